Source: an optimization exercise on an open RTL-to-GDS flow (aim: small area, a short achievable clock period and few clock cycles). Production flows keep margins and buffers that such runs may drop.
At most, simulation tests tie the RTL to the original design; equivalence was not proved.
Order is by start time. A run may have started before the one above it ended, and the first run may already hold edits.
Some runs may be left out. An edit can pass the tests and still lose a function that they never use.
For runs 7 to 10, 14 and 15, only the layout was checked, not whether the RTL still works. The clock port is modelled as an ideal driver; clocking choices that lean on that would not hold on a real chip.

`design/flow/design.v`:
```
module c2b_rx (
    input  wire       clk,
    input  wire       rst,           
    input  wire       rx_valid,
    input  wire [8:0] rx_word,
    output wire       rx_ready,
    output wire       out_valid,
    output reg  [7:0] out_data,
    output wire       out_sof,
    output wire       out_eof,
    output reg        err_crc,
    output reg        err_overrun
);
    function [15:0] crc_byte;
        input [15:0] crc;
        input [7:0]  b;
        integer i;
        reg [15:0] c;
        begin
            c = crc ^ {b, 8'h00};
            for (i = 0; i < 8; i = i + 1)
                c = c[15] ? ((c << 1) ^ 16'h1021) : (c << 1);
            crc_byte = c;
        end
    endfunction
    reg        collecting;
    reg [8:0]  pos;           
    reg [7:0]  m_type;
    reg [7:0]  m_addr;
    reg [7:0]  m_len;
    reg [7:0]  m_crc_hi;
    reg [15:0] crc_run;       
    reg [7:0]  m_data [0:254];
    reg        streaming;
    reg [8:0]  out_idx;       
    reg [7:0]  out_crc_lo;
    assign rx_ready = ~streaming;
    wire       accept  = rx_valid & rx_ready;
    wire       marker  = rx_word[8];
    wire [7:0] b       = rx_word[7:0];
    wire [9:0] body_end = 10'd3 + {2'b00, m_len};    
    wire       at_data  = (pos >= 9'd3) && ({1'b0, pos} < body_end);
    wire       at_crchi = ({1'b0, pos} == body_end);
    wire       at_crclo = ({1'b0, pos} == body_end + 10'd1);
    wire       crc_ok   = ({m_crc_hi, b} == crc_run);
    always @(posedge clk) begin
        if (rst) begin
            collecting  <= 1'b0;
            pos         <= 9'd0;
            streaming   <= 1'b0;
            out_idx     <= 9'd0;
            err_crc     <= 1'b0;
            err_overrun <= 1'b0;
        end else begin
            err_crc     <= 1'b0;
            err_overrun <= 1'b0;
            if (accept) begin
                if (marker) begin
                    collecting <= 1'b1;
                    pos        <= 9'd1;
                    m_type     <= b;
                    crc_run    <= crc_byte(16'h0000, b);
                end else if (!collecting) begin
                    err_overrun <= 1'b1;
                end else begin
                    pos <= pos + 9'd1;
                    if (pos == 9'd1) begin
                        m_addr  <= b;
                        crc_run <= crc_byte(crc_run, b);
                    end else if (pos == 9'd2) begin
                        m_len   <= b;
                        crc_run <= crc_byte(crc_run, b);
                    end else if (at_data) begin
                        m_data[pos - 9'd3] <= b;
                        crc_run <= crc_byte(crc_run, b);
                    end else if (at_crchi) begin
                        m_crc_hi <= b;
                    end else if (at_crclo) begin
                        collecting <= 1'b0;
                        if (crc_ok) begin
                            streaming  <= 1'b1;
                            out_idx    <= 9'd0;
                            out_crc_lo <= b;
                        end else begin
                            err_crc <= 1'b1;
                        end
                    end
                end
            end
            if (streaming) begin
                if (out_eof)
                    streaming <= 1'b0;
                else
                    out_idx <= out_idx + 9'd1;
            end
        end
    end
    wire [9:0] out_crchi_idx = 10'd3 + {2'b00, m_len};
    assign out_valid = streaming;
    assign out_sof   = streaming && (out_idx == 9'd0);
    assign out_eof   = streaming && ({1'b0, out_idx} == out_crchi_idx + 10'd1);
    always @(*) begin
        if (out_idx == 9'd0)
            out_data = m_type;
        else if (out_idx == 9'd1)
            out_data = m_addr;
        else if (out_idx == 9'd2)
            out_data = m_len;
        else if ({1'b0, out_idx} == out_crchi_idx)
            out_data = m_crc_hi;
        else if ({1'b0, out_idx} == out_crchi_idx + 10'd1)
            out_data = out_crc_lo;
        else
            out_data = m_data[out_idx - 9'd3];
    end
endmodule
```
`design/flow/run.sh`:
```
#!/bin/bash
# synth_recipe.tcl (not shown) runs the flow's synth.tcl, then flattens the netlist and writes it again
# the make line also repeats each setting of config.mk as NAME=value (left out here)
make -C /OpenROAD-flow-scripts/flow DESIGN_CONFIG=/design/flow/config.mk WORK_HOME=/design/flow/orfs CLKGATE_MAP_FILE= SYNTH_SCRIPT=/design/flow/synth_recipe.tcl finish
```
`design/flow/config.mk`:
```
export PLATFORM = sky130hd
export DESIGN_NAME = c2b_rx
export DESIGN_NICKNAME = c2b_rx
export VERILOG_FILES = /design/flow/design.v
export SDC_FILE = /design/flow/constraint.sdc
export NUM_CORES = 4
export LEC_CHECK = 0
export CAP_MARGIN = 20
export CORE_MARGIN = 2
export CORE_UTILIZATION = 40
export PLACE_DENSITY = 0.6
export SLEW_MARGIN = 20
```
`design/flow/constraint.sdc`:
```
create_clock -name core_clock -period 9.0 [get_ports {clk}]
set_input_delay 1.8000 -clock core_clock [delete_from_list [all_inputs] [get_ports {clk}]]
set_output_delay 1.8000 -clock core_clock [all_outputs]
set_load 0.01 [all_outputs]
```
==> results of run 1 <==
area by class of cell:
class	instances	area, um^2	area share (%)
Clock inverter	127	1020	1.06
Sequential cell	2118	63400	65.5
Tap cell	2821	3530	3.65
Multi-Input combinational cell	1858	20600	21.2
Timing Repair Buffer	350	2930	3.03
Inverter	21	78.8	0.0814
Antenna cell	1	2.50	0.00258
Clock buffer	247	5330	5.50
layer usage:
| layer | track usage [%] | up-vias | wire length [um] |
|---|---|---|---|
| met5 | 0 | - | 14 |
| met4 | 6.14 | 2 | 6760 |
| met3 | 4.59 | 325 | 21200 |
| met2 | 30.7 | 2156 | 102000 |
| met1 | 30.9 | 23600 | 96400 |
| li1 | - | 18300 | - |
flip-flops by register name, summed over array words and instances (netlist names):
name         count
err_overrun      1
streaming        1
err_crc          1
m_type           8
crc_run         16
m_data        2040
out_idx          9
out_crc_lo       8
m_len            8
collecting       1
m_addr           8
pos              9
m_crc_hi         8
how the worst max path moves through the flow:
stage / endpoint / start / slack, ns
CTS: out_data[4] / out_idx[0]$_SDFF_PP0_ / 0.23
global route: out_data[4] / out_idx[0]$_SDFF_PP0_ / 0.21
global placement: out_data[4] / out_idx[0]$_SDFF_PP0_ / 1.33
finish: out_data[4] / out_idx[0]$_SDFF_PP0_ / 0.36
detailed placement: out_data[4] / out_idx[0]$_SDFF_PP0_ / 1.18
floorplan: out_data[1] / out_idx[0]$_SDFF_PP0_ / 3.62
placed cells by master, fill, tap and decap left out, types with 32 or more instances in the layout:
cell       netlist  routed
edfxtp_1      2096    2096
mux4_2         546     546
buf_4           46     309
nor3_1         290     259
nand2_1        245     244
clkbuf_16        0     207
nor2_1          90      84
clkinv_1         1      65
mux2i_1         60      60
nand3_1         62      58
xnor2_1         56      53
o21ai_0         51      51
a21oi_1         47      47
xor2_1          45      44
clkbuf_1       118      40
nor3_2           1      32
through the flow:
stage	cell area [um^2]	hold WS (ns)	std cells
after detailed placement	90400	0.563	7165
after global placement	90400	0.551	7165
final	96800	0.582	7543
after floorplan	85200	0.503	4265
after CTS	96800	0.566	7539
after global routing	96800	0.598	7543
cells by family (layout without fill, tap and decap cells):
logic type / count (synthesis) / count (layout) / synth area share, %
flops: 2118 / 2118 / 74.4
simple gates: 809 / 809 / 4.50
mux: 609 / 609 / 15.2
compound gates: 316 / 316 / 2.70
buf+inv: 289 / 745 / 1.77
xor+xnor: 105 / 105 / 1.14
fa+ha+maj: 19 / 19 / 0.279
other cells: 0 / 1 / 0
==> results.cfg, run 1 <==
[job]
cap_violations = 0

[global_routing]
track_usage_pct = 20.8
grt_max_degree = 191
antenna_found_initial = 5
grt_first_pass_wirelength_um = 325000
grt_pass1_vias = 43500
grt-ovfl-total = 0

[synthesis]
ys_async_sr_fraction_pct = 0
syn_area_mm2 = 0.0852
synth_top_area_share_pct = 73.9
ys.warnings.count = 1
synth_cells = 4265
synth_common_cells = 2,096 x edfxtp_1, 546 x mux4_2, 290 x nor3_1, 245 x nand2_1, 118 x clkbuf_1
ys_top_cells_by_area = edfxtp_1 74%, mux4_2 14%, nor3_1 1.7%
yosysSeqAreaShare_pct = 74.4
synth_cell_types = 89
synth_seq_cells = 2118
synth_area_per_cell_um2 = 20.0
synth_edf_count = 2096
yosys.area.top_type = edfxtp_1
syn_nets = 4296
synth_most_common_cell = edfxtp_1
ys.flop_type = edfxtp_1

[worst_setup_path]
max_stage_delay_ns = 1.00
start_kind = register
critPathTopFamily = buffers and inverters
crit_path_end_kind = output port
cp.arrival_ns = 6.84
rr_endpoint = m_data[30][7]$_DFFE_PP_
cp.depth = 10
cp_num_buf_inv = 3
r2r_start = m_len[0]$_DFFE_PP_
crit_fanout = 44
reg2reg_depth = 13
crit_type = register to output port
cp_common_cell = mux4_2
cp.required_ns = 7.20
slowest_stage = a2111oi_0
r2r_slack_ns = 3.63
cp_cell_sequence = inv_2 -> ha_4 -> buf_4 -> mux4_2 -> mux4_2 -> a21oi_1 -> nand2_1 -> a2111oi_0 -> o31ai_2 -> clkdlybuf4s50_1

[die]
dieWidth_um = 465
num_rows = 169
core_mm2 = 0.212
die_area_mm2 = 0.217
boundaryPins = 26
die_h_um = 465
start_util_pct = 40.2

[route]
totalWireLength_um = 226000
drtIter0Drc = 5916
antenna_left = 0
drc = 0
first_pass_iters = 8
num_vias = 44400
wl_per_cell_um = 30.0
vias_per_cell = 5.88

[placement]
place_congestion = 0.876
portBuffers = 25
place_ws_ns = 1.18
dp_hpwl_um = 142000

[timing]
hold_viol = 0
fin_skew_ns = 0.0306
fmax_mhz = 116
setup_viol = 0
period_needed_ns = 8.64
drv_slew = 0
worst_pin_slew_ns = 1.24
rsz0062_at_grt = no
tns_ns = 0
worst_slack_ns = 0.357
finalCritPeriodShare_pct = 96.0
timing.slew.headroom_pct = 17.0

[clocking]
root_buffer = clkbuf_16
cts.sinks = 2118
insertion_delay_ns = 0.85
cts-resized-gates = 0
htreeDepth = 4
clk_path_buf_depth = 3
post_cts_buffers = 0
tritoncts = done
clkTransAtPathRegs_ns = 0.06
ctsHoldBuffers = 0
cts_buffers = 205

[layout]
layout-drive-gt1-share_pct = 25.9
final_nets = 4585
fillers = 17800
post-route-util_pct = 45.7
syn_to_final_growth_pct = 13.7

[hold_path]
hold_path.class = register to register
worstHoldStart = pos[0]$_SDFFE_PP0P_
worstHoldPathCells = 1
worstHoldEndpoint = pos[0]$_SDFFE_PP0P_

[run_status]
status = complete, no violations
Testbench counts, summed over its fixed seeds: cycles 119,122.
Power of run 1 is not shown: the default activity estimate is doubtful for this run.
==> inputs of run 2 (changes only) <==
==> design/flow/design.v (replaced) <==
module c2b_rx (
    input  wire       clk,
    input  wire       rst,           
    input  wire       rx_valid,
    input  wire [8:0] rx_word,
    output wire       rx_ready,
    output wire       out_valid,
    output wire [7:0] out_data,
    output wire       out_sof,
    output wire       out_eof,
    output wire       err_crc,
    output wire       err_overrun
);
    localparam integer K  = 10;           
    localparam integer D  = 26;           
    localparam integer R  = K * D;        
    localparam integer IW = 4;            
    localparam integer PW = 5;            
    function [15:0] crc_byte;
        input [15:0] crc;
        input [7:0]  b;
        integer i;
        reg [15:0] c;
        begin
            c = crc ^ {b, 8'h00};
            for (i = 0; i < 8; i = i + 1)
                c = c[15] ? ((c << 1) ^ 16'h1021) : (c << 1);
            crc_byte = c;
        end
    endfunction
    reg  [7:0]   ring [0:R-1];
    wire [K-1:0] wen;
    wire [7:0]   wdata;
    genvar gi;
    generate
        for (gi = 0; gi < R; gi = gi + 1) begin : g_ring
            if ((gi % D) == 1) begin : g_tap
                always @(posedge clk)
                    ring[gi] <= wen[gi / D] ? wdata : ring[gi - 1];
            end else begin : g_pass
                always @(posedge clk)
                    ring[gi] <= ring[(gi + R - 1) % R];
            end
        end
    endgenerate
    reg        rst_q;
    reg        ready_r;
    reg        pv;             
    reg  [8:0] pw;
    reg        ovr_q, lq, bq, eqa, eqb, good_h;
    reg        open;           
    reg  [1:0] hcnt;           
    reg  [8:0] rem;            
    reg        nl;             
    reg [15:0] crc;
    reg        hi_ok;
    reg [IW-1:0] ti, ci, hi;   
    reg [PW-1:0] tp, cp, hp;   
    reg  [8:0] occ;            
    reg  [8:0] avail;          
    reg        sp, sp2, anz;      
    reg        ov_r, sof_r, eof_r;
    reg  [7:0] od_r;
    reg  [1:0] ohdr;
    reg  [8:0] ocnt, oend;
    reg        lenq;
    wire m        = pw[8];
    wire c_start  =  m & ~open;
    wire c_rest   =  m &  open;
    wire c_ovr    = ~m & ~open;
    wire c_last   = ~m &  open &  nl;
    wire c_data   = ~m &  open & ~nl;
    wire alT      = (tp == 0);
    wire alC      = (cp == 0);
    wire can      = c_rest ? (alC & sp) : (c_ovr | (alT & sp));
    wire cons     = pv & can;
    wire good     = lq ? (eqa & eqb & ~bq) : good_h;
    wire wr_t     = cons & (c_start | c_data | (c_last & good));
    wire wr_c     = cons & c_rest;
    wire commit   = cons & c_last & good;
    wire rewind   = cons & c_last & ~good;
    wire fire     = anz & (hp == 0);
    assign wdata = pw[7:0];
    generate
        for (gi = 0; gi < K; gi = gi + 1) begin : g_wen
            assign wen[gi] = (wr_t & (ti == gi)) | (wr_c & (ci == gi));
        end
    endgenerate
    reg [7:0] tap_rd;
    integer k;
    always @(*) begin
        tap_rd = ring[0];
        for (k = 1; k < K; k = k + 1)
            if (hi == k) tap_rd = ring[k * D];
    end
    function [IW+PW-1:0] pinc;
        input [IW-1:0] i;
        input [PW-1:0] p;
        begin
            if (p == D - 1)
                pinc = {(i == K - 1) ? {IW{1'b0}} : i + 1'b1, {PW{1'b0}}};
            else
                pinc = {i, p + 1'b1};
        end
    endfunction
    wire [IW+PW-1:0] t_inc = pinc(ti, tp);
    wire [IW+PW-1:0] c_inc = pinc(ci, cp);
    wire [IW+PW-1:0] h_inc = pinc(hi, hp);
    wire [IW+PW-1:0] n_t = (wr_t)   ? {ti, tp} :
                           (wr_c)   ? {ci, cp} :
                           (rewind) ? c_inc : t_inc;
    wire [IW+PW-1:0] n_c = commit ? {ti, tp} : c_inc;
    wire [IW+PW-1:0] n_h = fire ? {hi, hp} : h_inc;
    wire [8:0] a_base = commit ? occ + 9'd1 : avail;
    wire [8:0] o_base = wr_t ? occ + 9'd1 : wr_c ? avail + 9'd1 : rewind ? avail : occ;
    wire [8:0] n_avail = a_base - {8'd0, fire};
    wire [8:0] n_occ   = o_base - {8'd0, fire};
    reg        n_open, n_nl, n_hiok;
    reg  [1:0] n_hcnt;
    reg  [8:0] n_rem;
    reg [15:0] n_crc;
    always @(*) begin
        n_open = open; n_nl = nl; n_hiok = hi_ok;
        n_hcnt = hcnt; n_rem = rem; n_crc = crc;
        if (cons) begin
            if (m) begin
                n_open = 1'b1; n_hcnt = 2'd1; n_nl = 1'b0;
                n_crc  = crc_byte(16'h0000, pw[7:0]);
            end else if (open) begin
                if (nl) begin
                    n_open = 1'b0; n_nl = 1'b0;
                end else if (hcnt == 2'd1) begin
                    n_hcnt = 2'd2;
                    n_crc  = crc_byte(crc, pw[7:0]);
                end else if (hcnt == 2'd2) begin
                    n_hcnt = 2'd3;
                    n_rem  = {1'b0, pw[7:0]} + 9'd2;
                    n_crc  = crc_byte(crc, pw[7:0]);
                end else begin
                    n_rem  = rem - 9'd1;
                    n_nl   = (rem == 9'd2);
                    if (rem == 9'd2)
                        n_hiok = (pw[7:0] == crc[15:8]);
                    else
                        n_crc = crc_byte(crc, pw[7:0]);
                end
            end
        end
    end
    wire acc    = rx_valid & ready_r & ~rst;
    wire n_alT  = (n_t[PW-1:0] == 0);
    wire n_alC  = (n_c[PW-1:0] == 0);
    wire hold   = pv & ~cons;
    wire n_sp   = (wr_t | wr_c) ? sp2 : sp;
    wire consX  = rx_word[8] ? (n_open ? (n_alC & n_sp) : (n_alT & n_sp))
                             : (n_open ? (n_alT & n_sp) : 1'b1);
    wire consP  = c_rest ? (n_alC & n_sp) : (c_ovr | (n_alT & n_sp));
    wire n_ready = ~rst & (rst_q | (acc ? consX : (hold ? consP : 1'b1)));
    always @(posedge clk) begin
        rst_q   <= rst;
        ready_r <= n_ready;
        if (acc) pw <= rx_word;
        ovr_q   <= acc & ~rx_word[8] & ~n_open;
        lq      <= acc & ~rx_word[8] & n_open & n_nl;
        bq      <= ~n_hiok;
        eqa     <= (rx_word[3:0] == crc[3:0]);
        eqb     <= (rx_word[7:4] == crc[7:4]);
        good_h  <= good;
        od_r    <= tap_rd;
        sof_r   <= fire & (ohdr == 2'd0);
        eof_r   <= fire & (ohdr == 2'd3) & (ocnt == oend);
        lenq    <= fire & (ohdr == 2'd2);
        if (lenq) oend <= {1'b0, od_r} + 9'd4;
        if (rst_q) begin
            pv    <= 1'b0;
            open  <= 1'b0;
            nl    <= 1'b0;
            hcnt  <= 2'd0;
            ti <= 0; tp <= 0; ci <= 0; cp <= 0; hi <= 0; hp <= 0;
            occ   <= 9'd0;
            avail <= 9'd0;
            sp    <= 1'b1;
            sp2   <= 1'b1;
            anz   <= 1'b0;
            ov_r  <= 1'b0;
            ohdr  <= 2'd0;
            ocnt  <= 9'd0;
            oend  <= 9'd0;
        end else begin
            pv    <= acc | hold;
            open  <= n_open;
            nl    <= n_nl;
            hcnt  <= n_hcnt;
            rem   <= n_rem;
            crc   <= n_crc;
            hi_ok <= n_hiok;
            {ti, tp} <= n_t;
            {ci, cp} <= n_c;
            {hi, hp} <= n_h;
            occ   <= n_occ;
            avail <= n_avail;
            sp    <= (n_occ <= R - 1);
            sp2   <= (n_occ <= R - 2);
            anz   <= (n_avail != 9'd0);
            ov_r  <= fire & ~rst;
            if (fire) begin
                if (ohdr == 2'd3) begin
                    if (ocnt == oend) ohdr <= 2'd0;
                    ocnt <= ocnt + 9'd1;
                end else begin
                    ohdr <= ohdr + 2'd1;
                    ocnt <= {7'd0, ohdr} + 9'd1;
                end
            end
        end
    end
    assign rx_ready    = ready_r;
    assign out_valid   = ov_r;
    assign out_data    = od_r;
    assign out_sof     = sof_r;
    assign out_eof     = eof_r;
    assign err_overrun = ovr_q;
    assign err_crc     = lq & ~(eqa & eqb & ~bq);
endmodule
==> results.cfg, run 2 <==
[die]
boundaryPins = 26
die_area_mm2 = 0.130
num_rows = 130
core_mm2 = 0.126
die_h_um = 360
start_util_pct = 40.4
dieWidth_um = 360

[clocking]
ctsHoldBuffers = 0
cts-resized-gates = 0
insertion_delay_ns = 0.77
htreeDepth = 4
cts_buffers = 193
clk_path_buf_depth = 3
root_buffer = clkbuf_16
cts.sinks = 2208
post_cts_buffers = 0
clkTransAtPathRegs_ns = 0.06
tritoncts = done

[worst_setup_path]
cp.required_ns = 9.61
cp_common_cell = a21oi_1
crit_type = register to register
crit_path_end = anz$_SDFF_PP0_
reg2reg_depth = 14
start_kind = register
cp_cell_sequence = buf_4 -> nand4_1 -> or3b_2 -> nand2_1 -> nand3_1 -> a21oi_1 -> ha_1 -> ha_1 -> nand3_1 -> xor2_1 -> a21oi_1 -> nand4_1 -> nor4b_1 -> a21oi_1
r2r_start = pw[8]$_DFFE_PP_
r2r_slack_ns = 4.82
setup.worst_path.start = pw[8]$_DFFE_PP_
cp.arrival_ns = 4.79
crit_path_end_kind = register
rr_endpoint = anz$_SDFF_PP0_
max_stage_delay_ns = 0.65
slowest_stage = or3b_2
crit_fanout = 25

[synthesis]
synth_most_common_cell = dfxtp_1
synth_cell_types = 74
syn_nets = 3188
synth_area_per_cell_um2 = 16.1
yosysSeqAreaShare_pct = 87.7
synth_cells = 3153
ys_async_sr_fraction_pct = 0
synth_seq_cells = 2208
synth_edf_count = 35
syn_area_mm2 = 0.0508
yosys.area.top_type = dfxtp_1
synth_top_area_share_pct = 85.6
ys.warnings.count = 2
ys.flop_type = dfxtp_1
ys_top_cells_by_area = dfxtp_1 86%, edfxtp_1 2.1%, mux2_2 1.8%
synth_common_cells = 2,173 x dfxtp_1, 139 x nor2_1, 82 x mux2_2, 75 x xnor2_1, 61 x nand2_1

[job]
cap_violations = 0

[layout]
final_nets = 3363
layout_commonest_cell = dfxtp_1
largestRegisters = ring (2080), crc (16)
syn_to_final_growth_pct = 17.5
stdcell_count = 5144
regMostFlops = ring
post-route-util_pct = 47.4
layout_common_cells = 2,172 x dfxtp_1, 198 x clkbuf_16, 139 x nor2_1, 82 x mux2_2, 75 x xnor2_1
largest_reg_flops = 2080
layout-drive-gt1-share_pct = 12.6

[hold_path]
hold_path.class = register to register
worstHoldStart = ring[223][3]$_DFF_P_

[timing]
fin_skew_ns = 0.0223
period_needed_ns = 4.18
worst_slack_ns = 4.82
worst_pin_slew_ns = 1.14
drv_slew = 0
setup_viol = 0
timing.slew.headroom_pct = 24.1
finalCritPeriodShare_pct = 46.4
rsz0062_at_grt = no
fmax_mhz = 239
hold_viol = 0
tns_ns = 0

[route]
num_vias = 21300
first_pass_iters = 5
drtIter0Drc = 1150
totalWireLength_um = 73000
drc = 0
antenna_left = 0
wl_per_cell_um = 14.2
vias_per_cell = 4.15

[placement]
placed_cells = 4783
portBuffers = 25
place_congestion = 0.832
place_ws_ns = 4.87
dp_hpwl_um = 44300

[global_routing]
grt_first_pass_wirelength_um = 115000
grt_max_degree = 48
grt-ovfl-total = 0
grt_pass1_vias = 20900
antenna_found_initial = 0
track_usage_pct = 11.4

[run_status]
status = complete, no violations
==> run 2: cell types whose count changed in the layout (fill, tap and decap cells not counted), sizes merged, moves of 59 or more <==
cell / before / now
buf: 333 / 18
nand2: 246 / 61
dfxtp: 22 / 2173
mux2: 3 / 82
clkinv: 99 / 40
edfxtp: 2096 / 35
mux4: 546 / 0
nor3: 291 / 41
==> run 2: critical path, delay by kind of cell, from the launching register on <==
family                   cells  cell delay [ns]
XOR/XNOR                     1             0.18
adder cells (fa/ha/maj)      2             0.53
AO/OA/AOI/OAI                3             0.63
AND/OR/NAND/NOR              7             2.07
buffers and inverters        1             0.28
flip-flops                   1             0.33
==> run 2: cell families (layout without fill, tap and decap cells) <==
kind of cell | after synthesis | after routing | share of synthesized area [%]
compound gates | 216 | 216 | 2.92
xor+xnor | 122 | 122 | 2.10
fa+ha+maj | 23 | 23 | 0.566
buf+inv | 92 | 428 | 0.702
flops | 2208 | 2208 | 87.7
mux | 112 | 112 | 2.41
other cells | 0 | 5 | 0
simple gates | 380 | 380 | 3.63
==> run 2: worst min-delay path by stage <==
stage	cells after the start	endpoint	slack, ns
detailed placement	0	ring[116][4]$_DFF_P_	0.31
global route	0	ring[252][2]$_DFF_P_	0.31
floorplan	0	ring[0][0]$_DFF_P_	0.31
global placement	0	ring[89][3]$_DFF_P_	0.31
CTS	0	ring[147][0]$_DFF_P_	0.31
finish	0	ring[224][3]$_DFF_P_	0.31
==> run 2: final cells by class <==
type	count	area, um^2
Fill cell	10700	66200
Inverter	29	109
Clock buffer	279	5700
Antenna cell	5	12.5
Tap cell	1650	2060
Sequential cell	2208	44600
Multi-Input combinational cell	853	5930
Clock inverter	77	968
Timing Repair Buffer	43	385
==> run 2: metrics by stage <==
step / area [um^2] / hold slack [ns]
detailed placement: 53000 / 0.312
finish: 59700 / 0.308
floorplan: 50800 / 0.310
global placement: 53000 / 0.310
CTS: 59700 / 0.308
global route: 59700 / 0.307
==> run 2: routing by layer <==
layer	global-route usage [%]	vias up	wire length (um)
met3	3.12	162	3400
met4	5.09	0	2240
met5	0	-	0
met2	16.7	357	30700
met1	15.7	10100	36600
li1	-	10700	-
Testbench counts for the RTL of run 2, summed over its fixed seeds: cycles 66,990.
Power of run 2 is not shown: the default activity estimate is doubtful for this run.
==> inputs of run 3 (changes only) <==
==> design/flow/design.v (replaced) <==
module c2b_rx (
    input  wire       clk,
    input  wire       rst,           
    input  wire       rx_valid,
    input  wire [8:0] rx_word,
    output wire       rx_ready,
    output wire       out_valid,
    output wire [7:0] out_data,
    output wire       out_sof,
    output wire       out_eof,
    output wire       err_crc,
    output wire       err_overrun
);
    localparam integer K  = 10;           
    localparam integer D  = 26;           
    localparam integer R  = K * D;        
    localparam integer IW = 4;            
    localparam integer PW = 5;            
    function [15:0] crc_byte;
        input [15:0] crc;
        input [7:0]  b;
        integer i;
        reg [15:0] c;
        begin
            c = crc ^ {b, 8'h00};
            for (i = 0; i < 8; i = i + 1)
                c = c[15] ? ((c << 1) ^ 16'h1021) : (c << 1);
            crc_byte = c;
        end
    endfunction
    reg  [7:0]   ring [0:R-1];
    wire [K-1:0] wen;
    reg  [7:0]   pw;             
    genvar gi;
    generate
        for (gi = 0; gi < R; gi = gi + 1) begin : g_ring
            if ((gi % D) == 1) begin : g_tap
                always @(posedge clk)
                    ring[gi] <= wen[gi / D] ? pw : ring[gi - 1];
            end else begin : g_pass
                always @(posedge clk)
                    ring[gi] <= ring[(gi + R - 1) % R];
            end
        end
    endgenerate
    reg        rst_q;
    reg        ready_r;
    reg        ovr_r, crc_r;     
    reg        open;             
    reg  [1:0] hcnt;             
    reg  [8:0] rem;              
    reg        nl;               
    reg        r2;               
    reg        pv;               
    reg        k_t;              
    reg        k_c;              
    reg        k_b;              
    reg        k_g;              
    reg        k_m;              
    reg        k_d;              
    reg [15:0] crc;              
    reg [IW-1:0] ti, ci, hi;     
    reg [PW-1:0] tp, cp, hp;     
    reg  [8:0] occ;              
    reg  [8:0] avail;            
    reg        sp, sp2, anz;     
    reg        ov_r, sof_r, eof_r;
    reg  [7:0] od_r;
    reg  [1:0] ohdr;
    reg  [8:0] ocnt, oend;
    reg        lenq;
    wire alT    = (tp == 0);
    wire alC    = (cp == 0);
    wire alH    = (hp == 0);
    wire t_end  = (tp == D - 1);
    wire c_end  = (cp == D - 1);
    wire a_t    = pv & k_t & alT & sp;         
    wire a_c    = pv & k_c & alC & sp;         
    wire a_b    = pv & k_b;                    
    wire a_g    = a_t & k_g;                   
    wire cons   = a_t | a_c | a_b;
    wire hold   = pv & ~cons;
    wire fire   = anz & alH;
    generate
        for (gi = 0; gi < K; gi = gi + 1) begin : g_wen
            assign wen[gi] = (a_t & (ti == gi)) | (a_c & (ci == gi));
        end
    endgenerate
    reg [7:0] tap_rd;
    integer k;
    always @(*) begin
        tap_rd = 8'd0;
        for (k = 0; k < K; k = k + 1)
            tap_rd = tap_rd | (ring[k * D] & {8{hi == k}});
    end
    function [IW+PW-1:0] pinc;
        input [IW-1:0] i;
        input [PW-1:0] p;
        begin
            if (p == D - 1)
                pinc = {(i == K - 1) ? {IW{1'b0}} : i + 1'b1, {PW{1'b0}}};
            else
                pinc = {i, p + 1'b1};
        end
    endfunction
    wire [IW+PW-1:0] t_inc = pinc(ti, tp);
    wire [IW+PW-1:0] c_inc = pinc(ci, cp);
    wire [IW+PW-1:0] h_inc = pinc(hi, hp);
    wire [IW+PW-1:0] n_t = a_t ? {ti, tp} : a_c ? {ci, cp} : a_b ? c_inc : t_inc;
    wire [IW+PW-1:0] n_c = a_g ? {ti, tp} : c_inc;
    wire [IW+PW-1:0] n_h = fire ? {hi, hp} : h_inc;
    wire n_alT = a_t ? alT : a_c ? alC : a_b ? c_end : t_end;
    wire n_alC = a_g ? alT : c_end;
    wire [8:0] occ_p = occ + 9'd1;
    wire [8:0] occ_m = occ - 9'd1;
    wire [8:0] av_p  = avail + 9'd1;
    wire [8:0] av_m  = avail - 9'd1;
    wire [8:0] n_occ = a_t ? (fire ? occ   : occ_p) :
                       a_c ? (fire ? avail : av_p)  :
                       a_b ? (fire ? av_m  : avail) :
                             (fire ? occ_m : occ);
    wire [8:0] n_avail = a_g ? (fire ? occ : occ_p) : (fire ? av_m : avail);
    wire acc    = rx_valid & ready_r & ~rst;
    wire mk     = rx_word[8];
    wire [7:0] b = rx_word[7:0];
    wire ovr    = ~mk & ~open;
    wire lo_ok  = (b == crc[7:0]) & (pw == crc[15:8]);
    wire n_sp   = (a_t | a_c) ? sp2 : sp;
    wire consX  = (mk & open) ? (n_alC & n_sp) : (ovr | (n_alT & n_sp));
    wire consP  = k_c ? (n_alC & n_sp) : (k_b | (n_alT & n_sp));
    wire n_ready = ~rst & (rst_q | (acc ? consX : (hold ? consP : 1'b1)));
    always @(posedge clk) begin
        rst_q   <= rst;
        ready_r <= n_ready;
        ovr_r   <= acc & ovr;
        crc_r   <= acc & ~mk & nl & ~lo_ok;
        if (acc) begin
            pw  <= b;
            k_m <= mk;
            k_c <= mk & open;
            k_t <= ~(mk & open) & ~(~mk & nl & ~lo_ok);
            k_b <= ~mk & nl & ~lo_ok;
            k_g <= ~mk & nl;
            k_d <= ~mk & ~r2 & ~nl;
            if (mk) begin
                open <= 1'b1; hcnt <= 2'd1; nl <= 1'b0; r2 <= 1'b0;
            end else if (open) begin
                if (nl) begin
                    open <= 1'b0; nl <= 1'b0;
                end else if (hcnt == 2'd1) begin
                    hcnt <= 2'd2;
                end else if (hcnt == 2'd2) begin
                    hcnt <= 2'd3;
                    rem  <= {1'b0, b} + 9'd2;
                    r2   <= (b == 8'd0);
                end else begin
                    rem  <= rem - 9'd1;
                    nl   <= r2;
                    r2   <= (rem == 9'd3);
                end
            end
        end
        if (cons & k_m)
            crc <= crc_byte(16'h0000, pw);
        else if (cons & k_d)
            crc <= crc_byte(crc, pw);
        od_r    <= tap_rd;
        sof_r   <= fire & (ohdr == 2'd0);
        eof_r   <= fire & (ohdr == 2'd3) & (ocnt == oend);
        lenq    <= fire & (ohdr == 2'd2);
        if (lenq) oend <= {1'b0, od_r} + 9'd4;
        ov_r    <= fire & ~rst & ~rst_q;
        if (rst_q) begin
            pv    <= 1'b0;
            open  <= 1'b0;
            nl    <= 1'b0;
            r2    <= 1'b0;
            hcnt  <= 2'd0;
            ti <= 0; tp <= 0; ci <= 0; cp <= 0; hi <= 0; hp <= 0;
            occ   <= 9'd0;
            avail <= 9'd0;
            sp    <= 1'b1;
            sp2   <= 1'b1;
            anz   <= 1'b0;
            ohdr  <= 2'd0;
            ocnt  <= 9'd0;
            oend  <= 9'd0;
        end else begin
            pv    <= (acc & ~ovr) | hold;
            {ti, tp} <= n_t;
            {ci, cp} <= n_c;
            {hi, hp} <= n_h;
            occ   <= n_occ;
            avail <= n_avail;
            sp    <= (n_occ <= R - 1);
            sp2   <= (n_occ <= R - 2);
            anz   <= (n_avail != 9'd0);
            if (fire) begin
                if (ohdr == 2'd3) begin
                    if (ocnt == oend) ohdr <= 2'd0;
                    ocnt <= ocnt + 9'd1;
                end else begin
                    ohdr <= ohdr + 2'd1;
                    ocnt <= {7'd0, ohdr} + 9'd1;
                end
            end
        end
    end
    assign rx_ready    = ready_r;
    assign out_valid   = ov_r;
    assign out_data    = od_r;
    assign out_sof     = sof_r;
    assign out_eof     = eof_r;
    assign err_overrun = ovr_r;
    assign err_crc     = crc_r;
endmodule
==> results.cfg, run 3 <==
[synthesis]
synthAdderAreaFrac_pct = 0.518
synth_common_cells = 2,170 x dfxtp_1, 94 x nor2_1, 89 x mux2_2, 81 x nand2_1, 62 x xor2_1
ys_top_cells_by_area = dfxtp_1 86%, edfxtp_1 2.3%, mux2_2 2.0%
synth_cells = 3102
synth_most_common_cell = dfxtp_1
yosys.area.top_type = dfxtp_1
synth_cell_types = 78
synth_compound_area_share_pct = 2.69
ys.warnings.count = 2
synth_comb_area_leader = simple AND/OR/NAND/NOR gates
synth_top_area_share_pct = 85.7
synth_seq_cells = 2209
synthXorXnorAreaFrac_pct = 2.07
synthMuxAreaShare_pct = 2.54
yosysSeqAreaShare_pct = 88.0
synth_area_per_cell_um2 = 16.3
ys.flop_type = dfxtp_1
syn_nets = 3135
synth_edf_count = 39
syn_area_mm2 = 0.0507
synthSimpleGateAreaFrac_pct = 3.36
ys_async_sr_fraction_pct = 0

[timing]
fmax_mhz = 267
finalCritPeriodShare_pct = 41.6
tns_ns = 0
worst_pin_slew_ns = 1.03
timing.slew.headroom_pct = 31.1
period_needed_ns = 3.74
setup_viol = 0
drv_slew = 0
hold_viol = 0
fin_skew_ns = 0.0254
rsz0062_at_grt = no

[route]
drc = 0
drtIter0Drc = 1125
antenna_left = 0
wl_per_cell_um = 14.2
vias_per_cell = 4.13
num_vias = 21000
totalWireLength_um = 71800
first_pass_iters = 5

[worst_setup_path]
crit_path_end = out_data[4]
rr_endpoint = ring[183][7]$_DFF_P_
r2r_slack_ns = 5.74
cp.required_ns = 7.20
cp.arrival_ns = 1.94
slowest_stage = clkdlybuf4s50_1
cp_num_buf_inv = 1
r2r_start = tp[0]$_SDFFE_PP0N_
setup.worst_path.start = od_r[4]$_DFF_P_
cp.depth = 1
crit_path_end_kind = output port
critPathTopFamily = buffers and inverters
max_stage_delay_ns = 0.66
start_kind = register
crit_fanout = 4
cp_cell_sequence = clkdlybuf4s50_1
reg2reg_depth = 7
crit_type = register to output port

[run_status]
status = complete, no violations

[placement]
portBuffers = 25
place_congestion = 0.820
dp_hpwl_um = 43800

[die]
core_mm2 = 0.126
num_rows = 130
boundaryPins = 26
start_util_pct = 40.3
die_h_um = 360
dieWidth_um = 360
die_area_mm2 = 0.130

[clocking]
root_buffer = clkbuf_16
post_cts_buffers = 0
cts_buffers = 189
clkTransAtPathRegs_ns = 0.06
insertion_delay_ns = 0.77
cts.sinks = 2209
cts-resized-gates = 0
ctsHoldBuffers = 0
tritoncts = done
clk_path_buf_depth = 3
htreeDepth = 4

[global_routing]
grt_max_degree = 72
track_usage_pct = 11.2
grt_first_pass_wirelength_um = 112000
grt-ovfl-total = 0
grt_pass1_vias = 20600
antenna_found_initial = 7

[layout]
layout_commonest_cell = dfxtp_1
layout-drive-gt1-share_pct = 12.6
syn_to_final_growth_pct = 16.9
layout_common_cells = 2,169 x dfxtp_1, 193 x clkbuf_16, 94 x nor2_1, 89 x mux2_2, 81 x nand2_1
regMostFlops = ring
largestRegisters = ring (2080), crc (16)
final_nets = 3290
largest_reg_flops = 2080

[hold_path]
hold_path.class = register to register

[job]
cap_violations = 0
[run 3: metrics by stage]
step	cells	utilization, %	setup WS [ns]	area (um^2)	hold slack (ns)
after global routing	5065	47.1	5.16	59200	0.311
after detailed placement	4716	42.0	5.29	52800	0.312
final	5072	47.1	5.26	59300	0.303
after global placement	4716	42.0	5.33	52800	0.309
after floorplan	3102	-	4.68	50700	0.310
after CTS	5065	47.1	5.13	59200	0.302
[run 3: cells by family (layout without fill, tap and decap cells)]
family / Yosys count / after routing
compound gates: 197 / 197
xor+xnor: 120 / 120
fa+ha+maj: 21 / 21
buf+inv: 99 / 412
flops: 2209 / 2209
mux: 114 / 114
other cells: 0 / 7
simple gates: 342 / 342
[run 3: worst min path at each step]
stage,startpoint,to,cells past startpoint
CTS,ring[83][3]$_DFF_P_,ring[84][3]$_DFF_P_,0
global placement,ring[38][0]$_DFF_P_,ring[39][0]$_DFF_P_,0
floorplan,ring[259][0]$_DFF_P_,ring[0][0]$_DFF_P_,0
finish,ring[231][3]$_DFF_P_,ring[232][3]$_DFF_P_,0
detailed placement,ring[259][0]$_DFF_P_,ring[0][0]$_DFF_P_,0
global route,ring[254][7]$_DFF_P_,ring[255][7]$_DFF_P_,0
[run 3: routing by layer]
metal	GRT usage [%]	vias to the layer above	routed length (um)
li1	-	10500	-
met1	15.6	9935	36700
met2	16.4	381	29700
met3	2.81	163	3150
met4	5.25	0	2340
met5	0	-	0
[run 3: area by class of cell]
cell class | instances | area, um^2
repair buffers | 36 | 333
well taps | 1650 | 2060
diodes | 7 | 17.5
inverters | 27 | 101
clock inverters | 67 | 772
multi-input cells | 794 | 5700
fillers | 10700 | 66500
clock buffers | 282 | 5650
flip-flops and latches | 2209 | 44600
Testbench counts for the RTL of run 3, summed over its fixed seeds: cycles 66,990.
Power of run 3 is not shown: the default activity estimate is doubtful for this run.
==> inputs of run 4 (changes only) <==
--- a/design/flow/config.mk
+++ b/design/flow/config.mk
@@ -11,2 +11,3 @@
 export PLACE_DENSITY = 0.6
+export SETUP_SLACK_MARGIN = 5
 export SLEW_MARGIN = 20
==> results.cfg, run 4 <==
[run_status]
status = complete, no violations

[worst_setup_path]
crit_fanout = 4
critPathTopFamily = buffers and inverters
crit_type = register to output port
cp_num_buf_inv = 1
max_stage_delay_ns = 0.63
start_kind = register
cp.required_ns = 7.20
slowest_stage = clkdlybuf4s50_1
cp.arrival_ns = 1.96
crit_path_end_kind = output port
cp_cell_sequence = clkdlybuf4s50_1

[layout]
layout_commonest_cell = dfxtp_1
regMostFlops = ring
largest_reg_flops = 2080
fillers = 10700
final_nets = 3287
layout-drive-gt1-share_pct = 12.3
largestRegisters = ring (2080), crc (16)
syn_to_final_growth_pct = 16.5
layout_common_cells = 2,169 x dfxtp_1, 188 x clkbuf_16, 94 x nor2_1, 89 x mux2_2, 81 x nand2_1

[timing]
rsz0062_at_grt = no
finalCritPeriodShare_pct = 41.8
worst_pin_slew_ns = 1.02
period_needed_ns = 3.76
setup_viol = 0
fin_skew_ns = 0.0259
tns_ns = 0
timing.slew.headroom_pct = 31.8
drv_slew = 0
fmax_mhz = 266
hold_viol = 0

[die]
boundaryPins = 26
start_util_pct = 40.3
num_rows = 130
die_h_um = 360
dieWidth_um = 360
die_area_mm2 = 0.130
core_mm2 = 0.126

[route]
drtIter0Drc = 1235
first_pass_iters = 5
totalWireLength_um = 71900
drc = 0
num_vias = 21100
wl_per_cell_um = 14.2
vias_per_cell = 4.16
antenna_left = 0

[synthesis]
ys_async_sr_fraction_pct = 0
synth_edf_count = 39
synth_cell_types = 78
synth_seq_cells = 2209
ys_top_cells_by_area = dfxtp_1 86%, edfxtp_1 2.3%, mux2_2 2.0%
synth_cells = 3102
yosysSeqAreaShare_pct = 88.0
syn_nets = 3135
ys.warnings.count = 2
synth_most_common_cell = dfxtp_1
synth_top_area_share_pct = 85.7
yosys.area.top_type = dfxtp_1
ys.flop_type = dfxtp_1
syn_area_mm2 = 0.0507
synth_area_per_cell_um2 = 16.3
synth_common_cells = 2,170 x dfxtp_1, 94 x nor2_1, 89 x mux2_2, 81 x nand2_1, 62 x xor2_1

[global_routing]
antenna_found_initial = 7
grt_max_degree = 72
grt-ovfl-total = 0
grt_pass1_vias = 20600
grt_first_pass_wirelength_um = 113000
track_usage_pct = 11.3

[clocking]
cts-resized-gates = 0
insertion_delay_ns = 0.79
cts.sinks = 2209
clk_path_buf_depth = 3
root_buffer = clkbuf_16
tritoncts = done
ctsHoldBuffers = 0
htreeDepth = 4
clkTransAtPathRegs_ns = 0.07
post_cts_buffers = 0
cts_buffers = 186

[hold_path]
hold_path.class = register to register

[placement]
dp_hpwl_um = 44000
place_congestion = 0.857
portBuffers = 25

[job]
cap_violations = 0
[run 4: changes by cell type in the layout (fill, tap and decap cells not counted), moves of 3 or more]
cell       change
clkbuf_8      -15
clkbuf_1      +12
clkbuf_16      -5
clkinv_8       +5
clkinv_1       -4
diode_2        -3
inv_6          -3
[run 4: area by class of cell]
cell class / count / area, um^2 / area share, %
clock inverters: 69 / 851 / 1.44
repair buffers: 36 / 333 / 0.564
flip-flops and latches: 2209 / 44600 / 75.6
well taps: 1650 / 2060 / 3.50
clock buffers: 274 / 5370 / 9.09
multi-input cells: 794 / 5710 / 9.66
diodes: 4 / 10.0 / 0.0170
inverters: 27 / 101 / 0.172
[run 4: kinds of logic after synthesis]
kind of cell,share of synthesized area [%]
buf+inv,0.795
fa+ha+maj,0.518
simple gates,3.36
compound gates,2.69
mux,2.54
xor+xnor,2.07
flops,88.0
[run 4: layer usage]
metal | GRT usage, % | part of all wire, % | wire, um | up-vias
met5 | 0 | 0 | 0 | -
met4 | 5.54 | 3.5 | 2500 | 0
met3 | 2.80 | 4.6 | 3280 | 161
met2 | 16.3 | 42 | 30100 | 434
met1 | 15.7 | 50 | 36100 | 10000
li1 | - | - | - | 10400
[run 4: final timing paths]
kind         slack [ns]  cells past startpoint                 start                   end
min                0.31                      0  ring[257][2]$_DFF_P_  ring[258][2]$_DFF_P_
max                5.24                      1       od_r[4]$_DFF_P_           out_data[4]
max reg2reg        5.72                      7    tp[0]$_SDFFE_PP0N_  ring[183][2]$_DFF_P_
min reg2reg        0.31                      0  ring[257][2]$_DFF_P_  ring[258][2]$_DFF_P_
[run 4: per-stage QoR]
| step | worst slack, ns | cell area, um^2 | utilization, % | cells | hold slack, ns |
|---|---|---|---|---|---|
| finish | 5.24 | 59000 | 47.0 | 5063 | 0.305 |
| global route | 5.17 | 59000 | 47.0 | 5059 | 0.316 |
| CTS | 5.16 | 59000 | 46.9 | 5059 | 0.307 |
| detailed placement | 5.29 | 52800 | 42.0 | 4716 | 0.312 |
| global placement | 5.36 | 52800 | 42.0 | 4716 | 0.309 |
| floorplan | 5.20 | 50700 | - | 3102 | 0.310 |
Power of run 4 is not shown: the default activity estimate is doubtful for this run.
==> inputs of run 5 (changes only) <==
--- a/design/flow/design.v
+++ b/design/flow/design.v
@@ -31,3 +31,3 @@
     reg  [7:0]   ring [0:R-1];
-    wire [K-1:0] wen;
+    reg  [K-1:0] wen;            
     reg  [7:0]   pw;             
@@ -56,4 +56,4 @@
     reg        k_c;              
-    reg        k_b;              
     reg        k_g;              
+    reg        k_bad;            
     reg        k_m;              
@@ -61,2 +61,5 @@
     reg [15:0] crc;              
+    reg        at;               
+    reg        ac;               
+    reg        fire;             
     reg [IW-1:0] ti, ci, hi;     
@@ -65,3 +68,3 @@
     reg  [8:0] avail;            
-    reg        sp, sp2, anz;     
+    reg        sp, sp2;          
     reg        ov_r, sof_r, eof_r;
@@ -70,3 +73,2 @@
     reg  [8:0] ocnt, oend;
-    reg        lenq;
     wire alT    = (tp == 0);
@@ -76,21 +78,7 @@
     wire c_end  = (cp == D - 1);
-    wire a_t    = pv & k_t & alT & sp;         
-    wire a_c    = pv & k_c & alC & sp;         
-    wire a_b    = pv & k_b;                    
-    wire a_g    = a_t & k_g;                   
-    wire cons   = a_t | a_c | a_b;
-    wire hold   = pv & ~cons;
-    wire fire   = anz & alH;
-    generate
-        for (gi = 0; gi < K; gi = gi + 1) begin : g_wen
-            assign wen[gi] = (a_t & (ti == gi)) | (a_c & (ci == gi));
-        end
-    endgenerate
-    reg [7:0] tap_rd;
-    integer k;
-    always @(*) begin
-        tap_rd = 8'd0;
-        for (k = 0; k < K; k = k + 1)
-            tap_rd = tap_rd | (ring[k * D] & {8{hi == k}});
-    end
+    wire h_end  = (hp == D - 1);
+    wire commit = at & k_g & ~k_bad;
+    wire rewind = at & k_g &  k_bad;
+    wire adv    = at & ~rewind;          
+    wire hold   = pv & ~(at | ac);
     function [IW+PW-1:0] pinc;
@@ -108,7 +96,8 @@
     wire [IW+PW-1:0] h_inc = pinc(hi, hp);
-    wire [IW+PW-1:0] n_t = a_t ? {ti, tp} : a_c ? {ci, cp} : a_b ? c_inc : t_inc;
-    wire [IW+PW-1:0] n_c = a_g ? {ti, tp} : c_inc;
+    wire [IW+PW-1:0] n_t = adv ? {ti, tp} : rewind ? c_inc : ac ? {ci, cp} : t_inc;
+    wire [IW+PW-1:0] n_c = commit ? {ti, tp} : c_inc;
     wire [IW+PW-1:0] n_h = fire ? {hi, hp} : h_inc;
-    wire n_alT = a_t ? alT : a_c ? alC : a_b ? c_end : t_end;
-    wire n_alC = a_g ? alT : c_end;
+    wire n_alT = adv ? alT : rewind ? c_end : ac ? alC : t_end;
+    wire n_alC = commit ? alT : c_end;
+    wire n_alH = fire ? alH : h_end;
     wire [8:0] occ_p = occ + 9'd1;
@@ -117,8 +106,9 @@
     wire [8:0] av_m  = avail - 9'd1;
-    wire [8:0] n_occ = a_t ? (fire ? occ   : occ_p) :
-                       a_c ? (fire ? avail : av_p)  :
-                       a_b ? (fire ? av_m  : avail) :
-                             (fire ? occ_m : occ);
-    wire [8:0] n_avail = a_g ? (fire ? occ : occ_p) : (fire ? av_m : avail);
-    wire acc    = rx_valid & ready_r & ~rst;
+    wire [8:0] n_occ = adv    ? (fire ? occ   : occ_p) :
+                       ac     ? (fire ? avail : av_p)  :
+                       rewind ? (fire ? av_m  : avail) :
+                                (fire ? occ_m : occ);
+    wire [8:0] n_avail = commit ? (fire ? occ : occ_p) : (fire ? av_m : avail);
+    wire n_sp = (at | ac) ? sp2 : sp;
+    wire acc    = rx_valid & ~rst & ~rst_q & ~hold;
     wire mk     = rx_word[8];
@@ -127,9 +117,11 @@
     wire lo_ok  = (b == crc[7:0]) & (pw == crc[15:8]);
-    wire n_sp   = (a_t | a_c) ? sp2 : sp;
-    wire consX  = (mk & open) ? (n_alC & n_sp) : (ovr | (n_alT & n_sp));
-    wire consP  = k_c ? (n_alC & n_sp) : (k_b | (n_alT & n_sp));
-    wire n_ready = ~rst & (rst_q | (acc ? consX : (hold ? consP : 1'b1)));
+    wire n_pv   = (acc & ~ovr) | hold;
+    wire n_kt   = acc ? ~(mk & open) : k_t;
+    wire n_kc   = acc ?  (mk & open) : k_c;
+    wire n_at   = n_pv & n_kt & n_alT & n_sp;
+    wire n_ac   = n_pv & n_kc & n_alC & n_sp;
+    integer k;
     always @(posedge clk) begin
         rst_q   <= rst;
-        ready_r <= n_ready;
+        ready_r <= ~rst & (rst_q | ~n_pv | n_at | n_ac);
         ovr_r   <= acc & ovr;
@@ -137,9 +129,9 @@
         if (acc) begin
-            pw  <= b;
-            k_m <= mk;
-            k_c <= mk & open;
-            k_t <= ~(mk & open) & ~(~mk & nl & ~lo_ok);
-            k_b <= ~mk & nl & ~lo_ok;
-            k_g <= ~mk & nl;
-            k_d <= ~mk & ~r2 & ~nl;
+            pw    <= b;
+            k_m   <= mk;
+            k_c   <= mk & open;
+            k_t   <= ~(mk & open);
+            k_g   <= ~mk & nl;
+            k_bad <= ~lo_ok;
+            k_d   <= ~mk & ~r2 & ~nl;
             if (mk) begin
@@ -162,14 +154,19 @@
         end
-        if (cons & k_m)
+        if ((at | ac) & k_m)
             crc <= crc_byte(16'h0000, pw);
-        else if (cons & k_d)
+        else if ((at | ac) & k_d)
             crc <= crc_byte(crc, pw);
-        od_r    <= tap_rd;
-        sof_r   <= fire & (ohdr == 2'd0);
-        eof_r   <= fire & (ohdr == 2'd3) & (ocnt == oend);
-        lenq    <= fire & (ohdr == 2'd2);
-        if (lenq) oend <= {1'b0, od_r} + 9'd4;
-        ov_r    <= fire & ~rst & ~rst_q;
+        for (k = 0; k < K; k = k + 1)
+            if (hi == k) od_r <= ring[k * D];
+        sof_r <= fire & (ohdr == 2'd0);
+        eof_r <= fire & (ohdr == 2'd3) & (ocnt == oend);
+        ov_r  <= fire & ~rst & ~rst_q;
+        for (k = 0; k < K; k = k + 1)
+            if (fire & (ohdr == 2'd2) & (hi == k)) oend <= {1'b0, ring[k * D]} + 9'd4;
         if (rst_q) begin
             pv    <= 1'b0;
+            at    <= 1'b0;
+            ac    <= 1'b0;
+            wen   <= {K{1'b0}};
+            fire  <= 1'b0;
             open  <= 1'b0;
@@ -183,3 +180,2 @@
             sp2   <= 1'b1;
-            anz   <= 1'b0;
             ohdr  <= 2'd0;
@@ -188,3 +184,8 @@
         end else begin
-            pv    <= (acc & ~ovr) | hold;
+            pv    <= n_pv;
+            at    <= n_at;
+            ac    <= n_ac;
+            for (k = 0; k < K; k = k + 1)
+                wen[k] <= (n_at & (n_t[IW+PW-1:PW] == k)) | (n_ac & (n_c[IW+PW-1:PW] == k));
+            fire  <= (n_avail != 9'd0) & n_alH;
             {ti, tp} <= n_t;
@@ -196,3 +197,2 @@
             sp2   <= (n_occ <= R - 2);
-            anz   <= (n_avail != 9'd0);
             if (fire) begin
--- a/design/flow/config.mk
+++ b/design/flow/config.mk
@@ -11,3 +11,2 @@
 export PLACE_DENSITY = 0.6
-export SETUP_SLACK_MARGIN = 5
 export SLEW_MARGIN = 20
==> results.cfg, run 5 <==
[layout]
regMostFlops = ring
layout_commonest_cell = dfxtp_1
largest_reg_flops = 2080
largestRegisters = ring (2080), crc (16), wen (10)
syn_to_final_growth_pct = 16.3
layout_common_cells = 2,171 x dfxtp_1, 193 x clkbuf_16, 122 x nand2_1, 120 x nor2_1, 80 x a21oi_1
layout-drive-gt1-share_pct = 11.6
final_nets = 3527

[worst_setup_path]
crit_type = primary input to register
crit_path_end = wen[4]$_SDFF_PP0_
r2r_start = at$_SDFF_PP0_
cp_cell_sequence = clkdlybuf4s50_1 -> nor3b_1 -> nand2_1 -> inv_1 -> o21a_1 -> o2111ai_1 -> or3_4 -> or2_1 -> a21oi_1
setup.worst_path.start = rst
max_stage_delay_ns = 0.53
reg2reg_depth = 7
cp.depth = 9
slowest_stage = nor3b_1
crit_fanout = 16
cp.arrival_ns = 4.72
r2r_slack_ns = 5.29
start_kind = primary input
crit_path_end_kind = register
cp_num_buf_inv = 2
rr_endpoint = wen[4]$_SDFF_PP0_
cp.required_ns = 9.68
critPathTopFamily = simple AND/OR/NAND/NOR gates

[synthesis]
synth_edf_count = 45
syn_nets = 3402
synthXorXnorAreaFrac_pct = 2.04
yosys.area.top_type = dfxtp_1
synth_seq_cells = 2220
ys_async_sr_fraction_pct = 0
syn_area_mm2 = 0.0524
synth_cells = 3369
synth_cell_types = 82
synth_comb_area_leader = simple AND/OR/NAND/NOR gates
synth_compound_area_share_pct = 3.67
synthAdderAreaFrac_pct = 0.502
ys.warnings.count = 2
synth_common_cells = 2,175 x dfxtp_1, 122 x nand2_1, 120 x nor2_1, 80 x a21oi_1, 74 x mux2_2
yosysSeqAreaShare_pct = 85.7
synthSimpleGateAreaFrac_pct = 4.79
ys.flop_type = dfxtp_1
synth_area_per_cell_um2 = 15.5
synthMuxAreaShare_pct = 2.16
ys_top_cells_by_area = dfxtp_1 83%, edfxtp_1 2.6%, mux2_2 1.6%
synth_top_area_share_pct = 83.1
synth_most_common_cell = dfxtp_1

[timing]
fmax_mhz = 247
timing.slew.headroom_pct = 28.4
tns_ns = 0
drv_slew = 0
rsz0062_at_grt = no
fin_skew_ns = 0.0205
period_needed_ns = 4.04
worst_pin_slew_ns = 1.07
worst_slack_ns = 4.96
finalCritPeriodShare_pct = 44.9
holdWs_ns = 0.308
setup_viol = 0
hold_viol = 0

[clocking]
root_buffer = clkbuf_16
insertion_delay_ns = 0.77
cts_buffers = 188
clkTransAtPathRegs_ns = 0.06
tritoncts = done
clk_path_buf_depth = 3
post_cts_buffers = 0
cts.sinks = 2220
cts-resized-gates = 0
htreeDepth = 4
ctsHoldBuffers = 0

[job]
cap_violations = 0

[die]
start_util_pct = 40.4
die_area_mm2 = 0.134
die_h_um = 366
core_mm2 = 0.130
num_rows = 132
boundaryPins = 26
dieWidth_um = 366

[route]
num_vias = 22900
drtIter0Drc = 1468
antenna_left = 0
drc = 0
totalWireLength_um = 78500
vias_per_cell = 4.24
wl_per_cell_um = 14.6
first_pass_iters = 5

[global_routing]
grt_first_pass_wirelength_um = 121000
antenna_found_initial = 5
met3_usage_pct = 2.75
grt-ovfl-total = 0
grt_max_degree = 84
grt_most_used_layer = met1
met1_usage_pct = 16.7
gr-usage-met2_pct = 16.5
track_usage_pct = 11.7
grt_pass1_vias = 22100

[placement]
dp_hpwl_um = 47800
place_ws_ns = 4.22
place_congestion = 0.869
portBuffers = 25

[hold_path]
hold_path.class = register to register

[run_status]
status = complete, no violations
run 5: cell count changes after synthesis, sizes merged, moves of 11 or more:
cell | previous run | this run
a21oi | 44 | 80
a22oi | 16 | 5
buf | 15 | 32
clkbuf | 57 | 71
inv | 26 | 37
mux2 | 89 | 74
nand2 | 81 | 122
nand2b | 7 | 21
nor2 | 95 | 120
o21ai | 42 | 61
run 5: how the worst min path moves through the flow:
stage | cells past startpoint | from | endpoint | slack [ns]
2_1_floorplan | 0 | ring[259][0]$_DFF_P_ | ring[0][0]$_DFF_P_ | 0.31
3_3_place_gp | 0 | ring[10][3]$_DFF_P_ | ring[11][3]$_DFF_P_ | 0.31
3_5_place_dp | 0 | ring[183][6]$_DFF_P_ | ring[184][6]$_DFF_P_ | 0.31
4_1_cts | 0 | ring[80][0]$_DFF_P_ | ring[81][0]$_DFF_P_ | 0.31
5_1_grt | 0 | ring[133][0]$_DFF_P_ | ring[134][0]$_DFF_P_ | 0.31
6_report | 0 | ring[125][0]$_DFF_P_ | ring[126][0]$_DFF_P_ | 0.31
run 5: cell families after synthesis:
family          Yosys count
xor+xnor                122
fa+ha+maj                21
compound gates          290
simple gates            476
buf+inv                 140
flops                  2220
mux                     100
run 5: routing by layer:
metal	share of wire (%)	vias to the layer above
met4	3.5	2
met3	4.8	169
li1	-	11400
met1	51	10800
met5	0.011	-
met2	41	496
run 5: cell type report:
type                    instances  area (um^2)
fillers                     11100        68900
flip-flops and latches       2220        44900
multi-input cells            1009         6900
clock buffers                 270         5490
well taps                    1742         2180
clock inverters                73          958
repair buffers                 38          348
inverters                      37          139
diodes                          5         12.5
run 5: through the flow:
step | utilization [%] | instances | area [um^2]
6_report | 46.9 | 5394 | 60900
3_3_place_gp | 42.0 | 5046 | 54500
2_1_floorplan | - | 3369 | 52400
4_1_cts | 46.9 | 5389 | 60900
3_5_place_dp | 42.0 | 5046 | 54500
5_1_grt | 46.9 | 5389 | 60900
Testbench counts for the RTL of run 5, summed over its fixed seeds: cycles 66,990.
Power of run 5 is not shown: the default activity estimate is doubtful for this run.
==> inputs of run 6 (changes only) <==
==> design/flow/flow/run.sh (new file) <==
#!/bin/bash
# Standard layout (standard.sh: ORFS synthesis through finish), with
# the port buffers made of plain buffers instead of the delay cells that
# buffer_ports picks by default.
set -euo pipefail
export BUFFER_PORTS_ARGS="-buffer_cell sky130_fd_sc_hd__buf_4"
bash standard.sh > standard.log 2>&1
==> design/flow/standard.sh (new file) <==
#!/bin/bash
# synth_recipe.tcl (not shown) runs the flow's synth.tcl, then flattens the netlist and writes it again
# the make line also repeats each setting of config.mk as NAME=value (left out here)
make -C /OpenROAD-flow-scripts/flow DESIGN_CONFIG=/design/flow/config.mk WORK_HOME=/design/flow/orfs CLKGATE_MAP_FILE= SYNTH_SCRIPT=/design/flow/synth_recipe.tcl "${@:-finish}"
--- a/design/flow/config.mk
+++ b/design/flow/config.mk
@@ -9,4 +9,6 @@
 export CORE_MARGIN = 2
-export CORE_UTILIZATION = 40
-export PLACE_DENSITY = 0.6
+export CORE_UTILIZATION = 65
+export CTS_CLUSTER_DIAMETER = 60
+export CTS_CLUSTER_SIZE = 28
+export PLACE_DENSITY = 0.75
 export SLEW_MARGIN = 20
removed: design/flow/run.sh
==> results.cfg, run 6 <==
[placement]
portBuffers = 25
place_ws_ns = 4.48
dp_hpwl_um = 54500
place_congestion = 0.838

[route]
wl_per_cell_um = 21.0
antenna_left = 0
drc = 0
num_vias = 23000
drtIter0Drc = 1433
first_pass_iters = 5
vias_per_cell = 5.07
totalWireLength_um = 95100

[worst_setup_path]
r2r_start = at$_SDFF_PP0_
reg2reg_depth = 7
crit_type = primary input to register
cp.arrival_ns = 4.51
crit_path_end_kind = register
critPathTopFamily = simple AND/OR/NAND/NOR gates
slowest_stage = nor3b_1
cp.required_ns = 9.58
setup.worst_path.start = rst
max_stage_delay_ns = 0.51
cp.depth = 9
cp_num_buf_inv = 2
crit_fanout = 16
start_kind = primary input
crit_path_end = wen[7]$_SDFF_PP0_
cp_cell_sequence = buf_4 -> nor3b_1 -> nand2_1 -> inv_1 -> o21a_1 -> o2111ai_1 -> or3_4 -> o32a_1 -> nor2_1
r2r_slack_ns = 5.23
rr_endpoint = wen[7]$_SDFF_PP0_

[synthesis]
synth_cell_types = 82
ys_async_sr_fraction_pct = 0
yosysSeqAreaShare_pct = 85.7
synth_top_area_share_pct = 83.1
synth_cells = 3369
ys.flop_type = dfxtp_1
yosys.area.top_type = dfxtp_1
synth_area_per_cell_um2 = 15.5
synth_most_common_cell = dfxtp_1
synth_edf_count = 45
syn_area_mm2 = 0.0524
syn_nets = 3402
ys_top_cells_by_area = dfxtp_1 83%, edfxtp_1 2.6%, mux2_2 1.6%
ys.warnings.count = 2
synth_common_cells = 2,175 x dfxtp_1, 122 x nand2_1, 120 x nor2_1, 80 x a21oi_1, 74 x mux2_2
synth_seq_cells = 2220

[die]
dieWidth_um = 288
boundaryPins = 26
die_h_um = 288
num_rows = 104
die_area_mm2 = 0.0829
core_mm2 = 0.0802
start_util_pct = 65.4

[job]
cap_violations = 0

[clocking]
htreeDepth = 3
clk_path_buf_depth = 3
root_buffer = clkbuf_16
ctsHoldBuffers = 0
tritoncts = done
clkTransAtPathRegs_ns = 0.10
cts.sinks = 2220
cts-resized-gates = 0
insertion_delay_ns = 0.72
post_cts_buffers = 0
cts_buffers = 104

[global_routing]
grt_pass1_vias = 24100
grt_first_pass_wirelength_um = 145000
antenna_found_initial = 7
grt_max_degree = 73
track_usage_pct = 23.1
grt-ovfl-total = 0

[timing]
worst_pin_slew_ns = 1.02
fmax_mhz = 254
drv_slew = 0
tns_ns = 0
fin_skew_ns = 0.0805
hold_viol = 0
period_needed_ns = 3.93
timing.slew.headroom_pct = 31.7
worst_slack_ns = 5.07
rsz0062_at_grt = no
setup_viol = 0
holdWs_ns = 0.293
finalCritPeriodShare_pct = 43.7

[layout]
layout_common_cells = 2,172 x dfxtp_1, 122 x nand2_1, 120 x nor2_1, 107 x clkbuf_16, 80 x a21oi_1
largestRegisters = ring (2080), crc (16), wen (10)
layout-drive-gt1-share_pct = 8.58
layout_commonest_cell = dfxtp_1
largest_reg_flops = 2080
syn_to_final_growth_pct = 8.58
final_nets = 3446
regMostFlops = ring

[run_status]
status = complete, no violations

[hold_path]
hold_path.class = register to register
[run 6: final cells by class]
class                           instances  area (um^2)
Antenna cell                            2         5.00
Clock buffer                          115         2740
Clock inverter                         40          577
Fill cell                            4760        23300
Inverter                               37          139
Multi-Input combinational cell       1009         6890
Sequential cell                      2220        44900
Tap cell                             1060         1330
Timing Repair Buffer                   41          308
[run 6: cells by family (layout without fill, tap and decap cells)]
| family | after synthesis | in the layout | synth area share, % |
|---|---|---|---|
| AOI/OAI and AO/OA | 290 | 290 | 3.67 |
| xor gates and xnor gates | 122 | 122 | 2.04 |
| adders and majority gates | 21 | 21 | 0.502 |
| buffers and inverters | 140 | 233 | 1.15 |
| DFF | 2220 | 2220 | 85.7 |
| muxes | 100 | 100 | 2.16 |
| other | 0 | 2 | 0 |
| and+or+nand+nor | 476 | 476 | 4.79 |
[run 6: layer usage]
layer / track usage, % / share of wire (%) / vias up
met1: 30.9 / 45 / 11100
li1: - / - / 11100
met3: 3.18 / 3.8 / 172
met2: 39.0 / 49 / 582
met5: 0 / 0.014 / -
met4: 7.89 / 3.0 / 2
[run 6: worst register-to-register path: cells and delay by family, from the launching register on]
family	cells	cell delay [ns]
compound gates	3	0.84
flops	1	0.83
simple gates	4	2.03
[run 6: how the worst min path moves through the flow]
stage                    startpoint                    to  cells after the start
2_1_floorplan  ring[259][0]$_DFF_P_    ring[0][0]$_DFF_P_                      0
3_3_place_gp    ring[46][2]$_DFF_P_   ring[47][2]$_DFF_P_                      0
3_5_place_dp   ring[158][1]$_DFF_P_  ring[159][1]$_DFF_P_                      0
4_1_cts         ring[25][7]$_DFF_P_   ring[26][7]$_DFF_P_                      0
5_1_grt         ring[40][4]$_DFF_P_   ring[41][4]$_DFF_P_                      0
6_report        ring[25][7]$_DFF_P_   ring[26][7]$_DFF_P_                      0
[run 6: per-stage QoR]
step / util (%) / instances / instance area [um^2]
floorplan: - / 3369 / 52400
global placement: 66.8 / 4367 / 53600
detailed placement: 66.8 / 4367 / 53600
CTS: 71.0 / 4522 / 56900
global route: 71.0 / 4522 / 56900
finish: 71.0 / 4524 / 56900
Power of run 6 is not shown: the default activity estimate is doubtful for this run.
==> inputs of run 7 (changes only) <==
--- a/design/flow/design.v
+++ b/design/flow/design.v
@@ -71,4 +71,4 @@
     reg  [7:0] od_r;
-    reg  [1:0] ohdr;
-    reg  [8:0] ocnt, oend;
+    reg  [1:0] ohdr;             
+    reg  [8:0] orem;             
     wire alT    = (tp == 0);
@@ -112,3 +112,4 @@
     wire n_sp = (at | ac) ? sp2 : sp;
-    wire acc    = rx_valid & ~rst & ~rst_q & ~hold;
+    wire acc_i  = rx_valid & ~rst_q & ~hold;
+    wire acc    = acc_i & ~rst;
     wire mk     = rx_word[8];
@@ -117,5 +118,5 @@
     wire lo_ok  = (b == crc[7:0]) & (pw == crc[15:8]);
-    wire n_pv   = (acc & ~ovr) | hold;
-    wire n_kt   = acc ? ~(mk & open) : k_t;
-    wire n_kc   = acc ?  (mk & open) : k_c;
+    wire n_pv   = (acc_i & ~ovr) | hold;
+    wire n_kt   = acc_i ? ~(mk & open) : k_t;
+    wire n_kc   = acc_i ?  (mk & open) : k_c;
     wire n_at   = n_pv & n_kt & n_alT & n_sp;
@@ -128,3 +129,3 @@
         crc_r   <= acc & ~mk & nl & ~lo_ok;
-        if (acc) begin
+        if (acc_i) begin
             pw    <= b;
@@ -154,6 +155,4 @@
         end
-        if ((at | ac) & k_m)
-            crc <= crc_byte(16'h0000, pw);
-        else if ((at | ac) & k_d)
-            crc <= crc_byte(crc, pw);
+        if ((at | ac) & (k_m | k_d))
+            crc <= crc_byte(crc & {16{~k_m}}, pw);
         for (k = 0; k < K; k = k + 1)
@@ -161,6 +160,12 @@
         sof_r <= fire & (ohdr == 2'd0);
-        eof_r <= fire & (ohdr == 2'd3) & (ocnt == oend);
+        eof_r <= fire & (ohdr == 2'd3) & (orem == 9'd1);
         ov_r  <= fire & ~rst & ~rst_q;
-        for (k = 0; k < K; k = k + 1)
-            if (fire & (ohdr == 2'd2) & (hi == k)) oend <= {1'b0, ring[k * D]} + 9'd4;
+        if (fire) begin
+            if (ohdr == 2'd2) begin
+                for (k = 0; k < K; k = k + 1)
+                    if (hi == k) orem <= {1'b0, ring[k * D]} + 9'd2;
+            end else begin
+                orem <= orem - 9'd1;
+            end
+        end
         if (rst_q) begin
@@ -181,4 +186,2 @@
             ohdr  <= 2'd0;
-            ocnt  <= 9'd0;
-            oend  <= 9'd0;
         end else begin
@@ -197,11 +200,4 @@
             sp2   <= (n_occ <= R - 2);
-            if (fire) begin
-                if (ohdr == 2'd3) begin
-                    if (ocnt == oend) ohdr <= 2'd0;
-                    ocnt <= ocnt + 9'd1;
-                end else begin
-                    ohdr <= ohdr + 2'd1;
-                    ocnt <= {7'd0, ohdr} + 9'd1;
-                end
-            end
+            if (fire & ((ohdr != 2'd3) | (orem == 9'd1)))
+                ohdr <= ohdr + 2'd1;
         end
==> design/flow/flow/run.sh (replaced) <==
#!/bin/bash
# Standard layout (standard.sh: ORFS synthesis through finish), with
# the port buffers made of plain buffers instead of the delay cells that
# buffer_ports picks by default, and timing repair aimed 5 ns below the
# clock period.
set -euo pipefail
export BUFFER_PORTS_ARGS="-buffer_cell sky130_fd_sc_hd__buf_4"
export SETUP_SLACK_MARGIN=5
bash standard.sh > standard.log 2>&1
==> results.cfg, run 7 <==
[timing]
fmax_mhz = 311
worst_pin_slew_ns = 1.01
fin_skew_ns = 0.0360
finalCritPeriodShare_pct = 35.8
rsz0062_at_grt = no
hold_viol = 0
tns_ns = 0
setup_viol = 0
drv_slew = 0
period_needed_ns = 3.22
timing.slew.headroom_pct = 32.4

[synthesis]
synthSimpleGateAreaFrac_pct = 4.15
synth_most_common_cell = dfxtp_1
yosys.area.top_type = dfxtp_1
synth_area_per_cell_um2 = 16.1
synth_cell_types = 84
ys.warnings.count = 2
synth_top_area_share_pct = 84.3
synthMuxAreaShare_pct = 2.24
synth_comb_area_leader = simple AND/OR/NAND/NOR gates
syn_area_mm2 = 0.0512
ys.flop_type = dfxtp_1
synthXorXnorAreaFrac_pct = 1.81
synth_edf_count = 54
synth_common_cells = 2,157 x dfxtp_1, 100 x nor2_1, 82 x mux2_2, 79 x nand2_1, 64 x xnor2_1
synth_compound_area_share_pct = 2.87
synthAdderAreaFrac_pct = 0.537
synth_cells = 3180
synth_seq_cells = 2211
syn_nets = 3214
yosysSeqAreaShare_pct = 87.4
ys_top_cells_by_area = dfxtp_1 84%, edfxtp_1 3.2%, mux2_2 1.8%
ys_async_sr_fraction_pct = 0

[placement]
portBuffers = 25
place_congestion = 0.827
placed_area_mm2 = 0.0524
dp_hpwl_um = 51300
placed_cells = 4168

[layout]
regMostFlops = ring
final_cell_area_mm2 = 0.0557
fillers = 4590
largest_reg_flops = 2080
layout-drive-gt1-share_pct = 8.83
syn_to_final_growth_pct = 8.59
layout_common_cells = 2,153 x dfxtp_1, 102 x clkbuf_16, 100 x nor2_1, 82 x mux2_2, 79 x nand2_1
layout_commonest_cell = dfxtp_1
final_nets = 3264
layout.area.seq_mm2 = 0.0448
multi_input_area_mm2 = 0.00595
stdcell_count = 4316
largestRegisters = ring (2080), crc (16), wen (10)

[global_routing]
track_usage_pct = 21.7
grt-ovfl-total = 0
grt_pass1_vias = 22300
grt_first_pass_wirelength_um = 133000
antenna_found_initial = 7
grt_max_degree = 57

[worst_setup_path]
crit_fanout = 56
cp.required_ns = 9.51
r2r_slack_ns = 5.78
r2r_start = hi[0]$_SDFFE_PP0P_
cp.arrival_ns = 3.73
start_kind = register
cp_num_buf_inv = 0
critPathTopFamily = compound AO/OA/AOI/OAI gates
reg2reg_depth = 8
crit_path_end_kind = register
slowest_stage = dfxtp_2
max_stage_delay_ns = 1.01
rr_endpoint = orem[7]$_DFFE_PP_
crit_type = register to register
cp_common_cell = a21oi_1
cp_cell_sequence = nand2b_1 -> o31ai_1 -> a21oi_1 -> a21oi_1 -> ha_1 -> nand4_1 -> o211a_1 -> a211oi_1

[route]
drtIter0Drc = 1280
antenna_left = 0
vias_per_cell = 4.94
first_pass_iters = 5
num_vias = 21300
totalWireLength_um = 86900
drc = 0
wl_per_cell_um = 20.1

[hold_path]
hold_path.class = register to register
worstHoldPathCells = 0
worstHoldEndpoint = ring[133][2]$_DFF_P_
worstHoldStart = ring[132][2]$_DFF_P_

[clocking]
cts_buffers = 100
post_cts_buffers = 0
ctsHoldBuffers = 0
clk_path_buf_depth = 3
insertion_delay_ns = 0.69
cts.sinks = 2211
clkTransAtPathRegs_ns = 0.11
root_buffer = clkbuf_16
htreeDepth = 3
cts-resized-gates = 0
tritoncts = done

[die]
die_h_um = 285
core_mm2 = 0.0777
start_util_pct = 65.9
die_area_mm2 = 0.0811
num_rows = 102
boundaryPins = 26
dieWidth_um = 285

[job]
cap_violations = 0

[run_status]
status = complete, no violations
==> run 7: cell count changes in the layout (fill, tap and decap cells not counted), sizes merged, moves of 10 or more <==
cell / delta
nand2: -43
inv: -10
a21oi: -30
o21ai: -11
nor2: -19
xor2: -23
dfxtp: -18
==> run 7: cell type report <==
cell class | instances | area share (%)
flip-flops and latches | 2211 | 80.5
multi-input cells | 849 | 10.7
clock buffers | 110 | 4.68
well taps | 1040 | 2.34
clock inverters | 36 | 1.09
repair buffers | 33 | 0.445
inverters | 35 | 0.236
diodes | 2 | 0.00899
==> run 7: worst register-to-register path: cells and delay by family (launching register included) <==
kind,cells,cell delay [ns]
adder cells (fa/ha/maj),1,0.27
AO/OA/AOI/OAI,5,1.33
flip-flops,1,1.01
AND/OR/NAND/NOR,2,0.47
==> run 7: worst max-delay path by stage <==
stage / startpoint / endpoint / slack, ns / depth (start not counted)
CTS: hi[2]$_SDFFE_PP0P_ / orem[7]$_DFFE_PP_ / 5.67 / 7
global route: hi[0]$_SDFFE_PP0P_ / orem[7]$_DFFE_PP_ / 5.54 / 8
detailed placement: rx_valid / wen[6]$_SDFF_PP0_ / 5.45 / 8
floorplan: rx_valid / wen[6]$_SDFF_PP0_ / 5.84 / 7
global placement: rx_valid / wen[6]$_SDFF_PP0_ / 5.48 / 8
finish: hi[0]$_SDFFE_PP0P_ / orem[7]$_DFFE_PP_ / 5.78 / 8
==> run 7: metal layers <==
metal	part of all wire, %	routed length (um)	global-route usage, %
met1	46	39600	29.3
met2	49	42900	37.3
met3	2.9	2500	2.79
met4	2.1	1860	5.54
met5	0	0	0
==> run 7: stage by stage <==
stage          hold slack (ns)  utilization [%]  setup WS (ns)
2_1_floorplan            0.310                -           5.84
6_report                 0.299             71.6           5.78
4_1_cts                  0.292             71.6           5.67
3_3_place_gp             0.310             67.5           5.48
5_1_grt                  0.304             71.6           5.54
3_5_place_dp             0.312             67.5           5.45
==> run 7: cell families after synthesis <==
logic type	count (synthesis)
AOI/OAI and AO/OA	223
DFF	2211
xor gates and xnor gates	106
adders and majority gates	22
muxes	102
buffers and inverters	120
and+or+nand+nor	396
Power of run 7 is not shown: the default activity estimate is doubtful for this run.
==> inputs of run 8 (changes only) <==
==> design/flow/flow/run.sh (replaced) <==
#!/bin/bash
# Standard layout (standard.sh: ORFS synthesis through finish), with
# the port buffers made of plain buffers instead of the delay cells that
# buffer_ports picks by default, and timing repair aimed 6 ns below the
# clock period.
set -euo pipefail
export BUFFER_PORTS_ARGS="-buffer_cell sky130_fd_sc_hd__buf_4"
export SETUP_SLACK_MARGIN=6
bash standard.sh > standard.log 2>&1
==> results.cfg, run 8 <==
[worst_setup_path]
r2r_slack_ns = 6.16
crit_type = register to output port
max_stage_delay_ns = 0.47
crit_path_end_kind = output port
cp_cell_sequence = buf_6
slowest_stage = edfxtp_1
cp_num_buf_inv = 1
critPathTopFamily = flip-flops
cp.arrival_ns = 1.32
start_kind = register
cp.required_ns = 7.20
crit_fanout = 1

[route]
vias_per_cell = 4.93
num_vias = 21300
drtIter0Drc = 1278
drc = 0
wl_per_cell_um = 19.6
antenna_left = 0
totalWireLength_um = 84800
first_pass_iters = 5

[timing]
fmax_mhz = 321
hold_viol = 0
worst_pin_slew_ns = 0.945
rsz0062_at_grt = yes
drv_slew = 0
timing.slew.headroom_pct = 36.5
period_needed_ns = 3.12
fin_skew_ns = 0.0625
finalCritPeriodShare_pct = 34.6
tns_ns = 0
setup_viol = 0
holdWs_ns = 0.287

[clocking]
clk_path_buf_depth = 3
cts_buffers = 100
root_buffer = clkbuf_16
cts.sinks = 2211
tritoncts = done
insertion_delay_ns = 0.71
post_cts_buffers = 0
clkTransAtPathRegs_ns = 0.09
htreeDepth = 3

[job]
cap_violations = 0

[global_routing]
antenna_found_initial = 8
grt-ovfl-total = 0
grt_first_pass_wirelength_um = 129000
track_usage_pct = 21.1
grt_max_degree = 57
grt_pass1_vias = 22100

[synthesis]
synth_most_common_cell = dfxtp_1
syn_area_mm2 = 0.0512
ys_async_sr_fraction_pct = 0
synthAdderAreaFrac_pct = 0.537
ys.flop_type = dfxtp_1
ys_top_cells_by_area = dfxtp_1 84%, edfxtp_1 3.2%, mux2_2 1.8%
yosysSeqAreaShare_pct = 87.4
synthXorXnorAreaFrac_pct = 1.81
synth_common_cells = 2,157 x dfxtp_1, 100 x nor2_1, 82 x mux2_2, 79 x nand2_1, 64 x xnor2_1
synth_compound_area_share_pct = 2.87
synth_area_per_cell_um2 = 16.1
yosys.area.top_type = dfxtp_1
syn_nets = 3214
synth_cells = 3180
synth_top_area_share_pct = 84.3
synth_comb_area_leader = simple AND/OR/NAND/NOR gates
synth_edf_count = 54
synth_cell_types = 84
synthMuxAreaShare_pct = 2.24
synthSimpleGateAreaFrac_pct = 4.15
synth_seq_cells = 2211
ys.warnings.count = 2

[run_status]
status = complete, no violations

[die]
core_mm2 = 0.0777
die_h_um = 285
boundaryPins = 26
dieWidth_um = 285
start_util_pct = 65.9
num_rows = 102
die_area_mm2 = 0.0811

[layout]
largest_reg_flops = 2080
layout_common_cells = 2,153 x dfxtp_1, 100 x nor2_1, 100 x clkbuf_16, 82 x mux2_2, 79 x nand2_1
fillers = 4592
regMostFlops = ring
final_nets = 3264
layout-drive-gt1-share_pct = 9.06
largestRegisters = ring (2080), crc (16), wen (10)
stdcell_count = 4321
syn_to_final_growth_pct = 8.89
layout_commonest_cell = dfxtp_1

[hold_path]
hold_path.class = register to register

[placement]
dp_hpwl_um = 50000
place_congestion = 0.807
portBuffers = 25
placed_cells = 4168
-- run 8: cell counts after synthesis --
Identical to the previous run, type by type.
-- run 8: per-stage QoR --
| step | utilization (%) | cell area [um^2] | setup WS, ns |
|---|---|---|---|
| after global placement | 67.5 | 52500 | 5.67 |
| final | 71.8 | 55800 | 5.88 |
| after CTS | 71.8 | 55800 | 5.84 |
| after global routing | 71.8 | 55800 | 5.85 |
| after detailed placement | 67.5 | 52500 | 5.61 |
| after floorplan | - | 51300 | 6.01 |
-- run 8: final timing paths --
check | from | to | cells past startpoint
max | od_r[2]$_DFFE_PP_ | out_data[2] | 1
min | ring[132][2]$_DFF_P_ | ring[133][2]$_DFF_P_ | 0
max reg2reg | hi[0]$_SDFFE_PP0P_ | orem[6]$_DFFE_PP_ | 7
min reg2reg | ring[132][2]$_DFF_P_ | ring[133][2]$_DFF_P_ | 0
-- run 8: layout make-up --
class,count,area (um^2),area share [%]
antenna,2,5.00,0.00897
clock buffer,115,2600,4.66
clock inverter,36,684,1.23
inverter,35,135,0.242
multi-input combinational,849,5990,10.7
sequential,2211,44800,80.3
tap,1040,1300,2.33
timing repair buffer,33,278,0.498
-- run 8: metal layers --
metal / part of all wire, % / routed length [um] / track usage, % / up-vias
met5: 0 / 0 / 0 / -
met4: 3.1 / 2600 / 6.97 / 0
met3: 3.7 / 3100 / 3.28 / 141
met2: 48 / 40500 / 35.0 / 368
met1: 46 / 38600 / 28.7 / 10400
li1: - / - / - / 10400
-- run 8: kinds of logic after synthesis --
group	count (synthesis)
AND/OR/NAND/NOR	396
AO/OA/AOI/OAI	223
flip-flops	2211
buffers and inverters	120
adder cells (fa/ha/maj)	22
XOR/XNOR	106
multiplexers	102
-- run 8: timing repair --
action / CTS / global route
setup endpoints to repair: 15 / 18
hold buffers: 0 / 0
endpoints found under the hold margin: 0 / 0
gates resized for setup: 12 / 6
pin swaps: 0 / 0
Power of run 8 is not shown: the default activity estimate is doubtful for this run.
==> inputs of run 9 (changes only) <==
--- a/design/flow/design.v
+++ b/design/flow/design.v
@@ -124,2 +124,8 @@
     integer k;
+    reg [7:0] tap_rd;
+    always @(*) begin
+        tap_rd = 8'd0;
+        for (k = 0; k < K; k = k + 1)
+            tap_rd = tap_rd | (ring[k * D] & {8{hi == k}});
+    end
     always @(posedge clk) begin
@@ -157,4 +163,3 @@
             crc <= crc_byte(crc & {16{~k_m}}, pw);
-        for (k = 0; k < K; k = k + 1)
-            if (hi == k) od_r <= ring[k * D];
+        od_r  <= tap_rd;
         sof_r <= fire & (ohdr == 2'd0);
@@ -164,4 +169,3 @@
             if (ohdr == 2'd2) begin
-                for (k = 0; k < K; k = k + 1)
-                    if (hi == k) orem <= {1'b0, ring[k * D]} + 9'd2;
+                orem <= {1'b0, tap_rd} + 9'd2;
             end else begin
==> results.cfg, run 9 <==
[timing]
worst_pin_slew_ns = 0.984
fin_skew_ns = 0.0436
timing.slew.headroom_pct = 33.9
period_needed_ns = 2.99
fmax_mhz = 335
hold_viol = 0
rsz0062_at_grt = yes
setup_viol = 0
tns_ns = 0
finalCritPeriodShare_pct = 33.2
drv_slew = 0

[clocking]
clkTransAtPathRegs_ns = 0.10
cts_buffers = 100
cts.sinks = 2211
tritoncts = done
insertion_delay_ns = 0.70
htreeDepth = 3
clk_path_buf_depth = 3
root_buffer = clkbuf_16
ctsHoldBuffers = 0

[synthesis]
synth_common_cells = 2,165 x dfxtp_1, 90 x nor2_1, 84 x mux2_2, 56 x clkbuf_1, 55 x xnor2_1
synth_edf_count = 46
syn_area_mm2 = 0.0508
yosysSeqAreaShare_pct = 88.0
ys.flop_type = dfxtp_1
syn_nets = 3124
ys.warnings.count = 2
yosys.area.top_type = dfxtp_1
synth_top_area_share_pct = 85.3
synth_cells = 3090
ys_top_cells_by_area = dfxtp_1 85%, edfxtp_1 2.7%, mux2_2 1.9%
synth_cell_types = 86
synth_most_common_cell = dfxtp_1
ys_async_sr_fraction_pct = 0
synth_seq_cells = 2211
synth_area_per_cell_um2 = 16.4

[placement]
dp_hpwl_um = 45900
place_congestion = 0.846
portBuffers = 25
placed_area_mm2 = 0.0521

[die]
boundaryPins = 26
dieWidth_um = 284
core_mm2 = 0.0775
start_util_pct = 65.6
num_rows = 102
die_h_um = 284
die_area_mm2 = 0.0804

[layout]
final_nets = 3184
syn_to_final_growth_pct = 8.94
final_cell_area_mm2 = 0.0554
post-route-util_pct = 71.5
regMostFlops = ring
layout_commonest_cell = dfxtp_1
largest_reg_flops = 2080
layout-drive-gt1-share_pct = 9.42
largestRegisters = ring (2080), crc (16), wen (10)
layout_common_cells = 2,156 x dfxtp_1, 100 x clkbuf_16, 88 x nor2_1, 84 x mux2_2, 55 x xnor2_1

[worst_setup_path]
start_kind = register
crit_type = register to output port
max_stage_delay_ns = 0.38
cp.required_ns = 7.20
crit_fanout = 1
crit_path_end_kind = output port
cp.arrival_ns = 1.19
slowest_stage = dfxtp_4
cp_num_buf_inv = 1
cp_cell_sequence = buf_6
critPathTopFamily = flip-flops

[global_routing]
track_usage_pct = 20.1
grt-ovfl-total = 0
grt_pass1_vias = 21400
grt_max_degree = 50
grt_first_pass_wirelength_um = 124000
antenna_found_initial = 9

[job]
cap_violations = 0

[route]
totalWireLength_um = 79700
wl_per_cell_um = 18.8
antenna_left = 0
first_pass_iters = 6
vias_per_cell = 4.87
num_vias = 20600
drtIter0Drc = 1179
drc = 0

[run_status]
status = complete, no violations

[hold_path]
hold_path.class = register to register
## run 9: cell types whose count changed after synthesis, sizes merged, moves of 7 or more
| cell | previous run | this run |
|---|---|---|
| dfxtp | 2157 | 2165 |
| xnor2 | 64 | 55 |
| o21ai | 50 | 35 |
| mux4 | 2 | 9 |
| a21oi | 50 | 42 |
| nand2 | 79 | 52 |
| o2bb2ai | 11 | 1 |
| nand2b | 21 | 13 |
| buf | 29 | 20 |
| edfxtp | 54 | 46 |
| nor2 | 101 | 90 |
| nor2b | 26 | 18 |
## run 9: worst paths after layout
| check | start | endpoint | slack [ns] | cells past startpoint |
|---|---|---|---|---|
| setup / recovery | od_r[2]$_DFF_P_ | out_data[2] | 6.01 | 1 |
| hold / removal | ring[70][1]$_DFF_P_ | ring[71][1]$_DFF_P_ | 0.30 | 0 |
| setup reg to reg | hi[0]$_SDFFE_PP0P_ | orem[7]$_DFFE_PP_ | 6.20 | 8 |
| hold reg to reg | ring[70][1]$_DFF_P_ | ring[71][1]$_DFF_P_ | 0.30 | 0 |
## run 9: final cells by class
class                      count  area [um^2]
tap                         1040         1300
multi-input combinational    764         5650
antenna                        3         7.51
clock buffer                 108         2570
sequential                  2211        44700
timing repair buffer          34          282
inverter                      39          150
clock inverter                39          654
fill                        4625        22100
## run 9: repair_timing
item                       in CTS  in global routing
cloned                          0                  0
gates resized for setup        19                  6
setup buffers                   0                  0
setup endpoints to repair       8                 11
## run 9: logic make-up (layout without fill, tap and decap cells)
logic type | count (synthesis) | count (layout) | share of synthesized area [%]
AOI/OAI and AO/OA | 187 | 187 | 2.54
xor gates and xnor gates | 98 | 98 | 1.69
adders and majority gates | 22 | 22 | 0.542
buffers and inverters | 115 | 220 | 0.918
DFF | 2211 | 2211 | 88.0
muxes | 117 | 117 | 2.75
other | 0 | 3 | 0
and+or+nand+nor | 340 | 340 | 3.57
## run 9: routing by layer
layer / up-vias / routed length (um) / GRT usage, %
met5: - / 0 / 0
met4: 0 / 2230 / 6.24
met3: 130 / 2400 / 2.84
met2: 368 / 37600 / 33.1
met1: 10000 / 37500 / 27.9
li1: 10100 / - / -
## run 9: per-stage QoR
step	hold slack, ns	instances	setup WS (ns)
2_1_floorplan	0.310	3090	5.78
3_3_place_gp	0.310	4088	5.58
3_5_place_dp	0.312	4088	5.46
4_1_cts	0.299	4235	5.98
5_1_grt	0.300	4235	5.98
6_report	0.301	4238	6.01
Power of run 9 is not shown: the default activity estimate is doubtful for this run.
==> inputs of run 10 (changes only) <==
==> design/flow/flow/run.sh (replaced) <==
#!/bin/bash
# Standard layout (standard.sh: ORFS synthesis through finish), with
# the port buffers made of plain buffers instead of the delay cells that
# buffer_ports picks by default, and timing repair aimed 6.3 ns below the
# clock period.
set -euo pipefail
export BUFFER_PORTS_ARGS="-buffer_cell sky130_fd_sc_hd__buf_4"
export SETUP_SLACK_MARGIN=6.3
bash standard.sh > standard.log 2>&1
==> results.cfg, run 10 <==
[timing]
rsz0062_at_grt = yes
fin_skew_ns = 0.0263
setup_viol = 0
hold_viol = 0
worst_pin_slew_ns = 0.885
finalCritPeriodShare_pct = 33.3
period_needed_ns = 3.00
timing.slew.headroom_pct = 41.0
drv_slew = 0
fmax_mhz = 333
tns_ns = 0

[route]
wl_per_cell_um = 19.0
drc = 0
vias_per_cell = 4.90
first_pass_iters = 7
antenna_left = 0
drtIter0Drc = 1114
totalWireLength_um = 80600
num_vias = 20800

[synthesis]
ys_top_cells_by_area = dfxtp_1 85%, edfxtp_1 2.7%, mux2_2 1.9%
yosys.area.top_type = dfxtp_1
synth_edf_count = 46
ys.warnings.count = 2
synth_seq_cells = 2211
synth_area_per_cell_um2 = 16.4
syn_area_mm2 = 0.0508
synth_common_cells = 2,165 x dfxtp_1, 90 x nor2_1, 84 x mux2_2, 56 x clkbuf_1, 55 x xnor2_1
yosysSeqAreaShare_pct = 88.0
synth_cell_types = 86
synth_most_common_cell = dfxtp_1
synth_cells = 3090
ys_async_sr_fraction_pct = 0
ys.flop_type = dfxtp_1
syn_nets = 3124
synth_top_area_share_pct = 85.3

[layout]
fillers = 4628
regMostFlops = ring
largestRegisters = ring (2080), crc (16), wen (10)
layout.area.seq_mm2 = 0.0448
final_nets = 3194
largest_reg_flops = 2080
layout_commonest_cell = dfxtp_1
layout-drive-gt1-share_pct = 10.5
n_antenna_cell = 0
multi_input_area_mm2 = 0.00579
layout_common_cells = 2,147 x dfxtp_1, 104 x clkbuf_16, 86 x nor2_1, 84 x mux2_2, 55 x xnor2_1
syn_to_final_growth_pct = 9.61

[hold_path]
hold_path.class = register to register

[clocking]
ctsHoldBuffers = 0
htreeDepth = 3
root_buffer = clkbuf_16
tritoncts = done
cts_buffers = 102
clkTransAtPathRegs_ns = 0.10
clk_path_buf_depth = 3
insertion_delay_ns = 0.69
cts.sinks = 2211

[die]
dieWidth_um = 284
boundaryPins = 26
start_util_pct = 65.6
die_h_um = 284
core_mm2 = 0.0775
die_area_mm2 = 0.0804
num_rows = 102

[worst_setup_path]
start_kind = register
cp.arrival_ns = 1.20
critPathTopFamily = flip-flops
cp_num_buf_inv = 1
r2r_slack_ns = 6.40
crit_path_end_kind = output port
slowest_stage = dfxtp_4
cp_cell_sequence = buf_6
crit_fanout = 1
crit_type = register to output port
cp.required_ns = 7.20
max_stage_delay_ns = 0.40

[global_routing]
met3_usage_pct = 2.87
track_usage_pct = 20.2
gr-usage-met2_pct = 33.5
grt_first_pass_wirelength_um = 124000
grt_pass1_vias = 21500
grt_max_degree = 50
met1_usage_pct = 27.8
grt_most_used_layer = met2
grt-ovfl-total = 0
antenna_found_initial = 6

[placement]
portBuffers = 25
place_congestion = 0.817
dp_hpwl_um = 47000

[job]
cap_violations = 0

[run_status]
status = complete, no violations
## run 10: cell types whose count changed in the layout (fill, tap and decap cells not counted), moves of 6 or more
cell / delta
buf_4: -6
buf_6: +10
dfxtp_1: -9
dfxtp_2: +7
o22ai_1: -7
o22ai_2: +6
## run 10: cell type report
type	count	share of cell area (%)
Clock buffer	109	4.70
Clock inverter	34	1.18
Inverter	39	0.270
Multi-Input combinational cell	764	10.4
Sequential cell	2211	80.4
Tap cell	1040	2.34
Timing Repair Buffer	42	0.759
## run 10: path summary, 6_finish.rpt
path | startpoint | endpoint | cells after the start
worst max-delay path | od_r[3]$_DFF_P_ | out_data[3] | 1
worst min-delay path | ring[253][7]$_DFF_P_ | ring[254][7]$_DFF_P_ | 0
worst max register to register | cp[0]$_SDFF_PP0_ | wen[1]$_SDFF_PP0_ | 7
worst min register to register | ring[253][7]$_DFF_P_ | ring[254][7]$_DFF_P_ | 0
## run 10: logic make-up (layout without fill, tap and decap cells)
family                   count (synthesis)  in the layout  synth area share [%]
flip-flops                            2211           2211                  88.0
AND/OR/NAND/NOR                        340            340                  3.57
AO/OA/AOI/OAI                          187            187                  2.54
multiplexers                           117            117                  2.75
buffers and inverters                  115            224                 0.918
XOR/XNOR                                98             98                  1.69
adder cells (fa/ha/maj)                 22             22                 0.542
## run 10: stage by stage
step / cells / cell area (um^2) / hold slack (ns) / utilization, % / setup WS [ns]
global route: 4239 / 55700 / 0.323 / 71.9 / 5.96
detailed placement: 4086 / 52100 / 0.312 / 67.2 / 5.48
floorplan: 3090 / 50900 / 0.310 / - / 5.78
finish: 4239 / 55700 / 0.319 / 71.9 / 6.00
global placement: 4086 / 52100 / 0.310 / 67.2 / 5.55
CTS: 4234 / 55500 / 0.311 / 71.7 / 5.97
## run 10: per-layer routing
metal,vias to the layer above,wire [um]
met2,359,38700
met1,10100,37400
met3,150,2330
met4,0,2240
met5,-,0
li1,10200,-
## run 10: what timing repair did
action / 4_1_cts / 5_1_grt
setup buffers: 5 / 4
endpoints found under the setup margin: 33 / 30
gates resized for setup: 54 / 23
pin swaps: 4 / 15
gates cloned: 0 / 1
Power of run 10 is not shown: the default activity estimate is doubtful for this run.
==> inputs of run 11 (changes only) <==
--- a/design/flow/design.v
+++ b/design/flow/design.v
@@ -13,4 +13,4 @@
 );
-    localparam integer K  = 10;           
-    localparam integer D  = 26;           
+    localparam integer K  = 13;           
+    localparam integer D  = 20;           
     localparam integer R  = K * D;        
==> design/flow/flow/run.sh (replaced) <==
#!/bin/bash
# Standard layout (standard.sh: ORFS synthesis through finish), with
# the port buffers made of plain buffers instead of the delay cells that
# buffer_ports picks by default, and timing repair aimed 6 ns below the
# clock period.
set -euo pipefail
export BUFFER_PORTS_ARGS="-buffer_cell sky130_fd_sc_hd__buf_4"
export SETUP_SLACK_MARGIN=6
bash standard.sh > standard.log 2>&1
--- a/design/flow/config.mk
+++ b/design/flow/config.mk
@@ -9,6 +9,6 @@
 export CORE_MARGIN = 2
-export CORE_UTILIZATION = 65
+export CORE_UTILIZATION = 80
 export CTS_CLUSTER_DIAMETER = 60
 export CTS_CLUSTER_SIZE = 28
-export PLACE_DENSITY = 0.75
+export PLACE_DENSITY = 0.88
 export SLEW_MARGIN = 20
==> results.cfg, run 11 <==
[placement]
portBuffers = 25
place_congestion = 0.856
placed_area_mm2 = 0.0524
dp_hpwl_um = 72800

[clocking]
cts.sinks = 2214
htreeDepth = 3
ctsHoldBuffers = 0
clk_path_buf_depth = 3
post_cts_buffers = 25
cts_buffers = 91
root_buffer = clkbuf_16
cts-resized-gates = 75

[synthesis]
synth_area_per_cell_um2 = 16.2
synth_common_cells = 2,168 x dfxtp_1, 110 x mux2_2, 88 x nor2_1, 82 x nand2_1, 59 x clkbuf_1
synth_seq_cells = 2214
synth_edf_count = 46
synth_cell_types = 79
syn_area_mm2 = 0.0514
yosysSeqAreaShare_pct = 87.2
synth_most_common_cell = dfxtp_1
ys_async_sr_fraction_pct = 0
ys.flop_type = dfxtp_1
yosys.area.top_type = dfxtp_1
syn_nets = 3218
synth_cells = 3179
synth_top_area_share_pct = 84.5
ys_top_cells_by_area = dfxtp_1 84%, edfxtp_1 2.7%, mux2_2 2.4%
ys.warnings.count = 2

[die]
die_h_um = 257
boundaryPins = 26
num_rows = 92
start_util_pct = 81.2
dieWidth_um = 257

[run_status]
error = [ERROR DPL-0033] detailed placement checks failed during check placement.
lastStage = clock tree synthesis
status = aborted with a tool error
-- run 11: cell types whose count changed after synthesis, moves of 5 or more --
cell      change
mux2_2       +26
mux2i_1      -10
buf_2         +8
a21oi_1       +7
a22oi_1      +16
a22o_1        +7
nand2_1      +31
mux4_2        -5
buf_1         -6
inv_1         +8
a221oi_1      +7
ha_1          +5
o21ai_0       +6
a222oi_1      +6
-- run 11: how the worst max path moves through the flow --
stage | end | cells after the start
detailed placement | orem[7]$_DFFE_PP_ | 10
floorplan | wen[5]$_SDFF_PP0_ | 7
global placement | orem[7]$_DFFE_PP_ | 10
-- run 11: cells by family after synthesis --
family          after synthesis  synth area share (%)
flops                      2214                  87.2
mux                         126                  2.77
buf+inv                     133                  1.10
compound gates              236                  3.22
simple gates                348                  3.48
xor+xnor                     95                  1.62
fa+ha+maj                    27                 0.657
-- run 11: metrics by stage --
| stage | util (%) | setup slack (ns) | hold slack (ns) | cells |
|---|---|---|---|---|
| after floorplan | - | 5.96 | 0.310 | 3179 |
| after global placement | 82.7 | 5.60 | 0.310 | 3974 |
| after detailed placement | 82.7 | 4.86 | 0.312 | 3974 |
Testbench counts for the RTL of run 11, summed over its fixed seeds: cycles 65,954.
==> inputs of run 12 (changes only) <==
==> design/flow/flow/run.sh (replaced) <==
#!/bin/bash
# Standard layout (standard.sh: ORFS synthesis through finish), with
# the port buffers made of plain buffers instead of the delay cells that
# buffer_ports picks by default, timing repair aimed 6 ns below the clock
# period, and clock tree synthesis without dummy loads.
set -euo pipefail
export BUFFER_PORTS_ARGS="-buffer_cell sky130_fd_sc_hd__buf_4"
export SETUP_SLACK_MARGIN=6
export CTS_ARGS="-sink_clustering_enable -repair_clock_nets -sink_clustering_size 28 -sink_clustering_max_diameter 60 -dont_use_dummy_load"
bash standard.sh > standard.log 2>&1
--- a/design/flow/config.mk
+++ b/design/flow/config.mk
@@ -9,6 +9,6 @@
 export CORE_MARGIN = 2
-export CORE_UTILIZATION = 80
+export CORE_UTILIZATION = 70
 export CTS_CLUSTER_DIAMETER = 60
 export CTS_CLUSTER_SIZE = 28
-export PLACE_DENSITY = 0.88
+export PLACE_DENSITY = 0.8
 export SLEW_MARGIN = 20
==> results.cfg, run 12 <==
[worst_setup_path]
cp.arrival_ns = 1.17
crit_type = register to output port
max_stage_delay_ns = 0.40
start_kind = register
cp_num_buf_inv = 1
crit_path_end_kind = output port
cp_cell_sequence = buf_6
crit_fanout = 1
r2r_start = hi[0]$_SDFFE_PP0P_
cp.required_ns = 7.20
slowest_stage = dfxtp_4
critPathTopFamily = flip-flops
setup.worst_path.start = od_r[7]$_DFF_P_

[synthesis]
synth_most_common_cell = dfxtp_1
yosys.area.top_type = dfxtp_1
ys.warnings.count = 2
synth_edf_count = 46
ys.flop_type = dfxtp_1
synth_common_cells = 2,168 x dfxtp_1, 110 x mux2_2, 88 x nor2_1, 82 x nand2_1, 59 x clkbuf_1
ys_top_cells_by_area = dfxtp_1 84%, edfxtp_1 2.7%, mux2_2 2.4%
synth_top_area_share_pct = 84.5
ys_async_sr_fraction_pct = 0
synth_cell_types = 79
synth_seq_cells = 2214
yosysSeqAreaShare_pct = 87.2
syn_nets = 3218
synth_area_per_cell_um2 = 16.2
syn_area_mm2 = 0.0514
synth_cells = 3179

[timing]
timing.slew.headroom_pct = 32.7
finalCritPeriodShare_pct = 33.0
worst_pin_slew_ns = 1.01
setup_viol = 0
drv_slew = 0
hold_viol = 0
fmax_mhz = 337
rsz0062_at_grt = yes
fin_skew_ns = 0.0854
period_needed_ns = 2.97
tns_ns = 0

[global_routing]
grt_max_degree = 61
grt_pass1_vias = 22700
grt_first_pass_wirelength_um = 139000
grt-ovfl-total = 0
antenna_found_initial = 10
track_usage_pct = 24.8

[die]
start_util_pct = 70.6
boundaryPins = 26
dieWidth_um = 275
core_mm2 = 0.0728
num_rows = 99
die_h_um = 275
die_area_mm2 = 0.0756

[layout]
layout-drive-gt1-share_pct = 9.12
layout_common_cells = 2,156 x dfxtp_1, 110 x mux2_2, 96 x clkbuf_16, 87 x nor2_1, 82 x nand2_1
regMostFlops = ring
final_nets = 3274
largest_reg_flops = 2080
largestRegisters = ring (2080), crc (16), wen (13)
syn_to_final_growth_pct = 7.30
layout_commonest_cell = dfxtp_1
final_cell_area_mm2 = 0.0551

[hold_path]
worstHoldStart = ring[32][6]$_DFF_P_
hold_path.class = register to register

[route]
wl_met2_um = 45300
highest_layer = met5
drtIter0Drc = 1601
drc = 0
first_pass_iters = 6
num_vias = 21900
wl_met3_um = 3630
totalWireLength_um = 92600
antenna_left = 0
wl_met1_um = 40100
wl_per_cell_um = 22.1
vias_per_cell = 5.23

[clocking]
clkTransAtPathRegs_ns = 0.10
tritoncts = done
cts.sinks = 2214
htreeDepth = 3
root_buffer = clkbuf_16
cts_buffers = 96
ctsHoldBuffers = 0
clk_path_buf_depth = 3
insertion_delay_ns = 0.69

[job]
cap_violations = 0

[placement]
portBuffers = 25
place_congestion = 0.860
placed_area_mm2 = 0.0525
dp_hpwl_um = 53500

[run_status]
status = complete, no violations
-- run 12: cell counts after synthesis --
Identical to the previous run, type by type.
-- run 12: final timing paths --
check | endpoint | slack, ns | cells past startpoint
max | out_data[7] | 6.03 | 1
min | ring[33][6]$_DFF_P_ | 0.28 | 0
max reg2reg | orem[7]$_DFFE_PP_ | 6.05 | 10
min reg2reg | ring[33][6]$_DFF_P_ | 0.28 | 0
-- run 12: metrics by stage --
| step | utilization, % | hold slack (ns) | worst slack [ns] | cells |
|---|---|---|---|---|
| 6_report | 75.7 | 0.281 | 6.03 | 4195 |
| 5_1_grt | 75.7 | 0.282 | 5.85 | 4192 |
| 4_1_cts | 75.4 | 0.281 | 5.92 | 4180 |
| 3_5_place_dp | 72.0 | 0.312 | 5.19 | 4083 |
| 3_3_place_gp | 72.0 | 0.310 | 5.44 | 4083 |
| 2_1_floorplan | - | 0.310 | 5.96 | 3179 |
-- run 12: repair_timing --
action	CTS	global route
setup buffers	1	11
endpoints found under the setup margin	25	20
hold endpoints to repair	0	0
gates resized for setup	21	14
pin swaps	1	5
-- run 12: layout make-up --
type	instances	area (um^2)
Sequential cell	2214	44800
Fill cell	3900	17700
Multi-Input combinational cell	832	6190
Clock buffer	96	2400
Tap cell	959	1200
Timing Repair Buffer	44	352
Inverter	47	180
Antenna cell	3	7.51
-- run 12: kinds of logic after synthesis --
logic type               count (synthesis)  synth area share (%)
flip-flops                            2214                  87.2
multiplexers                           126                  2.77
buffers and inverters                  133                  1.10
adder cells (fa/ha/maj)                 27                 0.657
AO/OA/AOI/OAI                          236                  3.22
AND/OR/NAND/NOR                        348                  3.48
XOR/XNOR                                95                  1.62
-- run 12: layer usage --
metal  vias to the layer above  GRT usage [%]
li1                      10400              -
met1                     10700           32.6
met5                         -              0
met2                       559           42.1
met4                         4           9.57
met3                       194           3.37
Power of run 12 is not shown: the default activity estimate is doubtful for this run.
==> inputs of run 13 (changes only) <==
==> design/flow/flow/run.sh (replaced) <==
#!/bin/bash
# Standard layout (standard.sh: ORFS synthesis through finish), with
# the port buffers made of plain buffers instead of the delay cells that
# buffer_ports picks by default, and timing repair aimed 6 ns below the
# clock period.
set -euo pipefail
export BUFFER_PORTS_ARGS="-buffer_cell sky130_fd_sc_hd__buf_4"
export SETUP_SLACK_MARGIN=6
bash standard.sh > standard.log 2>&1
--- a/design/flow/config.mk
+++ b/design/flow/config.mk
@@ -9,6 +9,6 @@
 export CORE_MARGIN = 2
-export CORE_UTILIZATION = 70
+export CORE_UTILIZATION = 65
 export CTS_CLUSTER_DIAMETER = 60
 export CTS_CLUSTER_SIZE = 28
-export PLACE_DENSITY = 0.8
+export PLACE_DENSITY = 0.75
 export SLEW_MARGIN = 20
==> results.cfg, run 13 <==
[run_status]
status = complete, no violations

[timing]
period_needed_ns = 2.99
timing.slew.headroom_pct = 26.8
fin_skew_ns = 0.0327
rsz0062_at_grt = yes
holdWs_ns = 0.316
fmax_mhz = 335
setup_viol = 0
finalCritPeriodShare_pct = 33.2
worst_pin_slew_ns = 1.09
tns_ns = 0
drv_slew = 0
hold_viol = 0

[placement]
placed_cells = 4175
dp_hpwl_um = 52800
place_congestion = 0.862
portBuffers = 25

[synthesis]
syn_nets = 3218
yosys.area.top_type = dfxtp_1
synth_top_area_share_pct = 84.5
synthAdderAreaFrac_pct = 0.657
synth_most_common_cell = dfxtp_1
yosysSeqAreaShare_pct = 87.2
synth_area_per_cell_um2 = 16.2
synth_cell_types = 79
synthXorXnorAreaFrac_pct = 1.62
synth_seq_cells = 2214
ys_top_cells_by_area = dfxtp_1 84%, edfxtp_1 2.7%, mux2_2 2.4%
synth_common_cells = 2,168 x dfxtp_1, 110 x mux2_2, 88 x nor2_1, 82 x nand2_1, 59 x clkbuf_1
synthSimpleGateAreaFrac_pct = 3.48
synth_cells = 3179
synthMuxAreaShare_pct = 2.77
synth_edf_count = 46
syn_area_mm2 = 0.0514
synth_compound_area_share_pct = 3.22
ys.flop_type = dfxtp_1
ys_async_sr_fraction_pct = 0
synth_comb_area_leader = simple AND/OR/NAND/NOR gates
ys.warnings.count = 2

[layout]
largest_reg_flops = 2080
syn_to_final_growth_pct = 9.06
final_nets = 3270
layout-drive-gt1-share_pct = 10.1
layout_common_cells = 2,155 x dfxtp_1, 110 x mux2_2, 102 x clkbuf_16, 87 x nor2_1, 82 x nand2_1
largestRegisters = ring (2080), crc (16), wen (13)
fillers = 4769
multi_input_area_mm2 = 0.00618
layout.area.seq_mm2 = 0.0448
stdcell_count = 4328
layout_commonest_cell = dfxtp_1
regMostFlops = ring

[clocking]
clk_path_buf_depth = 3
clkTransAtPathRegs_ns = 0.10
tritoncts = done
htreeDepth = 3
cts_buffers = 101
cts.sinks = 2214
insertion_delay_ns = 0.68
root_buffer = clkbuf_16
ctsHoldBuffers = 0

[worst_setup_path]
critPathTopFamily = flip-flops
rr_endpoint = orem[7]$_DFFE_PP_
r2r_slack_ns = 6.09
crit_type = register to output port
max_stage_delay_ns = 0.38
reg2reg_depth = 10
start_kind = register
crit_fanout = 1
r2r_start = hi[0]$_SDFFE_PP0P_
slowest_stage = dfxtp_4
cp.arrival_ns = 1.19
cp_num_buf_inv = 1
cp_cell_sequence = buf_6
crit_path_end_kind = output port
cp.required_ns = 7.20

[global_routing]
grt_pass1_vias = 22200
grt_max_degree = 62
track_usage_pct = 21.7
grt-ovfl-total = 0
grt_first_pass_wirelength_um = 133000
antenna_found_initial = 7

[hold_path]
worstHoldStart = ring[61][7]$_DFF_P_
hold_path.class = register to register
worstHoldEndpoint = ring[62][7]$_DFF_P_
worstHoldPathCells = 0

[route]
num_vias = 21600
drc = 0
totalWireLength_um = 87500
wl_per_cell_um = 20.2
first_pass_iters = 5
drtIter0Drc = 1582
vias_per_cell = 5.00
antenna_left = 0

[die]
dieWidth_um = 285
die_area_mm2 = 0.0813
num_rows = 103
core_mm2 = 0.0786
die_h_um = 285
start_util_pct = 65.4
boundaryPins = 26

[job]
cap_violations = 0
[run 13: area by class of cell]
| cell class | instances | area share [%] |
|---|---|---|
| inverters | 47 | 0.315 |
| flip-flops and latches | 2214 | 80.0 |
| clock inverters | 38 | 1.16 |
| repair buffers | 35 | 0.529 |
| well taps | 1050 | 2.34 |
| multi-input cells | 832 | 11.0 |
| clock buffers | 109 | 4.64 |
| diodes | 3 | 0.0134 |
[run 13: what timing repair did]
item,in CTS,in global routing
endpoints found under the setup margin,22,23
gates resized for setup,36,9
pin swaps,1,3
setup buffers,1,2
[run 13: how the worst max path moves through the flow]
stage | start | end | slack, ns | depth (start not counted)
2_1_floorplan | rx_word[8] | wen[5]$_SDFF_PP0_ | 5.96 | 7
3_3_place_gp | hi[0]$_SDFFE_PP0P_ | orem[7]$_DFFE_PP_ | 5.56 | 10
3_5_place_dp | hi[0]$_SDFFE_PP0P_ | orem[7]$_DFFE_PP_ | 5.33 | 10
4_1_cts | od_r[1]$_DFF_P_ | out_data[1] | 5.97 | 1
5_1_grt | od_r[3]$_DFF_P_ | out_data[3] | 5.98 | 1
6_report | od_r[1]$_DFF_P_ | out_data[1] | 6.01 | 1
[run 13: through the flow]
stage | worst slack (ns) | area, um^2 | util, %
after detailed placement | 5.33 | 52600 | 66.9
final | 6.01 | 56000 | 71.3
after global routing | 5.98 | 56000 | 71.3
after floorplan | 5.96 | 51400 | -
after global placement | 5.56 | 52600 | 66.9
after CTS | 5.97 | 56000 | 71.2
[run 13: cell families after synthesis]
logic type	count (synthesis)
DFF	2214
and+or+nand+nor	348
AOI/OAI and AO/OA	236
buffers and inverters	133
muxes	126
xor gates and xnor gates	95
adders and majority gates	27
[run 13: per-layer routing]
metal  wire length (um)  GRT usage [%]  vias up  share of wire, %
met2              40200           34.8      485                46
met5                  0              0        -                 0
li1                   -              -    10500                 -
met3               3560           3.04      163               4.1
met4               2080           5.89        0               2.4
met1              41600           31.5    10500                48
Power of run 13 is not shown: the default activity estimate is doubtful for this run.
==> inputs of run 14 (changes only) <==
--- a/design/flow/design.v
+++ b/design/flow/design.v
@@ -31,3 +31,3 @@
     reg  [7:0]   ring [0:R-1];
-    reg  [K-1:0] wen;            
+    wire [K-1:0] wen;            
     reg  [7:0]   pw;             
@@ -83,2 +83,7 @@
     wire hold   = pv & ~(at | ac);
+    generate
+        for (gi = 0; gi < K; gi = gi + 1) begin : g_wen
+            assign wen[gi] = (at & (ti == gi)) | (ac & (ci == gi));
+        end
+    endgenerate
     function [IW+PW-1:0] pinc;
@@ -178,3 +183,2 @@
             ac    <= 1'b0;
-            wen   <= {K{1'b0}};
             fire  <= 1'b0;
@@ -194,4 +198,2 @@
             ac    <= n_ac;
-            for (k = 0; k < K; k = k + 1)
-                wen[k] <= (n_at & (n_t[IW+PW-1:PW] == k)) | (n_ac & (n_c[IW+PW-1:PW] == k));
             fire  <= (n_avail != 9'd0) & n_alH;
==> results.cfg, run 14 <==
[global_routing]
track_usage_pct = 21.1
grt-ovfl-total = 0
grt_first_pass_wirelength_um = 129000
antenna_found_initial = 6
grt_max_degree = 60
grt_pass1_vias = 22100

[layout]
largest_reg_flops = 2080
regMostFlops = ring
largestRegisters = ring (2080), crc (16)
layout_commonest_cell = dfxtp_1
final_nets = 3258
layout-drive-gt1-share_pct = 9.82
layout_common_cells = 2,147 x dfxtp_1, 107 x mux2_2, 100 x clkbuf_16, 89 x nor2_1, 84 x nand2_1
final_cell_area_mm2 = 0.0556
syn_to_final_growth_pct = 9.01
n_antenna_cell = 0

[route]
first_pass_iters = 8
drtIter0Drc = 1856
drc = 0
totalWireLength_um = 85200
antenna_left = 0
num_vias = 21500
wl_per_cell_um = 19.8
vias_per_cell = 5.01

[timing]
timing.slew.headroom_pct = 25.5
hold_viol = 0
rsz0062_at_grt = yes
drv_slew = 0
setup_viol = 0
fmax_mhz = 334
worst_pin_slew_ns = 1.12
fin_skew_ns = 0.0490
worst_slack_ns = 6.00
period_needed_ns = 3.00
finalCritPeriodShare_pct = 33.3
tns_ns = 0

[worst_setup_path]
cp_num_buf_inv = 1
crit_path_end_kind = output port
cp_cell_sequence = buf_6
crit_type = register to output port
cp.arrival_ns = 1.20
critPathTopFamily = flip-flops
r2r_slack_ns = 6.05
slowest_stage = dfxtp_4
max_stage_delay_ns = 0.40
cp.required_ns = 7.20
crit_fanout = 1
start_kind = register

[placement]
portBuffers = 25
dp_hpwl_um = 49800
placed_area_mm2 = 0.0524
place_ws_ns = 5.68
place_congestion = 0.879

[synthesis]
synth_edf_count = 46
yosysSeqAreaShare_pct = 87.3
synth_seq_cells = 2201
syn_area_mm2 = 0.0510
synth_comb_area_leader = simple AND/OR/NAND/NOR gates
ys.warnings.count = 2
synth_most_common_cell = dfxtp_1
syn_nets = 3193
synth_compound_area_share_pct = 3.32
synth_cell_types = 74
synthMuxAreaShare_pct = 2.70
synthAdderAreaFrac_pct = 0.761
ys_top_cells_by_area = dfxtp_1 85%, edfxtp_1 2.7%, mux2_2 2.4%
synthSimpleGateAreaFrac_pct = 3.40
synthXorXnorAreaFrac_pct = 1.65
yosys.area.top_type = dfxtp_1
synth_top_area_share_pct = 84.6
synth_area_per_cell_um2 = 16.2
ys.flop_type = dfxtp_1
synth_common_cells = 2,155 x dfxtp_1, 107 x mux2_2, 89 x nor2_1, 84 x nand2_1, 55 x a21oi_1
ys_async_sr_fraction_pct = 0
synth_cells = 3150

[clocking]
cts_buffers = 99
cts.sinks = 2201
insertion_delay_ns = 0.69
root_buffer = clkbuf_16
clkTransAtPathRegs_ns = 0.10
ctsHoldBuffers = 0
clk_path_buf_depth = 3
htreeDepth = 3
tritoncts = done

[die]
die_h_um = 284
num_rows = 102
boundaryPins = 26
start_util_pct = 65.7
die_area_mm2 = 0.0807
dieWidth_um = 284
core_mm2 = 0.0776

[run_status]
status = complete, no violations

[job]
cap_violations = 0

[hold_path]
hold_path.class = register to register
[run 14: cell count changes in the layout (fill, tap and decap cells not counted), sizes merged, moves of 4 or more]
cell and change:
and3 +4, and2 -4, a21oi +6, a32o -4, ha +4, nor2b +4, o22ai +4, o31ai -6
a221oi +7, inv -5, a211oi +6, dfxtp -13, clkinv -5, a311oi +5
[run 14: final cells by class]
type | count | area [um^2]
clock buffer | 108 | 2550
clock inverter | 35 | 544
fill | 4667 | 22000
inverter | 38 | 150
multi-input combinational | 838 | 6180
sequential | 2201 | 44600
tap | 1040 | 1300
timing repair buffer | 37 | 312
[run 14: kinds of logic (layout without fill, tap and decap cells)]
| family | Yosys count | after routing |
|---|---|---|
| AOI/OAI and AO/OA | 244 | 244 |
| xor gates and xnor gates | 96 | 96 |
| adders and majority gates | 31 | 31 |
| buffers and inverters | 111 | 218 |
| DFF | 2201 | 2201 |
| muxes | 124 | 124 |
| and+or+nand+nor | 343 | 343 |
[run 14: per-stage QoR]
step | hold slack [ns] | util, % | cells
floorplan | 0.310 | - | 3150
global placement | 0.310 | 67.5 | 4153
detailed placement | 0.312 | 67.5 | 4153
CTS | 0.298 | 71.5 | 4296
global route | 0.305 | 71.6 | 4297
finish | 0.301 | 71.6 | 4297
[run 14: worst paths after layout]
kind | startpoint | to | depth (start not counted)
worst max register to register | hi[0]$_SDFFE_PP0P_ | orem[6]$_DFFE_PP_ | 8
worst min-delay path | ring[3][4]$_DFF_P_ | ring[4][4]$_DFF_P_ | 0
worst min register to register | ring[3][4]$_DFF_P_ | ring[4][4]$_DFF_P_ | 0
worst max-delay path | od_r[5]$_DFF_P_ | out_data[5] | 1
[run 14: layer usage]
| metal | part of all wire (%) | up-vias | GRT usage, % | wire length, um |
|---|---|---|---|---|
| li1 | - | 10400 | - | - |
| met1 | 46 | 10400 | 29.2 | 38800 |
| met2 | 47 | 583 | 34.4 | 39800 |
| met3 | 4.3 | 180 | 2.92 | 3690 |
| met4 | 3.4 | 0 | 7.46 | 2920 |
| met5 | 0 | - | 0 | 0 |
[run 14: what timing repair did]
| item | 4_1_cts | 5_1_grt |
|---|---|---|
| pin swaps | 0 | 0 |
| endpoints found under the setup margin | 10 | 9 |
| resized for setup | 25 | 6 |
| setup buffers | 0 | 0 |
Power of run 14 is not shown: the default activity estimate is doubtful for this run.
==> inputs of run 15 (changes only) <==
==> design/flow/flow/run.sh (replaced) <==
#!/bin/bash
# Standard layout (standard.sh: ORFS synthesis through finish), with
# the port buffers made of plain buffers instead of the delay cells that
# buffer_ports picks by default, timing repair aimed 6 ns below the clock
# period, and clock tree synthesis without dummy loads.
set -euo pipefail
export BUFFER_PORTS_ARGS="-buffer_cell sky130_fd_sc_hd__buf_4"
export SETUP_SLACK_MARGIN=6
export CTS_ARGS="-sink_clustering_enable -repair_clock_nets -sink_clustering_size 28 -sink_clustering_max_diameter 60 -dont_use_dummy_load"
bash standard.sh > standard.log 2>&1
==> results.cfg, run 15 <==
[run_status]
status = complete, no violations

[route]
first_pass_iters = 6
drc = 0
wl_met3_um = 3520
totalWireLength_um = 83700
vias_per_cell = 5.00
highest_layer = met4
wl_met1_um = 38500
antenna_left = 0
wl_per_cell_um = 19.7
wl_met2_um = 38800
drtIter0Drc = 1875
num_vias = 21300

[synthesis]
synth_compound_area_share_pct = 3.32
yosys.area.top_type = dfxtp_1
synth_common_cells = 2,155 x dfxtp_1, 107 x mux2_2, 89 x nor2_1, 84 x nand2_1, 55 x a21oi_1
synth_most_common_cell = dfxtp_1
ys_top_cells_by_area = dfxtp_1 85%, edfxtp_1 2.7%, mux2_2 2.4%
syn_nets = 3193
synth_comb_area_leader = simple AND/OR/NAND/NOR gates
synthMuxAreaShare_pct = 2.70
synth_seq_cells = 2201
synthXorXnorAreaFrac_pct = 1.65
syn_area_mm2 = 0.0510
synthAdderAreaFrac_pct = 0.761
ys.flop_type = dfxtp_1
ys_async_sr_fraction_pct = 0
synth_edf_count = 46
ys.warnings.count = 2
synth_cells = 3150
synth_area_per_cell_um2 = 16.2
yosysSeqAreaShare_pct = 87.3
synthSimpleGateAreaFrac_pct = 3.40
synth_top_area_share_pct = 84.6
synth_cell_types = 74

[clocking]
clk_path_buf_depth = 3
root_buffer = clkbuf_16
clkTransAtPathRegs_ns = 0.10
cts_buffers = 99
insertion_delay_ns = 0.69
cts.sinks = 2201
htreeDepth = 3
tritoncts = done
ctsHoldBuffers = 0
post_cts_buffers = 0

[worst_setup_path]
cp.required_ns = 7.20
max_stage_delay_ns = 0.41
critPathTopFamily = flip-flops
r2r_slack_ns = 6.07
r2r_start = hi[0]$_SDFFE_PP0P_
slowest_stage = dfxtp_4
cp_num_buf_inv = 1
cp.depth = 1
rr_endpoint = orem[5]$_DFFE_PP_
cp.arrival_ns = 1.19
crit_path_end_kind = output port
crit_fanout = 1
crit_type = register to output port
cp_cell_sequence = buf_6
start_kind = register
reg2reg_depth = 11

[layout]
largestRegisters = ring (2080), crc (16)
regMostFlops = ring
largest_reg_flops = 2080
final_nets = 3258
layout_commonest_cell = dfxtp_1
layout_common_cells = 2,147 x dfxtp_1, 107 x mux2_2, 99 x clkbuf_16, 89 x nor2_1, 84 x nand2_1
stdcell_count = 4255
syn_to_final_growth_pct = 7.75
layout-drive-gt1-share_pct = 8.78

[job]
cap_violations = 0

[timing]
rsz0062_at_grt = yes
drv_slew = 0
setup_viol = 0
timing.slew.headroom_pct = 25.5
worst_slack_ns = 6.01
fmax_mhz = 334
worst_pin_slew_ns = 1.12
fin_skew_ns = 0.109
finalCritPeriodShare_pct = 33.2
hold_viol = 0
period_needed_ns = 2.99
tns_ns = 0

[hold_path]
hold_path.class = register to register
worstHoldPathCells = 0
worstHoldEndpoint = ring[146][7]$_DFF_P_
worstHoldStart = ring[145][7]$_DFF_P_

[global_routing]
grt_max_degree = 60
antenna_found_initial = 4
grt_pass1_vias = 21800
grt-ovfl-total = 0
track_usage_pct = 20.7
grt_first_pass_wirelength_um = 127000

[die]
boundaryPins = 26
core_mm2 = 0.0776
die_area_mm2 = 0.0807
num_rows = 102
start_util_pct = 65.7
dieWidth_um = 284
die_h_um = 284

[placement]
portBuffers = 25
place_ws_ns = 5.68
placed_cells = 4153
dp_hpwl_um = 49800
place_congestion = 0.879
==> run 15: cell counts after synthesis <==
Identical to the previous run, type by type.
==> run 15: how the worst max path moves through the flow <==
stage / endpoint / slack (ns) / from
after detailed placement: r2$_SDFFE_PP0P_ / 5.68 / rx_valid
after floorplan: rem[0]$_DFFE_PP_ / 6.00 / rx_valid
after global routing: orem[5]$_DFFE_PP_ / 5.92 / hi[1]$_SDFFE_PP0P_
after CTS: out_data[2] / 5.99 / od_r[2]$_DFF_P_
final: out_data[5] / 6.01 / od_r[5]$_DFF_P_
after global placement: rem[8]$_DFFE_PP_ / 5.78 / rx_valid
==> run 15: metrics by stage <==
step	utilization (%)	area (um^2)	hold WS [ns]
floorplan	-	51000	0.310
global placement	67.5	52400	0.310
detailed placement	67.5	52400	0.312
CTS	70.7	54900	0.260
global route	70.8	54900	0.258
finish	70.8	55000	0.262
==> run 15: cell families after synthesis <==
logic type / after synthesis
buf+inv: 111
flops: 2201
mux: 124
compound gates: 244
xor+xnor: 96
simple gates: 343
fa+ha+maj: 31
==> run 15: cell type report <==
| type | instances | area (um^2) |
|---|---|---|
| diodes | 2 | 5.00 |
| multi-input cells | 838 | 6170 |
| fillers | 4779 | 22600 |
| clock buffers | 99 | 2480 |
| flip-flops and latches | 2201 | 44500 |
| inverters | 38 | 150 |
| well taps | 1040 | 1300 |
| repair buffers | 37 | 304 |
==> run 15: layer usage <==
metal,global-route usage (%),vias to the layer above
met4,7.45,0
met5,0,-
met2,33.3,566
met3,2.95,171
met1,28.9,10200
li1,-,10300
==> run 15: what timing repair did <==
item | in CTS | in global routing
hold endpoints to repair | 0 | 0
endpoints found under the setup margin | 10 | 7
resized for setup | 21 | 5
Power of run 15 is not shown: the default activity estimate is doubtful for this run.
==> inputs of run 16 (changes only) <==
--- a/design/flow/design.v
+++ b/design/flow/design.v
@@ -157,3 +157,3 @@
                     hcnt <= 2'd3;
-                    rem  <= {1'b0, b} + 9'd2;
+                    rem  <= {1'b0, b};
                     r2   <= (b == 8'd0);
@@ -162,3 +162,3 @@
                     nl   <= r2;
-                    r2   <= (rem == 9'd3);
+                    r2   <= (rem == 9'd1);
                 end
@@ -170,3 +170,3 @@
         sof_r <= fire & (ohdr == 2'd0);
-        eof_r <= fire & (ohdr == 2'd3) & (orem == 9'd1);
+        eof_r <= fire & (ohdr == 2'd3) & (&orem);
         ov_r  <= fire & ~rst & ~rst_q;
@@ -174,3 +174,3 @@
             if (ohdr == 2'd2) begin
-                orem <= {1'b0, tap_rd} + 9'd2;
+                orem <= {1'b0, tap_rd};
             end else begin
@@ -206,3 +206,3 @@
             sp2   <= (n_occ <= R - 2);
-            if (fire & ((ohdr != 2'd3) | (orem == 9'd1)))
+            if (fire & ((ohdr != 2'd3) | (&orem)))
                 ohdr <= ohdr + 2'd1;
==> results.cfg, run 16 <==
[timing]
finalCritPeriodShare_pct = 32.9
worst_slack_ns = 6.04
setup_viol = 0
fin_skew_ns = 0.0925
drv_slew = 0
fmax_mhz = 338
rsz0062_at_grt = no
timing.slew.headroom_pct = 28.2
worst_pin_slew_ns = 1.08
period_needed_ns = 2.96
tns_ns = 0
hold_viol = 0

[clocking]
clkTransAtPathRegs_ns = 0.10
cts.sinks = 2201
clk_path_buf_depth = 3
root_buffer = clkbuf_16
cts_buffers = 99
insertion_delay_ns = 0.69
tritoncts = done
htreeDepth = 3
ctsHoldBuffers = 0

[placement]
placed_area_mm2 = 0.0521
dp_hpwl_um = 45700
portBuffers = 25
place_ws_ns = 5.37
place_congestion = 0.802

[layout]
layout_common_cells = 2,144 x dfxtp_1, 114 x mux2_2, 99 x clkbuf_16, 85 x nand2_1, 81 x nor2_1
largest_reg_flops = 2080
final_cell_area_mm2 = 0.0547
final_nets = 3212
layout_commonest_cell = dfxtp_1
regMostFlops = ring
layout-drive-gt1-share_pct = 9.81
n_antenna_cell = 0
syn_to_final_growth_pct = 7.67
largestRegisters = ring (2080), crc (16)

[route]
wl_per_cell_um = 18.6
first_pass_iters = 5
antenna_left = 0
drtIter0Drc = 1178
num_vias = 20700
vias_per_cell = 4.91
totalWireLength_um = 78400
drc = 0

[global_routing]
grt_pass1_vias = 21200
grt-ovfl-total = 0
track_usage_pct = 19.6
antenna_found_initial = 0
grt_first_pass_wirelength_um = 122000
grt_max_degree = 60

[worst_setup_path]
slowest_stage = dfxtp_4
cp.required_ns = 7.20
cp_num_buf_inv = 1
crit_path_end_kind = output port
cp.arrival_ns = 1.16
max_stage_delay_ns = 0.38
cp_cell_sequence = buf_6
crit_type = register to output port
crit_fanout = 1
start_kind = register
critPathTopFamily = flip-flops

[synthesis]
synth_area_per_cell_um2 = 16.4
synth_cells = 3100
synth_most_common_cell = dfxtp_1
synth_top_area_share_pct = 85.0
syn_area_mm2 = 0.0508
synth_edf_count = 46
ys_async_sr_fraction_pct = 0
ys.warnings.count = 2
synth_seq_cells = 2201
synth_common_cells = 2,155 x dfxtp_1, 114 x mux2_2, 86 x nand2_1, 81 x nor2_1, 55 x clkbuf_1
yosys.area.top_type = dfxtp_1
synth_cell_types = 78
syn_nets = 3141
ys_top_cells_by_area = dfxtp_1 85%, edfxtp_1 2.7%, mux2_2 2.5%
yosysSeqAreaShare_pct = 87.7
ys.flop_type = dfxtp_1

[die]
boundaryPins = 26
core_mm2 = 0.0773
die_h_um = 283
die_area_mm2 = 0.0803
dieWidth_um = 283
num_rows = 102
start_util_pct = 65.6

[job]
cap_violations = 0

[hold_path]
hold_path.class = register to register

[run_status]
status = complete, no violations
==> run 16: cell type report <==
class	instances	area, um^2
flip-flops and latches	2201	44500
fillers	4774	22700
multi-input cells	786	5830
clock buffers	99	2480
well taps	1040	1300
repair buffers	45	353
inverters	38	146
==> run 16: cell families (layout without fill, tap and decap cells) <==
logic type	count (synthesis)	count (layout)	synth area share, %
AND/OR/NAND/NOR	317	317	3.14
XOR/XNOR	90	90	1.55
AO/OA/AOI/OAI	220	220	2.92
multiplexers	130	130	2.99
adder cells (fa/ha/maj)	29	29	0.715
buffers and inverters	113	182	0.966
flip-flops	2201	2201	87.7
==> run 16: per-layer routing <==
layer / global-route usage, % / share of wire (%)
met1: 28.0 / 48
met2: 31.4 / 46
met3: 2.77 / 3.5
met4: 6.24 / 2.8
met5: 0 / 0
==> run 16: final timing paths <==
check	start	end	slack, ns	cells past startpoint
min reg2reg	ring[115][3]$_DFF_P_	ring[116][3]$_DFF_P_	0.26	0
min	ring[115][3]$_DFF_P_	ring[116][3]$_DFF_P_	0.26	0
max	od_r[3]$_DFF_P_	out_data[3]	6.04	1
max reg2reg	hi[1]$_SDFFE_PP0P_	orem[0]$_DFFE_PP_	6.11	8
==> run 16: through the flow <==
stage | cells | hold slack, ns | util [%]
floorplan | 3100 | 0.310 | -
global placement | 4107 | 0.310 | 67.4
detailed placement | 4107 | 0.312 | 67.4
CTS | 4206 | 0.261 | 70.6
global route | 4209 | 0.266 | 70.7
finish | 4209 | 0.263 | 70.7
==> run 16: repair_timing <==
action,CTS,global route
gates resized for setup,14,7
cloned,0,0
setup buffers,0,3
setup endpoints to repair,11,9
Testbench counts for the RTL of run 16, summed over its fixed seeds: cycles 65,954.
Power of run 16 is not shown: the default activity estimate is doubtful for this run.
==> inputs of run 17 (changes only) <==
==> design/flow/flow/run.sh (replaced) <==
#!/bin/bash
# Standard layout (standard.sh: ORFS synthesis through finish), with
# the port buffers made of plain buffers instead of the delay cells that
# buffer_ports picks by default, timing repair aimed 6.15 ns below the clock
# period, and clock tree synthesis without dummy loads.
set -euo pipefail
export BUFFER_PORTS_ARGS="-buffer_cell sky130_fd_sc_hd__buf_4"
export SETUP_SLACK_MARGIN=6.15
export CTS_ARGS="-sink_clustering_enable -repair_clock_nets -sink_clustering_size 28 -sink_clustering_max_diameter 60 -dont_use_dummy_load"
bash standard.sh > standard.log 2>&1
==> results.cfg, run 17 <==
[run_status]
status = complete, no violations

[job]
cap_violations = 0

[die]
core_mm2 = 0.0773
die_h_um = 283
boundaryPins = 26
start_util_pct = 65.6
num_rows = 102
die_area_mm2 = 0.0803
dieWidth_um = 283

[route]
wl_per_cell_um = 18.6
totalWireLength_um = 78100
antenna_left = 0
drtIter0Drc = 1365
first_pass_iters = 5
drc = 0
num_vias = 20600
vias_per_cell = 4.90

[timing]
period_needed_ns = 2.96
fmax_mhz = 338
drv_slew = 0
timing.slew.headroom_pct = 18.4
finalCritPeriodShare_pct = 32.8
hold_viol = 0
worst_pin_slew_ns = 1.22
fin_skew_ns = 0.0857
tns_ns = 0
holdWs_ns = 0.265
setup_viol = 0
rsz0062_at_grt = yes

[clocking]
cts.sinks = 2201
clkTransAtPathRegs_ns = 0.09
cts_buffers = 97
tritoncts = done
root_buffer = clkbuf_16
insertion_delay_ns = 0.69
ctsHoldBuffers = 0
clk_path_buf_depth = 3
htreeDepth = 3

[placement]
dp_hpwl_um = 46500
placed_area_mm2 = 0.0521
place_congestion = 0.803
portBuffers = 25

[worst_setup_path]
cp_num_buf_inv = 1
cp.arrival_ns = 1.16
slowest_stage = dfxtp_4
cp_cell_sequence = buf_6
max_stage_delay_ns = 0.38
crit_fanout = 1
crit_path_end_kind = output port
start_kind = register
cp.required_ns = 7.20
critPathTopFamily = flip-flops
crit_type = register to output port

[layout]
largest_reg_flops = 2080
syn_to_final_growth_pct = 7.64
final_nets = 3211
layout_commonest_cell = dfxtp_1
fillers = 4776
largestRegisters = ring (2080), crc (16)
layout_common_cells = 2,138 x dfxtp_1, 114 x mux2_2, 97 x clkbuf_16, 85 x nand2_1, 81 x nor2_1
post-route-util_pct = 70.6
final_cell_area_mm2 = 0.0546
layout-drive-gt1-share_pct = 9.79
regMostFlops = ring

[synthesis]
ys_top_cells_by_area = dfxtp_1 85%, edfxtp_1 2.7%, mux2_2 2.5%
ys.warnings.count = 2
yosysSeqAreaShare_pct = 87.7
synth_cells = 3100
syn_area_mm2 = 0.0508
synth_most_common_cell = dfxtp_1
synth_seq_cells = 2201
synth_common_cells = 2,155 x dfxtp_1, 114 x mux2_2, 86 x nand2_1, 81 x nor2_1, 55 x clkbuf_1
synth_cell_types = 78
ys_async_sr_fraction_pct = 0
synth_edf_count = 46
yosys.area.top_type = dfxtp_1
synth_area_per_cell_um2 = 16.4
synth_top_area_share_pct = 85.0
syn_nets = 3141
ys.flop_type = dfxtp_1

[global_routing]
grt_first_pass_wirelength_um = 123000
track_usage_pct = 19.7
antenna_found_initial = 0
grt_max_degree = 60
grt_pass1_vias = 21700
grt-ovfl-total = 0

[hold_path]
hold_path.class = register to register
run 17: worst paths after layout:
kind,slack [ns],from,cells after the start,to
worst min register to register,0.26,ring[78][5]$_DFF_P_,0,ring[79][5]$_DFF_P_
worst min-delay path,0.26,ring[78][5]$_DFF_P_,0,ring[79][5]$_DFF_P_
worst max-delay path,6.04,od_r[7]$_DFF_P_,1,out_data[7]
worst max register to register,6.35,hi[1]$_SDFFE_PP0P_,8,orem[6]$_DFFE_PP_
run 17: repair_timing:
item	4_1_cts	5_1_grt
resized for setup	34	4
setup endpoints to repair	15	16
setup buffers	3	0
pin swaps	0	0
hold endpoints to repair	0	0
run 17: per-layer routing:
metal	GRT usage, %	routed length (um)
met5	0	0
met4	6.79	2470
met3	3.29	2660
met2	31.3	35400
met1	27.8	37500
run 17: logic make-up (layout without fill, tap and decap cells):
| family | after synthesis | count (layout) | synth area share [%] |
|---|---|---|---|
| buffers and inverters | 113 | 181 | 0.966 |
| muxes | 130 | 130 | 2.99 |
| xor gates and xnor gates | 90 | 90 | 1.55 |
| adders and majority gates | 29 | 29 | 0.715 |
| DFF | 2201 | 2201 | 87.7 |
| and+or+nand+nor | 317 | 317 | 3.14 |
| AOI/OAI and AO/OA | 220 | 220 | 2.92 |
| other | 0 | 1 | 0 |
run 17: area by class of cell:
cell class,instances,area (um^2),share of cell area (%)
Tap cell,1040,1300,2.38
Antenna cell,1,2.50,0.00458
Multi-Input combinational cell,786,5800,10.6
Inverter,38,146,0.268
Sequential cell,2201,44600,81.6
Clock buffer,97,2430,4.44
Timing Repair Buffer,46,398,0.728
run 17: metrics by stage:
| step | setup slack (ns) | cells |
|---|---|---|
| after CTS | 6.00 | 4208 |
| after floorplan | 5.92 | 3100 |
| after global routing | 5.99 | 4208 |
| after detailed placement | 5.50 | 4108 |
| final | 6.04 | 4209 |
| after global placement | 5.65 | 4108 |
Power of run 17 is not shown: the default activity estimate is doubtful for this run.
==> inputs of run 18 (changes only) <==
--- a/design/flow/flow/run.sh
+++ b/design/flow/flow/run.sh
@@ -8,3 +8,3 @@
 export SETUP_SLACK_MARGIN=6.15
-export CTS_ARGS="-sink_clustering_enable -repair_clock_nets -sink_clustering_size 28 -sink_clustering_max_diameter 60 -dont_use_dummy_load"
+export CTS_ARGS="-sink_clustering_enable -repair_clock_nets -sink_clustering_size 32 -sink_clustering_max_diameter 70 -dont_use_dummy_load"
 bash standard.sh > standard.log 2>&1
--- a/design/flow/config.mk
+++ b/design/flow/config.mk
@@ -9,6 +9,6 @@
 export CORE_MARGIN = 2
-export CORE_UTILIZATION = 65
-export CTS_CLUSTER_DIAMETER = 60
-export CTS_CLUSTER_SIZE = 28
-export PLACE_DENSITY = 0.75
+export CORE_UTILIZATION = 70
+export CTS_CLUSTER_DIAMETER = 70
+export CTS_CLUSTER_SIZE = 32
+export PLACE_DENSITY = 0.8
 export SLEW_MARGIN = 20
==> results.cfg, run 18 <==
[die]
core_mm2 = 0.0716
die_area_mm2 = 0.0747
die_h_um = 273
start_util_pct = 70.9
boundaryPins = 26
dieWidth_um = 273
num_rows = 98

[job]
cap_violations = 0

[timing]
fmax_mhz = 332
worst_pin_slew_ns = 1.10
hold_viol = 0
drv_slew = 0
setup_viol = 0
fin_skew_ns = 0.102
rsz0062_at_grt = yes
worst_slack_ns = 5.99
period_needed_ns = 3.01
tns_ns = 0
holdWs_ns = 0.270
finalCritPeriodShare_pct = 33.5
timing.slew.headroom_pct = 26.6

[route]
antenna_left = 0
drc = 0
drtIter0Drc = 1693
totalWireLength_um = 84700
num_vias = 21000
wl_per_cell_um = 20.7
first_pass_iters = 5
vias_per_cell = 5.12

[synthesis]
syn_nets = 3141
synth_edf_count = 46
ys.flop_type = dfxtp_1
syn_area_mm2 = 0.0508
ys_top_cells_by_area = dfxtp_1 85%, edfxtp_1 2.7%, mux2_2 2.5%
synth_cell_types = 78
ys_async_sr_fraction_pct = 0
synth_seq_cells = 2201
synth_top_area_share_pct = 85.0
synth_most_common_cell = dfxtp_1
yosys.area.top_type = dfxtp_1
yosysSeqAreaShare_pct = 87.7
synth_area_per_cell_um2 = 16.4
synth_cells = 3100
synth_common_cells = 2,155 x dfxtp_1, 114 x mux2_2, 86 x nand2_1, 81 x nor2_1, 55 x clkbuf_1
ys.warnings.count = 2

[global_routing]
grt_first_pass_wirelength_um = 130000
grt_max_degree = 60
grt-ovfl-total = 0
grt_pass1_vias = 21900
track_usage_pct = 23.1
antenna_found_initial = 3

[placement]
portBuffers = 25
place_congestion = 0.803
placed_area_mm2 = 0.0520
dp_hpwl_um = 47800
place_ws_ns = 5.57

[worst_setup_path]
critPathTopFamily = flip-flops
r2r_slack_ns = 6.22
slowest_stage = dfxtp_4
rr_endpoint = orem[1]$_DFFE_PP_
max_stage_delay_ns = 0.41
crit_fanout = 1
cp.arrival_ns = 1.21
crit_path_end_kind = output port
reg2reg_depth = 7
cp_cell_sequence = buf_6
start_kind = register
crit_type = register to output port
r2r_start = hi[1]$_SDFFE_PP0P_
cp.required_ns = 7.20
cp_num_buf_inv = 1

[hold_path]
worstHoldPathCells = 0
worstHoldStart = ring[170][7]$_DFF_P_
worstHoldEndpoint = ring[171][7]$_DFF_P_
hold_path.class = register to register

[layout]
regMostFlops = ring
final_nets = 3191
fillers = 3915
n_antenna_cell = 0
layout_common_cells = 2,138 x dfxtp_1, 114 x mux2_2, 85 x nand2_1, 82 x clkbuf_16, 81 x nor2_1
largestRegisters = ring (2080), crc (16)
syn_to_final_growth_pct = 6.66
layout_commonest_cell = dfxtp_1
layout-drive-gt1-share_pct = 9.40
final_cell_area_mm2 = 0.0541
largest_reg_flops = 2080

[clocking]
cts.sinks = 2201
clk_path_buf_depth = 3
insertion_delay_ns = 0.69
cts_buffers = 82
root_buffer = clkbuf_16
clkTransAtPathRegs_ns = 0.11
ctsHoldBuffers = 0
tritoncts = done
htreeDepth = 3

[run_status]
status = complete, no violations
[run 18: how the worst max path moves through the flow]
stage / start / endpoint / cells after the start
floorplan: rx_valid / rem[0]$_DFFE_PP_ / 4
global placement: rx_valid / rem[5]$_DFFE_PP_ / 5
detailed placement: rx_valid / rem[6]$_DFFE_PP_ / 5
CTS: od_r[7]$_DFF_P_ / out_data[7] / 1
global route: od_r[7]$_DFF_P_ / out_data[7] / 1
finish: od_r[7]$_DFF_P_ / out_data[7] / 1
[run 18: layout make-up]
cell class / count / area (um^2) / area share, %
Inverter: 38 / 146 / 0.270
Tap cell: 950 / 1190 / 2.20
Timing Repair Buffer: 40 / 353 / 0.652
Clock buffer: 82 / 2050 / 3.79
Sequential cell: 2201 / 44600 / 82.3
Multi-Input combinational cell: 787 / 5850 / 10.8
[run 18: repair_timing]
item | CTS | global route
pin swaps | 1 | 0
setup buffers | 0 | 2
cloned | 1 | 0
gates resized for setup | 32 | 3
setup endpoints to repair | 18 | 31
[run 18: kinds of logic (layout without fill, tap and decap cells)]
family / count (synthesis) / in the layout / share of synthesized area, %
AOI/OAI and AO/OA: 220 / 220 / 2.92
muxes: 130 / 130 / 2.99
xor gates and xnor gates: 90 / 90 / 1.55
and+or+nand+nor: 317 / 318 / 3.14
DFF: 2201 / 2201 / 87.7
buffers and inverters: 113 / 160 / 0.966
adders and majority gates: 29 / 29 / 0.715
[run 18: metal layers]
layer / track usage [%] / part of all wire [%] / up-vias
li1: - / - / 10100
met1: 32.3 / 46 / 10200
met2: 37.4 / 47 / 527
met3: 3.23 / 4.1 / 184
met4: 8.05 / 3.6 / 0
met5: 0 / 0 / -
[run 18: per-stage QoR]
| stage | util (%) | cells |
|---|---|---|
| final | 75.6 | 4098 |
| after global routing | 75.6 | 4098 |
| after CTS | 75.6 | 4096 |
| after detailed placement | 72.6 | 4013 |
| after global placement | 72.6 | 4013 |
| after floorplan | - | 3100 |
Power of run 18 is not shown: the default activity estimate is doubtful for this run.
==> inputs of run 19 (changes only) <==
==> design/flow/run.sh (new file) <==
#!/bin/bash
# synth_recipe.tcl (not shown) runs the flow's synth.tcl, then flattens the netlist and writes it again
# the make line also repeats each setting of config.mk as NAME=value (left out here)
make -C /OpenROAD-flow-scripts/flow DESIGN_CONFIG=/design/flow/config.mk WORK_HOME=/design/flow/orfs CLKGATE_MAP_FILE= SYNTH_SCRIPT=/design/flow/synth_recipe.tcl finish
--- a/design/flow/config.mk
+++ b/design/flow/config.mk
@@ -9,6 +9,7 @@
 export CORE_MARGIN = 2
-export CORE_UTILIZATION = 70
-export CTS_CLUSTER_DIAMETER = 70
-export CTS_CLUSTER_SIZE = 32
-export PLACE_DENSITY = 0.8
+export CORE_UTILIZATION = 65
+export CTS_CLUSTER_DIAMETER = 60
+export CTS_CLUSTER_SIZE = 28
+export PLACE_DENSITY = 0.75
+export SETUP_SLACK_MARGIN = 5
 export SLEW_MARGIN = 20
removed: design/flow/flow/run.sh
removed: design/flow/standard.sh
==> results.cfg, run 19 <==
[die]
die_h_um = 283
num_rows = 102
start_util_pct = 65.6
core_mm2 = 0.0773
boundaryPins = 26
die_area_mm2 = 0.0803
dieWidth_um = 283

[placement]
placed_cells = 4103
portBuffers = 25
place_congestion = 0.826
dp_hpwl_um = 46200

[route]
vias_per_cell = 4.90
num_vias = 20800
drtIter0Drc = 1265
antenna_left = 0
wl_per_cell_um = 18.6
first_pass_iters = 5
drc = 0
totalWireLength_um = 79300

[timing]
setup_viol = 0
period_needed_ns = 3.70
finalCritPeriodShare_pct = 41.1
timing.slew.headroom_pct = 23.1
drv_slew = 0
fin_skew_ns = 0.0393
holdWs_ns = 0.306
worst_pin_slew_ns = 1.15
fmax_mhz = 270
tns_ns = 0
rsz0062_at_grt = no
hold_viol = 0

[clocking]
clk_path_buf_depth = 3
tritoncts = done
cts_buffers = 101
cts.sinks = 2201
clkTransAtPathRegs_ns = 0.10
insertion_delay_ns = 0.69
cts-resized-gates = 0
htreeDepth = 3
post_cts_buffers = 0
root_buffer = clkbuf_16
ctsHoldBuffers = 0

[worst_setup_path]
crit_path_end_kind = register
critPathTopFamily = buffers and inverters
start_kind = primary input
cp_cell_sequence = clkdlybuf4s50_1 -> nand3b_1 -> inv_1 -> o21ai_0 -> o21ai_0 -> nand3_1 -> a31oi_1
cp_num_buf_inv = 2
max_stage_delay_ns = 0.56
cp.required_ns = 9.59
slowest_stage = clkdlybuf4s50_1
crit_fanout = 16
cp.arrival_ns = 4.28
cp_common_cell = o21ai_0
crit_type = primary input to register

[layout]
largestRegisters = ring (2080), crc (16)
layout-drive-gt1-share_pct = 9.84
layout_common_cells = 2,153 x dfxtp_1, 114 x mux2_2, 104 x clkbuf_16, 86 x nand2_1, 81 x nor2_1
syn_to_final_growth_pct = 8.92
layout_commonest_cell = dfxtp_1
largest_reg_flops = 2080
n_antenna_cell = 0
final_nets = 3207
regMostFlops = ring
fillers = 4709
stdcell_count = 4252

[synthesis]
synthAdderAreaFrac_pct = 0.715
yosys.area.top_type = dfxtp_1
synth_edf_count = 46
synth_most_common_cell = dfxtp_1
synthSimpleGateAreaFrac_pct = 3.14
synth_top_area_share_pct = 85.0
synth_seq_cells = 2201
synthMuxAreaShare_pct = 2.99
ys.warnings.count = 2
ys.flop_type = dfxtp_1
ys_async_sr_fraction_pct = 0
synth_common_cells = 2,155 x dfxtp_1, 114 x mux2_2, 86 x nand2_1, 81 x nor2_1, 55 x clkbuf_1
synth_cells = 3100
synth_comb_area_leader = simple AND/OR/NAND/NOR gates
synthXorXnorAreaFrac_pct = 1.55
syn_area_mm2 = 0.0508
syn_nets = 3141
synth_compound_area_share_pct = 2.92
yosysSeqAreaShare_pct = 87.7
synth_cell_types = 78
synth_area_per_cell_um2 = 16.4
ys_top_cells_by_area = dfxtp_1 85%, edfxtp_1 2.7%, mux2_2 2.5%

[run_status]
status = complete, no violations

[global_routing]
track_usage_pct = 19.8
grt_max_degree = 60
grt-ovfl-total = 0
grt_pass1_vias = 21300
met3_usage_pct = 2.82
met1_usage_pct = 27.9
grt_most_used_layer = met2
gr-usage-met2_pct = 31.7
antenna_found_initial = 1
grt_first_pass_wirelength_um = 123000

[hold_path]
hold_path.class = register to register

[job]
cap_violations = 0
-- run 19: path summary, 6_finish.rpt --
check	slack, ns	to	cells after the start	startpoint
hold / removal	0.31	ring[89][5]$_DFF_P_	0	ring[88][5]$_DFF_P_
setup reg to reg	5.79	ready_r$_DFF_P_	7	at$_SDFF_PP0_
hold reg to reg	0.31	ring[89][5]$_DFF_P_	0	ring[88][5]$_DFF_P_
setup / recovery	5.30	ready_r$_DFF_P_	7	rx_valid
-- run 19: logic make-up (layout without fill, tap and decap cells) --
| group | after synthesis | in the layout |
|---|---|---|
| flops | 2201 | 2201 |
| buf+inv | 113 | 225 |
| compound gates | 220 | 220 |
| mux | 130 | 130 |
| simple gates | 317 | 317 |
| fa+ha+maj | 29 | 29 |
| xor+xnor | 90 | 90 |
-- run 19: worst register-to-register path: stages, from the launching register on --
cell and delay, ns:
dfxtp_1 0.90, or3b_2 0.32, nand3b_1 0.20, inv_1 0.52, o21ai_0 0.40, o21ai_0 0.39, nand3_1 0.18, a31oi_1 0.23
-- run 19: cell type report --
| cell class | count | area [um^2] | area share [%] |
|---|---|---|---|
| Sequential cell | 2201 | 44500 | 80.5 |
| Multi-Input combinational cell | 786 | 5820 | 10.5 |
| Clock buffer | 110 | 2670 | 4.82 |
| Tap cell | 1040 | 1300 | 2.35 |
| Clock inverter | 39 | 488 | 0.883 |
| Timing Repair Buffer | 38 | 348 | 0.629 |
| Inverter | 38 | 143 | 0.258 |
-- run 19: routing by layer --
layer / up-vias / share of wire [%]
met2: 413 / 46
li1: 10200 / -
met1: 10000 / 48
met3: 172 / 3.5
met4: 0 / 3.1
met5: - / 0
-- run 19: through the flow --
| step | util (%) | setup slack [ns] | area [um^2] |
|---|---|---|---|
| 5_1_grt | 71.5 | 5.12 | 55300 |
| 3_5_place_dp | 67.4 | 4.69 | 52100 |
| 2_1_floorplan | - | 5.17 | 50800 |
| 3_3_place_gp | 67.4 | 4.88 | 52100 |
| 4_1_cts | 71.5 | 5.40 | 55300 |
| 6_report | 71.5 | 5.30 | 55300 |
Power of run 19 is not shown: the default activity estimate is doubtful for this run.
==> inputs of run 20 (changes only) <==
==> design/flow/flow/run.sh (new file) <==
#!/bin/bash
# Standard layout (standard.sh: ORFS synthesis through finish), with
# the port buffers made of plain buffers instead of the delay cells that
# buffer_ports picks by default, timing repair aimed 5 ns below the clock
# period, and clock tree synthesis without dummy loads.
set -euo pipefail
export BUFFER_PORTS_ARGS="-buffer_cell sky130_fd_sc_hd__buf_4"
export SETUP_SLACK_MARGIN=5
export CTS_ARGS="-sink_clustering_enable -repair_clock_nets -sink_clustering_size 28 -sink_clustering_max_diameter 60 -dont_use_dummy_load"
bash standard.sh > standard.log 2>&1
==> design/flow/standard.sh (new file) <==
#!/bin/bash
# synth_recipe.tcl (not shown) runs the flow's synth.tcl, then flattens the netlist and writes it again
# the make line also repeats each setting of config.mk as NAME=value (left out here)
make -C /OpenROAD-flow-scripts/flow DESIGN_CONFIG=/design/flow/config.mk WORK_HOME=/design/flow/orfs CLKGATE_MAP_FILE= SYNTH_SCRIPT=/design/flow/synth_recipe.tcl "${@:-finish}"
--- a/design/flow/config.mk
+++ b/design/flow/config.mk
@@ -13,3 +13,2 @@
 export PLACE_DENSITY = 0.75
-export SETUP_SLACK_MARGIN = 5
 export SLEW_MARGIN = 20
removed: design/flow/run.sh
==> results.cfg, run 20 <==
[global_routing]
grt_first_pass_wirelength_um = 123000
grt-ovfl-total = 0
grt_max_degree = 60
track_usage_pct = 19.9
antenna_found_initial = 2
grt_pass1_vias = 21500

[worst_setup_path]
cp_common_cell = o21ai_0
crit_path_end_kind = register
critPathTopFamily = buffers and inverters
cp_num_buf_inv = 2
cp.arrival_ns = 3.77
crit_fanout = 23
max_stage_delay_ns = 0.73
slowest_stage = dfxtp_1
start_kind = register
crit_type = register to register
cp.required_ns = 9.56
cp_cell_sequence = buf_4 -> or3b_2 -> nand3b_1 -> inv_1 -> o21ai_0 -> o21ai_0 -> nand3_1 -> a31oi_1

[synthesis]
synthAdderAreaFrac_pct = 0.715
synthMuxAreaShare_pct = 2.99
ys.flop_type = dfxtp_1
synth_compound_area_share_pct = 2.92
synth_cells = 3100
syn_nets = 3141
yosysSeqAreaShare_pct = 87.7
yosys.area.top_type = dfxtp_1
ys_async_sr_fraction_pct = 0
synth_common_cells = 2,155 x dfxtp_1, 114 x mux2_2, 86 x nand2_1, 81 x nor2_1, 55 x clkbuf_1
synth_comb_area_leader = simple AND/OR/NAND/NOR gates
synth_cell_types = 78
syn_area_mm2 = 0.0508
synth_area_per_cell_um2 = 16.4
synth_edf_count = 46
ys.warnings.count = 2
synth_top_area_share_pct = 85.0
synth_most_common_cell = dfxtp_1
ys_top_cells_by_area = dfxtp_1 85%, edfxtp_1 2.7%, mux2_2 2.5%
synth_seq_cells = 2201
synthSimpleGateAreaFrac_pct = 3.14
synthXorXnorAreaFrac_pct = 1.55

[timing]
holdWs_ns = 0.273
drv_slew = 0
setup_viol = 0
rsz0062_at_grt = no
finalCritPeriodShare_pct = 35.7
hold_viol = 0
tns_ns = 0
period_needed_ns = 3.21
fin_skew_ns = 0.0975
fmax_mhz = 311
worst_pin_slew_ns = 1.09
timing.slew.headroom_pct = 27.2

[clocking]
htreeDepth = 3
insertion_delay_ns = 0.70
post_cts_buffers = 0
ctsHoldBuffers = 0
cts-resized-gates = 0
root_buffer = clkbuf_16
cts.sinks = 2201
clk_path_buf_depth = 3
tritoncts = done
clkTransAtPathRegs_ns = 0.10
cts_buffers = 99

[hold_path]
hold_path.class = register to register

[run_status]
status = complete, no violations

[die]
num_rows = 102
boundaryPins = 26
die_area_mm2 = 0.0803
core_mm2 = 0.0773
die_h_um = 283
dieWidth_um = 283
start_util_pct = 65.6

[job]
cap_violations = 0

[route]
drtIter0Drc = 1231
antenna_left = 0
first_pass_iters = 7
wl_per_cell_um = 18.8
totalWireLength_um = 79000
drc = 0
vias_per_cell = 4.90
num_vias = 20600

[layout]
final_nets = 3210
largest_reg_flops = 2080
regMostFlops = ring
layout-drive-gt1-share_pct = 9.16
syn_to_final_growth_pct = 7.48
layout_commonest_cell = dfxtp_1
layout_common_cells = 2,154 x dfxtp_1, 114 x mux2_2, 99 x clkbuf_16, 86 x nand2_1, 81 x nor2_1
final_cell_area_mm2 = 0.0546
largestRegisters = ring (2080), crc (16)
post-route-util_pct = 70.5
fillers = 4890

[placement]
place_congestion = 0.817
placed_area_mm2 = 0.0521
portBuffers = 25
dp_hpwl_um = 46600
==> run 20: logic make-up (layout without fill, tap and decap cells) <==
| kind of cell | count (synthesis) | count (layout) |
|---|---|---|
| buffers and inverters | 113 | 180 |
| adder cells (fa/ha/maj) | 29 | 29 |
| flip-flops | 2201 | 2201 |
| multiplexers | 130 | 130 |
| AND/OR/NAND/NOR | 317 | 317 |
| XOR/XNOR | 90 | 90 |
| AO/OA/AOI/OAI | 220 | 220 |
| other | 0 | 2 |
==> run 20: routing by layer <==
metal	part of all wire, %	global-route usage [%]	up-vias
met4	2.7	6.55	2
met5	0.034	0	-
met3	3.3	2.85	141
met1	47	27.8	9982
met2	47	32.5	367
li1	-	-	10100
==> run 20: path summary, 6_finish.rpt <==
path	start	to	slack, ns	cells past startpoint
max	ac$_SDFF_PP0_	ready_r$_DFF_P_	5.79	8
min	ring[81][0]$_DFF_P_	ring[82][0]$_DFF_P_	0.27	0
max reg2reg	ac$_SDFF_PP0_	ready_r$_DFF_P_	5.79	8
min reg2reg	ring[81][0]$_DFF_P_	ring[82][0]$_DFF_P_	0.27	0
==> run 20: metrics by stage <==
stage                     std cells  worst slack (ns)
after floorplan                3100              5.17
after global placement         4108              5.48
after detailed placement       4108              5.31
after CTS                      4207              5.84
after global routing           4207              5.45
final                          4209              5.79
==> run 20: area by class of cell <==
type                            count  area [um^2]  area share (%)
Inverter                           38          143           0.261
Multi-Input combinational cell    786         5790            10.6
Timing Repair Buffer               43          323           0.592
Clock buffer                       99         2480            4.54
Sequential cell                  2201        44500            81.6
Antenna cell                        2         5.00         0.00917
Tap cell                         1040         1300            2.39
Power of run 20 is not shown: the default activity estimate is doubtful for this run.
==> inputs of run 21 (changes only) <==
==> design/flow/flow/run.sh (replaced) <==
#!/bin/bash
# Standard layout (standard.sh: ORFS synthesis through finish), with
# the port buffers made of plain buffers instead of the delay cells that
# buffer_ports picks by default, timing repair aimed 6.15 ns below the clock
# period, and clock tree synthesis without dummy loads, with smaller leaf buffers.
set -euo pipefail
export BUFFER_PORTS_ARGS="-buffer_cell sky130_fd_sc_hd__buf_4"
export SETUP_SLACK_MARGIN=6.15
export CTS_ARGS="-sink_clustering_enable -repair_clock_nets -sink_clustering_size 16 -sink_clustering_max_diameter 45 -sink_clustering_buffer sky130_fd_sc_hd__clkbuf_8 -dont_use_dummy_load"
bash standard.sh > standard.log 2>&1
==> results.cfg, run 21 <==
[synthesis]
yosys.area.top_type = dfxtp_1
synth_edf_count = 46
synth_cells = 3100
synth_cell_types = 78
syn_area_mm2 = 0.0508
syn_nets = 3141
synth_common_cells = 2,155 x dfxtp_1, 114 x mux2_2, 86 x nand2_1, 81 x nor2_1, 55 x clkbuf_1
ys_top_cells_by_area = dfxtp_1 85%, edfxtp_1 2.7%, mux2_2 2.5%
ys_async_sr_fraction_pct = 0
ys.warnings.count = 2
synth_most_common_cell = dfxtp_1
ys.flop_type = dfxtp_1
synth_top_area_share_pct = 85.0
yosysSeqAreaShare_pct = 87.7
synth_area_per_cell_um2 = 16.4
synth_seq_cells = 2201

[hold_path]
worstHoldPathCells = 0
hold_path.class = register to register
worstHoldStart = ring[252][0]$_DFF_P_
worstHoldEndpoint = ring[253][0]$_DFF_P_

[clocking]
cts.sinks = 2201
ctsHoldBuffers = 0
tritoncts = done
insertion_delay_ns = 0.71
clk_path_buf_depth = 3
htreeDepth = 4
clkTransAtPathRegs_ns = 0.09
root_buffer = clkbuf_16
cts_buffers = 165

[layout]
layout_common_cells = 2,138 x dfxtp_1, 148 x clkbuf_8, 114 x mux2_2, 85 x nand2_1, 81 x nor2_1
syn_to_final_growth_pct = 7.73
final_nets = 3281
largestRegisters = ring (2080), crc (16)
fillers = 4780
final_cell_area_mm2 = 0.0547
regMostFlops = ring
layout-drive-gt1-share_pct = 11.7
largest_reg_flops = 2080
layout_commonest_cell = dfxtp_1
post-route-util_pct = 70.7

[route]
vias_per_cell = 4.91
drtIter0Drc = 1089
wl_per_cell_um = 18.1
antenna_left = 0
drc = 0
num_vias = 21000
totalWireLength_um = 77600
first_pass_iters = 7

[timing]
drv_slew = 0
setup_viol = 0
tns_ns = 0
timing.slew.headroom_pct = 16.9
fmax_mhz = 336
hold_viol = 0
rsz0062_at_grt = yes
finalCritPeriodShare_pct = 33.1
worst_pin_slew_ns = 1.24
fin_skew_ns = 0.0645
period_needed_ns = 2.98

[worst_setup_path]
critPathTopFamily = flip-flops
r2r_slack_ns = 6.31
cp.arrival_ns = 1.18
start_kind = register
crit_type = register to output port
cp.required_ns = 7.20
reg2reg_depth = 8
crit_fanout = 1
max_stage_delay_ns = 0.38
r2r_start = hi[1]$_SDFFE_PP0P_
slowest_stage = dfxtp_4
cp_cell_sequence = buf_6
crit_path_end_kind = output port
rr_endpoint = orem[6]$_DFFE_PP_
cp_num_buf_inv = 1

[die]
core_mm2 = 0.0773
die_area_mm2 = 0.0803
num_rows = 102
boundaryPins = 26
start_util_pct = 65.6
die_h_um = 283
dieWidth_um = 283

[placement]
placed_area_mm2 = 0.0521
place_congestion = 0.803
portBuffers = 25
dp_hpwl_um = 46500

[global_routing]
gr-usage-met2_pct = 30.7
grt_max_degree = 60
track_usage_pct = 19.8
antenna_found_initial = 1
met3_usage_pct = 3.72
grt_most_used_layer = met2
grt_first_pass_wirelength_um = 122000
met1_usage_pct = 27.3
grt_pass1_vias = 22100
grt-ovfl-total = 0

[run_status]
status = complete, no violations

[job]
cap_violations = 0
==> run 21: changes by cell type in the layout (fill, tap and decap cells not counted), moves of 2 or more <==
cell / change
buf_6: +14
buf_4: -9
dfxtp_1: -16
clkbuf_8: +148
clkbuf_16: -82
o22ai_2: -2
o22ai_1: +2
dfxtp_4: +8
dfxtp_2: +8
==> run 21: worst register-to-register path, stage by stage (launching register included) <==
cell	delay, ns
dfxtp_1	0.42
inv_1	0.13
ha_1	0.44
buf_4	0.34
a222oi_1	0.50
mux4_2	0.33
nand2_1	0.11
nand2_1	0.08
o21ai_0	0.08
==> run 21: area by class of cell <==
class                   instances  area, um^2  area share (%)
diodes                          1        2.50         0.00458
clock buffers                 165        2460            4.50
inverters                      38         146           0.268
multi-input cells             786        5800            10.6
flip-flops and latches       2201       44600            81.5
well taps                    1040        1300            2.38
repair buffers                 48         413           0.755
==> run 21: cell families (layout without fill, tap and decap cells) <==
kind of cell / after synthesis / after routing / synth area share, %
simple gates: 317 / 317 / 3.14
other cells: 0 / 1 / 0
compound gates: 220 / 220 / 2.92
mux: 130 / 130 / 2.99
flops: 2201 / 2201 / 87.7
buf+inv: 113 / 251 / 0.966
fa+ha+maj: 29 / 29 / 0.715
xor+xnor: 90 / 90 / 1.55
==> run 21: timing repair <==
action | in CTS | in global routing
setup endpoints to repair | 14 | 28
setup buffers | 0 | 5
gates resized for setup | 34 | 3
endpoints found under the hold margin | 0 | 0
==> run 21: worst max-delay path by stage <==
| stage | startpoint | end | slack, ns | depth (start not counted) |
|---|---|---|---|---|
| final | od_r[7]$_DFF_P_ | out_data[7] | 6.02 | 1 |
| after floorplan | rx_valid | rem[0]$_DFFE_PP_ | 5.92 | 4 |
| after detailed placement | rx_valid | ready_r$_DFF_P_ | 5.50 | 7 |
| after global placement | rx_valid | ready_r$_DFF_P_ | 5.65 | 7 |
| after global routing | od_r[7]$_DFF_P_ | out_data[7] | 5.98 | 1 |
| after CTS | od_r[7]$_DFF_P_ | out_data[7] | 5.98 | 1 |
==> run 21: stage by stage <==
step           hold slack [ns]  worst slack [ns]  std cells
2_1_floorplan            0.310              5.92       3100
3_3_place_gp             0.310              5.65       4108
3_5_place_dp             0.312              5.50       4108
4_1_cts                  0.289              5.98       4273
5_1_grt                  0.297              5.98       4278
6_report                 0.293              6.02       4279
==> run 21: layer usage <==
| metal | share of wire (%) | vias to the layer above |
|---|---|---|
| met3 | 3.9 | 178 |
| met1 | 47 | 10100 |
| met4 | 3.6 | 0 |
| li1 | - | 10300 |
| met5 | 0 | - |
| met2 | 45 | 422 |
Power of run 21 is not shown: the default activity estimate is doubtful for this run.
==> inputs of run 22 (changes only) <==
--- a/design/flow/flow/run.sh
+++ b/design/flow/flow/run.sh
@@ -8,3 +8,3 @@
 export SETUP_SLACK_MARGIN=6.15
-export CTS_ARGS="-sink_clustering_enable -repair_clock_nets -sink_clustering_size 16 -sink_clustering_max_diameter 45 -sink_clustering_buffer sky130_fd_sc_hd__clkbuf_8 -dont_use_dummy_load"
+export CTS_ARGS="-sink_clustering_enable -repair_clock_nets -sink_clustering_size 22 -sink_clustering_max_diameter 50 -sink_clustering_buffer sky130_fd_sc_hd__clkbuf_8 -dont_use_dummy_load"
 bash standard.sh > standard.log 2>&1
==> results.cfg, run 22 <==
[worst_setup_path]
crit_path_end_kind = output port
crit_fanout = 1
slowest_stage = dfxtp_4
critPathTopFamily = flip-flops
max_stage_delay_ns = 0.39
cp.arrival_ns = 1.20
crit_type = register to output port
r2r_slack_ns = 6.33
cp_cell_sequence = buf_6
start_kind = register
cp.required_ns = 7.20
cp_num_buf_inv = 1

[die]
boundaryPins = 26
die_area_mm2 = 0.0803
core_mm2 = 0.0773
start_util_pct = 65.6
dieWidth_um = 283
num_rows = 102
die_h_um = 283

[route]
totalWireLength_um = 76100
drc = 0
vias_per_cell = 4.88
first_pass_iters = 5
drtIter0Drc = 1204
wl_per_cell_um = 17.9
num_vias = 20700
antenna_left = 0

[timing]
setup_viol = 0
drv_slew = 0
fin_skew_ns = 0.0788
holdWs_ns = 0.249
fmax_mhz = 333
worst_pin_slew_ns = 1.23
worst_slack_ns = 6.00
timing.slew.headroom_pct = 17.9
finalCritPeriodShare_pct = 33.4
hold_viol = 0
period_needed_ns = 3.00
rsz0062_at_grt = yes
tns_ns = 0

[synthesis]
synth_cell_types = 78
synth_cells = 3100
yosys.area.top_type = dfxtp_1
syn_nets = 3141
yosysSeqAreaShare_pct = 87.7
ys.warnings.count = 2
synth_edf_count = 46
ys_top_cells_by_area = dfxtp_1 85%, edfxtp_1 2.7%, mux2_2 2.5%
synth_common_cells = 2,155 x dfxtp_1, 114 x mux2_2, 86 x nand2_1, 81 x nor2_1, 55 x clkbuf_1
synth_most_common_cell = dfxtp_1
synth_top_area_share_pct = 85.0
ys_async_sr_fraction_pct = 0
syn_area_mm2 = 0.0508
ys.flop_type = dfxtp_1
synth_seq_cells = 2201
synth_area_per_cell_um2 = 16.4

[layout]
layout_commonest_cell = dfxtp_1
n_antenna_cell = 0
syn_to_final_growth_pct = 6.83
final_nets = 3248
layout-drive-gt1-share_pct = 10.8
fillers = 4868
largestRegisters = ring (2080), crc (16)
largest_reg_flops = 2080
regMostFlops = ring
layout_common_cells = 2,138 x dfxtp_1, 115 x clkbuf_8, 114 x mux2_2, 85 x nand2_1, 81 x nor2_1

[placement]
place_congestion = 0.803
portBuffers = 25
place_ws_ns = 5.50
dp_hpwl_um = 46500

[clocking]
root_buffer = clkbuf_16
clkTransAtPathRegs_ns = 0.12
htreeDepth = 4
clk_path_buf_depth = 3
cts_buffers = 132
cts.sinks = 2201
insertion_delay_ns = 0.71
tritoncts = done

[global_routing]
grt-ovfl-total = 0
track_usage_pct = 19.3
grt_pass1_vias = 21700
grt_first_pass_wirelength_um = 119000
grt_max_degree = 60
antenna_found_initial = 1

[run_status]
status = complete, no violations

[hold_path]
hold_path.class = register to register

[job]
cap_violations = 0
run 22: cell counts after synthesis:
Identical to the previous run, type by type.
run 22: final timing paths:
kind	startpoint	to	cells after the start
worst min-delay path	ring[78][5]$_DFF_P_	ring[79][5]$_DFF_P_	0
worst min register to register	ring[78][5]$_DFF_P_	ring[79][5]$_DFF_P_	0
worst max-delay path	od_r[3]$_DFF_P_	out_data[3]	1
worst max register to register	hi[0]$_SDFFE_PP0P_	orem[1]$_DFFE_PP_	8
run 22: stage by stage:
stage	util, %	cell area [um^2]	instances
2_1_floorplan	-	50800	3100
4_1_cts	70.1	54200	4240
3_5_place_dp	67.4	52100	4108
6_report	70.1	54200	4245
5_1_grt	70.1	54200	4245
3_3_place_gp	67.4	52100	4108
run 22: cells by family after synthesis:
logic type               share of synthesized area (%)
multiplexers                                      2.99
flip-flops                                        87.7
adder cells (fa/ha/maj)                          0.715
buffers and inverters                            0.966
XOR/XNOR                                          1.55
AND/OR/NAND/NOR                                   3.14
AO/OA/AOI/OAI                                     2.92
run 22: final cells by class:
class / instances / area (um^2) / area share [%]
Sequential cell: 2201 / 44600 / 82.2
Multi-Input combinational cell: 786 / 5800 / 10.7
Clock buffer: 132 / 2010 / 3.70
Tap cell: 1040 / 1300 / 2.40
Timing Repair Buffer: 48 / 413 / 0.761
Inverter: 38 / 146 / 0.270
run 22: repair_timing:
item / 4_1_cts / 5_1_grt
gates resized for setup: 34 / 3
setup buffers: 0 / 5
setup endpoints to repair: 14 / 29
hold buffers: 0 / 0
pin swaps: 0 / 0
run 22: per-layer routing:
layer	part of all wire, %	GRT usage, %
met1	48	27.2
met2	44	29.6
met3	3.8	3.63
met4	3.8	8.68
met5	0	0
Power of run 22 is not shown: the default activity estimate is doubtful for this run.
==> inputs of run 23 (changes only) <==
==> design/flow/flow/run.sh (replaced) <==
#!/bin/bash
# Standard layout (standard.sh: ORFS synthesis through finish), with
# the port buffers made of plain buffers instead of the delay cells that
# buffer_ports picks by default, timing repair aimed 6.15 ns below the clock
# period, and clock tree synthesis without dummy loads.
set -euo pipefail
export BUFFER_PORTS_ARGS="-buffer_cell sky130_fd_sc_hd__buf_4"
export SETUP_SLACK_MARGIN=6.15
export CTS_ARGS="-sink_clustering_enable -repair_clock_nets -sink_clustering_size 28 -sink_clustering_max_diameter 60 -dont_use_dummy_load"
bash standard.sh > standard.log 2>&1
--- a/design/flow/config.mk
+++ b/design/flow/config.mk
@@ -9,6 +9,6 @@
 export CORE_MARGIN = 2
-export CORE_UTILIZATION = 65
+export CORE_UTILIZATION = 60
 export CTS_CLUSTER_DIAMETER = 60
 export CTS_CLUSTER_SIZE = 28
-export PLACE_DENSITY = 0.75
+export PLACE_DENSITY = 0.7
 export SLEW_MARGIN = 20
==> results.cfg, run 23 <==
[layout]
layout-drive-gt1-share_pct = 9.95
fillers = 5694
layout_commonest_cell = dfxtp_1
post-route-util_pct = 65.5
syn_to_final_growth_pct = 8.04
layout_common_cells = 2,137 x dfxtp_1, 114 x mux2_2, 101 x clkbuf_16, 85 x nand2_1, 81 x nor2_1
largestRegisters = ring (2080), crc (16)
largest_reg_flops = 2080
regMostFlops = ring
final_nets = 3209

[timing]
timing.slew.headroom_pct = 18.6
rsz0062_at_grt = yes
period_needed_ns = 2.96
fin_skew_ns = 0.0967
worst_pin_slew_ns = 1.22
finalCritPeriodShare_pct = 32.9
hold_viol = 0
tns_ns = 0
holdWs_ns = 0.255
drv_slew = 0
setup_viol = 0
fmax_mhz = 337

[die]
die_h_um = 295
start_util_pct = 60.7
boundaryPins = 26
core_mm2 = 0.0837
dieWidth_um = 295
num_rows = 106
die_area_mm2 = 0.0869

[clocking]
cts_buffers = 101
tritoncts = done
htreeDepth = 3
root_buffer = clkbuf_16
insertion_delay_ns = 0.69
clkTransAtPathRegs_ns = 0.10
cts.sinks = 2201
clk_path_buf_depth = 3

[synthesis]
synth_cells = 3100
synth_common_cells = 2,155 x dfxtp_1, 114 x mux2_2, 86 x nand2_1, 81 x nor2_1, 55 x clkbuf_1
ys_async_sr_fraction_pct = 0
synth_top_area_share_pct = 85.0
synth_cell_types = 78
yosys.area.top_type = dfxtp_1
ys.warnings.count = 2
synth_most_common_cell = dfxtp_1
synth_area_per_cell_um2 = 16.4
synth_seq_cells = 2201
syn_area_mm2 = 0.0508
ys_top_cells_by_area = dfxtp_1 85%, edfxtp_1 2.7%, mux2_2 2.5%
yosysSeqAreaShare_pct = 87.7
syn_nets = 3141
ys.flop_type = dfxtp_1
synth_edf_count = 46

[route]
drc = 0
num_vias = 20500
drtIter0Drc = 1414
wl_per_cell_um = 17.5
antenna_left = 0
totalWireLength_um = 75400
vias_per_cell = 4.76
first_pass_iters = 7

[placement]
dp_hpwl_um = 44700
place_congestion = 0.812
portBuffers = 25

[worst_setup_path]
max_stage_delay_ns = 0.38
cp_cell_sequence = buf_6
cp.depth = 1
cp.required_ns = 7.20
crit_type = register to output port
crit_path_end_kind = output port
start_kind = register
reg2reg_depth = 7
cp_num_buf_inv = 1
cp.arrival_ns = 1.16
critPathTopFamily = flip-flops
slowest_stage = dfxtp_4
crit_fanout = 1

[job]
cap_violations = 0

[global_routing]
grt-ovfl-total = 0
grt_pass1_vias = 20700
antenna_found_initial = 2
grt_first_pass_wirelength_um = 117000
grt_max_degree = 60
track_usage_pct = 17.5

[hold_path]
hold_path.class = register to register
worstHoldPathCells = 0

[run_status]
status = complete, no violations
run 23: cell counts after synthesis:
Identical to the previous run, type by type.
run 23: stage by stage:
| stage | worst slack (ns) | cell area [um^2] | std cells |
|---|---|---|---|
| 2_1_floorplan | 5.92 | 50800 | 3100 |
| 3_3_place_gp | 5.61 | 52200 | 4196 |
| 3_5_place_dp | 5.44 | 52200 | 4196 |
| 4_1_cts | 5.99 | 54800 | 4300 |
| 5_1_grt | 5.97 | 54800 | 4300 |
| 6_report | 6.04 | 54800 | 4301 |
run 23: kinds of logic (layout without fill, tap and decap cells):
kind of cell | after synthesis | count (layout) | share of synthesized area, %
multiplexers | 130 | 130 | 2.99
XOR/XNOR | 90 | 90 | 1.55
AO/OA/AOI/OAI | 220 | 220 | 2.92
buffers and inverters | 113 | 178 | 0.966
other | 0 | 1 | 0
adder cells (fa/ha/maj) | 29 | 29 | 0.715
AND/OR/NAND/NOR | 317 | 318 | 3.14
flip-flops | 2201 | 2201 | 87.7
run 23: layout make-up:
| type | count | area, um^2 | share of cell area, % |
|---|---|---|---|
| antenna | 1 | 2.50 | 0.00456 |
| clock buffer | 101 | 2530 | 4.61 |
| inverter | 38 | 146 | 0.267 |
| multi-input combinational | 787 | 5850 | 10.7 |
| sequential | 2201 | 44600 | 81.2 |
| tap | 1134 | 1420 | 2.59 |
| timing repair buffer | 39 | 345 | 0.630 |
run 23: worst paths after layout:
check	start	end	slack, ns
worst max-delay path	od_r[7]$_DFF_P_	out_data[7]	6.04
worst min-delay path	ring[105][3]$_DFF_P_	ring[106][3]$_DFF_P_	0.26
worst max register to register	hi[1]$_SDFFE_PP0P_	orem[0]$_DFFE_PP_	6.30
worst min register to register	ring[105][3]$_DFF_P_	ring[106][3]$_DFF_P_	0.26
run 23: timing repair:
action | in CTS | in global routing
hold buffers | 0 | 0
gates cloned | 1 | 0
hold endpoints to repair | 0 | 0
setup endpoints to repair | 21 | 15
pin swaps | 1 | 0
resized for setup | 32 | 2
setup buffers | 2 | 0
run 23: metal layers:
| layer | track usage, % | up-vias | share of wire (%) |
|---|---|---|---|
| met5 | 0 | - | 0 |
| met4 | 5.70 | 0 | 3.0 |
| met3 | 2.74 | 134 | 3.3 |
| met2 | 26.6 | 344 | 43 |
| met1 | 25.8 | 9885 | 50 |
| li1 | - | 10100 | - |
Power of run 23 is not shown: the default activity estimate is doubtful for this run.
==> inputs of run 24 (changes only) <==
==> design/flow/flow/run.sh (replaced) <==
#!/bin/bash
# Standard layout (standard.sh: ORFS synthesis through finish), with
# the port buffers made of plain buffers instead of the delay cells that
# buffer_ports picks by default, timing repair aimed 6.3 ns below the clock
# period, and clock tree synthesis without dummy loads.
set -euo pipefail
export BUFFER_PORTS_ARGS="-buffer_cell sky130_fd_sc_hd__buf_4"
export SETUP_SLACK_MARGIN=6.3
export CTS_ARGS="-sink_clustering_enable -repair_clock_nets -sink_clustering_size 28 -sink_clustering_max_diameter 60 -dont_use_dummy_load"
bash standard.sh > standard.log 2>&1
--- a/design/flow/config.mk
+++ b/design/flow/config.mk
@@ -9,6 +9,6 @@
 export CORE_MARGIN = 2
-export CORE_UTILIZATION = 60
+export CORE_UTILIZATION = 65
 export CTS_CLUSTER_DIAMETER = 60
 export CTS_CLUSTER_SIZE = 28
-export PLACE_DENSITY = 0.7
+export PLACE_DENSITY = 0.75
 export SLEW_MARGIN = 20
==> results.cfg, run 24 <==
[synthesis]
ys_top_cells_by_area = dfxtp_1 85%, edfxtp_1 2.7%, mux2_2 2.5%
syn_nets = 3141
ys.warnings.count = 2
synth_area_per_cell_um2 = 16.4
synth_cell_types = 78
synth_seq_cells = 2201
synth_common_cells = 2,155 x dfxtp_1, 114 x mux2_2, 86 x nand2_1, 81 x nor2_1, 55 x clkbuf_1
yosysSeqAreaShare_pct = 87.7
synth_cells = 3100
syn_area_mm2 = 0.0508
yosys.area.top_type = dfxtp_1
synth_edf_count = 46
synth_top_area_share_pct = 85.0
synth_most_common_cell = dfxtp_1
ys.flop_type = dfxtp_1
ys_async_sr_fraction_pct = 0

[route]
drtIter0Drc = 1443
first_pass_iters = 5
totalWireLength_um = 78500
drc = 0
wl_met1_um = 37300
highest_layer = met4
wl_per_cell_um = 18.6
num_vias = 20800
wl_met2_um = 35900
vias_per_cell = 4.94
wl_met3_um = 3040
antenna_left = 0

[die]
die_h_um = 283
num_rows = 102
core_mm2 = 0.0773
start_util_pct = 65.6
die_area_mm2 = 0.0803
boundaryPins = 26
dieWidth_um = 283

[global_routing]
grt_max_degree = 60
track_usage_pct = 19.6
antenna_found_initial = 0
grt-ovfl-total = 0
grt_pass1_vias = 21500
grt_first_pass_wirelength_um = 122000

[placement]
portBuffers = 25
dp_hpwl_um = 45400
place_congestion = 0.812

[clocking]
cts_buffers = 100
cts.sinks = 2201
root_buffer = clkbuf_16
htreeDepth = 3
insertion_delay_ns = 0.70
clkTransAtPathRegs_ns = 0.10
clk_path_buf_depth = 3
tritoncts = done

[timing]
period_needed_ns = 2.97
hold_viol = 0
fmax_mhz = 337
timing.slew.headroom_pct = 27.5
tns_ns = 0
drv_slew = 0
worst_pin_slew_ns = 1.09
setup_viol = 0
rsz0062_at_grt = yes
finalCritPeriodShare_pct = 33.0
fin_skew_ns = 0.109

[worst_setup_path]
start_kind = register
cp_num_buf_inv = 1
max_stage_delay_ns = 0.37
critPathTopFamily = flip-flops
crit_type = register to output port
cp_cell_sequence = buf_6
crit_fanout = 1
cp.required_ns = 7.20
crit_path_end_kind = output port
slowest_stage = dfxtp_4
cp.arrival_ns = 1.17

[layout]
syn_to_final_growth_pct = 7.87
layout-drive-gt1-share_pct = 9.97
layout.area.seq_mm2 = 0.0446
layout_common_cells = 2,139 x dfxtp_1, 114 x mux2_2, 100 x clkbuf_16, 85 x nand2_1, 80 x nor2_1
regMostFlops = ring
multi_input_area_mm2 = 0.00584
final_nets = 3213
largestRegisters = ring (2080), crc (16)
layout_commonest_cell = dfxtp_1
post-route-util_pct = 70.8
largest_reg_flops = 2080
fillers = 4792

[hold_path]
hold_path.class = register to register

[run_status]
status = complete, no violations

[job]
cap_violations = 0
## run 24: cell counts after synthesis
No cell type changed its count.
## run 24: final cells by class
cell class | instances | share of cell area (%)
diodes | 2 | 0.00914
clock buffers | 100 | 4.57
inverters | 38 | 0.267
multi-input cells | 787 | 10.7
flip-flops and latches | 2201 | 81.4
well taps | 1040 | 2.38
repair buffers | 44 | 0.729
## run 24: worst paths after layout
| path | slack [ns] | from | cells past startpoint | to |
|---|---|---|---|---|
| min | 0.27 | ring[22][3]$_DFF_P_ | 0 | ring[23][3]$_DFF_P_ |
| max reg2reg | 6.38 | ac$_SDFF_PP0_ | 5 | ring[141][5]$_DFF_P_ |
| max | 6.03 | od_r[4]$_DFF_P_ | 1 | out_data[4] |
| min reg2reg | 0.27 | ring[22][3]$_DFF_P_ | 0 | ring[23][3]$_DFF_P_ |
## run 24: cells by family after synthesis
family	count (synthesis)	synth area share, %
XOR/XNOR	90	1.55
AND/OR/NAND/NOR	317	3.14
adder cells (fa/ha/maj)	29	0.715
multiplexers	130	2.99
buffers and inverters	113	0.966
flip-flops	2201	87.7
AO/OA/AOI/OAI	220	2.92
## run 24: timing repair
item / in CTS / in global routing
pin swaps: 2 / 0
setup endpoints to repair: 33 / 17
cloned: 1 / 0
hold buffers: 0 / 0
gates resized for setup: 40 / 5
setup buffers: 3 / 0
## run 24: metal layers
layer | vias up | global-route usage [%]
met5 | - | 0
met2 | 441 | 31.3
li1 | 10100 | -
met4 | 0 | 6.63
met3 | 149 | 3.06
met1 | 10100 | 27.9
## run 24: metrics by stage
| stage | cell area [um^2] | std cells | worst slack, ns | hold slack, ns |
|---|---|---|---|---|
| floorplan | 50800 | 3100 | 5.92 | 0.310 |
| global placement | 52100 | 4105 | 5.66 | 0.310 |
| detailed placement | 52100 | 4105 | 5.48 | 0.312 |
| CTS | 54700 | 4209 | 5.99 | 0.274 |
| global route | 54700 | 4210 | 6.00 | 0.271 |
| finish | 54800 | 4212 | 6.03 | 0.269 |
Power of run 24 is not shown: the default activity estimate is doubtful for this run.

## what the ideal ports hide
In the flow no input, the clock included, has a driving cell. The finished layouts below were timed again as built, in two steps. Step 1, drivers: a clkbuf_16 drives clk and a buf_2 each remaining input, both assumed. Step 2 adds t to the input delays and takes it off the output delays; t is the mean of the earliest and latest rising clock arrival at the registers after step 1. Input paths then give back, and output paths get back, about the clock's delay inside the block. a / b / c = ideal ports / drivers / drivers and shift; a / b = the first two.
| run | t (ns) | setup slack, ns | latest minus earliest clock arrival (ns) | worst slew at a driven data input, ns |
|---|---|---|---|---|
| run 1 | 0.925 | 0.357 / 0.270 / 1.195 | 0.047 / 0.047 | 0.07 |
| run 2 | 0.822 | 4.825 / 4.825 / 4.825 | 0.035 / 0.035 | 0.04 |
| run 3 | 0.824 | 5.259 / 5.193 / 5.260 | 0.030 / 0.030 | 0.04 |
| run 4 | 0.843 | 5.241 / 5.169 / 5.248 | 0.032 / 0.032 | 0.04 |
| run 5 | 0.839 | 4.959 / 5.007 / 4.168 | 0.028 / 0.028 | 0.03 |
| run 6 | 0.746 | 5.071 / 5.117 / 4.371 | 0.089 / 0.089 | 0.05 |
| run 7 | 0.740 | 5.782 / 5.770 / 5.385 | 0.042 / 0.041 | 0.04 |
| run 8 | 0.742 | 5.885 / 5.819 / 5.533 | 0.072 / 0.072 | 0.04 |
| run 9 | 0.744 | 6.014 / 5.950 / 5.430 | 0.064 / 0.064 | 0.04 |
| run 10 | 0.738 | 5.999 / 5.932 / 5.471 | 0.036 / 0.036 | 0.05 |
| run 12 | 0.700 | 6.029 / 5.962 / 5.495 | 0.122 / 0.122 | 0.06 |
| run 13 | 0.736 | 6.012 / 5.944 / 5.442 | 0.040 / 0.040 | 0.04 |
| run 14 | 0.734 | 6.003 / 5.939 / 5.664 | 0.053 / 0.053 | 0.04 |
| run 15 | 0.698 | 6.008 / 5.941 / 5.652 | 0.111 / 0.110 | 0.04 |
| run 16 | 0.700 | 6.038 / 5.974 / 5.671 | 0.101 / 0.101 | 0.04 |
| run 17 | 0.706 | 6.044 / 5.980 / 5.582 | 0.096 / 0.096 | 0.04 |
| run 18 | 0.700 | 5.989 / 5.925 / 5.662 | 0.102 / 0.102 | 0.04 |
| run 19 | 0.737 | 5.302 / 5.336 / 4.599 | 0.042 / 0.042 | 0.04 |
| run 20 | 0.722 | 5.787 / 5.787 / 5.203 | 0.100 / 0.099 | 0.04 |
| run 21 | 0.734 | 6.021 / 5.958 / 5.653 | 0.074 / 0.075 | 0.04 |
| run 22 | 0.732 | 5.997 / 5.933 / 5.646 | 0.097 / 0.097 | 0.04 |
| run 23 | 0.700 | 6.037 / 5.975 / 5.639 | 0.103 / 0.103 | 0.05 |
| run 24 | 0.714 | 6.034 / 5.970 / 5.720 | 0.112 / 0.113 | 0.03 |
After both steps setup and hold are still met in every run listed. For run 5, which loses most, drivers alone change the setup slack by +0.048 ns; drivers and shift together by -0.791 ns.
